From an optimization exercise on the open Yosys and OpenROAD flow, aimed at small area; shortcuts taken in it are not production practice. RTL that was checked went through simulation tests only; none was proved equivalent to the original. Runs are listed by start time; runs that overlapped did not see each other's results, and the first one shown may already differ from the original design. Not every run is shown, and edits may drop behaviour that the tests do not exercise. Function not checked in run 1: the RTL went through the layout flow alone. Power figures rest on the tool's default switching activity, not on a simulated workload.

==> design.v <==
module themis_note_table (
    input  wire       sel_b,    
    input  wire [7:0] note,
    output reg  [11:0] code
);
    reg [11:0] base;
    always @(*) begin
        case (note)
            8'd36: base = 12'd100;
            8'd37: base = 12'd200;
            8'd38: base = 12'd300;
            8'd39: base = 12'd400;
            8'd40: base = 12'd500;
            8'd41: base = 12'd600;
            8'd42: base = 12'd700;
            8'd43: base = 12'd800;
            8'd44: base = 12'd900;
            8'd45: base = 12'd1000;
            8'd46: base = 12'd1100;
            8'd47: base = 12'd1200;
            8'd48: base = 12'd1300;
            8'd49: base = 12'd1400;
            8'd50: base = 12'd1500;
            8'd51: base = 12'd1600;
            8'd52: base = 12'd1700;
            8'd53: base = 12'd1800;
            8'd54: base = 12'd1900;
            8'd55: base = 12'd2000;
            8'd56: base = 12'd2100;
            8'd57: base = 12'd2200;
            8'd58: base = 12'd2300;
            8'd59: base = 12'd2400;
            8'd60: base = 12'd2500;
            8'd61: base = 12'd2600;
            8'd62: base = 12'd2700;
            8'd63: base = 12'd2800;
            8'd64: base = 12'd2900;
            8'd65: base = 12'd3000;
            8'd66: base = 12'd3100;
            8'd67: base = 12'd3200;
            8'd68: base = 12'd3300;
            8'd69: base = 12'd3400;
            8'd70: base = 12'd3500;
            8'd71: base = 12'd3600;
            default: base = 12'd0;
        endcase
        if (base != 12'd0 && sel_b)
            code = base + 12'd5;
        else
            code = base;
    end
endmodule
module themis_div (
    input  wire        clk,
    input  wire        rst,
    input  wire        start,
    input  wire [47:0] dividend,
    input  wire [15:0] divisor,
    output reg         done,
    output wire [47:0] quotient
);
    reg [47:0] q;
    reg [15:0] rem;
    reg [15:0] dvs;
    reg [5:0]  cnt;
    reg        running;
    wire [16:0] r_sh = {rem, q[47]};
    wire [17:0] diff = {1'b0, r_sh} - {2'b00, dvs};
    wire        fits = ~diff[17];
    assign quotient = q;
    always @(posedge clk) begin
        if (rst) begin
            running <= 1'b0;
            done    <= 1'b0;
            cnt     <= 6'd0;
        end else begin
            done <= 1'b0;
            if (start) begin
                q       <= dividend;
                rem     <= 16'd0;
                dvs     <= divisor;
                cnt     <= 6'd48;
                running <= 1'b1;
            end else if (running) begin
                rem <= fits ? diff[15:0] : r_sh[15:0];
                q   <= {q[46:0], fits};
                cnt <= cnt - 6'd1;
                if (cnt == 6'd1) begin
                    running <= 1'b0;
                    done    <= 1'b1;
                end
            end
        end
    end
endmodule
module themis_core (
    input  wire        clk,
    input  wire        rst,
    input  wire        ev_valid,
    output wire        ev_ready,
    input  wire [25:0] ev_word,
    output reg         tx_valid,
    output reg         tx_bank,
    output reg  [15:0] tx_word,
    output wire [1:0]  bank_sel,
    output wire [3:0]  trig,
    output reg  [31:0] overlap_faults
);
    localparam [4:0] K_LAST      = 5'd19;    
    localparam [4:0] DRUM_PULSE  = 5'd20;
    localparam [3:0] DRUM_CH     = 4'd9;
    localparam [1:0] ST_IDLE    = 2'd0;
    localparam [1:0] ST_ATTACK  = 2'd1;
    localparam [1:0] ST_DECAY   = 2'd2;
    localparam [1:0] ST_RELEASE = 2'd3;
    localparam [1:0] SEQ_NOTEON  = 2'd0;
    localparam [1:0] SEQ_NOTEOFF = 2'd1;
    localparam [1:0] SEQ_VCA_AD  = 2'd2;
    localparam [1:0] SEQ_VCF_AD  = 2'd3;
    localparam [1:0] F_IDLE  = 2'd0;
    localparam [1:0] F_START = 2'd1;
    localparam [1:0] F_WAIT  = 2'd2;
    reg [6:0] a_att, a_dec, a_rel, f_att, f_dec, f_rel;
    reg [7:0] a_sus, f_sus;
    reg [6:0] a_vs, f_vs, kbd, env_amt, cutoff;
    reg [7:0] midi_note, midi_vel;
    reg [1:0]  vca_st;
    reg [31:0] vca_lvl, vca_tgt, vca_dlt;
    reg [1:0]         vcf_st;
    reg signed [31:0] vcf_lvl, vcf_tgt, vcf_dlt, vcf_shift;
    reg [7:0]         vcf_el, vcf_ttt;
    reg [4:0] drum_cnt0, drum_cnt1, drum_cnt2, drum_cnt3;
    reg [4:0] phase;
    reg       busy;
    reg       sel_bank;
    reg [1:0] fsm;
    reg [1:0] seq;
    reg [2:0] op;
    assign ev_ready = (fsm == F_IDLE);
    assign bank_sel = busy ? (sel_bank ? 2'b10 : 2'b01) : 2'b00;
    assign trig     = {drum_cnt3 != 5'd0, drum_cnt2 != 5'd0,
                       drum_cnt1 != 5'd0, drum_cnt0 != 5'd0};
    wire       accept = ev_valid && ev_ready;
    wire [1:0] tag    = ev_word[25:24];
    wire [3:0] kind   = ev_word[23:20];
    wire [3:0] chan   = ev_word[19:16];
    wire [7:0] d1     = ev_word[15:8];
    wire [7:0] d2     = ev_word[7:0];
    wire [6:0] cc_val = d2[7] ? 7'd127 : d2[6:0];
    wire ev_midi  = accept && (tag == 2'd0);
    wire ev_tick  = accept && (tag == 2'd1);
    wire ev_done  = accept && (tag == 2'd2);
    wire ev_reset = accept && (tag == 2'd3);
    wire is_drum    = ev_midi && (kind == 4'h9) && (chan == DRUM_CH);
    wire is_noteon  = ev_midi && (kind == 4'h9) && (chan != DRUM_CH);
    wire is_noteoff = ev_midi && (kind == 4'h8);
    wire is_cc      = ev_midi && (kind == 4'hB);
    wire signed [31:0] cutoff_fx = {4'd0, cutoff, 21'd0};    
    wire [11:0] pitch_a, pitch_b;
    themis_note_table u_tab_a (.sel_b(1'b0), .note(midi_note), .code(pitch_a));
    themis_note_table u_tab_b (.sel_b(1'b1), .note(midi_note), .code(pitch_b));
    wire [32:0] vca_sum = {1'b0, vca_lvl} + {1'b0, vca_dlt};
    wire [31:0] vca_add = vca_sum[32] ? 32'hFFFF_FFFF : vca_sum[31:0];
    wire [32:0] vca_sub = {1'b0, vca_lvl} - {1'b0, vca_dlt};
    wire        vca_sub_neg = vca_sub[32];
    reg [1:0]  vca_st_n;
    reg [31:0] vca_lvl_n;
    reg        vca_emit;
    reg [31:0] vca_emit_lvl;
    reg        vca_to_decay;
    always @(*) begin
        vca_st_n     = vca_st;
        vca_lvl_n    = vca_lvl;
        vca_emit     = 1'b0;
        vca_emit_lvl = vca_lvl;
        vca_to_decay = 1'b0;
        case (vca_st)
            ST_ATTACK: begin
                vca_emit     = 1'b1;
                vca_emit_lvl = vca_lvl;
                vca_lvl_n    = vca_add;
                vca_to_decay = (vca_add >= vca_tgt);
            end
            ST_DECAY: begin
                if (vca_lvl > vca_tgt) begin
                    if (vca_sub_neg || vca_sub[31:0] <= vca_tgt)
                        vca_lvl_n = vca_tgt;
                    else
                        vca_lvl_n = vca_sub[31:0];
                    vca_emit     = 1'b1;
                    vca_emit_lvl = vca_lvl_n;
                end
            end
            ST_RELEASE: begin
                if (vca_lvl == 32'd0) begin
                    vca_st_n = ST_IDLE;
                end else begin
                    if (vca_sub_neg || vca_sub[31:0] == 32'd0) begin
                        vca_lvl_n = 32'd0;
                        vca_st_n  = ST_IDLE;
                    end else begin
                        vca_lvl_n = vca_sub[31:0];
                    end
                    vca_emit     = 1'b1;
                    vca_emit_lvl = vca_lvl_n;
                end
            end
            default: ;
        endcase
    end
    wire signed [31:0] vcf_sum = vcf_lvl + vcf_dlt;
    wire [7:0]         vcf_el1 = vcf_el + 8'd1;
    reg [1:0]         vcf_st_n;
    reg signed [31:0] vcf_lvl_n;
    reg [7:0]         vcf_el_n;
    reg               vcf_emit;
    reg signed [31:0] vcf_emit_lvl;
    reg               vcf_to_decay;
    always @(*) begin
        vcf_st_n     = vcf_st;
        vcf_lvl_n    = vcf_lvl;
        vcf_el_n     = vcf_el;
        vcf_emit     = 1'b0;
        vcf_emit_lvl = vcf_lvl;
        vcf_to_decay = 1'b0;
        case (vcf_st)
            ST_ATTACK: begin
                vcf_emit     = 1'b1;
                vcf_emit_lvl = vcf_lvl;
                vcf_lvl_n    = vcf_sum;
                vcf_el_n     = vcf_el1;
                vcf_to_decay = (vcf_el1 >= vcf_ttt);
            end
            ST_DECAY, ST_RELEASE: begin
                if (vcf_el >= vcf_ttt) begin
                    if (vcf_st == ST_RELEASE)
                        vcf_st_n = ST_IDLE;
                end else begin
                    vcf_el_n = vcf_el1;
                    if (vcf_el1 >= vcf_ttt) begin
                        vcf_lvl_n = vcf_tgt;
                        if (vcf_st == ST_RELEASE)
                            vcf_st_n = ST_IDLE;
                    end else begin
                        vcf_lvl_n = vcf_sum;
                    end
                    vcf_emit     = 1'b1;
                    vcf_emit_lvl = vcf_lvl_n;
                end
            end
            default: ;
        endcase
    end
    wire [15:0] vca_code_raw = vca_emit_lvl[31:16];
    wire [11:0] vca_code     = (vca_code_raw > 16'd4095) ? 12'd4095 : vca_code_raw[11:0];
    wire signed [31:0] vcf_out      = vcf_emit_lvl + vcf_shift;
    wire signed [15:0] vcf_code_raw = vcf_out[31:16];
    wire [11:0] vcf_code = vcf_code_raw[15]              ? 12'd0 :
                           (vcf_code_raw > 16'sd4095)    ? 12'd4095 :
                                                           vcf_code_raw[11:0];
    reg        emit;
    reg        emit_bank;
    reg [15:0] emit_word;
    always @(*) begin
        emit      = 1'b0;
        emit_bank = 1'b0;
        emit_word = 16'd0;
        case (phase)
            5'd0: begin emit = 1'b1; emit_bank = 1'b0; emit_word = {4'b0011, pitch_a}; end
            5'd1: begin emit = 1'b1; emit_bank = 1'b0; emit_word = {4'b1011, pitch_b}; end
            5'd2: begin emit = vca_emit; emit_bank = 1'b1; emit_word = {4'b0011, vca_code}; end
            5'd3: begin emit = vcf_emit; emit_bank = 1'b1; emit_word = {4'b1011, vcf_code}; end
            default: ;
        endcase
    end
    wire [6:0]  vel_c = midi_vel[7] ? 7'd127 : midi_vel[6:0];
    wire [13:0] vf_a  = (7'd127 - a_vs) * 7'd127 + vel_c * a_vs;    
    wire [13:0] vf_f  = (7'd127 - f_vs) * 7'd127 + vel_c * f_vs;
    wire signed [32:0] d_f_att = {vcf_tgt[31], vcf_tgt} - {cutoff_fx[31], cutoff_fx};
    wire signed [32:0] d_f_lvl = {vcf_tgt[31], vcf_tgt} - {vcf_lvl[31], vcf_lvl};
    wire signed [8:0]  note_off = $signed({1'b0, midi_note}) - 9'sd64;
    wire signed [20:0] kbd_prod = note_off * $signed({1'b0, kbd}) * 21'sd10;
    reg [47:0] dvd;
    reg [15:0] dvs;
    reg        dneg;
    always @(*) begin
        dvd  = 48'd0;
        dvs  = 16'd1;
        dneg = 1'b0;
        case (seq)
            SEQ_NOTEON: case (op)
                3'd0: begin dvd = ({34'd0, vf_a} * 48'd4095) << 16; dvs = 16'd16129; end
                3'd1: begin dvd = {16'd0, vca_tgt} + a_att; dvs = a_att + 16'd1; end
                3'd2: begin dvd = ({34'd0, vf_f} * env_amt) << 21; dvs = 16'd16129; end
                3'd3: begin
                    dneg = d_f_att[32];
                    dvd  = dneg ? {15'd0, -d_f_att} : {15'd0, d_f_att} + f_att;
                    dvs  = f_att + 16'd1;
                end
                default: begin
                    dneg = kbd_prod[20];
                    dvd  = (dneg ? {27'd0, -kbd_prod} : {27'd0, kbd_prod}) << 16;
                    dvs  = 16'd127;
                end
            endcase
            SEQ_NOTEOFF: case (op)
                3'd0: begin dvd = {16'd0, vca_lvl} + a_rel; dvs = a_rel + 16'd1; end
                default: begin
                    dneg = d_f_lvl[32];
                    dvd  = dneg ? {15'd0, -d_f_lvl} : {15'd0, d_f_lvl} + f_rel;
                    dvs  = f_rel + 16'd1;
                end
            endcase
            SEQ_VCA_AD: case (op)
                3'd0: begin dvd = {16'd0, vca_tgt} * a_sus; dvs = 16'd254; end
                default: begin dvd = {16'd0, vca_lvl - vca_tgt} + a_dec; dvs = a_dec + 16'd1; end
            endcase
            default: case (op)
                3'd0: begin
                    dneg = d_f_att[32];
                    dvd  = (dneg ? {15'd0, -d_f_att} : {15'd0, d_f_att}) * f_sus;
                    dvs  = 16'd254;
                end
                default: begin
                    dneg = d_f_lvl[32];
                    dvd  = dneg ? {15'd0, -d_f_lvl} : {15'd0, d_f_lvl} + f_dec;
                    dvs  = f_dec + 16'd1;
                end
            endcase
        endcase
    end
    wire        div_start = (fsm == F_START);
    wire        div_done;
    wire [47:0] div_q;
    reg         res_neg;
    themis_div u_div (
        .clk(clk), .rst(rst), .start(div_start),
        .dividend(dvd), .divisor(dvs),
        .done(div_done), .quotient(div_q)
    );
    wire [31:0] res = res_neg ? (32'd0 - div_q[31:0]) : div_q[31:0];
    wire [2:0]  last_op = (seq == SEQ_NOTEON) ? 3'd4 : 3'd1;
    always @(posedge clk) begin
        tx_valid <= 1'b0;
        if (rst || ev_reset) begin
            a_att <= 7'd9;  a_dec <= 7'd19; a_rel <= 7'd9;
            f_att <= 7'd9;  f_dec <= 7'd19; f_rel <= 7'd9;
            a_sus <= 8'd127; f_sus <= 8'd127;
            a_vs  <= 7'd0;  f_vs  <= 7'd0;  kbd <= 7'd0;
            env_amt <= 7'd64; cutoff <= 7'd32;
            midi_note <= 8'd0; midi_vel <= 8'd0;
            vca_st <= ST_IDLE; vca_lvl <= 32'd0; vca_tgt <= 32'd0; vca_dlt <= 32'd0;
            vcf_st <= ST_IDLE;
            vcf_lvl <= {4'd0, 7'd32, 21'd0};
            vcf_tgt <= {4'd0, 7'd32, 21'd0};
            vcf_dlt <= 32'sd0; vcf_shift <= 32'sd0;
            vcf_el <= 8'd0; vcf_ttt <= 8'd1;
            drum_cnt0 <= 5'd0; drum_cnt1 <= 5'd0; drum_cnt2 <= 5'd0; drum_cnt3 <= 5'd0;
            phase <= 5'd0;
            busy <= 1'b0; sel_bank <= 1'b0;
            overlap_faults <= 32'd0;
            fsm <= F_IDLE; seq <= SEQ_NOTEON; op <= 3'd0;
            res_neg <= 1'b0;
        end else begin
            case (fsm)
                F_IDLE: begin
                    if (ev_tick) begin
                        if (drum_cnt0 != 5'd0) drum_cnt0 <= drum_cnt0 - 5'd1;
                        if (drum_cnt1 != 5'd0) drum_cnt1 <= drum_cnt1 - 5'd1;
                        if (drum_cnt2 != 5'd0) drum_cnt2 <= drum_cnt2 - 5'd1;
                        if (drum_cnt3 != 5'd0) drum_cnt3 <= drum_cnt3 - 5'd1;
                        if (emit) begin
                            if (busy) begin
                                if (overlap_faults != 32'hFFFF_FFFF)
                                    overlap_faults <= overlap_faults + 32'd1;
                            end else begin
                                busy     <= 1'b1;
                                sel_bank <= emit_bank;
                                tx_valid <= 1'b1;
                                tx_bank  <= emit_bank;
                                tx_word  <= emit_word;
                            end
                        end
                        if (phase == 5'd2) begin
                            vca_st  <= vca_st_n;
                            vca_lvl <= vca_lvl_n;
                            if (vca_to_decay) begin
                                vca_st <= ST_DECAY;
                                seq    <= SEQ_VCA_AD;
                                op     <= 3'd0;
                                fsm    <= F_START;
                            end
                        end
                        if (phase == 5'd3) begin
                            vcf_st  <= vcf_st_n;
                            vcf_lvl <= vcf_lvl_n;
                            vcf_el  <= vcf_el_n;
                            if (vcf_to_decay) begin
                                vcf_st  <= ST_DECAY;
                                vcf_el  <= 8'd0;
                                vcf_ttt <= {1'b0, f_dec} + 8'd1;
                                seq     <= SEQ_VCF_AD;
                                op      <= 3'd0;
                                fsm     <= F_START;
                            end
                        end
                        phase <= (phase == K_LAST) ? 5'd0 : phase + 5'd1;
                    end
                    if (ev_done)
                        busy <= 1'b0;
                    if (is_drum) begin
                        case (d1)
                            8'd36: drum_cnt0 <= DRUM_PULSE;
                            8'd38: drum_cnt1 <= DRUM_PULSE;
                            8'd42: drum_cnt2 <= DRUM_PULSE;
                            8'd46: drum_cnt3 <= DRUM_PULSE;
                            default: ;
                        endcase
                    end
                    if (is_noteon) begin
                        midi_note <= d1;
                        midi_vel  <= d2;
                        vca_st    <= ST_ATTACK;
                        vcf_st    <= ST_ATTACK;
                        vcf_el    <= 8'd0;
                        vcf_ttt   <= {1'b0, f_att} + 8'd1;
                        seq       <= SEQ_NOTEON;
                        op        <= 3'd0;
                        fsm       <= F_START;
                    end
                    if (is_noteoff) begin
                        vca_st  <= ST_RELEASE;
                        vca_tgt <= 32'd0;
                        vcf_st  <= ST_RELEASE;
                        vcf_tgt <= cutoff_fx;
                        vcf_el  <= 8'd0;
                        vcf_ttt <= {1'b0, f_rel} + 8'd1;
                        seq     <= SEQ_NOTEOFF;
                        op      <= 3'd0;
                        fsm     <= F_START;
                    end
                    if (is_cc) begin
                        case (d1)
                            8'd20: a_att   <= cc_val;
                            8'd21: a_dec   <= cc_val;
                            8'd22: a_sus   <= {cc_val, 1'b0};
                            8'd23: a_rel   <= cc_val;
                            8'd24: f_att   <= cc_val;
                            8'd25: f_dec   <= cc_val;
                            8'd26: f_sus   <= {cc_val, 1'b0};
                            8'd27: f_rel   <= cc_val;
                            8'd28: a_vs    <= cc_val;
                            8'd29: f_vs    <= cc_val;
                            8'd30: kbd     <= cc_val;
                            8'd31: env_amt <= cc_val;
                            8'd74: cutoff  <= cc_val;
                            default: ;    
                        endcase
                    end
                end
                F_START: begin
                    res_neg <= dneg;
                    fsm     <= F_WAIT;
                end
                F_WAIT: begin
                    if (div_done) begin
                        case (seq)
                            SEQ_NOTEON: case (op)
                                3'd0: vca_tgt   <= res;
                                3'd1: vca_dlt   <= res;
                                3'd2: vcf_tgt   <= res;
                                3'd3: vcf_dlt   <= res;
                                default: vcf_shift <= res;
                            endcase
                            SEQ_NOTEOFF: case (op)
                                3'd0: vca_dlt <= res;
                                default: vcf_dlt <= res;
                            endcase
                            SEQ_VCA_AD: case (op)
                                3'd0: vca_tgt <= res;
                                default: vca_dlt <= res;
                            endcase
                            default: case (op)
                                3'd0: vcf_tgt <= cutoff_fx + res;
                                default: vcf_dlt <= res;
                            endcase
                        endcase
                        if (op == last_op) begin
                            fsm <= F_IDLE;
                        end else begin
                            op  <= op + 3'd1;
                            fsm <= F_START;
                        end
                    end
                end
                default: fsm <= F_IDLE;
            endcase
        end
    end
endmodule
==> run.sh <==
#!/bin/bash
# synth_recipe.tcl (not shown) runs the flow's synth.tcl, then flattens the netlist and writes it again
# the make line also repeats each setting of config.mk as NAME=value (left out here)
make -C /OpenROAD-flow-scripts/flow DESIGN_CONFIG=/design/flow/config.mk WORK_HOME=/design/flow/orfs CLKGATE_MAP_FILE= SYNTH_SCRIPT=/design/flow/synth_recipe.tcl finish
==> config.mk <==
export PLATFORM = sky130hd
export DESIGN_NAME = themis_core
export DESIGN_NICKNAME = themis_core
export VERILOG_FILES = /design/flow/design.v
export SDC_FILE = /design/flow/constraint.sdc
export NUM_CORES = 4
export LEC_CHECK = 0
export CAP_MARGIN = 20
export CORE_MARGIN = 2
export CORE_UTILIZATION = 40
export SLEW_MARGIN = 20
==> constraint.sdc <==
create_clock -name core_clock -period 12.0 [get_ports {clk}]
set_input_delay 2.4000 -clock core_clock [delete_from_list [all_inputs] [get_ports {clk}]]
set_output_delay 2.4000 -clock core_clock [all_outputs]
set_load 0.01 [all_outputs]
==> reports/qor.csv, run 1 <==
metric,value,unit
status,finished clean,
synth.area.top_cells,"fa_1, ha_1, dfxtp_1",
wl,342000,um
dp_hpwl,272000,um
n_fill_cell,19863,
min_path_type,reg -> reg,
synthCells,10096,
synth.most_common_cell,nand2_1,
grt_pass1_vias,73837,
ys_seq_elements,527,
finalCriticalPeriod,11310,ps
post_drt_via_cell_ratio,6.00,
syn-cell-area,79100,um2
rows,163,
p_leak,38.5,nW
rsz0062_at_grt,false,
max_freq,0.0884,GHz
root_buffer,clkbuf_16,
cts_buffers,71,
clockBufferDepth,3,
crit_top_cell,fa_1,
fin_skew,53.1,ps
num_vias,76309,
synth-edff-count,88,
synth_top_area_cell,fa_1,
ys_seq_area_frac,0.145,
wl_per_cell,26.9,um
gp_routability_congestion,1.05,
dieWidth,449,um
ios,86,
dpl_cell_area,83400,um2
synth_cell_type_count,103,
floorplan.die_area,201000,um2
crit_type,reg -> reg,
max_stage_delay,790,ps
cts_hold_buf,0,
power_density,71.3,nW/um2
multi_input_area,62100,um2
antenna_found_initial,12,
synth.top_cell.area_share,0.176,
slew_violations,0,
finalInstanceArea,85900,um2
startpoint_type,register,
slew_headroom,0.117,
tightest_slew,1320,ps
max_cap_viol_count,0,
hold-worst-slack,457,ps
synth_warnings,3,
period_share,0.942,
totalPowerFinal,6.13,mW
htree_levels,3,
io_buffers,84,
drt_iter0_drc,8017,
grt.total_usage,0.331,
drive_gt1_frac,0.0485,
end_kind,register,
worst_ep_required_time,12410,ps
clk_latency,730,ps
hold_viol_final,0,
grt_overflow,0,
synth_ff_type,dfxtp_1,
drc,0,
tns,0,ps
core,197000,um2
cts_tree,done,
avgSynthCellArea,7.83,um2
ir_drop,0.140,mV
dr.pass1.iters,8,
numClockSinks,527,
grt_pass1_wl,500000,um
seq_area,11400,um2
final_antenna_net_count,0,
slowest_stage,fa_1,
synth_common_cells,"nand2_1, inv_1, nor2_1, ha_1, fa_1",
grt_max_degree,147,
start_util,0.402,
fp.dieH,449,um
cts.reportedPaths.clkPinSlew,60,ps
crit_fanout,7,
area_delta_synth_final,8.68,%
synthArstFlopShare,0,
nets,11519,
final-setup-viol-count,0,
cp_data_arrival_time,11720,ps
-- worst paths after layout --
check / startpoint / end / slack [ps] / cells after the start
max: a_vs[2] / u_div.q[40] / 690 / 37
min: f_sus[0] / f_sus[0] / 460 / 2
max reg2reg: a_vs[2] / u_div.q[40] / 690 / 37
min reg2reg: f_sus[0] / f_sus[0] / 460 / 2
-- layer usage --
layer  vias up  track usage  wire length, um
li1      34491            -                -
met1     37637        0.433           141000
met2      3355        0.510           149000
met3       810       0.0547            27000
met4        16        0.202            25200
met5         -            0              103
-- what timing repair did --
item,CTS,global route
gates resized for setup,0,7
setup buffers,0,2
endpoints found under the setup margin,0,5
-- cell families (layout without fill, tap and decap cells) --
family | after synthesis | after routing | share of synthesized area
AND/OR/NAND/NOR | 3404 | 3404 | 0.203
flip-flops | 527 | 527 | 0.145
XOR/XNOR | 626 | 626 | 0.0695
multiplexers | 45 | 45 | 0.00579
AO/OA/AOI/OAI | 2439 | 2439 | 0.202
buffers and inverters | 1574 | 1536 | 0.0751
adder cells (fa/ha/maj) | 1479 | 1479 | 0.300
other | 2 | 18 | 0.0000950
-- metrics by stage --
step                      cells  utilization  worst slack (ps)
after floorplan           10107            -              1240
after global placement    12575        0.424               354
after detailed placement  12576        0.424               441
after CTS                 12706        0.436               344
after global routing      12709        0.437              14.4
final                     12714        0.437               692
-- registers in the layout, summed over array words and instances (netlist names), 8 cells and up, named ones only --
register        flops
vcf_tgt            32
midi_vel            8
vcf_ttt             8
f_sus               8
midi_note           8
vcf_el              8
vca_tgt            32
u_div.dvs           9
u_div.q            48
overlap_faults     32
vca_lvl            32
a_sus               8
u_div.rem          16
vcf_shift          32
vcf_lvl            32
vcf_dlt            32
vca_dlt            32
tx_word            14
-- critical path, delay by kind of cell, from the launching register on --
kind / cells / cell delay [ps]
buffers and inverters: 8 / 870
AOI/OAI and AO/OA: 12 / 2410
and+or+nand+nor: 3 / 620
xor gates and xnor gates: 1 / 170
adders and majority gates: 13 / 6640
DFF: 1 / 350
-- power by group --
part / total (mW) / switching [mW] / leakage [nW] / internal [mW]
combinational: 2.05 / 1.21 / 33.0 / 0.843
sequential: 1.81 / 0.00601 / 4.32 / 1.80
clock: 2.27 / 0.996 / 1.18 / 1.27
total: 6.13 / 2.21 / 38.5 / 3.92
-- placed cells by master, fill, tap and decap left out, types with 254 or more instances in the layout --
cell type  synthesis  final
xnor2_1          366    359
xor2_1           259    254
nand2_1         1165   1164
nor2_1           875    853
fa_1             697    697
inv_1           1083   1083
and2_1           357    358
o21ai_0          487    487
ha_1             781    781
dfxtp_1          439    438
a21oi_1          645    643
-- final cells by class --
class	instances	area share
clock buffer	100	0.0237
multi-input combinational	8006	0.722
timing repair buffer	317	0.0304
tap	2640	0.0384
sequential	527	0.133
antenna	5	0.000146
inverter	1089	0.0476
clock inverter	30	0.00467
==> inputs of run 2 (changes only) <==
==> design.v (replaced) <==
module themis_core (
    input  wire        clk,
    input  wire        rst,
    input  wire        ev_valid,
    output wire        ev_ready,
    input  wire [25:0] ev_word,
    output reg         tx_valid,
    output wire        tx_bank,
    output wire [15:0] tx_word,
    output wire [1:0]  bank_sel,
    output wire [3:0]  trig,
    output reg  [31:0] overlap_faults
);
    localparam [1:0] ST_IDLE    = 2'd0;
    localparam [1:0] ST_ATTACK  = 2'd1;
    localparam [1:0] ST_DECAY   = 2'd2;
    localparam [1:0] ST_RELEASE = 2'd3;
    localparam [3:0] S_IDLE = 4'd0,  S_INIT = 4'd1,  S_PIT  = 4'd2,  S_VA  = 4'd3,
                     S_VB   = 4'd4,  S_VF   = 4'd5,  S_PRE  = 4'd6,  S_SGN = 4'd7,
                     S_LOAD = 4'd8,  S_EXT  = 4'd9,  S_DIV  = 4'd10, S_OUT = 4'd11;
    reg [6:0] a_att, a_dec, a_rel, f_att, f_dec, f_rel;
    reg [7:0] a_sus, f_sus;
    reg [6:0] a_vs, f_vs, kbd, env_amt, cutoff;
    reg [7:0] midi_note;
    reg [6:0] vel_c;
    reg [1:0] vca_st, vcf_st;
    reg [7:0] vcf_cnt;               
    reg [31:0] VL, VT, VD, FL, FT, FD, FS;
    reg [4:0] drum0, drum1, drum2, drum3;
    reg [4:0] phase;
    reg [1:0] ep;                    
    reg [1:0] bs;                    
    reg [15:0] sr;                   
    reg [4:0] bc;
    reg [3:0] st;
    reg       go;
    reg [3:0] job;
    reg [5:0] k;
    reg       sgn;
    reg       need_init;             
    reg       c1, c2;                
    reg [7:0] acc;                   
    reg       fS, fL, c32;           
    reg [36:0] W;
    reg [13:0] R;
    assign ev_ready = (st == S_IDLE);
    assign bank_sel = bs;
    assign trig     = {drum3 != 5'd0, drum2 != 5'd0, drum1 != 5'd0, drum0 != 5'd0};
    wire       accept = ev_valid && ev_ready && !rst;
    wire [1:0] tag    = ev_word[25:24];
    wire [3:0] kind   = ev_word[23:20];
    wire [3:0] chan   = ev_word[19:16];
    wire [7:0] d1     = ev_word[15:8];
    wire [7:0] d2     = ev_word[7:0];
    wire [6:0] cc_val = d2[7] ? 7'd127 : d2[6:0];
    wire ev_midi  = accept && (tag == 2'd0);
    wire ev_tick  = accept && (tag == 2'd1);
    wire ev_done  = accept && (tag == 2'd2);
    wire ev_reset = accept && (tag == 2'd3);
    wire is_drum    = ev_midi && (kind == 4'h9) && (chan == 4'd9);
    wire is_noteon  = ev_midi && (kind == 4'h9) && (chan != 4'd9);
    wire is_noteoff = ev_midi && (kind == 4'h8);
    wire is_cc      = ev_midi && (kind == 4'hB);
    wire ext   = (st == S_EXT);
    wire inb   = !ext;
    wire first = (bc == 5'd0) && inb;        
    wire [4:0] bcm21  = bc - 5'd21;
    wire cut_b   = inb && (bc >= 5'd21) && (bc <= 5'd27) && cutoff[bcm21[2:0]];
    wire note_b  = inb && (bc[4:3] == 2'd0) && midi_note[bc[2:0]];
    wire nvel_b  = inb && (bc[4:3] == 2'd0) && (bc[2:0] != 3'd7) && !vel_c[bc[2:0]];
    wire k16129_b = inb && ((bc == 5'd0) || (bc >= 5'd8 && bc <= 5'd13));
    wire c64_b   = inb && (bc == 5'd6);
    wire c35_b   = inb && (bc == 5'd0 || bc == 5'd1 || bc == 5'd5);
    wire c5_b    = inb && ep[0] && (bc == 5'd0 || bc == 5'd2);
    wire b26     = (bc == 5'd26);
    wire nlt64  = (midi_note[7:6] == 2'b00);
    wire pvalid = (midi_note >= 8'd36) && (midi_note <= 8'd71);
    reg [6:0] csel;
    always @(*) begin
        case (job)
            4'd1:    csel = a_att;
            4'd3:    csel = f_att;
            4'd5:    csel = a_rel;
            4'd6:    csel = f_rel;
            4'd8:    csel = a_dec;
            default: csel = f_dec;
        endcase
    end
    wire c_b = inb && (bc[4:3] == 2'd0) && (bc[2:0] != 3'd7) && csel[bc[2:0]];
    localparam [2:0] X_0 = 3'd0, X_VL = 3'd1, X_FL = 3'd2, X_VT20 = 3'd3,
                     X_VT = 3'd4, X_FT = 3'd5, X_NOTE = 3'd6, X_FS29 = 3'd7;
    localparam [3:0] Y_0 = 4'd0, Y_VD = 4'd1, Y_VT = 4'd2, Y_CUT = 4'd3, Y_FL = 4'd4,
                     Y_FD = 4'd5, Y_64 = 4'd6, Y_FS31 = 4'd7, Y_35 = 4'd8;
    localparam [1:0] MA_0 = 2'd0, MA_NVEL = 2'd1, MA_S1 = 2'd2, MA_T = 2'd3;
    localparam [2:0] MB_AVS = 3'd0, MB_FVS = 3'd1, MB_ENV = 3'd2, MB_ASUS = 3'd3,
                     MB_FSUS = 3'd4, MB_KBD = 3'd5, MB_100 = 3'd6;
    localparam [2:0] A2_0 = 3'd0, A2_S1 = 3'd1, A2_MUL = 3'd2, A2_K = 3'd3,
                     A2_CUT = 3'd4, A2_FLE = 3'd5, A2_VCA = 3'd6;
    localparam [2:0] B2_0 = 3'd0, B2_C = 3'd1, B2_W = 3'd2, B2_MUL = 3'd3,
                     B2_FS = 3'd4, B2_5 = 3'd5;
    reg [2:0] xsel;
    reg [3:0] ysel;
    reg       sub1, swp;
    reg [1:0] masel;
    reg       ma_ft;
    reg [2:0] mbsel;
    reg [2:0] a2sel, b2sel;
    reg       sub2;
    always @(*) begin
        xsel = X_0; ysel = Y_0; sub1 = 1'b0; swp = 1'b0;
        masel = MA_0; ma_ft = 1'b0; mbsel = MB_100;
        a2sel = A2_0; b2sel = B2_0; sub2 = 1'b0;
        case (st)
            S_PIT: begin
                xsel = X_NOTE; ysel = Y_35; sub1 = 1'b1;
                masel = MA_S1; mbsel = MB_100;
                a2sel = A2_MUL; b2sel = B2_5;
            end
            S_VA, S_VB: begin
                xsel = X_VL; ysel = Y_VD; sub1 = (vca_st != ST_ATTACK);
                a2sel = A2_VCA;
            end
            S_VF: begin
                xsel = X_FL; ysel = Y_FD;
                a2sel = A2_FLE; b2sel = B2_FS;
            end
            S_PRE: begin
                if (job == 4'd4) begin
                    xsel = X_NOTE; ysel = Y_64; sub1 = 1'b1; swp = nlt64;
                    masel = MA_S1; mbsel = MB_KBD;
                    a2sel = A2_MUL;
                end else begin
                    masel = MA_NVEL; mbsel = (job == 4'd0) ? MB_AVS : MB_FVS;
                    a2sel = A2_K; b2sel = B2_MUL; sub2 = 1'b1;
                end
            end
            S_SGN: begin
                xsel = X_FT; ysel = (job == 4'd3 || job == 4'd9) ? Y_CUT : Y_FL; sub1 = 1'b1;
            end
            S_LOAD, S_EXT: begin
                case (job)
                    4'd0: begin xsel = X_VT20; ysel = Y_VT; sub1 = 1'b1; a2sel = A2_S1; end
                    4'd1: begin xsel = X_VT; a2sel = A2_S1; b2sel = B2_C; end
                    4'd2: begin masel = MA_T; ma_ft = 1'b1; mbsel = MB_ENV; a2sel = A2_MUL; end
                    4'd3: begin xsel = X_FT; ysel = Y_CUT; sub1 = 1'b1; swp = sgn;
                                a2sel = A2_S1; b2sel = sgn ? B2_0 : B2_C; end
                    4'd4: begin xsel = X_FS29; ysel = Y_FS31; a2sel = A2_S1; end
                    4'd5: begin xsel = X_VL; a2sel = A2_S1; b2sel = B2_C; end
                    4'd7: begin masel = MA_T; mbsel = MB_ASUS; a2sel = A2_MUL; end
                    4'd8: begin xsel = X_VL; ysel = Y_VT; sub1 = 1'b1; a2sel = A2_S1; b2sel = B2_C; end
                    4'd9: begin xsel = X_FT; ysel = Y_CUT; sub1 = 1'b1; swp = sgn;
                                masel = MA_S1; mbsel = MB_FSUS; a2sel = A2_MUL; end
                    default: begin  
                                xsel = X_FT; ysel = Y_FL; sub1 = 1'b1; swp = sgn;
                                a2sel = A2_S1; b2sel = sgn ? B2_0 : B2_C; end
                endcase
            end
            S_OUT: begin
                a2sel = (job == 4'd9) ? A2_CUT : A2_0;
                b2sel = B2_W;
                sub2  = sgn && (job == 4'd3 || job == 4'd4 || job == 4'd6 ||
                                job == 4'd9 || job == 4'd10);
            end
            default: ;
        endcase
    end
    reg xb, yb;
    always @(*) begin
        case (xsel)
            X_VL:    xb = VL[0];
            X_FL:    xb = FL[0];
            X_VT20:  xb = VT[20];
            X_VT:    xb = VT[0];
            X_FT:    xb = FT[0];
            X_NOTE:  xb = note_b;
            X_FS29:  xb = FS[29];
            default: xb = 1'b0;
        endcase
        case (ysel)
            Y_VD:    yb = VD[0];
            Y_VT:    yb = VT[0];
            Y_CUT:   yb = cut_b;
            Y_FL:    yb = FL[0];
            Y_FD:    yb = FD[0];
            Y_64:    yb = c64_b;
            Y_FS31:  yb = FS[31];
            Y_35:    yb = c35_b;
            default: yb = 1'b0;
        endcase
    end
    wire a1  = (swp ? yb : xb) & inb;
    wire b1  = (swp ? xb : yb) & inb;
    wire b1x = b1 ^ sub1;
    wire c1i = first ? sub1 : c1;
    wire s1  = a1 ^ b1x ^ c1i;
    wire c1n = (a1 & b1x) | (a1 & c1i) | (b1x & c1i);
    wire s1e = s1 & inb;
    reg       ma;
    reg [7:0] mb;
    always @(*) begin
        case (masel)
            MA_NVEL: ma = nvel_b;
            MA_S1:   ma = s1e;
            MA_T:    ma = (ma_ft ? FT[0] : VT[0]) & inb;
            default: ma = 1'b0;
        endcase
        case (mbsel)
            MB_AVS:  mb = {1'b0, a_vs};
            MB_FVS:  mb = {1'b0, f_vs};
            MB_ENV:  mb = {1'b0, env_amt};
            MB_ASUS: mb = a_sus;
            MB_FSUS: mb = f_sus;
            MB_KBD:  mb = {1'b0, kbd};
            default: mb = 8'd100;
        endcase
    end
    wire [8:0] msum   = (first ? 9'd0 : {1'b0, acc}) + (ma ? {1'b0, mb} : 9'd0);
    wire       mulout = msum[0];
    wire vca_att = (vca_st == ST_ATTACK);
    wire useT    = !c32 || !fS;
    wire vca_wd  = vca_att ? (c32 | s1) : (fL ? (useT ? VT[0] : s1) : VL[0]);
    wire vca_em  = vca_att ? VL[0] : vca_wd;
    wire vca_emit = vca_att | fL;
    wire vcf_att  = (vcf_st == ST_ATTACK);
    wire vcf_act  = vcf_att | !vcf_cnt[7];
    wire vcf_last = (vcf_cnt == 8'd0);
    wire vcf_wd   = vcf_att ? s1 : (vcf_act ? (vcf_last ? FT[0] : s1) : FL[0]);
    wire vcf_em   = vcf_att ? FL[0] : vcf_wd;
    reg a2, b2;
    always @(*) begin
        case (a2sel)
            A2_S1:   a2 = s1e;
            A2_MUL:  a2 = mulout;
            A2_K:    a2 = k16129_b;
            A2_CUT:  a2 = cut_b;
            A2_FLE:  a2 = vcf_em;
            A2_VCA:  a2 = vca_em;
            default: a2 = 1'b0;
        endcase
        case (b2sel)
            B2_C:    b2 = c_b;
            B2_W:    b2 = W[0];
            B2_MUL:  b2 = mulout;
            B2_FS:   b2 = FS[0];
            B2_5:    b2 = c5_b;
            default: b2 = 1'b0;
        endcase
    end
    wire b2x = b2 ^ sub2;
    wire c2i = first ? sub2 : c2;
    wire s2  = a2 ^ b2x ^ c2i;
    wire c2n = (a2 & b2x) | (a2 & c2i) | (b2x & c2i);
    reg [13:0] Dm;
    reg        dcin;
    reg [5:0]  kend;
    always @(*) begin
        case (job)
            4'd0:       begin Dm = 14'd16129; dcin = 1'b1; kend = 6'd52; end
            4'd2:       begin Dm = 14'd16129; dcin = 1'b1; kend = 6'd57; end
            4'd4:       begin Dm = 14'd127;   dcin = 1'b1; kend = 6'd52; end
            4'd7, 4'd9: begin Dm = 14'd254;   dcin = 1'b1; kend = 6'd36; end
            default:    begin Dm = {7'd0, csel}; dcin = 1'b0; kend = 6'd36; end
        endcase
    end
    wire        din  = (k < 6'd37) && W[36];
    wire [14:0] rs   = {R, din};
    wire [15:0] diff = {1'b0, rs} + {2'b11, ~Dm} + {15'd0, dcin};
    wire        fits = !diff[15];
    wire hi_nz    = |sr[14:12];
    wire clamp_hi = ep[0] ? (!sr[15] && hi_nz) : (sr[15] || hi_nz);
    wire clamp_lo = ep[0] && sr[15];
    assign tx_bank = ep[1];
    assign tx_word = {ep[0], 3'b011,
                      clamp_lo ? 12'd0 : (clamp_hi ? 12'hFFF : sr[11:0])};
    wire sr_in = (st == S_PIT) ? (s2 & pvalid) : s2;
    wire init   = (st == S_INIT);
    wire p_pre  = go && (st == S_PRE);
    wire p_load = go && (st == S_LOAD);
    wire p_out  = go && (st == S_OUT);
    wire we_VL = go && (init || st == S_VB);
    wire we_VT = (go && init) || (p_pre && job == 4'd0) || (p_out && (job == 4'd0 || job == 4'd7)) ||
                 (p_load && job == 4'd5);
    wire we_VD = (go && init) || (p_out && (job == 4'd1 || job == 4'd5 || job == 4'd8));
    wire we_FL = go && (init || st == S_VF);
    wire we_FT = (go && init) || (p_pre && job == 4'd2) || (p_out && (job == 4'd2 || job == 4'd9)) ||
                 (p_load && job == 4'd5);
    wire we_FD = (go && init) || (p_out && (job == 4'd3 || job == 4'd6 || job == 4'd10));
    wire we_FS = (go && init) || ((p_pre || p_out) && job == 4'd4);
    wire wd_VL = !init && vca_wd;
    wire wd_VT = !init && (st != S_LOAD) && s2;
    wire wd_VD = !init && s2;
    wire wd_FL = init ? b26 : vcf_wd;
    wire wd_FT = init ? b26 : ((st == S_LOAD) ? cut_b : s2);
    wire wd_FD = !init && s2;
    wire wd_FS = !init && s2;
    wire bc31  = (bc == 5'd31);
    wire tx_ev = go && ((st == S_PIT && bc == 5'd15) ||
                        (st == S_VB && bc31 && vca_emit) ||
                        (st == S_VF && bc31 && vcf_act));
    always @(posedge clk) begin
        bc <= bc + 5'd1;
        VL <= {we_VL ? wd_VL : VL[0], VL[31:1]};
        VT <= {we_VT ? wd_VT : VT[0], VT[31:1]};
        VD <= {we_VD ? wd_VD : VD[0], VD[31:1]};
        FL <= {we_FL ? wd_FL : FL[0], FL[31:1]};
        FT <= {we_FT ? wd_FT : FT[0], FT[31:1]};
        FD <= {we_FD ? wd_FD : FD[0], FD[31:1]};
        FS <= {we_FS ? wd_FS : FS[0], FS[31:1]};
        c1  <= c1n;
        c2  <= c2n;
        acc <= msum[8:1];
        sr  <= {sr_in, sr[15:1]};
        if (st == S_DIV) begin
            R <= fits ? diff[13:0] : rs[13:0];
            W <= {W[35:0], fits};
            k <= k + 6'd1;
        end else begin
            R <= 14'd0;
            if (p_load || ext || p_out)
                W <= {s2, W[36:1]};
        end
        if (st == S_VA && go) begin
            if (first) begin
                fS <= (s1 != VT[0]) ? s1 : vca_att;
                fL <= (VL[0] != VT[0]) & VL[0];
            end else begin
                if (s1 != VT[0]) fS <= s1;
                if (VL[0] != VT[0]) fL <= VL[0];
            end
            if (bc31) c32 <= c1n;
        end
        if (st == S_SGN && go && bc31)
            sgn <= xb ^ ~yb ^ c1n;
        tx_valid <= 1'b0;
        if (tx_ev) begin
            if (bs != 2'b00) begin
                if (overlap_faults != 32'hFFFF_FFFF)
                    overlap_faults <= overlap_faults + 32'd1;
            end else begin
                tx_valid <= 1'b1;
                bs       <= ep[1] ? 2'b10 : 2'b01;
            end
        end
        if (bc31) go <= 1'b1;
        if (rst || ev_reset) begin
            a_att <= 7'd9;  a_dec <= 7'd19; a_rel <= 7'd9;
            f_att <= 7'd9;  f_dec <= 7'd19; f_rel <= 7'd9;
            a_sus <= 8'd127; f_sus <= 8'd127;
            a_vs  <= 7'd0;  f_vs  <= 7'd0;  kbd <= 7'd0;
            env_amt <= 7'd64; cutoff <= 7'd32;
            midi_note <= 8'd0;
            vca_st <= ST_IDLE; vcf_st <= ST_IDLE; vcf_cnt <= 8'd0;
            drum0 <= 5'd0; drum1 <= 5'd0; drum2 <= 5'd0; drum3 <= 5'd0;
            phase <= 5'd0;
            bs <= 2'b00;
            overlap_faults <= 32'd0;
            tx_valid <= 1'b0;
            need_init <= 1'b1;
            st <= S_IDLE;
        end else begin
            case (st)
                S_IDLE: begin
                    go <= bc31;
                    if (ev_tick) begin
                        if (drum0 != 5'd0) drum0 <= drum0 - 5'd1;
                        if (drum1 != 5'd0) drum1 <= drum1 - 5'd1;
                        if (drum2 != 5'd0) drum2 <= drum2 - 5'd1;
                        if (drum3 != 5'd0) drum3 <= drum3 - 5'd1;
                        ep    <= phase[1:0];
                        phase <= (phase == 5'd19) ? 5'd0 : phase + 5'd1;
                        if (phase == 5'd0 || phase == 5'd1)
                            st <= S_PIT;
                        else if (phase == 5'd2 && vca_st != ST_IDLE)
                            st <= S_VA;
                        else if (phase == 5'd3 && vcf_st != ST_IDLE)
                            st <= S_VF;
                    end
                    if (ev_done)
                        bs <= 2'b00;
                    if (is_drum) begin
                        case (d1)
                            8'd36: drum0 <= 5'd20;
                            8'd38: drum1 <= 5'd20;
                            8'd42: drum2 <= 5'd20;
                            8'd46: drum3 <= 5'd20;
                            default: ;
                        endcase
                    end
                    if (is_noteon) begin
                        midi_note <= d1;
                        vel_c     <= d2[7] ? 7'd127 : d2[6:0];
                        vca_st    <= ST_ATTACK;
                        vcf_st    <= ST_ATTACK;
                        vcf_cnt   <= {1'b0, f_att};
                        job       <= 4'd0;
                        st        <= need_init ? S_INIT : S_PRE;
                    end
                    if (is_noteoff) begin
                        vca_st  <= ST_RELEASE;
                        vcf_st  <= ST_RELEASE;
                        vcf_cnt <= {1'b0, f_rel};
                        job     <= 4'd5;
                        st      <= need_init ? S_INIT : S_LOAD;
                    end
                    if (is_cc) begin
                        case (d1)
                            8'd20: a_att   <= cc_val;
                            8'd21: a_dec   <= cc_val;
                            8'd22: a_sus   <= {cc_val, 1'b0};
                            8'd23: a_rel   <= cc_val;
                            8'd24: f_att   <= cc_val;
                            8'd25: f_dec   <= cc_val;
                            8'd26: f_sus   <= {cc_val, 1'b0};
                            8'd27: f_rel   <= cc_val;
                            8'd28: a_vs    <= cc_val;
                            8'd29: f_vs    <= cc_val;
                            8'd30: kbd     <= cc_val;
                            8'd31: env_amt <= cc_val;
                            8'd74: cutoff  <= cc_val;
                            default: ;
                        endcase
                    end
                end
                S_INIT: if (go && bc31) begin
                    need_init <= 1'b0;
                    st <= (job == 4'd0) ? S_PRE : S_LOAD;
                end
                S_PIT: if (go && bc == 5'd15) st <= S_IDLE;
                S_VA: if (go && bc31) st <= S_VB;
                S_VB: if (go && bc31) begin
                    st <= S_IDLE;
                    if (vca_att) begin
                        if (c32 | fS) begin
                            vca_st <= ST_DECAY;
                            job    <= 4'd7;
                            st     <= S_LOAD;
                        end
                    end else if (vca_st == ST_RELEASE && (!fL || useT)) begin
                        vca_st <= ST_IDLE;
                    end
                end
                S_VF: if (go && bc31) begin
                    st <= S_IDLE;
                    if (vcf_att) begin
                        vcf_cnt <= vcf_cnt - 8'd1;
                        if (vcf_last) begin
                            vcf_st  <= ST_DECAY;
                            vcf_cnt <= {1'b0, f_dec};
                            job     <= 4'd9;
                            st      <= S_SGN;
                        end
                    end else if (vcf_act) begin
                        vcf_cnt <= vcf_cnt - 8'd1;
                        if (vcf_last && vcf_st == ST_RELEASE)
                            vcf_st <= ST_IDLE;
                    end else if (vcf_st == ST_RELEASE) begin
                        vcf_st <= ST_IDLE;
                    end
                end
                S_PRE: if (go && bc31) begin
                    st <= S_LOAD;
                    if (job == 4'd4) sgn <= nlt64;
                end
                S_SGN: if (go && bc31) st <= S_LOAD;
                S_LOAD: if (go && bc31) st <= S_EXT;
                S_EXT: if (bc == 5'd4) begin
                    st <= S_DIV;
                    k  <= 6'd0;
                end
                S_DIV: if (k == kend) begin
                    st <= S_OUT;
                    go <= bc31;
                end
                S_OUT: if (go && bc31) begin
                    job <= job + 4'd1;
                    case (job)
                        4'd0, 4'd7: st <= S_LOAD;       
                        4'd1, 4'd3: st <= S_PRE;        
                        4'd2, 4'd5, 4'd9: st <= S_SGN;  
                        default: st <= S_IDLE;          
                    endcase
                end
                default: st <= S_IDLE;
            endcase
        end
    end
endmodule
==> reports/qor.csv, run 2 <==
metric,value,unit,change
syn-cell-area,20000,um2,"was 79,100 um2"
layout_commonest_cell,dfxtp_1,,was nand2_1
wl_met1,23600,um,"was 141,000 um"
synthCells,2081,,"was 10,096"
wl,50200,um,"was 342,000 um"
finalInstanceArea,23200,um2,"was 85,900 um2"
synth.top_cell.area_share,0.456,,was 0.176
htree_levels,2,,was 3
grt_max_degree,81,,was 147
io_buffers,82,,was 84
slowest_stage,dfxtp_1,,was fa_1
rsz0062_at_grt,false,,unchanged
ys_seq_area_frac,0.535,,was 0.145
synth_top_area_cell,dfxtp_1,,was fa_1
synth-xor-area-share,0.0276,,was 0.0695
grt_overflow,0,,unchanged
slew_violations,0,,unchanged
grt.total_usage,0.194,,was 0.331
max_cap_viol_count,0,,unchanged
tightest_slew,1100,ps,was 1320 ps
num_vias,15027,,"was 76,309"
gp_routability_congestion,0.907,,was 1.05
hold_viol_final,0,,unchanged
max_stage_delay,730,ps,was 790 ps
clk_latency,620,ps,was 730 ps
grt_pass1_wl,78900,um,"was 500,000 um"
drive_gt1_frac,0.0735,,was 0.0485
dp_hpwl,34700,um,"was 272,000 um"
fin_util,0.473,,was 0.437
worst_ep_required_time,12550,ps,"was 12,410 ps"
synthAdderAreaFrac,0.0338,,was 0.300
end_kind,register,,unchanged
min_path_type,reg -> reg,,unchanged
cts_repair_resize_count,0,,unchanged
path_cells,inv_1 -> ha_1 -> mux2i_1 -> mux4_2 -> or4_1 -> nor2_1 -> and3b_1 -> o21bai_1 -> a21boi_0 -> a21oi_1 -> fa_1 -> buf_4 -> nand2_1 -> o21ai_0 -> a31oi_1 -> a21oi_1 -> ha_1 -> a211oi_1 -> a311o_1 -> a311oi_1 -> fa_1 -> nor3b_1 -> a22o_1,,
ir_drop,0.115,mV,was 0.140 mV
wl_met2,22700,um,"was 149,000 um"
synth-edff-count,53,,was 88
antenna_found_initial,0,,was 12
synth-compound-area-share,0.137,,was 0.202
cp_data_arrival_time,7990,ps,"was 11,720 ps"
synthArstFlopShare,0,,unchanged
crit_type,reg -> reg,,unchanged
fin_skew,32.1,ps,was 53.1 ps
cts_hold_buf,0,,unchanged
slew_headroom,0.260,,was 0.117
crit_fanout,14,,was 7
numClockSinks,508,,was 527
post_drt_via_cell_ratio,5.29,,was 6.00
status,finished clean,,unchanged
hold-worst-slack,317,ps,was 457 ps
dr.pass1.iters,5,,was 8
synth_common_cells,"dfxtp_1, nand2_1, nor2_1, a21oi_1",,"was nand2_1, inv_1, nor2_1, ha_1, fa_1"
synth.area.top_cells,"dfxtp_1, edfxtp_1, nand2_1",,"was fa_1, ha_1, dfxtp_1"
n_fill_cell,4600,,"was 19,863"
final_cell_mix,"dfxtp_1, nand2_1, nor2_1",,"was nand2_1, inv_1, nor2_1"
max_freq,0.134,GHz,was 0.0884 GHz
drc,0,,unchanged
post-cts-setup-buffers,0,,unchanged
rows,81,,was 163
final_antenna_net_count,0,,unchanged
dpl_cell_area,21400,um2,"was 83,400 um2"
synth-simple-area-share,0.187,,was 0.203
largest_reg_flops,37,,was 48
synth.most_common_cell,dfxtp_1,,was nand2_1
critPathBufInv,2,,was 8
p_leak,8.89,nW,was 38.5 nW
drt_iter0_drc,952,,"was 8,017"
ios,86,,unchanged
nets,2213,,"was 11,519"
core,49200,um2,"was 197,000 um2"
diodes,0,,was 5
wl_per_cell,17.7,um,was 26.9 um
period_share,0.620,,was 0.942
dr.max_layer_used,met4,,was met5
totalPowerFinal,4.29,mW,was 6.13 mW
synth_comb_area_leader,simple AND/OR/NAND/NOR gates,,was adder cells
cts.reportedPaths.clkPinSlew,70,ps,was 60 ps
cts_tree,done,,unchanged
synth_cell_type_count,91,,was 103
area_delta_synth_final,16.2,%,was 8.68%
cts_buffers,52,,was 71
clockBufferDepth,3,,unchanged
startpoint_type,register,,unchanged
fp.dieH,228,um,was 449 um
dieWidth,228,um,was 449 um
final-setup-viol-count,0,,unchanged
crit_family,compound AO/OA/AOI/OAI gates,,was adder cells
avgSynthCellArea,9.61,um2,was 7.83 um2
ys_seq_elements,508,,was 527
start_util,0.407,,was 0.402
root_buffer,clkbuf_16,,unchanged
tns,0,ps,unchanged
floorplan.die_area,51800,um2,"was 201,000 um2"
finalCriticalPeriod,7440,ps,"was 11,310 ps"
wl_met3,2680,um,"was 27,000 um"
power_density,185,nW/um2,was 71.3 nW/um2
synth_ff_type,dfxtp_1,,unchanged
synth.area.mux_share,0.0457,,was 0.00579
synth_warnings,1,,was 3
grt_pass1_vias,14243,,"was 73,837"
regMostFlops,W,,was u_div.q
run 2: metal layers:
metal	up-vias	global-route usage
met4	0	0.0620
met5	-	0
met3	75	0.0302
li1	7357	-
met1	7206	0.272
met2	389	0.308
run 2: cells by family after synthesis:
family / Yosys count
and+or+nand+nor: 780
DFF: 508
AOI/OAI and AO/OA: 428
buffers and inverters: 165
muxes: 84
xor gates and xnor gates: 63
adders and majority gates: 51
other: 2
run 2: through the flow:
step	cells	worst slack (ps)
6_report	2841	4560
5_1_grt	2841	4070
4_1_cts	2838	4600
3_5_place_dp	2740	4610
3_3_place_gp	2740	4870
2_1_floorplan	2082	5530
run 2: final cells by class:
class,count,area [um2],share of cell area
Clock inverter,25,310,0.0134
Multi-Input combinational cell,1409,8670,0.373
Timing Repair Buffer,109,1040,0.0446
Sequential cell,508,10700,0.461
Tap cell,664,831,0.0358
Clock buffer,73,1490,0.0642
Inverter,53,199,0.00856
run 2: path summary, 6_finish.rpt:
kind              slack [ps]  cells past startpoint  endpoint    from
hold / removal           320                      0    FS[29]  FS[30]
setup reg to reg        4560                     23    FS[31]   bc[0]
setup / recovery        4560                     23    FS[31]   bc[0]
hold reg to reg          320                      0    FS[29]  FS[30]
run 2: report_power, final:
part / switching (mW) / leakage (nW) / internal (mW)
clock network: 0.694 / 0.880 / 0.969
registers: 0.0276 / 4.15 / 1.76
logic: 0.532 / 3.86 / 0.310
total: 1.25 / 8.89 / 3.04
run 2: worst register-to-register path: cells and delay by family (launching register included):
family,cells,cell delay [ps]
compound gates,10,2190
fa+ha+maj,4,1860
simple gates,5,1470
flops,1,730
mux,2,630
buf+inv,2,490
==> inputs of run 3 (changes only) <==
--- a/config.mk
+++ b/config.mk
@@ -7,5 +7,6 @@
 export LEC_CHECK = 0
+export ABC_AREA = 1
 export CAP_MARGIN = 20
 export CORE_MARGIN = 2
-export CORE_UTILIZATION = 40
+export CORE_UTILIZATION = 65
 export SLEW_MARGIN = 20
==> reports/qor.csv, run 3 <==
metric,value,unit,change
final_cell_mix,"nand2_1, dfxtp_1, inv_1",,"was dfxtp_1, nand2_1, nor2_1"
synth.most_common_cell,nand2_1,,was dfxtp_1
rsz0062_at_grt,false,,unchanged
synth-edff-count,53,,unchanged
finalInstanceArea,23100,um2,"was 23,200 um2"
clk_latency,590,ps,was 620 ps
ys_seq_area_frac,0.527,,was 0.535
ios,86,,unchanged
post-cts-setup-buffers,0,,unchanged
htree_levels,2,,unchanged
worst_ep_required_time,12450,ps,"was 12,550 ps"
holdPathEnd,VT[20],,was FS[29]
syn-cell-area,20300,um2,"was 20,000 um2"
area_delta_synth_final,13.9,%,was 16.2%
synth_comb_area_leader,simple AND/OR/NAND/NOR gates,,unchanged
grt_max_degree,102,,was 81
synthCells,2484,,"was 2,081"
fp.dieH,181,um,was 228 um
cts_hold_buf,0,,unchanged
synthAdderAreaFrac,0.0333,,was 0.0338
floorplan.die_area,32700,um2,"was 51,800 um2"
tns,0,ps,unchanged
post_drt_via_cell_ratio,6.00,,was 5.29
synth-xor-area-share,0.0263,,was 0.0276
synth-compound-area-share,0.128,,was 0.137
r2r_start,job[0],,was bc[0]
dieWidth,181,um,was 228 um
synth_ff_type,dfxtp_1,,unchanged
r2r-end,FT[31],,was FS[31]
synth_top_area_cell,dfxtp_1,,unchanged
hold_path_depth,0,,unchanged
dr.pass1.iters,6,,was 5
dp_cells,2905,,"was 2,740"
min_from,VT[21],,was FS[30]
antenna_found_initial,3,,was 0
startpoint_type,register,,unchanged
synth_common_cells,"nand2_1, dfxtp_1, inv_1, nor2_1, a21oi_1",,"was dfxtp_1, nand2_1, nor2_1, a21oi_1"
crit_type,reg -> reg,,unchanged
gp_routability_congestion,1.00,,was 0.907
drt_iter0_drc,1927,,was 952
wl,58900,um,"was 50,200 um"
slew_headroom,0.219,,was 0.260
p_leak,9.83,nW,was 8.89 nW
grt_pass1_vias,17443,,"was 14,243"
reg2reg_setup_slack,5390,ps,was 4560 ps
dpl_cell_area,21500,um2,"was 21,400 um2"
cts_buffers,47,,was 52
regMostFlops,W,,unchanged
critPathBufInv,7,,was 2
hold-worst-slack,314,ps,was 317 ps
fin_util,0.755,,was 0.473
grt.total_usage,0.352,,was 0.194
clockBufferDepth,3,,unchanged
root_buffer,clkbuf_16,,unchanged
max_freq,0.151,GHz,was 0.134 GHz
numClockSinks,508,,unchanged
hold_viol_final,0,,unchanged
slew_violations,0,,unchanged
synth.area.top_cells,"dfxtp_1, nand2_1, edfxtp_1",,"was dfxtp_1, edfxtp_1, nand2_1"
grt_pass1_wl,91900,um,"was 78,900 um"
final_antenna_net_count,0,,unchanged
final-setup-viol-count,0,,unchanged
end_kind,register,,unchanged
ys_seq_elements,508,,unchanged
num_vias,17944,,"was 15,027"
status,finished clean,,unchanged
nets,2638,,"was 2,213"
synth.area.mux_share,0.000554,,was 0.0457
rr_worst_depth,35,,was 23
tightest_slew,1160,ps,was 1100 ps
synthArstFlopShare,0,,unchanged
ir_drop,0.149,mV,was 0.115 mV
crit_fanout,9,,was 14
crit_top_cell,nand2_1,,
period_share,0.551,,was 0.620
rows,64,,was 81
fin_skew,38.9,ps,was 32.1 ps
wl_per_cell,19.7,um,was 17.7 um
synth_warnings,1,,unchanged
crit_family,simple AND/OR/NAND/NOR gates,,was compound AO/OA/AOI/OAI gates
cts.reportedPaths.clkPinSlew,70,ps,about the same
finalCriticalPeriod,6610,ps,was 7440 ps
grt_overflow,0,,unchanged
dp_hpwl,39300,um,"was 34,700 um"
max_cap_viol_count,0,,unchanged
largest_reg_flops,37,,unchanged
power_density,177,nW/um2,was 185 nW/um2
avgSynthCellArea,8.18,um2,was 9.61 um2
diodes,0,,unchanged
core,30700,um2,"was 49,200 um2"
drc,0,,unchanged
synth.top_cell.area_share,0.448,,was 0.456
min_path_type,reg -> reg,,unchanged
start_util,0.662,,was 0.407
fin_cells,2992,,"was 2,841"
n_fill_cell,2154,,"was 4,600"
cts_repair_resize_count,0,,unchanged
synth-simple-area-share,0.219,,was 0.187
slowest_stage,fa_1,,was dfxtp_1
drive_gt1_frac,0.0501,,was 0.0735
max_stage_delay,710,ps,was 730 ps
layout_commonest_cell,nand2_1,,was dfxtp_1
cts_tree,done,,unchanged
cp_data_arrival_time,7070,ps,was 7990 ps
io_buffers,82,,unchanged
synth_cell_type_count,56,,was 91
-- run 3: cell count changes after synthesis, sizes merged, moves of 32 or more --
cell	before	now
nand2	283	561
inv	53	272
o21ai	74	175
nand3	38	110
mux2i	70	0
a21oi	143	185
a211oi	54	22
-- run 3: area by class of cell --
| type | count | area, um2 | share of cell area |
|---|---|---|---|
| inverter | 277 | 1040 | 0.0449 |
| multi-input combinational | 1629 | 8330 | 0.360 |
| timing repair buffer | 95 | 938 | 0.0405 |
| clock inverter | 18 | 246 | 0.0107 |
| tap | 396 | 495 | 0.0214 |
| clock buffer | 69 | 1390 | 0.0601 |
| sequential | 508 | 10700 | 0.462 |
-- run 3: worst max path at each step --
stage / cells after the start / start / slack, ps / end
6_report: 35 / job[0] / 5390 / FT[31]
2_1_floorplan: 36 / job[0] / 6880 / FT[31]
5_1_grt: 36 / job[0] / 4750 / FT[31]
3_3_place_gp: 35 / job[0] / 5780 / FT[31]
3_5_place_dp: 35 / job[0] / 5570 / FT[31]
4_1_cts: 35 / job[0] / 5490 / FT[31]
-- run 3: cells by family after synthesis --
family | after synthesis
multiplexers | 1
adder cells (fa/ha/maj) | 51
AO/OA/AOI/OAI | 463
other | 2
XOR/XNOR | 61
flip-flops | 508
buffers and inverters | 348
AND/OR/NAND/NOR | 1050
-- run 3: per-stage QoR --
step                      setup slack [ps]  power, mW
after detailed placement              5570       2.52
after CTS                             5490       4.07
final                                 5390       4.09
after global routing                  4750       4.22
after floorplan                       6880       2.28
after global placement                5780       2.50
-- run 3: power by group --
part / internal, mW / total (mW) / switching, mW
Combinational: 0.247 / 0.710 / 0.463
Sequential: 1.77 / 1.81 / 0.0396
Clock: 0.884 / 1.56 / 0.679
-- run 3: per-layer routing --
layer | vias up | wire, um | global-route usage
met4 | 6 | 2980 | 0.165
met2 | 1026 | 27800 | 0.592
li1 | 8274 | - | -
met3 | 265 | 5030 | 0.0605
met1 | 8373 | 23100 | 0.443
met5 | - | 34 | 0
==> inputs of run 4 (changes only) <==
--- a/config.mk
+++ b/config.mk
@@ -7,3 +7,2 @@
 export LEC_CHECK = 0
-export ABC_AREA = 1
 export CAP_MARGIN = 20
@@ -11,2 +10,3 @@
 export CORE_UTILIZATION = 65
+export CTS_BUF_LIST = sky130_fd_sc_hd__clkbuf_4
 export SLEW_MARGIN = 20
==> reports/qor.csv, run 4 <==
metric,value,unit,change
status,finished clean,,unchanged
power_density,176,nW/um2,was 177 nW/um2
grt.total_usage,0.307,,was 0.352
synth.top_cell.area_share,0.456,,was 0.448
synthCells,2081,,"was 2,484"
synth.area.top_cells,"dfxtp_1, edfxtp_1, nand2_1",,"was dfxtp_1, nand2_1, edfxtp_1"
end_kind,register,,unchanged
regMostFlops,W,,unchanged
synth_common_cells,"dfxtp_1, nand2_1, nor2_1, a21oi_1",,"was nand2_1, dfxtp_1, inv_1, nor2_1, a21oi_1"
wl_per_cell,18.2,um,was 19.7 um
core,30400,um2,"was 30,700 um2"
reg2reg_setup_slack,4610,ps,was 5390 ps
antenna_found_initial,1,,was 3
synth_cell_type_count,91,,was 56
slowest_stage,dfxtp_1,,was fa_1
max_freq,0.135,GHz,was 0.151 GHz
final-setup-viol-count,0,,unchanged
finalCriticalPeriod,7390,ps,was 6610 ps
cts_hold_buf,0,,unchanged
slew_violations,0,,unchanged
drc,0,,unchanged
final_cell_mix,"dfxtp_1, nand2_1, nor2_1",,"was nand2_1, dfxtp_1, inv_1"
fp.dieH,179,um,was 181 um
cts_buffers,118,,was 47
largest_reg_flops,37,,unchanged
max_stage_delay,750,ps,was 710 ps
ir_drop,0.109,mV,was 0.149 mV
final_antenna_net_count,0,,unchanged
cp_data_arrival_time,8180,ps,was 7070 ps
post_drt_via_cell_ratio,5.81,,was 6.00
tightest_slew,1080,ps,was 1160 ps
min_path_type,reg -> reg,,unchanged
cts_tree,done,,unchanged
crit_type,reg -> reg,,unchanged
start_util,0.657,,was 0.662
synth-edff-count,53,,unchanged
dr.pass1.iters,7,,was 6
crit_fanout,14,,was 9
rows,64,,unchanged
numClockSinks,508,,unchanged
grt_max_degree,78,,was 102
ios,86,,unchanged
syn-cell-area,20000,um2,"was 20,300 um2"
hold_viol_final,0,,unchanged
num_vias,15595,,"was 17,944"
ys_seq_area_frac,0.535,,was 0.527
wl,48800,um,"was 58,900 um"
rsz0062_at_grt,false,,unchanged
worst_ep_required_time,12790,ps,"was 12,450 ps"
slew_headroom,0.275,,was 0.219
floorplan.die_area,32200,um2,"was 32,700 um2"
synth_warnings,1,,unchanged
p_leak,8.89,nW,was 9.83 nW
nets,2275,,"was 2,638"
tns,0,ps,unchanged
drive_gt1_frac,0.112,,was 0.0501
synth.most_common_cell,dfxtp_1,,was nand2_1
synth_ff_type,dfxtp_1,,unchanged
grt_overflow,0,,unchanged
dieWidth,179,um,was 181 um
area_delta_synth_final,13.0,%,was 13.9%
drt_iter0_drc,1388,,"was 1,927"
htree_levels,3,,was 2
cts_repair_resize_count,0,,unchanged
grt_pass1_wl,77300,um,"was 91,900 um"
period_share,0.616,,was 0.551
n_fill_cell,2203,,"was 2,154"
clk_latency,860,ps,was 590 ps
max_cap_viol_count,0,,unchanged
synth_top_area_cell,dfxtp_1,,unchanged
synthArstFlopShare,0,,unchanged
io_buffers,82,,unchanged
clockBufferDepth,3,,unchanged
ys_seq_elements,508,,unchanged
path_cells,inv_1 -> ha_1 -> mux2i_1 -> mux4_2 -> or4_1 -> nor2_1 -> and3b_1 -> o21bai_1 -> a21boi_0 -> a21oi_1 -> fa_1 -> nand2_1 -> o21ai_0 -> a31oi_1 -> a21oi_1 -> ha_1 -> a211oi_1 -> a311o_1 -> a311oi_1 -> fa_1 -> nor3b_1 -> a22o_1,,
avgSynthCellArea,9.61,um2,was 8.18 um2
fin_skew,46.7,ps,was 38.9 ps
cts.reportedPaths.clkPinSlew,80,ps,was 70 ps
post-cts-setup-buffers,0,,unchanged
grt_pass1_vias,14881,,"was 17,443"
startpoint_type,register,,unchanged
dp_hpwl,32700,um,"was 39,300 um"
fin_util,0.742,,was 0.755
gp_routability_congestion,1.00,,about the same
layout_commonest_cell,dfxtp_1,,was nand2_1
root_buffer,clkbuf_4,,was clkbuf_16
## run 4: cell count changes after synthesis, moves of 27 or more
cell	change
inv_1	-212
o21ai_0	-102
a211oi_1	+29
nand3_1	-73
mux2i_1	+70
nand2_1	-274
clkbuf_1	+27
a21oi_1	-42
## run 4: path summary, 6_finish.rpt
| kind | cells past startpoint | startpoint | to |
|---|---|---|---|
| max | 22 | bc[0] | FS[31] |
| min | 0 | VT[6] | VT[5] |
| max reg2reg | 22 | bc[0] | FS[31] |
| min reg2reg | 0 | VT[6] | VT[5] |
## run 4: stage by stage
| step | area, um2 | hold WS [ps] | cells | total power [mW] | setup slack [ps] |
|---|---|---|---|---|---|
| 3_5_place_dp | 21100 | 312 | 2471 | 2.63 | 4700 |
| 2_1_floorplan | 20000 | 310 | 2082 | 2.40 | 5530 |
| 3_3_place_gp | 21100 | 310 | 2470 | 2.61 | 4870 |
| 6_report | 22600 | 301 | 2685 | 3.98 | 4610 |
| 4_1_cts | 22600 | 291 | 2684 | 4.01 | 4650 |
| 5_1_grt | 22600 | 315 | 2685 | 4.18 | 4150 |
## run 4: critical path: cells and delay by family, from the launching register on
family	cells	cell delay [ps]
simple gates	5	1460
flops	1	750
fa+ha+maj	4	2040
buf+inv	1	290
mux	2	610
compound gates	10	2170
## run 4: power by group
group | switching [mW] | internal, mW | total (mW)
Combinational | 0.506 | 0.308 | 0.814
Clock | 0.693 | 0.682 | 1.37
Sequential | 0.0364 | 1.76 | 1.79
## run 4: area by class of cell
cell class	instances	area [um2]	area share
clock buffers	169	1270	0.0562
flip-flops and latches	508	10700	0.474
inverters	53	199	0.00881
multi-input cells	1409	8670	0.384
diodes	1	2.50	0.000111
repair buffers	105	991	0.0439
well taps	396	495	0.0219
clock inverters	44	258	0.0114
## run 4: cells by family after synthesis
family,synth area share
compound gates,0.137
fa+ha+maj,0.0338
buf+inv,0.0335
other cells,0.000376
flops,0.535
xor+xnor,0.0276
simple gates,0.187
mux,0.0457
## run 4: layer usage
layer  wire (um)  GRT usage
met5           0          0
met3        3000     0.0586
met4        1310      0.118
met2       23100      0.500
met1       21400      0.405
==> inputs of run 5 (changes only) <==
--- a/design.v
+++ b/design.v
@@ -24,3 +24,2 @@
     reg [7:0] midi_note;
-    reg [6:0] vel_c;
     reg [1:0] vca_st, vcf_st;
@@ -37,3 +36,3 @@
     reg [3:0] job;
-    reg [5:0] k;
+    reg       dwrap;                 
     reg       sgn;
@@ -69,3 +68,3 @@
     wire note_b  = inb && (bc[4:3] == 2'd0) && midi_note[bc[2:0]];
-    wire nvel_b  = inb && (bc[4:3] == 2'd0) && (bc[2:0] != 3'd7) && !vel_c[bc[2:0]];
+    wire nvel_b  = (bc[4:3] == 2'd0) && (bc[2:0] != 3'd7) && R[0];    
     wire k16129_b = inb && ((bc == 5'd0) || (bc >= 5'd8 && bc <= 5'd13));
@@ -241,3 +240,3 @@
             B2_C:    b2 = c_b;
-            B2_W:    b2 = W[0];
+            B2_W:    b2 = wq;
             B2_MUL:  b2 = mulout;
@@ -254,13 +253,19 @@
     reg        dcin;
-    reg [5:0]  kend;
+    reg [4:0]  kend;
+    reg        wq;
     always @(*) begin
         case (job)
-            4'd0:       begin Dm = 14'd16129; dcin = 1'b1; kend = 6'd52; end
-            4'd2:       begin Dm = 14'd16129; dcin = 1'b1; kend = 6'd57; end
-            4'd4:       begin Dm = 14'd127;   dcin = 1'b1; kend = 6'd52; end
-            4'd7, 4'd9: begin Dm = 14'd254;   dcin = 1'b1; kend = 6'd36; end
-            default:    begin Dm = {7'd0, csel}; dcin = 1'b0; kend = 6'd36; end
+            4'd0:       begin Dm = 14'd16129; dcin = 1'b1; kend = 5'd25; end
+            4'd2:       begin Dm = 14'd16129; dcin = 1'b1; kend = 5'd30; end
+            4'd4:       begin Dm = 14'd127;   dcin = 1'b1; kend = 5'd25; end
+            4'd7, 4'd9: begin Dm = 14'd254;   dcin = 1'b1; kend = 5'd9;  end
+            default:    begin Dm = {7'd0, csel}; dcin = 1'b0; kend = 5'd9;  end
+        endcase
+        case (job)
+            4'd0, 4'd4: wq = W[31];
+            4'd2:       wq = W[36];
+            default:    wq = W[15];
         endcase
     end
-    wire        din  = (k < 6'd37) && W[36];
+    wire        din  = (!dwrap || bc < 5'd10) && W[36];
     wire [14:0] rs   = {R, din};
@@ -315,7 +320,12 @@
             W <= {W[35:0], fits};
-            k <= k + 6'd1;
+            if (bc31) dwrap <= 1'b1;
         end else begin
-            R <= 14'd0;
-            if (p_load || ext || p_out)
-                W <= {s2, W[36:1]};
+            W <= {(p_load || ext) ? s2 : W[0], W[36:1]};
+            R[13:7] <= 7'd0;
+            if (ext)
+                R[6:0] <= 7'd0;
+            else if (is_noteon)
+                R[6:0] <= d2[7] ? 7'd0 : ~d2[6:0];
+            else if (p_pre && bc < 5'd7 && job != 4'd4)
+                R[6:0] <= {R[0], R[6:1]};
         end
@@ -390,3 +400,2 @@
                         midi_note <= d1;
-                        vel_c     <= d2[7] ? 7'd127 : d2[6:0];
                         vca_st    <= ST_ATTACK;
@@ -394,3 +403,3 @@
                         vcf_cnt   <= {1'b0, f_att};
-                        job       <= 4'd0;
+                        job       <= 4'd2;
                         st        <= need_init ? S_INIT : S_PRE;
@@ -425,3 +434,3 @@
                     need_init <= 1'b0;
-                    st <= (job == 4'd0) ? S_PRE : S_LOAD;
+                    st <= (job == 4'd2) ? S_PRE : S_LOAD;
                 end
@@ -460,3 +469,4 @@
                 S_PRE: if (go && bc31) begin
-                    st <= S_LOAD;
+                    if (job == 4'd2) job <= 4'd0;
+                    else st <= S_LOAD;
                     if (job == 4'd4) sgn <= nlt64;
@@ -466,6 +476,6 @@
                 S_EXT: if (bc == 5'd4) begin
-                    st <= S_DIV;
-                    k  <= 6'd0;
+                    st    <= S_DIV;
+                    dwrap <= 1'b0;
                 end
-                S_DIV: if (k == kend) begin
+                S_DIV: if (dwrap && bc == kend) begin
                     st <= S_OUT;
@@ -476,4 +486,4 @@
                     case (job)
-                        4'd0, 4'd7: st <= S_LOAD;       
-                        4'd1, 4'd3: st <= S_PRE;        
+                        4'd0, 4'd1, 4'd7: st <= S_LOAD;  
+                        4'd3: st <= S_PRE;               
                         4'd2, 4'd5, 4'd9: st <= S_SGN;  
==> flow/run.sh (new file) <==
#!/bin/bash
# Layout with the standard flow, changing only how ports are buffered, whether
# synthesis buffers are kept and how the clock tree is built.
set -euo pipefail
cat >> config.mk <<'CFG'
export REMOVE_ABC_BUFFERS = 1
export BUFFER_PORTS_ARGS = -buffer_cell sky130_fd_sc_hd__buf_1
export CTS_ARGS = -sink_clustering_enable -repair_clock_nets -dont_use_dummy_load -buf_list sky130_fd_sc_hd__clkbuf_8 -sink_clustering_size 12 -sink_clustering_max_diameter 80
CFG
bash standard.sh > standard.log 2>&1
==> standard.sh (new file) <==
#!/bin/bash
# synth_recipe.tcl (not shown) runs the flow's synth.tcl, then flattens the netlist and writes it again
# the make line also repeats each setting of config.mk as NAME=value (left out here)
make -C /OpenROAD-flow-scripts/flow DESIGN_CONFIG=/design/flow/config.mk WORK_HOME=/design/flow/orfs CLKGATE_MAP_FILE= SYNTH_SCRIPT=/design/flow/synth_recipe.tcl "${@:-finish}"
--- a/config.mk
+++ b/config.mk
@@ -9,4 +9,6 @@
 export CORE_MARGIN = 2
-export CORE_UTILIZATION = 65
-export CTS_BUF_LIST = sky130_fd_sc_hd__clkbuf_4
+export CORE_UTILIZATION = 40
 export SLEW_MARGIN = 20
+export REMOVE_ABC_BUFFERS = 1
+export BUFFER_PORTS_ARGS = -buffer_cell sky130_fd_sc_hd__buf_1
+export CTS_ARGS = -sink_clustering_enable -repair_clock_nets -dont_use_dummy_load -buf_list sky130_fd_sc_hd__clkbuf_8 -sink_clustering_size 12 -sink_clustering_max_diameter 80
removed: run.sh
==> reports/qor.csv, run 5 <==
metric,value,unit,change
status,finished clean,,unchanged
io_buffers,82,,unchanged
crit_fanout,14,,unchanged
rows,79,,was 64
synth_ff_type,dfxtp_1,,unchanged
slew_headroom,0.229,,was 0.275
grt_pass1_vias,14154,,"was 14,881"
largest_reg_flops,37,,unchanged
synth_warnings,1,,unchanged
synthArstFlopShare,0,,unchanged
clockBufferDepth,3,,unchanged
dp_hpwl,34800,um,"was 32,700 um"
grt_pass1_wl,77300,um,about the same
cts_buffers,48,,was 118
ys_seq_elements,496,,was 508
htree_levels,2,,was 3
period_share,0.612,,was 0.616
root_buffer,clkbuf_8,,was clkbuf_4
power_density,156,nW/um2,was 176 nW/um2
hold-worst-slack,298,ps,was 301 ps
cp_data_arrival_time,7890,ps,was 8180 ps
antenna_found_initial,0,,was 1
dp_cells,2585,,"was 2,471"
max_freq,0.136,GHz,was 0.135 GHz
core,46800,um2,"was 30,400 um2"
grt.total_usage,0.195,,was 0.307
max_cap_viol_count,0,,unchanged
worst_ep_required_time,12550,ps,"was 12,790 ps"
grt_overflow,0,,unchanged
fp.dieH,222,um,was 179 um
tns,0,ps,unchanged
dr.pass1.iters,6,,was 7
syn-cell-area,19100,um2,"was 20,000 um2"
synth-edff-count,16,,was 53
synthCells,1981,,"was 2,081"
drive_gt1_frac,0.0538,,was 0.112
crit_type,reg -> reg,,unchanged
avgSynthCellArea,9.62,um2,was 9.61 um2
final_antenna_net_count,0,,unchanged
wl,48000,um,"was 48,800 um"
final-setup-viol-count,0,,unchanged
synth_cell_type_count,88,,was 91
end_kind,register,,unchanged
met2_usage,0.315,,was 0.500
finalCriticalPeriod,7340,ps,was 7390 ps
fin_skew,66.6,ps,was 46.7 ps
grt-busiest-layer,met2,,unchanged
floorplan.die_area,49400,um2,"was 32,200 um2"
final_cell_mix,"dfxtp_1, nand2_1, nor2_1",,unchanged
n_fill_cell,4532,,"was 2,203"
post-cts-setup-buffers,0,,unchanged
numClockSinks,496,,was 508
p_leak,7.97,nW,was 8.89 nW
timing.final.ws_setup,4660,ps,was 4610 ps
nets,2106,,"was 2,275"
tightest_slew,1160,ps,was 1080 ps
max_stage_delay,690,ps,was 750 ps
dieWidth,222,um,was 179 um
post_drt_via_cell_ratio,5.45,,was 5.81
preCtsSetupSlack,4750,ps,was 4700 ps
grt_max_degree,68,,was 78
multi_input_area,8440,um2,was 8670 um2
drc,0,,unchanged
synth.top_cell.area_share,0.504,,was 0.456
cts.reportedPaths.clkPinSlew,80,ps,about the same
use_met3,0.0295,,was 0.0586
wl_per_cell,18.2,um,about the same
gp_routability_congestion,0.922,,was 1.00
synth_common_cells,"dfxtp_1, nand2_1, nor2_1, a21oi_1, mux2i_1",,"was dfxtp_1, nand2_1, nor2_1, a21oi_1"
reg2reg_setup_slack,4660,ps,was 4610 ps
hold_viol_final,0,,unchanged
synth.area.top_cells,"dfxtp_1, nand2_1, nor2_1",,"was dfxtp_1, edfxtp_1, nand2_1"
num_vias,14356,,"was 15,595"
diodes,0,,was 1
min_path_type,reg -> reg,,unchanged
seq_area,10100,um2,"was 10,700 um2"
clk_latency,640,ps,was 860 ps
synth_top_area_cell,dfxtp_1,,unchanged
fin_cells,2633,,"was 2,685"
synth.most_common_cell,dfxtp_1,,unchanged
cts_hold_buf,0,,unchanged
regMostFlops,W,,unchanged
drt_iter0_drc,1044,,"was 1,388"
start_util,0.408,,was 0.657
ir_drop,0.0790,mV,was 0.109 mV
grtUsageMet1,0.266,,was 0.405
startpoint_type,register,,unchanged
cts_repair_resize_count,0,,unchanged
ios,86,,unchanged
area_delta_synth_final,7.83,%,was 13.0%
layout_commonest_cell,dfxtp_1,,unchanged
rsz0062_at_grt,false,,unchanged
cts_tree,done,,unchanged
ys_seq_area_frac,0.530,,was 0.535
slowest_stage,nor2_1,,was dfxtp_1
totalPowerFinal,3.20,mW,was 3.98 mW
slew_violations,0,,unchanged
run 5: cell types whose count changed after synthesis, sizes merged, moves of 9 or more:
| cell | before | now |
|---|---|---|
| nand2 | 283 | 232 |
| nor2 | 252 | 225 |
| o211ai | 24 | 37 |
| buf | 40 | 23 |
| o21ai | 74 | 63 |
| a22oi | 5 | 20 |
| or2 | 2 | 12 |
| dfxtp | 455 | 480 |
| a21oi | 143 | 98 |
| mux2i | 70 | 82 |
| edfxtp | 53 | 16 |
| inv | 53 | 44 |
run 5: final timing paths:
kind | startpoint | end | depth (start not counted)
worst max-delay path | job[0] | FT[31] | 25
worst max register to register | job[0] | FT[31] | 25
worst min register to register | VT[18] | VT[17] | 0
worst min-delay path | VT[18] | VT[17] | 0
run 5: kinds of logic (layout without fill, tap and decap cells):
logic type,after synthesis,in the layout,synth area share
AO/OA/AOI/OAI,408,408,0.145
adder cells (fa/ha/maj),49,49,0.0341
other,2,3,0.000394
buffers and inverters,147,191,0.0309
flip-flops,496,496,0.530
multiplexers,93,93,0.0513
XOR/XNOR,66,66,0.0303
AND/OR/NAND/NOR,720,720,0.179
run 5: report_power, final:
part / switching (mW) / internal (mW) / total, mW
Clock: 0.514 / 0.356 / 0.870
Combinational: 0.369 / 0.230 / 0.598
Sequential: 0.0417 / 1.69 / 1.73
run 5: worst max-delay path, delay by kind of cell, from the launching register on:
family	cells	cell delay, ps
fa+ha+maj	4	1900
simple gates	6	1710
compound gates	9	1600
mux	3	1060
flops	1	440
buf+inv	2	340
xor+xnor	1	260
run 5: cell type report:
cell class / count / area share
Clock buffer: 48 / 0.0322
Inverter: 45 / 0.00828
Multi-Input combinational cell: 1339 / 0.411
Sequential cell: 496 / 0.491
Tap cell: 607 / 0.0370
Timing Repair Buffer: 98 / 0.0208
run 5: per-stage QoR:
stage	cell area (um2)	utilization
2_1_floorplan	18600	-
3_5_place_dp	19900	0.425
4_1_cts	20500	0.439
5_1_grt	20500	0.439
6_report	20500	0.439
3_3_place_gp	19900	0.425
run 5: per-layer routing:
layer  routed length (um)  vias to the layer above  part of all wire
li1                     -                     6998                 -
met1                22500                     6903              0.47
met2                21700                      373              0.45
met3                 2550                       82             0.053
met4                 1260                        0             0.026
met5                    0                        -                 0
==> inputs of run 6 (changes only) <==
--- a/flow/run.sh
+++ b/flow/run.sh
@@ -7,3 +7,3 @@
 export BUFFER_PORTS_ARGS = -buffer_cell sky130_fd_sc_hd__buf_1
-export CTS_ARGS = -sink_clustering_enable -repair_clock_nets -dont_use_dummy_load -buf_list sky130_fd_sc_hd__clkbuf_8 -sink_clustering_size 12 -sink_clustering_max_diameter 80
+export CTS_ARGS = -sink_clustering_enable -repair_clock_nets -dont_use_dummy_load -buf_list sky130_fd_sc_hd__clkbuf_16 -sink_clustering_size 22 -sink_clustering_max_diameter 120
 CFG
--- a/config.mk
+++ b/config.mk
@@ -13,2 +13,2 @@
 export BUFFER_PORTS_ARGS = -buffer_cell sky130_fd_sc_hd__buf_1
-export CTS_ARGS = -sink_clustering_enable -repair_clock_nets -dont_use_dummy_load -buf_list sky130_fd_sc_hd__clkbuf_8 -sink_clustering_size 12 -sink_clustering_max_diameter 80
+export CTS_ARGS = -sink_clustering_enable -repair_clock_nets -dont_use_dummy_load -buf_list sky130_fd_sc_hd__clkbuf_16 -sink_clustering_size 22 -sink_clustering_max_diameter 120
==> reports/qor.csv, run 6 <==
metric,value,unit,change
diodes,0,,unchanged
cts_buffers,26,,was 48
antenna_found_initial,0,,unchanged
numClockSinks,496,,unchanged
reg2reg_setup_slack,4590,ps,was 4660 ps
cp_data_arrival_time,7910,ps,was 7890 ps
htree_levels,1,,was 2
grt_pass1_wl,76800,um,"was 77,300 um"
slowest_stage,nor2_1,,unchanged
start_util,0.408,,unchanged
post_drt_via_cell_ratio,5.46,,was 5.45
dr.pass1.iters,5,,was 6
status,finished clean,,unchanged
finalInstanceArea,20500,um2,about the same
period_share,0.617,,was 0.612
synth_warnings,1,,unchanged
max_cap_viol_count,0,,unchanged
grt_max_degree,68,,unchanged
ys_seq_elements,496,,unchanged
crit_family,adder cells,,unchanged
tns,0,ps,unchanged
synth_cell_type_count,88,,unchanged
num_vias,14256,,"was 14,356"
gp_routability_congestion,0.922,,unchanged
syn-cell-area,19100,um2,unchanged
post-cts-setup-buffers,0,,unchanged
io_buffers,82,,unchanged
power_density,157,nW/um2,was 156 nW/um2
root_buffer,clkbuf_16,,was clkbuf_8
area_delta_synth_final,7.77,%,was 7.83%
max_freq,0.135,GHz,was 0.136 GHz
synth.top_cell.area_share,0.504,,unchanged
drive_gt1_frac,0.0434,,was 0.0538
ys_seq_area_frac,0.530,,unchanged
fp.dieH,222,um,unchanged
min_path_type,reg -> reg,,unchanged
worst_ep_required_time,12500,ps,"was 12,550 ps"
seq_area,10100,um2,unchanged
regMostFlops,W,,unchanged
grt_overflow,0,,unchanged
rows,79,,unchanged
totalPowerFinal,3.22,mW,was 3.20 mW
grt.total_usage,0.192,,was 0.195
drc,0,,unchanged
nets,2084,,"was 2,106"
critPathBufInv,2,,unchanged
tightest_slew,1140,ps,was 1160 ps
fin_skew,21.0,ps,was 66.6 ps
finalCriticalPeriod,7410,ps,was 7340 ps
multi_input_area,8440,um2,unchanged
floorplan.die_area,49400,um2,unchanged
ios,86,,unchanged
grt_pass1_vias,14017,,"was 14,154"
cts.reportedPaths.clkPinSlew,100,ps,was 80 ps
wl,47800,um,"was 48,000 um"
cts_repair_resize_count,0,,unchanged
crit_fanout,14,,unchanged
synth-edff-count,16,,unchanged
max_stage_delay,690,ps,about the same
drt_iter0_drc,1069,,"was 1,044"
wl_per_cell,18.3,um,was 18.2 um
ir_drop,0.111,mV,was 0.0790 mV
dp_hpwl,34800,um,unchanged
hold-worst-slack,321,ps,was 298 ps
synth.area.top_cells,"dfxtp_1, nand2_1, nor2_1",,unchanged
synthCells,1981,,unchanged
avgSynthCellArea,9.62,um2,unchanged
hold_viol_final,0,,unchanged
largest_reg_flops,37,,unchanged
timing.final.ws_setup,4590,ps,was 4660 ps
cts_hold_buf,0,,unchanged
slew_violations,0,,unchanged
n_fill_cell,4525,,"was 4,532"
startpoint_type,register,,unchanged
crit_type,reg -> reg,,unchanged
fin_cells,2611,,"was 2,633"
synth_top_area_cell,dfxtp_1,,unchanged
synth_common_cells,"dfxtp_1, nand2_1, nor2_1, a21oi_1, mux2i_1",,unchanged
preCtsSetupSlack,4750,ps,unchanged
fin_util,0.439,,about the same
end_kind,register,,unchanged
final_antenna_net_count,0,,unchanged
dp_cells,2585,,unchanged
p_leak,7.95,nW,was 7.97 nW
dpl_cell_area,19900,um2,unchanged
final-setup-viol-count,0,,unchanged
layout_commonest_cell,dfxtp_1,,unchanged
clockBufferDepth,3,,unchanged
final_cell_mix,"dfxtp_1, nand2_1, nor2_1",,unchanged
clk_latency,580,ps,was 640 ps
core,46800,um2,unchanged
synth.most_common_cell,dfxtp_1,,unchanged
dieWidth,222,um,unchanged
synth_ff_type,dfxtp_1,,unchanged
rsz0062_at_grt,false,,unchanged
synthArstFlopShare,0,,unchanged
slew_headroom,0.238,,was 0.229
cts_tree,done,,unchanged
-- run 6: cell count changes in the layout (fill, tap and decap cells not counted), sizes merged --
cell    before  now
clkbuf      48   26
-- run 6: layout make-up --
class                   instances  share of cell area
clock buffers                  26              0.0317
inverters                      45             0.00829
multi-input cells            1339               0.411
repair buffers                 98              0.0208
flip-flops and latches        496               0.491
well taps                     607              0.0370
-- run 6: cell families after synthesis --
logic type | Yosys count | synth area share
simple gates | 720 | 0.179
flops | 496 | 0.530
compound gates | 408 | 0.145
buf+inv | 147 | 0.0309
mux | 93 | 0.0513
xor+xnor | 66 | 0.0303
fa+ha+maj | 49 | 0.0341
other cells | 2 | 0.000394
-- run 6: final timing paths --
kind	startpoint	to	cells after the start
max reg2reg	job[0]	FT[31]	25
min reg2reg	FL[6]	FL[5]	0
min	FL[6]	FL[5]	0
max	job[0]	FT[31]	25
-- run 6: where the power goes --
part,leakage (nW),total (mW),internal (mW),switching (mW)
Sequential,4.01,1.73,1.69,0.0413
Clock,0.320,0.885,0.385,0.500
Combinational,3.62,0.597,0.230,0.367
-- run 6: metal layers --
metal  global-route usage  vias to the layer above  wire length (um)
li1                     -                     6980                 -
met4               0.0554                        0              1310
met3               0.0226                       75              2250
met1                0.266                     6837             22700
met5                    0                        -                 0
met2                0.315                      364             21600
==> inputs of run 7 (changes only) <==
==> flow/run.sh (replaced) <==
#!/bin/bash
# The standard ORFS layout, with three changes to how it is made:
#  - the combinational logic of the standard synthesis is re-mapped by ABC for
#    area (flow/resyn.ys); every register stays the instance the standard
#    synthesis made, with its name and cell type;
#  - ports are buffered with the smallest buffer;
#  - the clock tree uses clkbuf_8 in clusters of at most 12 sinks, without
#    dummy loads.
# Each tool's output goes to a log file in this folder.
set -euo pipefail
W=$(pwd)
R=$W/orfs/results/sky130hd/themis_core/base
LIB=$FLOW_HOME/platforms/sky130hd/lib/sky130_fd_sc_hd__tt_025C_1v80.lib
YOSYS=$(command -v yosys || echo "$FLOW_HOME/../tools/install/yosys/bin/yosys")
cat >> config.mk <<'CFG'
export BUFFER_PORTS_ARGS = -buffer_cell sky130_fd_sc_hd__buf_1
export CTS_ARGS = -sink_clustering_enable -repair_clock_nets -dont_use_dummy_load -buf_list sky130_fd_sc_hd__clkbuf_8 -sink_clustering_size 12 -sink_clustering_max_diameter 80
CFG
bash standard.sh synth > synth.log 2>&1
cp "$R/1_2_yosys.v" "$W/std_1_2_yosys.v"
sed -e "s#@LIB@#$LIB#g" -e "s#@IN@#$W/std_1_2_yosys.v#" -e "s#@OUT@#$R/1_2_yosys.v#" flow/resyn.ys > resyn.ys
"$YOSYS" -l resyn.log -q resyn.ys > resyn.out 2>&1
rm -f "$R/1_synth.odb"
bash standard.sh > standard.log 2>&1
==> flow/resyn.ys (new file) <==
# Re-map the combinational logic of the standard synthesis for area.
# Registers stay the instances the standard synthesis made (same names, same
# cell types); only the logic between them is re-mapped by ABC.
read_liberty -ignore_miss_func @LIB@
setattr -mod -set keep_hierarchy 1 sky130_fd_sc_hd__df* sky130_fd_sc_hd__edf* sky130_fd_sc_hd__sdf* sky130_fd_sc_hd__sedf* sky130_fd_sc_hd__dl*
read_verilog @IN@
hierarchy -top themis_core
flatten
opt -purge
abc -liberty @LIB@ -dont_use *lpflow* -dont_use *probe* -script +strash;dc2;dch,-f;amap;strash;dch,-f;amap
opt_clean -purge
splitnets
hilomap -singleton -hicell sky130_fd_sc_hd__conb_1 HI -locell sky130_fd_sc_hd__conb_1 LO
insbuf -buf sky130_fd_sc_hd__buf_1 A X
opt_clean -purge
stat -liberty @LIB@
blackbox A:keep_hierarchy
write_verilog -noattr -nohex -nodec @OUT@
--- a/config.mk
+++ b/config.mk
@@ -11,4 +11,3 @@
 export SLEW_MARGIN = 20
-export REMOVE_ABC_BUFFERS = 1
 export BUFFER_PORTS_ARGS = -buffer_cell sky130_fd_sc_hd__buf_1
-export CTS_ARGS = -sink_clustering_enable -repair_clock_nets -dont_use_dummy_load -buf_list sky130_fd_sc_hd__clkbuf_16 -sink_clustering_size 22 -sink_clustering_max_diameter 120
+export CTS_ARGS = -sink_clustering_enable -repair_clock_nets -dont_use_dummy_load -buf_list sky130_fd_sc_hd__clkbuf_8 -sink_clustering_size 12 -sink_clustering_max_diameter 80
==> reports/qor.csv, run 7 <==
metric,value,unit,change
status,finished clean,,unchanged
worst_ep_required_time,12550,ps,"was 12,500 ps"
nets,2047,,"was 2,084"
crit_family,compound AO/OA/AOI/OAI gates,,was adder cells
slew_violations,0,,unchanged
cts_repair_resize_count,0,,unchanged
reg2reg_setup_slack,4270,ps,was 4590 ps
finalCriticalPeriod,7730,ps,was 7410 ps
root_buffer,clkbuf_8,,was clkbuf_16
core,43000,um2,"was 46,800 um2"
crit_fanout,12,,was 14
slowest_stage,nor2_1,,unchanged
wl_per_cell,18.7,um,was 18.3 um
final_antenna_net_count,0,,unchanged
grt_pass1_vias,13330,,"was 14,017"
cts_hold_buf,0,,unchanged
period_share,0.644,,was 0.617
crit_top_cell,nor2_1,,
largest_reg_flops,37,,unchanged
cts_buffers,47,,was 26
grt_max_degree,72,,was 68
slew_headroom,0.259,,was 0.238
clockBufferDepth,3,,unchanged
regMostFlops,W,,unchanged
p_leak,6.63,nW,was 7.95 nW
finalInstanceArea,19100,um2,"was 20,500 um2"
grt.total_usage,0.216,,was 0.192
cp_data_arrival_time,8280,ps,was 7910 ps
htree_levels,2,,was 1
rows,76,,was 79
max_cap_viol_count,0,,unchanged
gp_routability_congestion,1.00,,was 0.922
grt_overflow,0,,unchanged
floorplan.die_area,45200,um2,"was 49,400 um2"
hold-worst-slack,294,ps,was 321 ps
numClockSinks,496,,unchanged
final_cell_mix,"dfxtp_1, nor2_1, clkinv_1",,"was dfxtp_1, nand2_1, nor2_1"
min_path_type,reg -> reg,,unchanged
dp_hpwl,35500,um,"was 34,800 um"
hold_viol_final,0,,unchanged
synthCells,1905,,"was 1,981"
ir_drop,0.102,mV,was 0.111 mV
dieWidth,213,um,was 222 um
final-setup-viol-count,0,,unchanged
drive_gt1_frac,0.0347,,was 0.0434
grt_pass1_wl,75200,um,"was 76,800 um"
tns,0,ps,unchanged
critPathBufInv,6,,was 2
power_density,223,nW/um2,was 157 nW/um2
antenna_found_initial,0,,unchanged
drc,0,,unchanged
max_freq,0.129,GHz,was 0.135 GHz
io_buffers,82,,unchanged
tightest_slew,1080,ps,was 1140 ps
clk_latency,640,ps,was 580 ps
num_vias,14346,,"was 14,256"
wl,48800,um,"was 47,800 um"
avgSynthCellArea,9.14,um2,was 9.62 um2
fp.dieH,213,um,was 222 um
post_drt_via_cell_ratio,5.51,,was 5.46
cts.reportedPaths.clkPinSlew,90,ps,was 100 ps
start_util,0.405,,was 0.408
post-cts-setup-buffers,0,,unchanged
crit_type,reg -> reg,,unchanged
startpoint_type,register,,unchanged
fin_skew,62.6,ps,was 21.0 ps
end_kind,register,,unchanged
max_stage_delay,670,ps,was 690 ps
ios,86,,unchanged
dr.pass1.iters,6,,was 5
area_delta_synth_final,9.79,%,was 7.77%
layout_commonest_cell,dfxtp_1,,unchanged
syn-cell-area,17400,um2,"was 19,100 um2"
drt_iter0_drc,1162,,"was 1,069"
cts_tree,done,,unchanged
rsz0062_at_grt,false,,unchanged
synth_warnings,1,,unchanged
dpl_cell_area,18500,um2,"was 19,900 um2"
run 7: path summary, 6_finish.rpt:
kind	start	to	cells after the start
min reg2reg	FL[20]	FL[19]	0
max	st[1]	VT[31]	36
min	FL[20]	FL[19]	0
max reg2reg	st[1]	VT[31]	36
run 7: final cells by class:
| class | count | area (um2) |
|---|---|---|
| flip-flops and latches | 496 | 10100 |
| multi-input cells | 1173 | 6440 |
| fillers | 4260 | 23900 |
| well taps | 585 | 732 |
| clock buffers | 47 | 647 |
| inverters | 199 | 749 |
| repair buffers | 101 | 450 |
| diodes | 1 | 2.50 |
run 7: per-layer routing:
| metal | share of wire | GRT usage | vias up |
|---|---|---|---|
| met5 | 0 | 0 | - |
| li1 | - | - | 6961 |
| met4 | 0.043 | 0.0950 | 0 |
| met2 | 0.44 | 0.338 | 513 |
| met3 | 0.068 | 0.0424 | 112 |
| met1 | 0.45 | 0.289 | 6760 |
run 7: worst reg2reg max path: cells and delay by family, from the launching register on:
kind                   cells  cell delay (ps)
AO/OA/AOI/OAI             15             3340
AND/OR/NAND/NOR           15             2670
buffers and inverters      6             1270
flip-flops                 1              400
run 7: metrics by stage:
stage | setup WS [ps] | power (mW) | std cells | utilization
global route | 3430 | 4.52 | 2601 | 0.445
finish | 4270 | 4.26 | 2602 | 0.445
global placement | 4790 | 3.39 | 2554 | 0.429
CTS | 4440 | 4.28 | 2601 | 0.445
floorplan | 4020 | 3.01 | 1906 | -
detailed placement | 4440 | 3.40 | 2554 | 0.429
run 7: report_power, final:
group          internal [mW]  switching, mW
clock network          0.349          0.517
registers               2.04          0.161
logic                  0.400          0.792
==> inputs of run 8 (changes only) <==
--- a/flow/run.sh
+++ b/flow/run.sh
@@ -16,3 +16,3 @@
 export BUFFER_PORTS_ARGS = -buffer_cell sky130_fd_sc_hd__buf_1
-export CTS_ARGS = -sink_clustering_enable -repair_clock_nets -dont_use_dummy_load -buf_list sky130_fd_sc_hd__clkbuf_8 -sink_clustering_size 12 -sink_clustering_max_diameter 80
+export CTS_ARGS = -sink_clustering_enable -repair_clock_nets -dont_use_dummy_load -buf_list sky130_fd_sc_hd__clkbuf_4 -sink_clustering_size 8 -sink_clustering_max_diameter 50
 CFG
--- a/config.mk
+++ b/config.mk
@@ -12,2 +12,2 @@
 export BUFFER_PORTS_ARGS = -buffer_cell sky130_fd_sc_hd__buf_1
-export CTS_ARGS = -sink_clustering_enable -repair_clock_nets -dont_use_dummy_load -buf_list sky130_fd_sc_hd__clkbuf_8 -sink_clustering_size 12 -sink_clustering_max_diameter 80
+export CTS_ARGS = -sink_clustering_enable -repair_clock_nets -dont_use_dummy_load -buf_list sky130_fd_sc_hd__clkbuf_4 -sink_clustering_size 8 -sink_clustering_max_diameter 50
==> reports/qor.csv, run 8 <==
metric,value,unit,change
wl,49200,um,"was 48,800 um"
final_antenna_net_count,0,,unchanged
max_cap_viol_count,0,,unchanged
post_drt_via_cell_ratio,5.49,,was 5.51
grt_pass1_wl,76200,um,"was 75,200 um"
worst_ep_required_time,12670,ps,"was 12,550 ps"
hold_viol_final,0,,unchanged
grt_pass1_vias,13593,,"was 13,330"
drt_iter0_drc,1181,,"was 1,162"
slew_headroom,0.267,,was 0.259
hold-worst-slack,304,ps,was 294 ps
synth_warnings,1,,unchanged
post-cts-setup-buffers,0,,unchanged
finalCriticalPeriod,7840,ps,was 7730 ps
rows,76,,unchanged
grt_max_degree,72,,unchanged
cp_data_arrival_time,8510,ps,was 8280 ps
avgSynthCellArea,9.14,um2,unchanged
ios,86,,unchanged
fin_skew,108,ps,was 62.6 ps
gp_routability_congestion,1.00,,unchanged
clockBufferDepth,3,,unchanged
tightest_slew,1100,ps,was 1080 ps
dieWidth,213,um,unchanged
final-setup-viol-count,0,,unchanged
antenna_found_initial,3,,was 0
drive_gt1_frac,0.0475,,was 0.0347
startpoint_type,register,,unchanged
end_kind,register,,unchanged
rsz0062_at_grt,false,,unchanged
slowest_stage,nor2_1,,unchanged
core,43000,um2,unchanged
num_vias,14461,,"was 14,346"
largest_reg_flops,37,,unchanged
root_buffer,clkbuf_4,,was clkbuf_8
max_freq,0.128,GHz,was 0.129 GHz
clk_latency,820,ps,was 640 ps
htree_levels,3,,was 2
syn-cell-area,17400,um2,unchanged
drc,0,,unchanged
dp_hpwl,35500,um,unchanged
period_share,0.654,,was 0.644
final_cell_mix,"dfxtp_1, nor2_1, clkinv_1",,unchanged
io_buffers,82,,unchanged
dpl_cell_area,18500,um2,unchanged
layout_commonest_cell,dfxtp_1,,unchanged
fp.dieH,213,um,unchanged
nets,2074,,"was 2,047"
crit_top_cell,nor2_1,,unchanged
min_path_type,reg -> reg,,unchanged
area_delta_synth_final,9.34,%,was 9.79%
cts_repair_resize_count,0,,unchanged
max_stage_delay,680,ps,was 670 ps
crit_type,reg -> reg,,unchanged
cts_tree,done,,unchanged
fin_util,0.443,,was 0.445
ir_drop,0.103,mV,was 0.102 mV
regMostFlops,W,,unchanged
slew_violations,0,,unchanged
wl_per_cell,18.7,um,about the same
grt_overflow,0,,unchanged
p_leak,6.64,nW,was 6.63 nW
numClockSinks,496,,unchanged
floorplan.die_area,45200,um2,unchanged
cts_buffers,74,,was 47
grt.total_usage,0.220,,was 0.216
dr.pass1.iters,6,,unchanged
tns,0,ps,unchanged
start_util,0.405,,unchanged
cts_hold_buf,0,,unchanged
power_density,221,nW/um2,was 223 nW/um2
synthCells,1905,,unchanged
cts.reportedPaths.clkPinSlew,90,ps,about the same
crit_fanout,12,,unchanged
finalInstanceArea,19000,um2,"was 19,100 um2"
status,finished clean,,unchanged
totalPowerFinal,4.20,mW,was 4.26 mW
n_fill_cell,4322,,"was 4,260"
==> run 8: changes by cell type in the layout (fill, tap and decap cells not counted), sizes merged <==
cell	before	now
diode	1	6
clkbuf	47	74
==> run 8: metal layers <==
layer	share of wire	global-route usage	vias up
met5	0.00026	0	-
met4	0.049	0.110	2
met3	0.060	0.0477	137
met2	0.43	0.338	474
met1	0.46	0.291	6783
li1	-	-	7065
==> run 8: power by group <==
group | internal (mW) | switching [mW] | total (mW)
Combinational | 0.400 | 0.791 | 1.19
Sequential | 2.04 | 0.162 | 2.20
Clock | 0.284 | 0.532 | 0.816
Total | 2.72 | 1.48 | 4.20
==> run 8: path summary, 6_finish.rpt <==
check	start	end	slack, ps	cells after the start
worst max-delay path	st[1]	FT[31]	4160	35
worst min-delay path	FL[25]	FL[24]	300	0
worst max register to register	st[1]	FT[31]	4160	35
worst min register to register	FL[25]	FL[24]	300	0
==> run 8: stage by stage <==
step	instances	worst slack, ps
3_5_place_dp	2554	4440
5_1_grt	2634	3370
3_3_place_gp	2554	4790
6_report	2634	4160
4_1_cts	2628	4350
2_1_floorplan	1906	4020
==> run 8: final cells by class <==
cell class	count	area, um2	share of cell area
inverters	199	749	0.0394
repair buffers	101	450	0.0237
flip-flops and latches	496	10100	0.530
clock buffers	74	556	0.0292
diodes	6	15.0	0.000789
multi-input cells	1173	6440	0.338
well taps	585	732	0.0385
==> run 8: worst max-delay path, delay by kind of cell, from the launching register on <==
kind | cells | cell delay [ps]
simple gates | 14 | 2610
flops | 1 | 400
compound gates | 15 | 3370
buf+inv | 6 | 1290
==> inputs of run 9 (changes only) <==
--- a/flow/run.sh
+++ b/flow/run.sh
@@ -16,3 +16,3 @@
 export BUFFER_PORTS_ARGS = -buffer_cell sky130_fd_sc_hd__buf_1
-export CTS_ARGS = -sink_clustering_enable -repair_clock_nets -dont_use_dummy_load -buf_list sky130_fd_sc_hd__clkbuf_4 -sink_clustering_size 8 -sink_clustering_max_diameter 50
+export CTS_ARGS = -sink_clustering_enable -repair_clock_nets -dont_use_dummy_load -buf_list sky130_fd_sc_hd__clkbuf_8 -sink_clustering_size 16 -sink_clustering_max_diameter 60
 CFG
--- a/config.mk
+++ b/config.mk
@@ -12,2 +12,2 @@
 export BUFFER_PORTS_ARGS = -buffer_cell sky130_fd_sc_hd__buf_1
-export CTS_ARGS = -sink_clustering_enable -repair_clock_nets -dont_use_dummy_load -buf_list sky130_fd_sc_hd__clkbuf_4 -sink_clustering_size 8 -sink_clustering_max_diameter 50
+export CTS_ARGS = -sink_clustering_enable -repair_clock_nets -dont_use_dummy_load -buf_list sky130_fd_sc_hd__clkbuf_8 -sink_clustering_size 16 -sink_clustering_max_diameter 60
==> reports/qor.csv, run 9 <==
metric,value,unit,change
cts.reportedPaths.clkPinSlew,90,ps,about the same
end_kind,register,,unchanged
io_buffers,82,,unchanged
holdPathEnd,VT[17],,was FL[24]
crit_top_cell,nor2_1,,unchanged
area_delta_synth_final,9.47,%,was 9.34%
hold_path_depth,0,,unchanged
final_antenna_net_count,0,,unchanged
cts_tree,done,,unchanged
floorplan.die_area,45200,um2,unchanged
layout_commonest_cell,dfxtp_1,,unchanged
core,43000,um2,unchanged
root_buffer,clkbuf_8,,was clkbuf_4
clk_latency,650,ps,was 820 ps
r2r-end,VT[31],,was FT[31]
wl,48600,um,"was 49,200 um"
crit_type,reg -> reg,,unchanged
cp_data_arrival_time,8320,ps,was 8510 ps
drive_gt1_frac,0.0328,,was 0.0475
drt_iter0_drc,1216,,"was 1,181"
nets,2043,,"was 2,074"
n_fill_cell,4282,,"was 4,322"
antenna_found_initial,0,,was 3
worst_ep_required_time,12560,ps,"was 12,670 ps"
synth_warnings,1,,unchanged
ir_drop,0.0959,mV,was 0.103 mV
final_cell_mix,"dfxtp_1, nor2_1, clkinv_1",,unchanged
slowest_stage,nor2_1,,unchanged
fp.dieH,213,um,unchanged
p_leak,6.60,nW,was 6.64 nW
drc,0,,unchanged
slew_headroom,0.272,,was 0.267
cts_hold_buf,0,,unchanged
post-cts-setup-buffers,0,,unchanged
max_freq,0.129,GHz,was 0.128 GHz
tightest_slew,1090,ps,was 1100 ps
hold-worst-slack,302,ps,was 304 ps
grt_pass1_vias,13318,,"was 13,593"
crit_fanout,12,,unchanged
max_stage_delay,660,ps,was 680 ps
crit_start,st[1],,unchanged
dr.pass1.iters,6,,unchanged
synthCells,1905,,unchanged
clockBufferDepth,3,,unchanged
tns,0,ps,unchanged
min_from,VT[18],,was FL[25]
wl_met1,22300,um,"was 22,600 um"
avgSynthCellArea,9.14,um2,unchanged
post_drt_via_cell_ratio,5.53,,was 5.49
status,finished clean,,unchanged
wl_met2,21100,um,"was 21,300 um"
gp_routability_congestion,1.00,,unchanged
final-setup-viol-count,0,,unchanged
dp_hpwl,35500,um,unchanged
rsz0062_at_grt,false,,unchanged
largest_reg_flops,37,,unchanged
wl_met3,2760,um,was 2970 um
ios,86,,unchanged
power_density,221,nW/um2,about the same
dieWidth,213,um,unchanged
wl_per_cell,18.7,um,about the same
finalCriticalPeriod,7760,ps,was 7840 ps
reg2reg_setup_slack,4240,ps,was 4160 ps
grt_pass1_wl,75100,um,"was 76,200 um"
fin_skew,85.8,ps,was 108 ps
cts_repair_resize_count,0,,unchanged
slew_violations,0,,unchanged
max_cap_viol_count,0,,unchanged
syn-cell-area,17400,um2,unchanged
dr.max_layer_used,met4,,was met5
htree_levels,2,,was 3
rr_worst_depth,34,,was 35
cts_buffers,43,,was 74
min_path_type,reg -> reg,,unchanged
period_share,0.647,,was 0.654
grt.total_usage,0.216,,was 0.220
numClockSinks,496,,unchanged
grt_overflow,0,,unchanged
startpoint_type,register,,unchanged
rows,76,,unchanged
hold_viol_final,0,,unchanged
grt_max_degree,72,,unchanged
start_util,0.405,,unchanged
r2r_start,st[1],,unchanged
num_vias,14372,,"was 14,461"
regMostFlops,W,,unchanged
[run 9: worst max path at each step]
stage / to / slack, ps / depth (start not counted)
after floorplan: job[0] / 4020 / 4
after global placement: FT[31] / 4790 / 34
after detailed placement: FT[31] / 4440 / 35
after CTS: FT[31] / 4480 / 35
after global routing: VT[31] / 3500 / 35
final: VT[31] / 4240 / 34
[run 9: layout make-up]
class                      count  area [um2]  area share
sequential                   496       10100       0.530
inverter                     199         749      0.0393
tap                          585         732      0.0384
timing repair buffer         101         450      0.0236
clock buffer                  43         592      0.0311
multi-input combinational   1173        6440       0.338
antenna                        1        2.50    0.000131
[run 9: layer usage]
layer	track usage	vias to the layer above
li1	-	6972
met1	0.290	6801
met2	0.335	473
met3	0.0307	126
met4	0.118	0
met5	0	-
[run 9: through the flow]
| stage | setup WS (ps) | utilization | total power [mW] | cell area, um2 | instances |
|---|---|---|---|---|---|
| after floorplan | 4020 | - | 3.01 | 17400 | 1906 |
| after global placement | 4790 | 0.429 | 3.39 | 18500 | 2554 |
| after detailed placement | 4440 | 0.429 | 3.40 | 18500 | 2554 |
| after CTS | 4480 | 0.443 | 4.24 | 19100 | 2597 |
| after global routing | 3500 | 0.443 | 4.48 | 19100 | 2597 |
| final | 4240 | 0.443 | 4.22 | 19100 | 2598 |
[run 9: critical path: cells and delay by family, from the launching register on]
kind | cells | cell delay (ps)
AO/OA/AOI/OAI | 15 | 3720
buffers and inverters | 5 | 1030
flip-flops | 1 | 390
AND/OR/NAND/NOR | 14 | 2550
[run 9: power by group]
part | internal (mW) | switching, mW
registers | 2.04 | 0.162
clock network | 0.321 | 0.509
logic | 0.400 | 0.790
==> inputs of run 10 (changes only) <==
--- a/flow/run.sh
+++ b/flow/run.sh
@@ -16,3 +16,3 @@
 export BUFFER_PORTS_ARGS = -buffer_cell sky130_fd_sc_hd__buf_1
-export CTS_ARGS = -sink_clustering_enable -repair_clock_nets -dont_use_dummy_load -buf_list sky130_fd_sc_hd__clkbuf_8 -sink_clustering_size 16 -sink_clustering_max_diameter 60
+export CTS_ARGS = -sink_clustering_enable -repair_clock_nets -dont_use_dummy_load -buf_list sky130_fd_sc_hd__clkbuf_4 -sink_clustering_size 8 -sink_clustering_max_diameter 50
 CFG
--- a/config.mk
+++ b/config.mk
@@ -10,4 +10,5 @@
 export CORE_UTILIZATION = 40
+export GPL_TIMING_DRIVEN = 0
 export SLEW_MARGIN = 20
 export BUFFER_PORTS_ARGS = -buffer_cell sky130_fd_sc_hd__buf_1
-export CTS_ARGS = -sink_clustering_enable -repair_clock_nets -dont_use_dummy_load -buf_list sky130_fd_sc_hd__clkbuf_8 -sink_clustering_size 16 -sink_clustering_max_diameter 60
+export CTS_ARGS = -sink_clustering_enable -repair_clock_nets -dont_use_dummy_load -buf_list sky130_fd_sc_hd__clkbuf_4 -sink_clustering_size 8 -sink_clustering_max_diameter 50
==> reports/qor.csv, run 10 <==
metric,value,unit,change
status,finished clean,,unchanged
final-setup-viol-count,0,,unchanged
post_drt_via_cell_ratio,5.47,,was 5.53
cts_repair_resize_count,0,,unchanged
io_buffers,82,,unchanged
cts_hold_buf,0,,unchanged
gp_routability_congestion,0.988,,was 1.00
antenna_found_initial,2,,was 0
area_delta_synth_final,10.3,%,was 9.47%
fin_skew,121,ps,was 85.8 ps
synthCells,1905,,unchanged
grt_pass1_wl,73200,um,"was 75,100 um"
ios,86,,unchanged
largest_reg_flops,37,,unchanged
power_density,219,nW/um2,was 221 nW/um2
crit_top_cell,nor2_1,,unchanged
core,43000,um2,unchanged
timing.final.ws_setup,2690,ps,was 4240 ps
wl,47200,um,"was 48,600 um"
clk_latency,820,ps,was 650 ps
dr.pass1.iters,6,,unchanged
rsz0062_at_grt,false,,unchanged
slew_headroom,0.179,,was 0.272
tightest_slew,1230,ps,was 1090 ps
n_fill_cell,4287,,"was 4,282"
cts_buffers,74,,was 43
fp.dieH,213,um,unchanged
htree_levels,3,,was 2
seq_power_share,0.521,,about the same
rows,76,,unchanged
drt_iter0_drc,1265,,"was 1,216"
max_freq,0.107,GHz,was 0.129 GHz
root_buffer,clkbuf_4,,was clkbuf_8
cts_tree,done,,unchanged
crit_type,reg -> reg,,unchanged
synth_warnings,1,,unchanged
drc,0,,unchanged
cts.reportedPaths.clkPinSlew,90,ps,about the same
final_antenna_net_count,0,,unchanged
nets,2100,,"was 2,043"
min_path_type,reg -> reg,,unchanged
internal_power,2.73,mW,was 2.76 mW
max_cap_viol_count,0,,unchanged
floorplan.die_area,45200,um2,unchanged
hold_viol_final,0,,unchanged
post-cts-setup-buffers,0,,unchanged
slowest_stage,nor2_1,,unchanged
dieWidth,213,um,unchanged
p_leak,6.65,nW,was 6.60 nW
preCtsSetupSlack,3180,ps,was 4440 ps
syn-cell-area,17400,um2,unchanged
p_switching,1.48,mW,was 1.46 mW
crit_fanout,12,,unchanged
dp_hpwl,33700,um,"was 35,500 um"
layout_commonest_cell,dfxtp_1,,unchanged
clockPowerShare,0.189,,was 0.197
worst_ep_required_time,12640,ps,"was 12,560 ps"
slew_violations,0,,unchanged
grt_pass1_vias,13475,,"was 13,318"
numClockSinks,496,,unchanged
period_share,0.776,,was 0.647
final_cell_mix,"dfxtp_1, nor2_1, clkinv_1",,unchanged
num_vias,14548,,"was 14,372"
tns,0,ps,unchanged
finalCriticalPeriod,9310,ps,was 7760 ps
ir_drop,0.0987,mV,was 0.0959 mV
avgSynthCellArea,9.14,um2,unchanged
grt_max_degree,86,,was 72
wl_per_cell,17.7,um,was 18.7 um
switching_share,0.352,,was 0.346
regMostFlops,W,,unchanged
start_util,0.405,,unchanged
cp_data_arrival_time,9950,ps,was 8320 ps
grt_overflow,0,,unchanged
clockBufferDepth,3,,unchanged
drive_gt1_frac,0.0469,,was 0.0328
end_kind,register,,unchanged
max_stage_delay,740,ps,was 660 ps
pwr-share-comb,0.289,,was 0.282
grt.total_usage,0.210,,was 0.216
startpoint_type,register,,unchanged
[run 10: stage by stage]
| step | cell area (um2) | utilization | hold slack (ps) | std cells | power (mW) |
|---|---|---|---|---|---|
| final | 19200 | 0.447 | 263 | 2660 | 4.21 |
| after global routing | 19200 | 0.447 | 254 | 2660 | 4.49 |
| after CTS | 19200 | 0.446 | 251 | 2654 | 4.23 |
| after detailed placement | 18600 | 0.433 | 312 | 2580 | 3.42 |
| after global placement | 18400 | 0.429 | 310 | 2573 | 3.38 |
| after floorplan | 17400 | - | 310 | 1906 | 3.01 |
[run 10: worst max-delay path, delay by kind of cell, from the launching register on]
kind            cells  cell delay [ps]
compound gates     16             4390
buf+inv             5             1260
simple gates       15             3060
flops               1              440
[run 10: layer usage]
metal | share of wire | global-route usage | vias up | wire length (um)
li1 | - | - | 7110 | -
met1 | 0.45 | 0.283 | 6820 | 21400
met2 | 0.44 | 0.318 | 513 | 20500
met3 | 0.073 | 0.0504 | 105 | 3430
met4 | 0.039 | 0.0986 | 0 | 1840
met5 | 0 | 0 | - | 0
[run 10: path summary, 6_finish.rpt]
kind              start      to  slack, ps  cells after the start
setup / recovery  st[1]  VT[31]       2690                     36
hold / removal    FT[9]   FT[8]        260                      0
setup reg to reg  st[1]  VT[31]       2690                     36
hold reg to reg   FT[9]   FT[8]        260                      0
[run 10: layout make-up]
| class | count | area (um2) | area share |
|---|---|---|---|
| Sequential cell | 496 | 10100 | 0.526 |
| Inverter | 199 | 752 | 0.0392 |
| Clock buffer | 74 | 556 | 0.0289 |
| Antenna cell | 6 | 15.0 | 0.000782 |
| Tap cell | 585 | 732 | 0.0381 |
| Buffer | 38 | 143 | 0.00743 |
| Timing Repair Buffer | 89 | 420 | 0.0219 |
| Multi-Input combinational cell | 1173 | 6490 | 0.338 |
[run 10: power by group through the flow]
| stage | clock network [mW] | logic [mW] | registers [mW] |
|---|---|---|---|
| final | 0.797 | 1.22 | 2.19 |
| after global routing | 0.916 | 1.34 | 2.23 |
| after CTS | 0.842 | 1.19 | 2.20 |
| after detailed placement | 0 | 1.19 | 2.23 |
| after global placement | 0 | 1.15 | 2.23 |
| after floorplan | 0 | 0.840 | 2.17 |
==> inputs of run 11 (changes only) <==
--- a/design.v
+++ b/design.v
@@ -44,3 +44,3 @@
     reg [13:0] R;
-    assign ev_ready = (st == S_IDLE);
+    assign ev_ready = (st == S_IDLE) || rst;
     assign bank_sel = bs;
--- a/config.mk
+++ b/config.mk
@@ -10,3 +10,2 @@
 export CORE_UTILIZATION = 40
-export GPL_TIMING_DRIVEN = 0
 export SLEW_MARGIN = 20
==> reports/qor.csv, run 11 <==
metric,value,unit,change
seq_area,10100,um2,unchanged
numClockSinks,496,,unchanged
startpoint_type,register,,unchanged
timing.final.ws_setup,3930,ps,was 2690 ps
hold-worst-slack,284,ps,was 263 ps
drc,0,,unchanged
nets,2073,,"was 2,100"
min_path_type,reg -> reg,,unchanged
grt_pass1_vias,13728,,"was 13,475"
crit_start,job[3],,was st[1]
crit_end,FT[31],,was VT[31]
num_vias,14526,,"was 14,548"
end_kind,register,,unchanged
rsz0062_at_grt,false,,unchanged
p_leak,6.75,nW,was 6.65 nW
final-setup-viol-count,0,,unchanged
dr.pass1.iters,6,,unchanged
clockPowerShare,0.186,,was 0.189
htree_levels,3,,unchanged
reg2reg_setup_slack,3930,ps,was 2690 ps
crit_fanout,20,,was 12
r2r_start,job[3],,was st[1]
avgSynthCellArea,9.14,um2,about the same
drive_gt1_frac,0.0495,,was 0.0469
ir_drop,0.0854,mV,was 0.0987 mV
root_buffer,clkbuf_4,,unchanged
crit_top_cell,nor2_1,,unchanged
ios,86,,unchanged
cts_buffers,75,,was 74
totalPowerFinal,4.38,mW,was 4.21 mW
wl,48100,um,"was 47,200 um"
clockBufferDepth,3,,unchanged
hold_viol_final,0,,unchanged
tightest_slew,1070,ps,was 1230 ps
largest_reg_flops,37,,unchanged
fp.dieH,212,um,was 213 um
grt_pass1_wl,75700,um,"was 73,200 um"
post_drt_via_cell_ratio,5.52,,was 5.47
seq_power_share,0.516,,was 0.521
final_antenna_net_count,0,,unchanged
cts.reportedPaths.clkPinSlew,100,ps,was 90 ps
pwr-share-comb,0.298,,was 0.289
cts_tree,done,,unchanged
io_buffers,82,,unchanged
cts_repair_resize_count,0,,unchanged
synthCells,1900,,"was 1,905"
synth_warnings,1,,unchanged
multi_input_area,6460,um2,was 6490 um2
start_util,0.404,,was 0.405
gp_routability_congestion,0.949,,was 0.988
final_cell_mix,"dfxtp_1, nor2_1, clkinv_1",,unchanged
crit_type,reg -> reg,,unchanged
dieWidth,212,um,was 213 um
tns,0,ps,unchanged
period_share,0.672,,was 0.776
syn-cell-area,17400,um2,about the same
core,43000,um2,unchanged
slowest_stage,nor2_1,,unchanged
r2r-end,FT[31],,was VT[31]
cp_data_arrival_time,8810,ps,was 9950 ps
max_stage_delay,820,ps,was 740 ps
finalCriticalPeriod,8070,ps,was 9310 ps
max_cap_viol_count,0,,unchanged
fin_skew,97.7,ps,was 121 ps
drt_iter0_drc,1343,,"was 1,265"
regMostFlops,W,,unchanged
cts_hold_buf,0,,unchanged
floorplan.die_area,45100,um2,"was 45,200 um2"
layout_commonest_cell,dfxtp_1,,unchanged
internal_power,2.82,mW,was 2.73 mW
rows,76,,unchanged
rr_worst_depth,28,,was 36
grt.total_usage,0.216,,was 0.210
antenna_found_initial,3,,was 2
slew_violations,0,,unchanged
slew_headroom,0.281,,was 0.179
grt_overflow,0,,unchanged
post-cts-setup-buffers,0,,unchanged
preCtsSetupSlack,4170,ps,was 3180 ps
worst_ep_required_time,12740,ps,"was 12,640 ps"
wl_per_cell,18.3,um,was 17.7 um
status,finished clean,,unchanged
max_freq,0.124,GHz,was 0.107 GHz
area_delta_synth_final,9.50,%,was 10.3%
clk_latency,830,ps,was 820 ps
n_fill_cell,4269,,"was 4,287"
dp_hpwl,34600,um,"was 33,700 um"
switching_share,0.356,,was 0.352
p_switching,1.56,mW,was 1.48 mW
grt_max_degree,87,,was 86
power_density,230,nW/um2,was 219 nW/um2
run 11: final cells by class:
cell class,count,share of cell area
timing repair buffer,104,0.0249
clock buffer,75,0.0296
inverter,182,0.0361
sequential,496,0.531
tap,585,0.0385
antenna,3,0.000395
multi-input combinational,1185,0.340
run 11: worst min path at each step:
stage | endpoint | start | cells after the start | slack, ps
5_1_grt | VT[15] | VT[16] | 0 | 280
3_3_place_gp | FS[13] | FS[14] | 0 | 310
3_5_place_dp | FD[6] | FD[7] | 0 | 310
6_report | VT[15] | VT[16] | 0 | 280
2_1_floorplan | FD[0] | FD[1] | 0 | 310
4_1_cts | VT[15] | VT[16] | 0 | 280
run 11: power by group through the flow:
stage	Clock (mW)	Combinational (mW)	Sequential, mW
finish	0.812	1.31	2.26
global route	0.921	1.44	2.31
CTS	0.851	1.28	2.27
detailed placement	0	1.28	2.30
global placement	0	1.27	2.30
floorplan	0	0.914	2.22
run 11: worst max-delay path: cells and delay by family, from the launching register on:
family	cells	cell delay, ps
AND/OR/NAND/NOR	14	3540
AO/OA/AOI/OAI	10	2840
buffers and inverters	4	1060
flip-flops	1	510
run 11: routing by layer:
layer	GRT usage	wire (um)
met5	0	13
met4	0.0943	1640
met3	0.0459	2950
met2	0.329	21100
met1	0.296	22400
run 11: through the flow:
step / std cells / instance area [um2] / utilization
2_1_floorplan: 1901 / 17400 / -
3_3_place_gp: 2552 / 18400 / 0.429
3_5_place_dp: 2552 / 18400 / 0.429
4_1_cts: 2627 / 19000 / 0.442
5_1_grt: 2630 / 19000 / 0.442
6_report: 2630 / 19000 / 0.442
==> inputs of run 12 (changes only) <==
--- a/flow/run.sh
+++ b/flow/run.sh
@@ -6,3 +6,3 @@
 #  - ports are buffered with the smallest buffer;
-#  - the clock tree uses clkbuf_8 in clusters of at most 12 sinks, without
+#  - the clock tree uses clkbuf_4 in clusters of at most 8 sinks, without
 #    dummy loads.
--- a/flow/resyn.ys
+++ b/flow/resyn.ys
@@ -9,3 +9,3 @@
 opt -purge
-abc -liberty @LIB@ -dont_use *lpflow* -dont_use *probe* -script +strash;dc2;dch,-f;amap;strash;dch,-f;amap
+abc -liberty @LIB@ -dont_use *lpflow* -dont_use *probe* -script +strash;ifraig;dc2;dc2;dch,-f;amap,-F,50,-A,30;topo
 opt_clean -purge
==> reports/qor.csv, run 12 <==
metric,value,unit,change
holdPathEnd,VT[5],,was VT[15]
cts_repair_resize_count,0,,unchanged
grt_pass1_wl,75100,um,"was 75,700 um"
clockBufferDepth,3,,unchanged
r2r-end,VT[31],,was FT[31]
rr_worst_depth,30,,was 28
grt_pass1_vias,13196,,"was 13,728"
cp_data_arrival_time,8480,ps,was 8810 ps
ir_drop,0.0839,mV,was 0.0854 mV
io_buffers,82,,unchanged
min_from,VT[6],,was VT[16]
htree_levels,3,,unchanged
status,finished clean,,unchanged
final_cell_mix,"dfxtp_1, nor2_1, o21ai_0",,"was dfxtp_1, nor2_1, clkinv_1"
synth_warnings,1,,unchanged
slowest_stage,nor2_1,,unchanged
use_met3,0.0577,,was 0.0459
numClockSinks,496,,unchanged
crit_fanout,12,,was 20
max_freq,0.128,GHz,was 0.124 GHz
dp_hpwl,34700,um,"was 34,600 um"
grt-busiest-layer,met2,,unchanged
ios,86,,unchanged
met2_usage,0.327,,was 0.329
fin_skew,98.1,ps,was 97.7 ps
startpoint_type,register,,unchanged
post_drt_via_cell_ratio,5.65,,was 5.52
synthCells,1816,,"was 1,900"
core,42000,um2,"was 43,000 um2"
reg2reg_setup_slack,4210,ps,was 3930 ps
nets,1992,,"was 2,073"
p_leak,6.64,nW,was 6.75 nW
avgSynthCellArea,9.40,um2,was 9.14 um2
wl_per_cell,19.3,um,was 18.3 um
min_path_type,reg -> reg,,unchanged
post-cts-setup-buffers,0,,unchanged
area_delta_synth_final,9.54,%,was 9.50%
r2r_start,st[2],,was job[3]
crit_top_cell,nor2_1,,unchanged
dieWidth,211,um,was 212 um
start_util,0.406,,was 0.404
hold-worst-slack,290,ps,was 284 ps
power_density,223,nW/um2,was 230 nW/um2
dr.pass1.iters,6,,unchanged
grtUsageMet1,0.298,,was 0.296
final-setup-viol-count,0,,unchanged
syn-cell-area,17100,um2,"was 17,400 um2"
rows,75,,was 76
num_vias,14146,,"was 14,526"
final_antenna_net_count,0,,unchanged
crit_type,reg -> reg,,unchanged
max_cap_viol_count,0,,unchanged
hold_path_depth,0,,unchanged
wl,48400,um,"was 48,100 um"
antenna_found_initial,3,,unchanged
drive_gt1_frac,0.0535,,was 0.0495
cts_hold_buf,0,,unchanged
slew_violations,0,,unchanged
end_kind,register,,unchanged
tightest_slew,1060,ps,was 1070 ps
layout_commonest_cell,dfxtp_1,,unchanged
drt_iter0_drc,1135,,"was 1,343"
largest_reg_flops,37,,unchanged
cts_buffers,75,,unchanged
grt_overflow,0,,unchanged
cts.reportedPaths.clkPinSlew,90,ps,was 100 ps
cts_tree,done,,unchanged
worst_ep_required_time,12690,ps,"was 12,740 ps"
tns,0,ps,unchanged
max_stage_delay,700,ps,was 820 ps
critPathBufInv,5,,was 4
hold_viol_final,0,,unchanged
period_share,0.649,,was 0.672
drc,0,,unchanged
root_buffer,clkbuf_4,,unchanged
grt_max_degree,87,,unchanged
gp_routability_congestion,0.958,,was 0.949
slew_headroom,0.290,,was 0.281
fp.dieH,211,um,was 212 um
rsz0062_at_grt,false,,unchanged
floorplan.die_area,44300,um2,"was 45,100 um2"
clk_latency,790,ps,was 830 ps
grt.total_usage,0.219,,was 0.216
crit_family,compound AO/OA/AOI/OAI gates,,was simple AND/OR/NAND/NOR gates
finalCriticalPeriod,7790,ps,was 8070 ps
regMostFlops,W,,unchanged
run 12: area by class of cell:
class                      instances  area (um2)
fill                            4108       23300
sequential                       496       10100
multi-input combinational       1118        6240
tap                              539         674
inverter                         165         619
clock buffer                      75         563
timing repair buffer             107         495
antenna                            5        12.5
run 12: report_power, final:
part | internal (mW) | switching, mW | total, mW | leakage (nW)
combinational | 0.416 | 0.838 | 1.25 | 2.23
clock | 0.288 | 0.518 | 0.805 | 0.345
sequential | 1.97 | 0.143 | 2.11 | 4.06
run 12: metrics by stage:
stage               cells  area [um2]  total power [mW]  setup WS, ps   util
finish               2505       18700              4.17          4210  0.445
global route         2503       18700              4.43          3480  0.445
CTS                  2500       18700              4.19          4390  0.444
detailed placement   2425       18100              3.37          4450  0.431
global placement     2425       18100              3.37          4680  0.431
floorplan            1817       17100              2.94          1190      -
run 12: per-layer routing:
layer  part of all wire  up-vias
li1                   -     6876
met1               0.47     6653
met2               0.42      497
met3              0.076      120
met4              0.038        0
met5                  0        -
run 12: worst register-to-register path, delay by kind of cell (launching register included):
kind	cells	cell delay, ps
AND/OR/NAND/NOR	11	2330
flip-flops	1	610
buffers and inverters	5	1530
AO/OA/AOI/OAI	14	3260
run 12: worst max path at each step:
| stage | depth (start not counted) | startpoint | end |
|---|---|---|---|
| final | 30 | st[2] | VT[31] |
| after global routing | 30 | st[2] | VT[31] |
| after CTS | 30 | st[2] | VT[31] |
| after detailed placement | 29 | st[2] | VT[31] |
| after global placement | 29 | st[2] | VT[31] |
| after floorplan | 5 | ev_word[24] | job[0] |
==> inputs of run 13 (changes only) <==
--- a/design.v
+++ b/design.v
@@ -23,2 +23,3 @@
     reg [6:0] a_vs, f_vs, kbd, env_amt, cutoff;
+    reg [6:0] kbd0;                  
     reg [7:0] midi_note;
@@ -26,3 +27,4 @@
     reg [7:0] vcf_cnt;               
-    reg [31:0] VL, VT, VD, FL, FT, FD, FS;
+    reg [31:0] VL, VT, VD, FL, FT, FD;
+    reg        pd1, pd2, pd3;         
     reg [4:0] drum0, drum1, drum2, drum3;
@@ -89,5 +91,5 @@
     localparam [2:0] X_0 = 3'd0, X_VL = 3'd1, X_FL = 3'd2, X_VT20 = 3'd3,
-                     X_VT = 3'd4, X_FT = 3'd5, X_NOTE = 3'd6, X_FS29 = 3'd7;
+                     X_VT = 3'd4, X_FT = 3'd5, X_NOTE = 3'd6;
     localparam [3:0] Y_0 = 4'd0, Y_VD = 4'd1, Y_VT = 4'd2, Y_CUT = 4'd3, Y_FL = 4'd4,
-                     Y_FD = 4'd5, Y_64 = 4'd6, Y_FS31 = 4'd7, Y_35 = 4'd8;
+                     Y_FD = 4'd5, Y_64 = 4'd6, Y_35 = 4'd8;
     localparam [1:0] MA_0 = 2'd0, MA_NVEL = 2'd1, MA_S1 = 2'd2, MA_T = 2'd3;
@@ -96,5 +98,5 @@
     localparam [2:0] A2_0 = 3'd0, A2_S1 = 3'd1, A2_MUL = 3'd2, A2_K = 3'd3,
-                     A2_CUT = 3'd4, A2_FLE = 3'd5, A2_VCA = 3'd6;
+                     A2_CUT = 3'd4, A2_FLE = 3'd5, A2_VCA = 3'd6, A2_PD1 = 3'd7;
     localparam [2:0] B2_0 = 3'd0, B2_C = 3'd1, B2_W = 3'd2, B2_MUL = 3'd3,
-                     B2_FS = 3'd4, B2_5 = 3'd5;
+                     B2_PD3 = 3'd4, B2_5 = 3'd5;
     reg [2:0] xsel;
@@ -123,13 +125,7 @@
                 xsel = X_FL; ysel = Y_FD;
-                a2sel = A2_FLE; b2sel = B2_FS;
+                a2sel = A2_FLE; b2sel = B2_W; sub2 = nlt64;
             end
             S_PRE: begin
-                if (job == 4'd4) begin
-                    xsel = X_NOTE; ysel = Y_64; sub1 = 1'b1; swp = nlt64;
-                    masel = MA_S1; mbsel = MB_KBD;
-                    a2sel = A2_MUL;
-                end else begin
-                    masel = MA_NVEL; mbsel = (job == 4'd0) ? MB_AVS : MB_FVS;
-                    a2sel = A2_K; b2sel = B2_MUL; sub2 = 1'b1;
-                end
+                masel = MA_NVEL; mbsel = (job == 4'd0) ? MB_AVS : MB_FVS;
+                a2sel = A2_K; b2sel = B2_MUL; sub2 = 1'b1;
             end
@@ -145,3 +141,5 @@
                                 a2sel = A2_S1; b2sel = sgn ? B2_0 : B2_C; end
-                    4'd4: begin xsel = X_FS29; ysel = Y_FS31; a2sel = A2_S1; end
+                    4'd4: begin xsel = X_NOTE; ysel = Y_64; sub1 = 1'b1; swp = nlt64;
+                                masel = MA_S1; mbsel = MB_KBD;
+                                a2sel = A2_PD1; b2sel = B2_PD3; end
                     4'd5: begin xsel = X_VL; a2sel = A2_S1; b2sel = B2_C; end
@@ -159,3 +157,3 @@
                 b2sel = B2_W;
-                sub2  = sgn && (job == 4'd3 || job == 4'd4 || job == 4'd6 ||
+                sub2  = sgn && (job == 4'd3 || job == 4'd6 ||
                                 job == 4'd9 || job == 4'd10);
@@ -174,3 +172,2 @@
             X_NOTE:  xb = note_b;
-            X_FS29:  xb = FS[29];
             default: xb = 1'b0;
@@ -184,3 +181,2 @@
             Y_64:    yb = c64_b;
-            Y_FS31:  yb = FS[31];
             Y_35:    yb = c35_b;
@@ -211,3 +207,3 @@
             MB_FSUS: mb = f_sus;
-            MB_KBD:  mb = {1'b0, kbd};
+            MB_KBD:  mb = {1'b0, kbd0};
             default: mb = 8'd100;
@@ -236,2 +232,3 @@
             A2_VCA:  a2 = vca_em;
+            A2_PD1:  a2 = pd1 && bc != 5'd0;
             default: a2 = 1'b0;
@@ -242,3 +239,3 @@
             B2_MUL:  b2 = mulout;
-            B2_FS:   b2 = FS[0];
+            B2_PD3:  b2 = pd3 && (bc >= 5'd3 || ext);
             B2_5:    b2 = c5_b;
@@ -292,3 +289,2 @@
     wire we_FD = (go && init) || (p_out && (job == 4'd3 || job == 4'd6 || job == 4'd10));
-    wire we_FS = (go && init) || ((p_pre || p_out) && job == 4'd4);
     wire wd_VL = !init && vca_wd;
@@ -299,3 +295,2 @@
     wire wd_FD = !init && s2;
-    wire wd_FS = !init && s2;
     wire bc31  = (bc == 5'd31);
@@ -312,3 +307,5 @@
         FD <= {we_FD ? wd_FD : FD[0], FD[31:1]};
-        FS <= {we_FS ? wd_FS : FS[0], FS[31:1]};
+        pd1 <= mulout;
+        pd2 <= pd1;
+        pd3 <= pd2;
         c1  <= c1n;
@@ -358,3 +355,3 @@
             a_sus <= 8'd127; f_sus <= 8'd127;
-            a_vs  <= 7'd0;  f_vs  <= 7'd0;  kbd <= 7'd0;
+            a_vs  <= 7'd0;  f_vs  <= 7'd0;  kbd <= 7'd0;  kbd0 <= 7'd0;
             env_amt <= 7'd64; cutoff <= 7'd32;
@@ -384,4 +381,6 @@
                             st <= S_VA;
-                        else if (phase == 5'd3 && vcf_st != ST_IDLE)
-                            st <= S_VF;
+                        else if (phase == 5'd3 && vcf_st != ST_IDLE) begin
+                            job <= 4'd4;     
+                            st  <= S_LOAD;
+                        end
                     end
@@ -400,2 +399,3 @@
                         midi_note <= d1;
+                        kbd0      <= kbd;
                         vca_st    <= ST_ATTACK;
@@ -471,3 +471,2 @@
                     else st <= S_LOAD;
-                    if (job == 4'd4) sgn <= nlt64;
                 end
@@ -480,3 +479,3 @@
                 S_DIV: if (dwrap && bc == kend) begin
-                    st <= S_OUT;
+                    st <= (job == 4'd4) ? S_VF : S_OUT;
                     go <= bc31;
@@ -487,3 +486,2 @@
                         4'd0, 4'd1, 4'd7: st <= S_LOAD;  
-                        4'd3: st <= S_PRE;               
                         4'd2, 4'd5, 4'd9: st <= S_SGN;  
==> reports/qor.csv, run 13 <==
metric,value,unit,change
drc,0,,unchanged
layout_commonest_cell,dfxtp_1,,unchanged
fin_skew,58.1,ps,was 98.1 ps
fin_util,0.443,,was 0.445
fp.dieH,209,um,was 211 um
numClockSinks,474,,was 496
rows,75,,unchanged
root_buffer,clkbuf_4,,unchanged
largest_reg_flops,37,,unchanged
ios,86,,unchanged
hold_viol_final,0,,unchanged
ir_drop,0.0818,mV,was 0.0839 mV
syn-cell-area,16900,um2,"was 17,100 um2"
drive_gt1_frac,0.0518,,was 0.0535
rr_worst_depth,35,,was 30
p_leak,6.44,nW,was 6.64 nW
clockBufferDepth,3,,unchanged
max_freq,0.122,GHz,was 0.128 GHz
wl,48500,um,"was 48,400 um"
min_path_type,reg -> reg,,unchanged
cts_repair_resize_count,0,,unchanged
startpoint_type,register,,unchanged
max_stage_delay,590,ps,was 700 ps
grt_pass1_vias,13483,,"was 13,196"
htree_levels,3,,unchanged
tns,0,ps,unchanged
floorplan.die_area,43900,um2,"was 44,300 um2"
dieWidth,209,um,was 211 um
core,41800,um2,"was 42,000 um2"
antenna_found_initial,1,,was 3
end_kind,register,,unchanged
num_vias,14271,,"was 14,146"
slowest_stage,nor2_1,,unchanged
cts_tree,done,,unchanged
status,finished clean,,unchanged
cts_hold_buf,0,,unchanged
rsz0062_at_grt,false,,unchanged
synth_warnings,1,,unchanged
post-cts-setup-buffers,0,,unchanged
grt_pass1_wl,76000,um,"was 75,100 um"
grt.total_usage,0.222,,was 0.219
n_fill_cell,4160,,"was 4,108"
synthCells,1865,,"was 1,816"
grt_overflow,0,,unchanged
cts_buffers,72,,was 75
cts.reportedPaths.clkPinSlew,90,ps,about the same
final_antenna_net_count,0,,unchanged
regMostFlops,W,,unchanged
crit_top_cell,nor2_1,,unchanged
crit_type,reg -> reg,,unchanged
final-setup-viol-count,0,,unchanged
crit_fanout,17,,was 12
dp_hpwl,35300,um,"was 34,700 um"
reg2reg_setup_slack,3790,ps,was 4210 ps
drt_iter0_drc,1262,,"was 1,135"
wl_per_cell,19.0,um,was 19.3 um
worst_ep_required_time,12600,ps,"was 12,690 ps"
grt_max_degree,88,,was 87
hold_path_depth,0,,unchanged
max_cap_viol_count,0,,unchanged
gp_routability_congestion,0.951,,was 0.958
period_share,0.684,,was 0.649
start_util,0.404,,was 0.406
post_drt_via_cell_ratio,5.60,,was 5.65
cp_data_arrival_time,8810,ps,was 8480 ps
nets,2038,,"was 1,992"
area_delta_synth_final,9.54,%,about the same
avgSynthCellArea,9.05,um2,was 9.40 um2
clk_latency,770,ps,was 790 ps
critPathBufInv,5,,unchanged
slew_violations,0,,unchanged
tightest_slew,1130,ps,was 1060 ps
finalCriticalPeriod,8210,ps,was 7790 ps
power_density,203,nW/um2,was 223 nW/um2
dr.pass1.iters,9,,was 6
final_cell_mix,"dfxtp_1, nor2_1, clkinv_1, o21ai_0, a21oi_1",,"was dfxtp_1, nor2_1, o21ai_0"
io_buffers,82,,unchanged
crit_family,compound AO/OA/AOI/OAI gates,,unchanged
slew_headroom,0.242,,was 0.290
worst-path-stages,35,,was 30
run 13: final timing paths:
kind | start | to
worst max-delay path | job[3] | FT[31]
worst min-delay path | VL[23] | VL[22]
worst max register to register | job[3] | FT[31]
worst min register to register | VL[23] | VL[22]
run 13: power by group:
group	total (mW)	internal, mW	switching [mW]
Sequential	1.99	1.86	0.123
Clock	0.778	0.277	0.502
Combinational	0.989	0.330	0.659
run 13: area by class of cell:
cell class / instances / area [um2] / share of cell area
clock buffers: 72 / 541 / 0.0292
diodes: 1 / 2.50 / 0.000135
inverters: 198 / 743 / 0.0402
well taps: 539 / 674 / 0.0365
repair buffers: 107 / 495 / 0.0268
multi-input cells: 1156 / 6370 / 0.345
flip-flops and latches: 474 / 9660 / 0.523
run 13: routing by layer:
metal,track usage,vias up,part of all wire
met5,0,-,0
met4,0.0894,0,0.035
met3,0.0465,101,0.067
met2,0.351,486,0.44
met1,0.296,6696,0.46
li1,-,6988,-
run 13: through the flow:
stage	worst slack (ps)	std cells	power (mW)	hold slack, ps	area [um2]
after floorplan	4250	1866	2.64	310	16900
after global placement	4410	2474	2.99	310	17900
after detailed placement	4060	2474	2.99	312	17900
after CTS	4070	2546	3.78	299	18500
after global routing	2990	2547	3.98	325	18500
final	3790	2547	3.75	290	18500
==> inputs of run 14 (changes only) <==
--- a/config.mk
+++ b/config.mk
@@ -7,6 +7,6 @@
 export LEC_CHECK = 0
-export CAP_MARGIN = 20
+export CAP_MARGIN = 0
 export CORE_MARGIN = 2
 export CORE_UTILIZATION = 40
-export SLEW_MARGIN = 20
+export SLEW_MARGIN = 0
 export BUFFER_PORTS_ARGS = -buffer_cell sky130_fd_sc_hd__buf_1
==> reports/qor.csv, run 14 <==
metric,value,unit,change
seq_power_share,0.529,,about the same
slew_violations,0,,unchanged
p_leak,6.44,nW,about the same
core,41800,um2,unchanged
switching_share,0.342,,about the same
crit_fanout,17,,unchanged
syn-cell-area,16900,um2,unchanged
clockBufferDepth,3,,unchanged
fin_util,0.442,,was 0.443
post-cts-setup-buffers,0,,unchanged
cp_data_arrival_time,8900,ps,was 8810 ps
totalPowerFinal,3.75,mW,about the same
crit_family,compound AO/OA/AOI/OAI gates,,unchanged
regMostFlops,W,,unchanged
cts.reportedPaths.clkPinSlew,90,ps,about the same
numClockSinks,474,,unchanged
period_share,0.690,,was 0.684
wl,48400,um,"was 48,500 um"
end_kind,register,,unchanged
fp.dieH,209,um,unchanged
slew_headroom,0.139,,was 0.242
dp_hpwl,35100,um,"was 35,300 um"
reg2reg_setup_slack,3720,ps,was 3790 ps
antenna_found_initial,2,,was 1
pwr-share-comb,0.264,,about the same
io_buffers,82,,unchanged
synth_warnings,1,,unchanged
crit_start,job[3],,unchanged
n_fill_cell,4126,,"was 4,160"
startpoint_type,register,,unchanged
max_freq,0.121,GHz,was 0.122 GHz
power_density,203,nW/um2,about the same
drc,0,,unchanged
min_from,VL[23],,unchanged
gp_routability_congestion,0.951,,unchanged
max_cap_viol_count,0,,unchanged
hold_viol_final,0,,unchanged
final_antenna_net_count,0,,unchanged
rows,75,,unchanged
dr.pass1.iters,8,,was 9
dieWidth,209,um,unchanged
tns,0,ps,unchanged
multi_input_area,6360,um2,was 6370 um2
r2r-end,FT[31],,unchanged
seq_area,9660,um2,unchanged
area_delta_synth_final,9.48,%,was 9.54%
dp_cells,2474,,unchanged
nets,2038,,unchanged
post_drt_via_cell_ratio,5.57,,was 5.60
synthCells,1865,,unchanged
fin_cells,2549,,"was 2,547"
final-setup-viol-count,0,,unchanged
grt_overflow,0,,unchanged
num_vias,14207,,"was 14,271"
grt.total_usage,0.222,,about the same
rsz0062_at_grt,false,,unchanged
cts_tree,done,,unchanged
grt_pass1_vias,13447,,"was 13,483"
critPathBufInv,5,,unchanged
tightest_slew,1280,ps,was 1130 ps
cts_repair_resize_count,0,,unchanged
cts_buffers,72,,unchanged
status,finished clean,,unchanged
htree_levels,3,,unchanged
min_path_type,reg -> reg,,unchanged
ios,86,,unchanged
crit_type,reg -> reg,,unchanged
largest_reg_flops,37,,unchanged
grt_max_degree,88,,unchanged
cts_hold_buf,0,,unchanged
p_switching,1.28,mW,about the same
finalCriticalPeriod,8280,ps,was 8210 ps
drt_iter0_drc,1244,,"was 1,262"
floorplan.die_area,43900,um2,unchanged
slowest_stage,nor2_1,,unchanged
drive_gt1_frac,0.0513,,was 0.0518
avgSynthCellArea,9.05,um2,unchanged
holdPathEnd,VL[22],,unchanged
start_util,0.404,,unchanged
wl_per_cell,19.0,um,about the same
internal_power,2.47,mW,about the same
ir_drop,0.0905,mV,was 0.0818 mV
r2r_start,job[3],,unchanged
worst_ep_required_time,12610,ps,"was 12,600 ps"
crit_top_cell,nor2_1,,unchanged
root_buffer,clkbuf_4,,unchanged
clk_latency,780,ps,was 770 ps
layout_commonest_cell,dfxtp_1,,unchanged
grt_pass1_wl,75800,um,"was 76,000 um"
hold_path_depth,0,,unchanged
clockPowerShare,0.207,,about the same
max_stage_delay,580,ps,was 590 ps
fin_skew,61.2,ps,was 58.1 ps
rr_worst_depth,35,,unchanged
final_cell_mix,"dfxtp_1, nor2_1, clkinv_1, o21ai_0, a21oi_1",,unchanged
run 14: how the worst max path moves through the flow:
stage	to	cells past startpoint
5_1_grt	FT[31]	35
2_1_floorplan	phase[4]	5
3_5_place_dp	FT[31]	35
6_report	FT[31]	35
3_3_place_gp	FT[31]	35
4_1_cts	FT[31]	35
run 14: power groups by stage:
stage          Combinational (mW)  Sequential, mW  Clock [mW]
2_1_floorplan               0.665            1.97           0
3_3_place_gp                0.970            2.02           0
3_5_place_dp                0.968            2.02           0
4_1_cts                     0.972            1.99       0.815
5_1_grt                      1.09            2.02       0.879
6_report                    0.989            1.98       0.777
run 14: final cells by class:
cell class,instances,area share
diodes,3,0.000406
clock buffers,72,0.0293
inverters,198,0.0402
multi-input cells,1156,0.344
flip-flops and latches,474,0.523
well taps,539,0.0365
repair buffers,107,0.0268
run 14: through the flow:
stage | hold WS, ps | instance area, um2 | setup slack, ps
after floorplan | 310 | 16900 | 4250
after global placement | 310 | 17900 | 4410
after detailed placement | 312 | 17900 | 4030
after CTS | 296 | 18500 | 4040
after global routing | 315 | 18500 | 2930
final | 295 | 18500 | 3720
run 14: layer usage:
metal	GRT usage	part of all wire	wire length (um)	vias up
met5	0	0	0	-
met4	0.0919	0.036	1720	0
met3	0.0506	0.073	3550	106
met2	0.345	0.44	21200	526
met1	0.298	0.45	21900	6587
li1	-	-	-	6988
==> inputs of run 15 (changes only) <==
--- a/design.v
+++ b/design.v
@@ -33,3 +33,2 @@
     reg [1:0] bs;                    
-    reg [15:0] sr;                   
     reg [4:0] bc;
@@ -39,2 +38,3 @@
     reg       dwrap;                 
+    reg       dsec;                  
     reg       sgn;
@@ -45,3 +45,3 @@
     reg [36:0] W;
-    reg [13:0] R;
+    reg [7:0]  R;
     assign ev_ready = (st == S_IDLE) || rst;
@@ -198,3 +198,3 @@
             MA_S1:   ma = s1e;
-            MA_T:    ma = (ma_ft ? FT[0] : VT[0]) & inb;
+            MA_T:    ma = (ma_ft ? FT[27] : VT[0]) & inb;    
             default: ma = 1'b0;
@@ -248,3 +248,3 @@
     wire c2n = (a2 & b2x) | (a2 & c2i) | (b2x & c2i);
-    reg [13:0] Dm;
+    reg [7:0]  Dm;
     reg        dcin;
@@ -254,11 +254,10 @@
         case (job)
-            4'd0:       begin Dm = 14'd16129; dcin = 1'b1; kend = 5'd25; end
-            4'd2:       begin Dm = 14'd16129; dcin = 1'b1; kend = 5'd30; end
-            4'd4:       begin Dm = 14'd127;   dcin = 1'b1; kend = 5'd25; end
-            4'd7, 4'd9: begin Dm = 14'd254;   dcin = 1'b1; kend = 5'd9;  end
-            default:    begin Dm = {7'd0, csel}; dcin = 1'b0; kend = 5'd9;  end
+            4'd4:             begin Dm = dsec ? 8'd0 : 8'd127; dcin = !dsec; kend = dsec ? 5'd28 : 5'd25; end
+            4'd0, 4'd2:       begin Dm = 8'd127; dcin = 1'b1; kend = dsec ? 5'd30 : 5'd25; end
+            4'd7, 4'd9:       begin Dm = 8'd254; dcin = 1'b1; kend = 5'd9;  end
+            default:          begin Dm = {1'b0, csel}; dcin = 1'b0; kend = 5'd9;  end
         endcase
         case (job)
-            4'd0, 4'd4: wq = W[31];
-            4'd2:       wq = W[36];
+            4'd0, 4'd2: wq = W[36];
+            4'd4:       wq = W[0];       
             default:    wq = W[15];
@@ -266,13 +265,16 @@
     end
-    wire        din  = (!dwrap || bc < 5'd10) && W[36];
-    wire [14:0] rs   = {R, din};
-    wire [15:0] diff = {1'b0, rs} + {2'b11, ~Dm} + {15'd0, dcin};
-    wire        fits = !diff[15];
-    wire hi_nz    = |sr[14:12];
-    wire clamp_hi = ep[0] ? (!sr[15] && hi_nz) : (sr[15] || hi_nz);
-    wire clamp_lo = ep[0] && sr[15];
+    wire        e16  = (job == 4'd0 || job == 4'd2 || job == 4'd4) && !dsec;
+    wire        din  = (!e16 || !dwrap || bc < 5'd10) && W[36];
+    wire [8:0]  rs   = {R, din};
+    wire [9:0]  diff = {1'b0, rs} + {2'b11, ~Dm} + {9'd0, dcin};
+    wire        fits = !diff[9];
+    wire [15:0] txs = W[36:21];
+    wire hi_nz    = |txs[14:12];
+    wire clamp_hi = ep[0] ? (!txs[15] && hi_nz) : (txs[15] || hi_nz);
+    wire clamp_lo = ep[0] && txs[15];
     assign tx_bank = ep[1];
     assign tx_word = {ep[0], 3'b011,
-                      clamp_lo ? 12'd0 : (clamp_hi ? 12'hFFF : sr[11:0])};
-    wire sr_in = (st == S_PIT) ? (s2 & pvalid) : s2;
+                      clamp_lo ? 12'd0 : (clamp_hi ? 12'hFFF : txs[11:0])};
+    wire emitp = go && (st == S_PIT || st == S_VB || st == S_VF);
+    wire w_in  = (p_load || ext) ? s2 : (emitp ? (s2 & (pvalid || st != S_PIT)) : W[0]);
     wire init   = (st == S_INIT);
@@ -313,5 +315,4 @@
         acc <= msum[8:1];
-        sr  <= {sr_in, sr[15:1]};
         if (st == S_DIV) begin
-            R <= fits ? diff[13:0] : rs[13:0];
+            R <= fits ? diff[7:0] : rs[7:0];
             W <= {W[35:0], fits};
@@ -319,4 +320,4 @@
         end else begin
-            W <= {(p_load || ext) ? s2 : W[0], W[36:1]};
-            R[13:7] <= 7'd0;
+            W <= {w_in, W[36:1]};
+            R[7] <= 1'b0;
             if (ext)
@@ -477,6 +478,13 @@
                     dwrap <= 1'b0;
+                    dsec  <= 1'b0;
                 end
-                S_DIV: if (dwrap && bc == kend) begin
-                    st <= (job == 4'd4) ? S_VF : S_OUT;
-                    go <= bc31;
+                S_DIV: if ((dwrap || (dsec && job == 4'd4)) && bc == kend) begin
+                    if ((job == 4'd0 || job == 4'd2 || job == 4'd4) && !dsec) begin
+                        dsec  <= 1'b1;       
+                        dwrap <= 1'b0;
+                        R     <= 8'd0;
+                    end else begin
+                        st <= (job == 4'd4) ? S_VF : S_OUT;
+                        go <= bc31;
+                    end
                 end
--- a/config.mk
+++ b/config.mk
@@ -7,6 +7,6 @@
 export LEC_CHECK = 0
-export CAP_MARGIN = 0
+export CAP_MARGIN = 20
 export CORE_MARGIN = 2
 export CORE_UTILIZATION = 40
-export SLEW_MARGIN = 0
+export SLEW_MARGIN = 20
 export BUFFER_PORTS_ARGS = -buffer_cell sky130_fd_sc_hd__buf_1
==> reports/qor.csv, run 15 <==
metric,value,unit,change
hold_viol_final,0,,unchanged
max_freq,0.107,GHz,was 0.121 GHz
wl_per_cell,19.4,um,was 19.0 um
multi_input_area,6310,um2,was 6360 um2
cts_hold_buf,0,,unchanged
tns,0,ps,unchanged
drt_iter0_drc,1299,,"was 1,244"
cts_buffers,69,,was 72
power_density,160,nW/um2,was 203 nW/um2
layout_commonest_cell,dfxtp_1,,unchanged
slew_headroom,0.297,,was 0.139
seq_area,9180,um2,was 9660 um2
n_fill_cell,3962,,"was 4,126"
status,finished clean,,unchanged
clockBufferDepth,3,,unchanged
end_kind,register,,unchanged
io_buffers,82,,unchanged
wl,47800,um,"was 48,400 um"
largest_reg_flops,37,,unchanged
drc,0,,unchanged
hold-worst-slack,248,ps,was 295 ps
grt_pass1_wl,75000,um,"was 75,800 um"
dr.pass1.iters,6,,was 8
max_stage_delay,660,ps,was 580 ps
grt_max_degree,84,,was 88
grt_pass1_vias,13231,,"was 13,447"
grtUsageMet1,0.310,,was 0.298
period_share,0.778,,was 0.690
cp_data_arrival_time,10010,ps,was 8900 ps
nets,1964,,"was 2,038"
ir_drop,0.0782,mV,was 0.0905 mV
use_met3,0.0481,,was 0.0506
antenna_found_initial,2,,unchanged
dieWidth,206,um,was 209 um
clk_latency,780,ps,about the same
startpoint_type,register,,unchanged
grt.total_usage,0.229,,was 0.222
numClockSinks,453,,was 474
htree_levels,3,,unchanged
crit_fanout,13,,was 17
post_drt_via_cell_ratio,5.70,,was 5.57
final_antenna_net_count,0,,unchanged
slowest_stage,clkinv_1,,was nor2_1
num_vias,14032,,"was 14,207"
regMostFlops,W,,unchanged
synth_warnings,1,,unchanged
start_util,0.407,,was 0.404
tightest_slew,1050,ps,was 1280 ps
root_buffer,clkbuf_4,,unchanged
ios,86,,unchanged
rsz0062_at_grt,false,,unchanged
met2_usage,0.353,,was 0.345
grt-busiest-layer,met2,,unchanged
synthCells,1798,,"was 1,865"
syn-cell-area,16300,um2,"was 16,900 um2"
gp_routability_congestion,0.951,,about the same
min_path_type,reg -> reg,,unchanged
finalCriticalPeriod,9340,ps,was 8280 ps
cts_repair_resize_count,0,,unchanged
fp.dieH,206,um,was 209 um
crit_type,reg -> reg,,unchanged
slew_violations,0,,unchanged
cts.reportedPaths.clkPinSlew,90,ps,about the same
rows,73,,was 75
floorplan.die_area,42300,um2,"was 43,900 um2"
fin_skew,109,ps,was 61.2 ps
grt_overflow,0,,unchanged
final-setup-viol-count,0,,unchanged
dp_hpwl,34600,um,"was 35,100 um"
drive_gt1_frac,0.0512,,was 0.0513
avgSynthCellArea,9.04,um2,was 9.05 um2
max_cap_viol_count,0,,unchanged
p_leak,6.16,nW,was 6.44 nW
post-cts-setup-buffers,0,,unchanged
area_delta_synth_final,9.50,%,was 9.48%
cts_tree,done,,unchanged
core,39900,um2,"was 41,800 um2"
final_cell_mix,"dfxtp_1, nor2_1, o21ai_0",,"was dfxtp_1, nor2_1, clkinv_1, o21ai_0, a21oi_1"
crit_top_cell,nor2_1,,unchanged
worst_ep_required_time,12670,ps,"was 12,610 ps"
## run 15: changes by cell type in the layout (fill, tap and decap cells not counted), moves of 7 or more
| cell | before | now |
|---|---|---|
| clkinv_1 | 197 | 175 |
| a221oi_1 | 31 | 14 |
| a22oi_1 | 14 | 29 |
| dfxtp_1 | 457 | 442 |
| a21oi_1 | 155 | 141 |
| o21ai_0 | 197 | 183 |
| o221ai_1 | 25 | 39 |
| o221a_1 | 1 | 11 |
| nand2_1 | 99 | 92 |
## run 15: path summary, 6_finish.rpt
check	startpoint	endpoint	slack [ps]	cells past startpoint
setup / recovery	st[2]	W[36]	2660	38
hold / removal	FD[17]	FD[16]	250	0
setup reg to reg	st[2]	W[36]	2660	38
hold reg to reg	FD[17]	FD[16]	250	0
## run 15: area by class of cell
class / count / share of cell area
flip-flops and latches: 453 / 0.516
multi-input cells: 1131 / 0.355
inverters: 177 / 0.0373
well taps: 525 / 0.0369
clock buffers: 69 / 0.0291
repair buffers: 103 / 0.0261
diodes: 3 / 0.000422
## run 15: per-stage QoR
step / cell area [um2] / setup WS [ps] / cells / power [mW] / utilization
6_report: 17800 / 2660 / 2461 / 2.85 / 0.446
5_1_grt: 17800 / 1760 / 2461 / 3.01 / 0.446
4_1_cts: 17800 / 2930 / 2458 / 2.88 / 0.446
3_5_place_dp: 17300 / 2990 / 2389 / 2.14 / 0.433
3_3_place_gp: 17300 / 3460 / 2389 / 2.13 / 0.433
2_1_floorplan: 16300 / 1130 / 1799 / 1.98 / -
## run 15: metal layers
layer  wire length, um  share of wire
met4              1930          0.040
met2             20900           0.44
met3              3220          0.067
met5                 0              0
met1             21800           0.46
## run 15: worst max-delay path: cells and delay by family, from the launching register on
family	cells	cell delay (ps)
simple gates	13	2570
flops	1	430
buf+inv	7	1750
compound gates	17	4050
xor+xnor	1	420
## run 15: report_power, final
| group | switching, mW | internal, mW | leakage (nW) |
|---|---|---|---|
| clock network | 0.478 | 0.265 | 0.317 |
| registers | 0.0652 | 1.59 | 3.67 |
| logic | 0.281 | 0.168 | 2.17 |
==> inputs of run 16 (changes only) <==
--- a/design.v
+++ b/design.v
@@ -49,2 +49,5 @@
     assign trig     = {drum3 != 5'd0, drum2 != 5'd0, drum1 != 5'd0, drum0 != 5'd0};
+    function [4:0] dstep(input [4:0] d);
+        dstep = {d[3:0], (d[4] & d[0]) | (!d[4] & d[3] & !d[0])};
+    endfunction
     wire       accept = ev_valid && ev_ready && !rst;
@@ -372,6 +375,6 @@
                     if (ev_tick) begin
-                        if (drum0 != 5'd0) drum0 <= drum0 - 5'd1;
-                        if (drum1 != 5'd0) drum1 <= drum1 - 5'd1;
-                        if (drum2 != 5'd0) drum2 <= drum2 - 5'd1;
-                        if (drum3 != 5'd0) drum3 <= drum3 - 5'd1;
+                        drum0 <= dstep(drum0);
+                        drum1 <= dstep(drum1);
+                        drum2 <= dstep(drum2);
+                        drum3 <= dstep(drum3);
                         ep    <= phase[1:0];
@@ -391,6 +394,6 @@
                         case (d1)
-                            8'd36: drum0 <= 5'd20;
-                            8'd38: drum1 <= 5'd20;
-                            8'd42: drum2 <= 5'd20;
-                            8'd46: drum3 <= 5'd20;
+                            8'd36: drum0 <= 5'd1;
+                            8'd38: drum1 <= 5'd1;
+                            8'd42: drum2 <= 5'd1;
+                            8'd46: drum3 <= 5'd1;
                             default: ;
==> reports/qor.csv, run 16 <==
metric,value,unit,change
status,finished clean,,unchanged
hold_viol_final,0,,unchanged
nets,1934,,"was 1,964"
internal_power,2.36,mW,was 2.03 mW
fin_skew,65.8,ps,was 109 ps
start_util,0.405,,was 0.407
multi_input_area,6150,um2,was 6310 um2
ir_drop,0.0793,mV,was 0.0782 mV
final-setup-viol-count,0,,unchanged
seq_area,9180,um2,unchanged
cts_hold_buf,0,,unchanged
clockPowerShare,0.205,,was 0.261
end_kind,register,,unchanged
cp_data_arrival_time,7710,ps,"was 10,010 ps"
wl,47300,um,"was 47,800 um"
grt_pass1_vias,12921,,"was 13,231"
slew_violations,0,,unchanged
totalPowerFinal,3.61,mW,was 2.85 mW
crit_fanout,12,,was 13
largest_reg_flops,37,,unchanged
tns,0,ps,unchanged
num_vias,13882,,"was 14,032"
syn-cell-area,16100,um2,"was 16,300 um2"
cts.reportedPaths.clkPinSlew,80,ps,was 90 ps
startpoint_type,register,,unchanged
r2r-end,W[36],,unchanged
min_path_type,reg -> reg,,unchanged
switching_share,0.344,,was 0.289
crit_start,st[3],,was st[2]
fin_cells,2430,,"was 2,461"
rr_worst_depth,28,,was 38
crit_top_cell,nor2_1,,unchanged
ios,86,,unchanged
p_leak,6.28,nW,was 6.16 nW
synth_warnings,1,,unchanged
io_buffers,82,,unchanged
grt.total_usage,0.227,,was 0.229
final_cell_mix,"dfxtp_1, nor2_1, clkinv_1",,"was dfxtp_1, nor2_1, o21ai_0"
p_switching,1.24,mW,was 0.824 mW
r2r_start,st[3],,was st[2]
regMostFlops,W,,unchanged
rows,73,,unchanged
grt_pass1_wl,73900,um,"was 75,000 um"
max_stage_delay,470,ps,was 660 ps
drt_iter0_drc,1352,,"was 1,299"
final_antenna_net_count,0,,unchanged
clk_latency,740,ps,was 780 ps
avgSynthCellArea,9.16,um2,was 9.04 um2
dieWidth,205,um,was 206 um
slowest_stage,clkinv_1,,unchanged
clockBufferDepth,3,,unchanged
gp_routability_congestion,0.937,,was 0.951
worst_ep_required_time,12580,ps,"was 12,670 ps"
grt_max_degree,63,,was 84
n_fill_cell,4000,,"was 3,962"
rsz0062_at_grt,false,,unchanged
crit_type,reg -> reg,,unchanged
seq_power_share,0.524,,was 0.582
core,39800,um2,"was 39,900 um2"
max_freq,0.140,GHz,was 0.107 GHz
drive_gt1_frac,0.0520,,was 0.0512
wl_per_cell,19.5,um,was 19.4 um
post_drt_via_cell_ratio,5.71,,was 5.70
dp_hpwl,34900,um,"was 34,600 um"
synthCells,1763,,"was 1,798"
fp.dieH,205,um,was 206 um
area_delta_synth_final,9.87,%,was 9.50%
crit_end,W[36],,unchanged
cts_tree,done,,unchanged
slew_headroom,0.295,,was 0.297
dp_cells,2358,,"was 2,389"
dr.pass1.iters,9,,was 6
power_density,203,nW/um2,was 160 nW/um2
cts_repair_resize_count,0,,unchanged
antenna_found_initial,1,,was 2
drc,0,,unchanged
finalCriticalPeriod,7140,ps,was 9340 ps
layout_commonest_cell,dfxtp_1,,unchanged
root_buffer,clkbuf_4,,unchanged
hold_path_depth,0,,unchanged
pwr-share-comb,0.271,,was 0.158
tightest_slew,1050,ps,about the same
post-cts-setup-buffers,0,,unchanged
grt_overflow,0,,unchanged
period_share,0.595,,was 0.778
floorplan.die_area,42000,um2,"was 42,300 um2"
cts_buffers,69,,unchanged
numClockSinks,453,,unchanged
htree_levels,3,,unchanged
fin_util,0.445,,was 0.446
max_cap_viol_count,0,,unchanged
reg2reg_setup_slack,4860,ps,was 2660 ps
run 16: how the worst min path moves through the flow:
stage,from,endpoint,slack (ps)
finish,VD[2],VD[1],280
global route,pd2,pd3,270
CTS,FD[23],FD[22],280
detailed placement,FT[25],FT[24],310
global placement,FT[1],FT[0],310
floorplan,FD[1],FD[0],310
run 16: per-layer routing:
metal	part of all wire	vias up	track usage
met5	0	-	0
met4	0.035	0	0.0845
met3	0.071	97	0.0442
met2	0.43	524	0.347
met1	0.46	6602	0.318
li1	-	6659	-
run 16: worst max-delay path, delay by kind of cell, from the launching register on:
kind                   cells  cell delay [ps]
XOR/XNOR                   1              120
AND/OR/NAND/NOR            8             1860
buffers and inverters      5             1310
flip-flops                 1              440
AO/OA/AOI/OAI             14             3250
run 16: final cells by class:
class	instances	area share
Antenna cell	2	0.000282
Clock buffer	69	0.0292
Inverter	188	0.0398
Multi-Input combinational cell	1085	0.347
Sequential cell	453	0.517
Tap cell	525	0.0370
Timing Repair Buffer	108	0.0295
run 16: power by group through the flow:
stage	registers, mW	logic, mW	clock network, mW
3_3_place_gp	1.92	0.951	0
6_report	1.89	0.977	0.738
5_1_grt	1.92	1.08	0.834
3_5_place_dp	1.93	0.957	0
4_1_cts	1.89	0.962	0.774
2_1_floorplan	1.88	0.656	0
run 16: metrics by stage:
stage / hold slack (ps) / worst slack (ps) / area, um2
floorplan: 310 / 859 / 16100
global placement: 310 / 5330 / 17200
detailed placement: 312 / 5120 / 17200
CTS: 277 / 5060 / 17700
global route: 274 / 4160 / 17700
finish: 277 / 4860 / 17700
==> inputs of run 17 (changes only) <==
--- a/flow/run.sh
+++ b/flow/run.sh
@@ -3,4 +3,5 @@
 #  - the combinational logic of the standard synthesis is re-mapped by ABC for
-#    area (flow/resyn.ys); every register stays the instance the standard
-#    synthesis made, with its name and cell type;
+#    area (flow/resyn.ys, with a few ABC scripts; the smallest result is
+#    kept); every register stays the instance the standard synthesis made,
+#    with its name and cell type;
 #  - ports are buffered with the smallest buffer;
@@ -20,5 +21,23 @@
 cp "$R/1_2_yosys.v" "$W/std_1_2_yosys.v"
-sed -e "s#@LIB@#$LIB#g" -e "s#@IN@#$W/std_1_2_yosys.v#" -e "s#@OUT@#$R/1_2_yosys.v#" flow/resyn.ys > resyn.ys
-"$YOSYS" -l resyn.log -q resyn.ys > resyn.out 2>&1
-rm -f "$R/1_synth.odb"
+R1="strash;ifraig;dc2;dc2;dch,-f;amap,-F,50,-A,30"
+R2="strash;ifraig;dc2;dch,-f;amap,-F,50,-A,30"
+SCRIPTS=("+$R1;topo" "+$R1;$R2;topo" "+$R1;$R2;$R2;topo" "+$R1;$R2;$R2;$R2;topo")
+best=""
+bestarea=""
+for i in "${!SCRIPTS[@]}"; do
+  sed -e "s#@LIB@#$LIB#g" -e "s#@IN@#$W/std_1_2_yosys.v#" -e "s#@OUT@#$W/resyn_$i.v#" \
+      -e "s#@SCRIPT@#${SCRIPTS[$i]}#" flow/resyn.ys > "resyn_$i.ys"
+  if "$YOSYS" -l "resyn_$i.log" -q "resyn_$i.ys" > "resyn_$i.out" 2>&1; then
+    a=$(grep "Chip area for top module" "resyn_$i.log" | tail -1 | awk '{print $NF}')
+    if [[ -n "$a" ]] && { [[ -z "$bestarea" ]] || awk -v x="$a" -v y="$bestarea" 'BEGIN{exit !(x < y)}'; }; then
+      best=$i
+      bestarea=$a
+    fi
+  fi
+done
+echo "re-mapped netlist: script $best, area $bestarea" > resyn_choice.log
+if [[ -n "$best" ]]; then
+  cp "$W/resyn_$best.v" "$R/1_2_yosys.v"
+  rm -f "$R/1_synth.odb"
+fi
 bash standard.sh > standard.log 2>&1
--- a/flow/resyn.ys
+++ b/flow/resyn.ys
@@ -9,3 +9,3 @@
 opt -purge
-abc -liberty @LIB@ -dont_use *lpflow* -dont_use *probe* -script +strash;ifraig;dc2;dc2;dch,-f;amap,-F,50,-A,30;topo
+abc -liberty @LIB@ -dont_use *lpflow* -dont_use *probe* -script @SCRIPT@
 opt_clean -purge
==> reports/qor.csv, run 17 <==
metric,value,unit,change
fin_skew,77.3,ps,was 65.8 ps
p_leak,6.20,nW,was 6.28 nW
dpl_cell_area,17000,um2,"was 17,200 um2"
floorplan.die_area,41700,um2,"was 42,000 um2"
crit_fanout,12,,unchanged
io_buffers,82,,unchanged
max_stage_delay,590,ps,was 470 ps
ios,86,,unchanged
min_path_type,reg -> reg,,unchanged
synth_warnings,1,,unchanged
fin_util,0.442,,was 0.445
slew_headroom,0.266,,was 0.295
ir_drop,0.0652,mV,was 0.0793 mV
rr_worst_depth,30,,was 28
drive_gt1_frac,0.0499,,was 0.0520
crit_type,reg -> reg,,unchanged
htree_levels,3,,unchanged
cp_data_arrival_time,8990,ps,was 7710 ps
cts_buffers,69,,unchanged
cts.reportedPaths.clkPinSlew,80,ps,about the same
dp_hpwl,33500,um,"was 34,900 um"
post_drt_via_cell_ratio,5.63,,was 5.71
reg2reg_setup_slack,3680,ps,was 4860 ps
dieWidth,204,um,was 205 um
dr.pass1.iters,6,,was 9
regMostFlops,W,,unchanged
wl,45700,um,"was 47,300 um"
wl_per_cell,19.1,um,was 19.5 um
worst_ep_required_time,12670,ps,"was 12,580 ps"
avgSynthCellArea,9.26,um2,was 9.16 um2
drt_iter0_drc,1041,,"was 1,352"
num_vias,13439,,"was 13,882"
clockBufferDepth,3,,unchanged
syn-cell-area,16000,um2,"was 16,100 um2"
final_cell_mix,"dfxtp_1, nor2_1, clkinv_1",,unchanged
numClockSinks,453,,unchanged
grt_overflow,0,,unchanged
largest_reg_flops,37,,unchanged
startpoint_type,register,,unchanged
root_buffer,clkbuf_4,,unchanged
hold_path_depth,0,,unchanged
max_freq,0.120,GHz,was 0.140 GHz
nets,1894,,"was 1,934"
drc,0,,unchanged
end_kind,register,,unchanged
period_share,0.693,,was 0.595
finalInstanceArea,17500,um2,"was 17,700 um2"
start_util,0.404,,was 0.405
cts_tree,done,,unchanged
slowest_stage,clkinv_1,,unchanged
min_from,FT[28],,was VD[2]
rsz0062_at_grt,false,,unchanged
grt_pass1_vias,12709,,"was 12,921"
gp_routability_congestion,0.940,,was 0.937
final-setup-viol-count,0,,unchanged
n_fill_cell,3972,,"was 4,000"
seq_area,9180,um2,unchanged
grt_max_degree,63,,unchanged
grt_pass1_wl,71400,um,"was 73,900 um"
post-cts-setup-buffers,0,,unchanged
cts_hold_buf,0,,unchanged
synthCells,1731,,"was 1,763"
rows,73,,unchanged
power_density,210,nW/um2,was 203 nW/um2
clk_latency,760,ps,was 740 ps
multi_input_area,6090,um2,was 6150 um2
grt.total_usage,0.220,,was 0.227
r2r-end,VT[31],,was W[36]
area_delta_synth_final,9.42,%,was 9.87%
antenna_found_initial,1,,unchanged
max_cap_viol_count,0,,unchanged
holdPathEnd,FT[27],,was VD[1]
cts_repair_resize_count,0,,unchanged
core,39600,um2,"was 39,800 um2"
r2r_start,st[2],,was st[3]
final_antenna_net_count,0,,unchanged
tns,0,ps,unchanged
finalCriticalPeriod,8320,ps,was 7140 ps
slew_violations,0,,unchanged
layout_commonest_cell,dfxtp_1,,unchanged
hold_viol_final,0,,unchanged
tightest_slew,1090,ps,was 1050 ps
status,finished clean,,unchanged
fp.dieH,204,um,was 205 um
-- run 17: cell types whose count changed in the layout (fill, tap and decap cells not counted), sizes merged, moves of 4 or more --
cell / delta
a21oi: -21
a31o: +4
buf: -8
clkinv: -16
nand2: +9
nor2: -20
nor4: +4
o211a: +4
o211ai: +7
o221ai: -4
o22ai: +8
o32ai: -16
-- run 17: cell type report --
type                            instances  area share
Antenna cell                            1    0.000143
Clock buffer                           69      0.0295
Inverter                              173      0.0370
Multi-Input combinational cell       1068       0.347
Sequential cell                       453       0.523
Tap cell                              525      0.0375
Timing Repair Buffer                  100      0.0253
-- run 17: worst max-delay path by stage --
stage | end | startpoint | cells past startpoint
detailed placement | VT[31] | st[2] | 30
global route | VT[31] | st[2] | 30
finish | VT[31] | st[2] | 30
floorplan | job[0] | ev_word[24] | 5
global placement | VT[31] | st[2] | 30
CTS | VT[31] | st[2] | 30
-- run 17: per-layer routing --
layer,global-route usage,part of all wire
met4,0.109,0.040
met2,0.333,0.44
met3,0.0494,0.071
met5,0,0
met1,0.296,0.45
-- run 17: power by group --
part	internal [mW]	switching (mW)	total (mW)
clock	0.265	0.472	0.738
sequential	1.81	0.142	1.95
combinational	0.335	0.654	0.989
total	2.41	1.27	3.68
-- run 17: critical path: cells and delay by family (launching register included) --
family | cells | cell delay (ps)
buf+inv | 5 | 1610
compound gates | 15 | 4050
flops | 1 | 440
simple gates | 10 | 2190
-- run 17: metrics by stage --
stage	std cells	power, mW	hold slack, ps	setup slack [ps]
2_1_floorplan	1732	2.62	310	4220
3_3_place_gp	2319	2.95	310	4330
4_1_cts	2388	3.71	272	3940
6_report	2389	3.68	272	3680
5_1_grt	2389	3.91	287	2960
3_5_place_dp	2319	2.96	312	4020
==> inputs of run 18 (changes only) <==
--- a/flow/run.sh
+++ b/flow/run.sh
@@ -17,3 +17,3 @@
 export BUFFER_PORTS_ARGS = -buffer_cell sky130_fd_sc_hd__buf_1
-export CTS_ARGS = -sink_clustering_enable -repair_clock_nets -dont_use_dummy_load -buf_list sky130_fd_sc_hd__clkbuf_4 -sink_clustering_size 8 -sink_clustering_max_diameter 50
+export CTS_ARGS = -sink_clustering_enable -repair_clock_nets -dont_use_dummy_load -buf_list {sky130_fd_sc_hd__clkbuf_2 sky130_fd_sc_hd__clkbuf_4 sky130_fd_sc_hd__clkbuf_8} -sink_clustering_size 8 -sink_clustering_max_diameter 50
 CFG
--- a/config.mk
+++ b/config.mk
@@ -12,2 +12,2 @@
 export BUFFER_PORTS_ARGS = -buffer_cell sky130_fd_sc_hd__buf_1
-export CTS_ARGS = -sink_clustering_enable -repair_clock_nets -dont_use_dummy_load -buf_list sky130_fd_sc_hd__clkbuf_4 -sink_clustering_size 8 -sink_clustering_max_diameter 50
+export CTS_ARGS = -sink_clustering_enable -repair_clock_nets -dont_use_dummy_load -buf_list {sky130_fd_sc_hd__clkbuf_2 sky130_fd_sc_hd__clkbuf_4 sky130_fd_sc_hd__clkbuf_8} -sink_clustering_size 8 -sink_clustering_max_diameter 50
==> reports/qor.csv, run 18 <==
metric,value,unit,change
rsz0062_at_grt,false,,unchanged
post_drt_via_cell_ratio,5.63,,about the same
max_freq,0.121,GHz,was 0.120 GHz
drc,0,,unchanged
largest_reg_flops,37,,unchanged
num_vias,13454,,"was 13,439"
dp_hpwl,33500,um,unchanged
p_leak,6.38,nW,was 6.20 nW
floorplan.die_area,41700,um2,unchanged
n_fill_cell,3924,,"was 3,972"
grt_max_degree,63,,unchanged
seq_area,9180,um2,unchanged
end_kind,register,,unchanged
grt_pass1_vias,12743,,"was 12,709"
dieWidth,204,um,unchanged
max_cap_viol_count,0,,unchanged
synthCells,1731,,unchanged
grt_overflow,0,,unchanged
start_util,0.404,,unchanged
io_buffers,82,,unchanged
cts_buffers,69,,unchanged
diodes,0,,was 1
layout_commonest_cell,dfxtp_1,,unchanged
nets,1894,,unchanged
rows,73,,unchanged
drive_gt1_frac,0.0499,,unchanged
crit_fanout,12,,unchanged
clk_latency,620,ps,was 760 ps
final_cell_mix,"dfxtp_1, nor2_1, clkinv_1",,unchanged
core,39600,um2,unchanged
startpoint_type,register,,unchanged
syn-cell-area,16000,um2,unchanged
area_delta_synth_final,12.1,%,was 9.42%
grt.total_usage,0.220,,about the same
tightest_slew,1090,ps,about the same
min_path_type,reg -> reg,,unchanged
tns,0,ps,unchanged
cts_tree,done,,unchanged
htree_levels,3,,unchanged
root_buffer,clkbuf_8,,was clkbuf_4
totalPowerFinal,3.96,mW,was 3.68 mW
cts_repair_resize_count,0,,unchanged
slowest_stage,clkinv_1,,unchanged
status,finished clean,,unchanged
grt_pass1_wl,71400,um,about the same
post-cts-setup-buffers,0,,unchanged
fin_skew,57.0,ps,was 77.3 ps
cts_hold_buf,0,,unchanged
synth_warnings,1,,unchanged
cts.reportedPaths.clkPinSlew,60,ps,was 80 ps
antenna_found_initial,0,,was 1
worst_ep_required_time,12520,ps,"was 12,670 ps"
final-setup-viol-count,0,,unchanged
final_antenna_net_count,0,,unchanged
finalCriticalPeriod,8300,ps,was 8320 ps
max_stage_delay,590,ps,about the same
multi_input_area,6090,um2,unchanged
fp.dieH,204,um,unchanged
crit_type,reg -> reg,,unchanged
wl_per_cell,19.3,um,was 19.1 um
hold_viol_final,0,,unchanged
critPathBufInv,5,,unchanged
numClockSinks,453,,unchanged
crit_family,compound AO/OA/AOI/OAI gates,,unchanged
ios,86,,unchanged
power_density,221,nW/um2,was 210 nW/um2
period_share,0.691,,was 0.693
slew_headroom,0.264,,was 0.266
clockBufferDepth,3,,unchanged
slew_violations,0,,unchanged
drt_iter0_drc,1265,,"was 1,041"
gp_routability_congestion,0.940,,unchanged
cp_data_arrival_time,8820,ps,was 8990 ps
regMostFlops,W,,unchanged
avgSynthCellArea,9.26,um2,unchanged
wl,46000,um,"was 45,700 um"
ir_drop,0.0834,mV,was 0.0652 mV
dr.pass1.iters,6,,unchanged
-- run 18: through the flow --
stage | hold WS (ps) | instances | utilization | setup slack, ps | instance area [um2]
final | 292 | 2388 | 0.453 | 3700 | 18000
after global routing | 301 | 2388 | 0.453 | 2950 | 18000
after CTS | 289 | 2388 | 0.453 | 3950 | 18000
after detailed placement | 312 | 2319 | 0.429 | 4020 | 17000
after global placement | 310 | 2319 | 0.429 | 4330 | 17000
after floorplan | 310 | 1732 | - | 4220 | 16000
-- run 18: path summary, 6_finish.rpt --
kind / cells after the start / end / slack, ps / start
worst max-delay path: 30 / VT[31] / 3700 / st[2]
worst min-delay path: 0 / FT[27] / 290 / FT[28]
worst max register to register: 30 / VT[31] / 3700 / st[2]
worst min register to register: 0 / FT[27] / 290 / FT[28]
-- run 18: report_power, final --
| part | internal [mW] | switching, mW |
|---|---|---|
| clock network | 0.508 | 0.511 |
| logic | 0.335 | 0.655 |
| registers | 1.81 | 0.143 |
| total | 2.66 | 1.31 |
-- run 18: area by class of cell --
type	count	area share
inverter	173	0.0361
multi-input combinational	1068	0.339
tap	525	0.0366
timing repair buffer	100	0.0247
sequential	453	0.511
clock buffer	69	0.0529
-- run 18: per-layer routing --
layer	vias to the layer above	global-route usage	part of all wire
met5	-	0	0
met3	117	0.0493	0.067
met2	485	0.335	0.43
met1	6322	0.297	0.46
met4	0	0.105	0.041
li1	6530	-	-
==> inputs of run 19 (changes only) <==
--- a/flow/run.sh
+++ b/flow/run.sh
@@ -17,3 +17,3 @@
 export BUFFER_PORTS_ARGS = -buffer_cell sky130_fd_sc_hd__buf_1
-export CTS_ARGS = -sink_clustering_enable -repair_clock_nets -dont_use_dummy_load -buf_list {sky130_fd_sc_hd__clkbuf_2 sky130_fd_sc_hd__clkbuf_4 sky130_fd_sc_hd__clkbuf_8} -sink_clustering_size 8 -sink_clustering_max_diameter 50
+export CTS_ARGS = -sink_clustering_enable -repair_clock_nets -dont_use_dummy_load -buf_list sky130_fd_sc_hd__clkbuf_4 -sink_clustering_size 8 -sink_clustering_max_diameter 50
 CFG
==> config.mk (replaced) <==
export PLATFORM = sky130hd
export DESIGN_NAME = themis_core
export DESIGN_NICKNAME = themis_core
export VERILOG_FILES = /design/flow/design.v
export SDC_FILE = /design/flow/constraint.sdc
export NUM_CORES = 4
export LEC_CHECK = 0
export CAP_MARGIN = 20
export CORE_MARGIN = 2
export CORE_UTILIZATION = 65
export SLEW_MARGIN = 20
export BUFFER_PORTS_ARGS = -buffer_cell sky130_fd_sc_hd__buf_1
export CTS_ARGS = -sink_clustering_enable -repair_clock_nets -dont_use_dummy_load -buf_list sky130_fd_sc_hd__clkbuf_4 -sink_clustering_size 8 -sink_clustering_max_diameter 50
==> reports/qor.csv, run 19 <==
metric,value,unit,change
htree_levels,3,,unchanged
dp_hpwl,32500,um,"was 33,500 um"
post_drt_via_cell_ratio,6.40,,was 5.63
status,finished clean,,unchanged
avgSynthCellArea,9.26,um2,unchanged
grt_pass1_wl,70500,um,"was 71,400 um"
dieWidth,161,um,was 204 um
drt_iter0_drc,1695,,"was 1,265"
final_cell_mix,"dfxtp_1, nor2_1, clkinv_1",,unchanged
core,24200,um2,"was 39,600 um2"
nets,1891,,"was 1,894"
ios,86,,unchanged
gp_routability_congestion,0.995,,was 0.940
post-cts-setup-buffers,0,,unchanged
crit_start,st[2],,unchanged
grt_overflow,0,,unchanged
hold_viol_final,0,,unchanged
rows,57,,was 73
dpl_cell_area,16800,um2,"was 17,000 um2"
grt_pass1_vias,13247,,"was 12,743"
fp.dieH,161,um,was 204 um
crit_fanout,12,,unchanged
fin_skew,90.4,ps,was 57.0 ps
end_kind,register,,unchanged
synthCells,1731,,unchanged
n_fill_cell,1920,,"was 3,924"
layout_commonest_cell,dfxtp_1,,unchanged
clockBufferDepth,3,,unchanged
grt_max_degree,63,,unchanged
cp_data_arrival_time,8900,ps,was 8820 ps
ir_drop,0.135,mV,was 0.0834 mV
min_path_type,reg -> reg,,unchanged
slew_violations,0,,unchanged
cts.reportedPaths.clkPinSlew,90,ps,was 60 ps
antenna_found_initial,1,,was 0
timing.final.ws_setup,3730,ps,was 3700 ps
syn-cell-area,16000,um2,unchanged
synth_warnings,1,,unchanged
preCtsSetupSlack,4170,ps,was 4020 ps
area_delta_synth_final,7.89,%,was 12.1%
finalCriticalPeriod,8270,ps,was 8300 ps
slew_headroom,0.288,,was 0.264
grt.total_usage,0.341,,was 0.220
root_buffer,clkbuf_4,,was clkbuf_8
r2r-end,FT[31],,was VT[31]
wl_per_cell,20.3,um,was 19.3 um
crit_end,FT[31],,was VT[31]
num_vias,13986,,"was 13,454"
floorplan.die_area,25900,um2,"was 41,700 um2"
dr.pass1.iters,12,,was 6
drive_gt1_frac,0.0484,,was 0.0499
cts_buffers,67,,was 69
cts_repair_resize_count,0,,unchanged
largest_reg_flops,37,,unchanged
max_freq,0.121,GHz,about the same
period_share,0.689,,was 0.691
io_buffers,82,,unchanged
crit_type,reg -> reg,,unchanged
max_cap_viol_count,0,,unchanged
rsz0062_at_grt,false,,unchanged
r2r_start,st[2],,unchanged
p_leak,6.20,nW,was 6.38 nW
cts_hold_buf,0,,unchanged
rr_worst_depth,29,,was 30
cts_tree,done,,unchanged
max_stage_delay,570,ps,was 590 ps
start_util,0.661,,was 0.404
totalPowerFinal,3.68,mW,was 3.96 mW
multi_input_area,6100,um2,was 6090 um2
wl,44400,um,"was 46,000 um"
reg2reg_setup_slack,3730,ps,was 3700 ps
slowest_stage,nor2_1,,was clkinv_1
startpoint_type,register,,unchanged
worst_ep_required_time,12630,ps,"was 12,520 ps"
drc,0,,unchanged
tns,0,ps,unchanged
regMostFlops,W,,unchanged
finalInstanceArea,17300,um2,"was 18,000 um2"
numClockSinks,453,,unchanged
clk_latency,700,ps,was 620 ps
final-setup-viol-count,0,,unchanged
final_antenna_net_count,0,,unchanged
power_density,213,nW/um2,was 221 nW/um2
seq_area,9180,um2,unchanged
tightest_slew,1060,ps,was 1090 ps
-- run 19: layout make-up --
cell class,count,share of cell area
tap,324,0.0234
sequential,453,0.531
clock buffer,67,0.0291
timing repair buffer,99,0.0263
antenna,1,0.000145
inverter,173,0.0376
multi-input combinational,1068,0.353
-- run 19: through the flow --
stage | cells | util | hold WS (ps)
CTS | 2184 | 0.713 | 277
floorplan | 1732 | - | 310
finish | 2185 | 0.713 | 278
global placement | 2116 | 0.691 | 312
global route | 2185 | 0.713 | 268
detailed placement | 2117 | 0.692 | 312
-- run 19: worst max-delay path: cells and delay by family, from the launching register on --
kind            cells  cell delay [ps]
compound gates     15             4070
buf+inv             5             1540
flops               1              420
simple gates        9             2190
-- run 19: how the worst min path moves through the flow --
| stage | to | slack, ps | from | cells after the start |
|---|---|---|---|---|
| 2_1_floorplan | FD[0] | 310 | FD[1] | 0 |
| 4_1_cts | FL[12] | 280 | FL[13] | 0 |
| 5_1_grt | VL[29] | 270 | VL[30] | 0 |
| 6_report | FD[16] | 280 | FD[17] | 0 |
| 3_5_place_dp | VT[21] | 310 | VT[22] | 0 |
| 3_3_place_gp | VL[21] | 310 | VL[22] | 0 |
-- run 19: metal layers --
metal | GRT usage | up-vias | wire [um]
met5 | 0 | - | 0
met2 | 0.540 | 766 | 19800
met1 | 0.459 | 6548 | 18300
met3 | 0.0673 | 154 | 4300
li1 | - | 6518 | -
met4 | 0.151 | 0 | 1970
-- run 19: power breakdown --
group / internal (mW) / switching, mW
registers: 1.81 / 0.154
logic: 0.338 / 0.655
clock network: 0.258 / 0.468
total: 2.41 / 1.28
==> inputs of run 20 (changes only) <==
--- a/config.mk
+++ b/config.mk
@@ -9,3 +9,3 @@
 export CORE_MARGIN = 2
-export CORE_UTILIZATION = 65
+export CORE_UTILIZATION = 25
 export SLEW_MARGIN = 20
==> reports/qor.csv, run 20 <==
metric,value,unit,change
drt_iter0_drc,1295,,"was 1,695"
regMostFlops,W,,unchanged
grt.total_usage,0.144,,was 0.341
n_fill_cell,6682,,"was 1,920"
core,63200,um2,"was 24,200 um2"
crit_type,reg -> reg,,unchanged
dr.pass1.iters,6,,was 12
clk_latency,800,ps,was 700 ps
synth_warnings,1,,unchanged
cp_data_arrival_time,8830,ps,was 8900 ps
start_util,0.254,,was 0.661
io_buffers,82,,unchanged
antenna_found_initial,3,,was 1
final_antenna_net_count,0,,unchanged
wl,48500,um,"was 44,400 um"
crit_fanout,12,,unchanged
finalCriticalPeriod,8170,ps,was 8270 ps
cts.reportedPaths.clkPinSlew,90,ps,about the same
slew_violations,0,,unchanged
max_cap_viol_count,0,,unchanged
startpoint_type,register,,unchanged
internal_power,2.41,mW,about the same
final-setup-viol-count,0,,unchanged
cts_tree,done,,unchanged
htree_levels,3,,unchanged
numClockSinks,453,,unchanged
dp_cells,2638,,"was 2,117"
crit_family,compound AO/OA/AOI/OAI gates,,unchanged
ios,86,,unchanged
final_cell_mix,"dfxtp_1, nor2_1, clkinv_1",,unchanged
avgSynthCellArea,9.26,um2,unchanged
end_kind,register,,unchanged
floorplan.die_area,66200,um2,"was 25,900 um2"
grt_pass1_vias,13081,,"was 13,247"
critPathBufInv,5,,unchanged
clockPowerShare,0.202,,was 0.197
hold-worst-slack,287,ps,was 278 ps
cts_repair_resize_count,0,,unchanged
switching_share,0.349,,was 0.347
clockBufferDepth,3,,unchanged
tightest_slew,1050,ps,was 1060 ps
rows,92,,was 57
status,finished clean,,unchanged
grt_pass1_wl,75200,um,"was 70,500 um"
root_buffer,clkbuf_4,,unchanged
hold_viol_final,0,,unchanged
post-cts-setup-buffers,0,,unchanged
fp.dieH,257,um,was 161 um
worst_ep_required_time,12660,ps,"was 12,630 ps"
seq_power_share,0.527,,was 0.533
dieWidth,257,um,was 161 um
slew_headroom,0.293,,was 0.288
wl_per_cell,17.9,um,was 20.3 um
post_drt_via_cell_ratio,5.07,,was 6.40
pwr-share-comb,0.271,,was 0.270
power_density,206,nW/um2,was 213 nW/um2
grt_overflow,0,,unchanged
period_share,0.681,,was 0.689
cts_buffers,70,,was 67
largest_reg_flops,37,,unchanged
layout_commonest_cell,dfxtp_1,,unchanged
fin_cells,2711,,"was 2,185"
dp_hpwl,35700,um,"was 32,500 um"
gp_routability_congestion,0.931,,was 0.995
synthCells,1731,,unchanged
tns,0,ps,unchanged
syn-cell-area,16000,um2,unchanged
area_delta_synth_final,12.0,%,was 7.89%
ir_drop,0.0601,mV,was 0.135 mV
grt_max_degree,63,,unchanged
fin_util,0.284,,was 0.713
nets,1893,,"was 1,891"
rsz0062_at_grt,false,,unchanged
max_freq,0.122,GHz,was 0.121 GHz
slowest_stage,clkinv_1,,was nor2_1
p_switching,1.29,mW,was 1.28 mW
min_path_type,reg -> reg,,unchanged
fin_skew,115,ps,was 90.4 ps
drc,0,,unchanged
cts_hold_buf,0,,unchanged
num_vias,13756,,"was 13,986"
drive_gt1_frac,0.0494,,was 0.0484
p_leak,6.20,nW,about the same
max_stage_delay,570,ps,about the same
run 20: worst paths after layout:
check	from	to	slack (ps)	cells after the start
setup reg to reg	st[2]	VT[31]	3830	30
hold reg to reg	FL[22]	FL[21]	290	0
setup / recovery	st[2]	VT[31]	3830	30
hold / removal	FL[22]	FL[21]	290	0
run 20: area by class of cell:
type                            count  area (um2)  area share
Sequential cell                   453        9180       0.511
Multi-Input combinational cell   1068        6100       0.340
Tap cell                          846        1060      0.0590
Inverter                          173         649      0.0362
Clock buffer                       70         526      0.0293
Timing Repair Buffer               98         428      0.0238
Antenna cell                        3        7.51    0.000418
run 20: worst register-to-register path: cells and delay by family (launching register included):
kind | cells | cell delay, ps
AND/OR/NAND/NOR | 10 | 2210
flip-flops | 1 | 430
buffers and inverters | 5 | 1580
AO/OA/AOI/OAI | 15 | 3890
run 20: power groups by stage:
stage / logic (mW) / clock network (mW) / registers, mW
4_1_cts: 0.990 / 0.794 / 1.96
3_3_place_gp: 0.980 / 0 / 1.98
5_1_grt: 1.11 / 0.849 / 1.99
3_5_place_dp: 0.987 / 0 / 1.99
2_1_floorplan: 0.696 / 0 / 1.93
6_report: 1.00 / 0.749 / 1.95
run 20: routing by layer:
layer / vias to the layer above / GRT usage / wire (um)
met5: - / 0 / 0
met4: 0 / 0.0648 / 1780
met3: 114 / 0.0345 / 3570
met2: 563 / 0.226 / 21700
met1: 6541 / 0.187 / 21500
li1: 6538 / - / -
run 20: metrics by stage:
stage	setup slack [ps]	instance area (um2)	power, mW
6_report	3830	17900	3.70
5_1_grt	3080	17900	3.94
4_1_cts	4070	17900	3.74
3_5_place_dp	4120	17400	2.97
3_3_place_gp	4300	17400	2.96
2_1_floorplan	4220	16000	2.62
==> inputs of run 21 (changes only) <==
--- a/design.v
+++ b/design.v
@@ -21,3 +21,3 @@
     reg [6:0] a_att, a_dec, a_rel, f_att, f_dec, f_rel;
-    reg [7:0] a_sus, f_sus;
+    reg [7:0] a_sus, f_sus;          
     reg [6:0] a_vs, f_vs, kbd, env_amt, cutoff;
@@ -42,5 +42,5 @@
     reg       c1, c2;                
-    reg [7:0] acc;                   
+    reg [6:0] acc;                   
     reg       fS, fL, c32;           
-    reg [36:0] W;
+    reg [35:0] W;
     reg [7:0]  R;
@@ -196,3 +196,3 @@
     reg       ma;
-    reg [7:0] mb;
+    reg [6:0] mb;
     always @(*) begin
@@ -205,12 +205,12 @@
         case (mbsel)
-            MB_AVS:  mb = {1'b0, a_vs};
-            MB_FVS:  mb = {1'b0, f_vs};
-            MB_ENV:  mb = {1'b0, env_amt};
-            MB_ASUS: mb = a_sus;
-            MB_FSUS: mb = f_sus;
-            MB_KBD:  mb = {1'b0, kbd0};
-            default: mb = 8'd100;
+            MB_AVS:  mb = a_vs;
+            MB_FVS:  mb = f_vs;
+            MB_ENV:  mb = env_amt;
+            MB_ASUS: mb = a_sus[6:0];
+            MB_FSUS: mb = f_sus[6:0];
+            MB_KBD:  mb = kbd0;
+            default: mb = 7'd100;
         endcase
     end
-    wire [8:0] msum   = (first ? 9'd0 : {1'b0, acc}) + (ma ? {1'b0, mb} : 9'd0);
+    wire [7:0] msum   = (first ? 8'd0 : {1'b0, acc}) + (ma ? {1'b0, mb} : 8'd0);
     wire       mulout = msum[0];
@@ -257,11 +257,12 @@
         case (job)
-            4'd4:             begin Dm = dsec ? 8'd0 : 8'd127; dcin = !dsec; kend = dsec ? 5'd28 : 5'd25; end
-            4'd0, 4'd2:       begin Dm = 8'd127; dcin = 1'b1; kend = dsec ? 5'd30 : 5'd25; end
-            4'd7, 4'd9:       begin Dm = 8'd254; dcin = 1'b1; kend = 5'd9;  end
-            default:          begin Dm = {1'b0, csel}; dcin = 1'b0; kend = 5'd9;  end
+            4'd4:             begin Dm = dsec ? 8'd0 : 8'd127; dcin = !dsec; kend = dsec ? 5'd27 : 5'd23; end
+            4'd0, 4'd2:       begin Dm = 8'd127; dcin = 1'b1; kend = dsec ? 5'd27 : 5'd23; end
+            4'd7:             begin Dm = a_sus[7] ? 8'd254 : 8'd127; dcin = 1'b1; kend = 5'd7; end
+            4'd9:             begin Dm = f_sus[7] ? 8'd254 : 8'd127; dcin = 1'b1; kend = 5'd7; end
+            default:          begin Dm = {1'b0, csel}; dcin = 1'b0; kend = 5'd7;  end
         endcase
         case (job)
-            4'd0, 4'd2: wq = W[36];
+            4'd0, 4'd2: wq = W[32];
             4'd4:       wq = W[0];       
-            default:    wq = W[15];
+            default:    wq = W[12];
         endcase
@@ -269,3 +270,3 @@
     wire        e16  = (job == 4'd0 || job == 4'd2 || job == 4'd4) && !dsec;
-    wire        din  = (!e16 || !dwrap || bc < 5'd10) && W[36];
+    wire        din  = (!e16 || !dwrap || bc < 5'd8) && W[35];
     wire [8:0]  rs   = {R, din};
@@ -273,3 +274,3 @@
     wire        fits = !diff[9];
-    wire [15:0] txs = W[36:21];
+    wire [15:0] txs = W[35:20];
     wire hi_nz    = |txs[14:12];
@@ -317,9 +318,9 @@
         c2  <= c2n;
-        acc <= msum[8:1];
+        acc <= msum[7:1];
         if (st == S_DIV) begin
             R <= fits ? diff[7:0] : rs[7:0];
-            W <= {W[35:0], fits};
+            W <= {W[34:0], fits};
             if (bc31) dwrap <= 1'b1;
         end else begin
-            W <= {w_in, W[36:1]};
+            W <= {w_in, W[35:1]};
             R[7] <= 1'b0;
@@ -358,3 +359,3 @@
             f_att <= 7'd9;  f_dec <= 7'd19; f_rel <= 7'd9;
-            a_sus <= 8'd127; f_sus <= 8'd127;
+            a_sus <= 8'd255; f_sus <= 8'd255;    
             a_vs  <= 7'd0;  f_vs  <= 7'd0;  kbd <= 7'd0;  kbd0 <= 7'd0;
@@ -362,3 +363,3 @@
             midi_note <= 8'd0;
-            vca_st <= ST_IDLE; vcf_st <= ST_IDLE; vcf_cnt <= 8'd0;
+            vca_st <= ST_IDLE; vcf_st <= ST_IDLE;
             drum0 <= 5'd0; drum1 <= 5'd0; drum2 <= 5'd0; drum3 <= 5'd0;
@@ -421,3 +422,3 @@
                             8'd21: a_dec   <= cc_val;
-                            8'd22: a_sus   <= {cc_val, 1'b0};
+                            8'd22: a_sus   <= {1'b0, cc_val};
                             8'd23: a_rel   <= cc_val;
@@ -425,3 +426,3 @@
                             8'd25: f_dec   <= cc_val;
-                            8'd26: f_sus   <= {cc_val, 1'b0};
+                            8'd26: f_sus   <= {1'b0, cc_val};
                             8'd27: f_rel   <= cc_val;
@@ -478,3 +479,3 @@
                 S_LOAD: if (go && bc31) st <= S_EXT;
-                S_EXT: if (bc == 5'd4) begin
+                S_EXT: if (bc == 5'd3) begin
                     st    <= S_DIV;
--- a/config.mk
+++ b/config.mk
@@ -9,3 +9,3 @@
 export CORE_MARGIN = 2
-export CORE_UTILIZATION = 25
+export CORE_UTILIZATION = 40
 export SLEW_MARGIN = 20
==> reports/qor.csv, run 21 <==
metric,value,unit,change
status,finished clean,,unchanged
reg2reg_setup_slack,4120,ps,was 3830 ps
rsz0062_at_grt,false,,unchanged
drive_gt1_frac,0.0529,,was 0.0494
wl_met1,20400,um,"was 21,500 um"
cp_data_arrival_time,8590,ps,was 8830 ps
drt_iter0_drc,1273,,"was 1,295"
crit_fanout,15,,was 12
tns,0,ps,unchanged
synthCells,1716,,"was 1,731"
final_cell_mix,"dfxtp_1, clkinv_1, o21ai_0",,"was dfxtp_1, nor2_1, clkinv_1"
fin_skew,76.7,ps,was 115 ps
hold_viol_final,0,,unchanged
cts_buffers,69,,was 70
internal_power,2.16,mW,was 2.41 mW
slew_headroom,0.278,,was 0.293
seq_power_share,0.541,,was 0.527
largest_reg_flops,36,,was 37
clk_latency,770,ps,was 800 ps
drc,0,,unchanged
slew_violations,0,,unchanged
wl_met2,20600,um,"was 21,700 um"
nets,1883,,"was 1,893"
startpoint_type,register,,unchanged
io_buffers,82,,unchanged
numClockSinks,451,,was 453
final-setup-viol-count,0,,unchanged
dr.max_layer_used,met4,,unchanged
power_density,183,nW/um2,was 206 nW/um2
gp_routability_congestion,0.946,,was 0.931
p_switching,1.04,mW,was 1.29 mW
slowest_stage,clkinv_1,,unchanged
dp_hpwl,32500,um,"was 35,700 um"
start_util,0.403,,was 0.254
dieWidth,204,um,was 257 um
layout_commonest_cell,dfxtp_1,,unchanged
max_cap_viol_count,0,,unchanged
r2r-end,FT[31],,was VT[31]
multi_input_area,5890,um2,was 6100 um2
clockPowerShare,0.233,,was 0.202
ir_drop,0.0753,mV,was 0.0601 mV
syn-cell-area,15900,um2,"was 16,000 um2"
worst_ep_required_time,12710,ps,"was 12,660 ps"
cts.reportedPaths.clkPinSlew,110,ps,was 90 ps
fin_cells,2379,,"was 2,711"
max_stage_delay,590,ps,was 570 ps
crit_end,FT[31],,was VT[31]
wl_per_cell,19.0,um,was 17.9 um
clockBufferDepth,3,,unchanged
end_kind,register,,unchanged
grt_max_degree,70,,was 63
n_fill_cell,3906,,"was 6,682"
dp_cells,2307,,"was 2,638"
regMostFlops,W,,unchanged
cts_hold_buf,0,,unchanged
wl_met3,2960,um,was 3570 um
cts_tree,done,,unchanged
grt_overflow,0,,unchanged
dr.pass1.iters,8,,was 6
r2r_start,st[2],,unchanged
antenna_found_initial,1,,was 3
wl,45100,um,"was 48,500 um"
rr_worst_depth,30,,unchanged
post_drt_via_cell_ratio,5.66,,was 5.07
rows,73,,was 92
seq_area,9220,um2,was 9180 um2
ios,86,,unchanged
num_vias,13476,,"was 13,756"
max_freq,0.127,GHz,was 0.122 GHz
root_buffer,clkbuf_4,,unchanged
cts_repair_resize_count,0,,unchanged
crit_start,st[2],,unchanged
crit_top_cell,nor2_1,,
grt.total_usage,0.219,,was 0.144
final_antenna_net_count,0,,unchanged
period_share,0.656,,was 0.681
synth_warnings,1,,unchanged
floorplan.die_area,41400,um2,"was 66,200 um2"
avgSynthCellArea,9.28,um2,was 9.26 um2
tightest_slew,1080,ps,was 1050 ps
grt_pass1_vias,12614,,"was 13,081"
core,39500,um2,"was 63,200 um2"
fp.dieH,204,um,was 257 um
pwr-share-comb,0.226,,was 0.271
area_delta_synth_final,9.84,%,was 12.0%
p_leak,6.10,nW,was 6.20 nW
post-cts-setup-buffers,0,,unchanged
grt_pass1_wl,70700,um,"was 75,200 um"
min_path_type,reg -> reg,,unchanged
htree_levels,3,,unchanged
switching_share,0.324,,was 0.349
hold_path_depth,0,,unchanged
crit_type,reg -> reg,,unchanged
finalCriticalPeriod,7880,ps,was 8170 ps
run 21: changes by cell type in the layout (fill, tap and decap cells not counted), moves of 11 or more:
cell	before	now
clkinv_1	172	190
nor2_1	244	175
a21oi_1	103	132
nand2_1	102	86
o22ai_1	43	68
a31oi_1	24	13
o22a_1	65	40
o21ai_0	133	187
run 21: power groups by stage:
stage	clock [mW]	combinational, mW	sequential (mW)
floorplan	0	0.499	1.73
global placement	0	0.702	1.76
detailed placement	0	0.708	1.77
CTS	0.782	0.712	1.73
global route	0.844	0.794	1.75
finish	0.747	0.722	1.73
run 21: final cells by class:
cell class | instances | share of cell area
Timing Repair Buffer | 104 | 0.0282
Tap cell | 525 | 0.0375
Multi-Input combinational cell | 1037 | 0.336
Sequential cell | 451 | 0.527
Clock buffer | 69 | 0.0296
Antenna cell | 2 | 0.000286
Inverter | 191 | 0.0410
run 21: per-layer routing:
| layer | global-route usage | vias to the layer above |
|---|---|---|
| met4 | 0.0808 | 0 |
| met3 | 0.0369 | 80 |
| met2 | 0.351 | 492 |
| li1 | - | 6525 |
| met1 | 0.298 | 6379 |
| met5 | 0 | - |
run 21: metrics by stage:
step / util / setup slack, ps / hold WS (ps) / power (mW) / area [um2]
4_1_cts: 0.441 / 4440 / 318 / 3.23 / 17500
2_1_floorplan: - / 4130 / 310 / 2.23 / 15900
5_1_grt: 0.442 / 3520 / 332 / 3.39 / 17500
3_5_place_dp: 0.428 / 4440 / 312 / 2.47 / 16900
3_3_place_gp: 0.428 / 4920 / 310 / 2.47 / 16900
6_report: 0.442 / 4120 / 321 / 3.20 / 17500
run 21: worst min-delay path by stage:
stage,startpoint,to,slack (ps)
3_3_place_gp,VT[16],VT[15],310
5_1_grt,VT[17],VT[16],330
4_1_cts,VD[27],VD[26],320
3_5_place_dp,FL[4],FL[3],310
2_1_floorplan,FD[1],FD[0],310
6_report,FL[3],FL[2],320
run 21: worst max-delay path: cells and delay by family (launching register included):
kind,cells,cell delay [ps]
buf+inv,5,1570
simple gates,12,2620
compound gates,13,3190
flops,1,420
==> inputs of run 22 (changes only) <==
--- a/design.v
+++ b/design.v
@@ -407,3 +407,2 @@
                         vcf_st    <= ST_ATTACK;
-                        vcf_cnt   <= {1'b0, f_att};
                         job       <= 4'd2;
@@ -414,3 +413,2 @@
                         vcf_st  <= ST_RELEASE;
-                        vcf_cnt <= {1'b0, f_rel};
                         job     <= 4'd5;
@@ -461,3 +459,2 @@
                             vcf_st  <= ST_DECAY;
-                            vcf_cnt <= {1'b0, f_dec};
                             job     <= 4'd9;
@@ -496,2 +493,4 @@
                     job <= job + 4'd1;
+                    if (job == 4'd3 || job == 4'd6 || job == 4'd10)
+                        vcf_cnt <= {1'b0, csel};
                     case (job)
==> reports/qor.csv, run 22 <==
metric,value,unit,change
clockBufferDepth,3,,unchanged
avgSynthCellArea,9.28,um2,about the same
post_drt_via_cell_ratio,5.60,,was 5.66
slowest_stage,dfxtp_1,,was clkinv_1
cts_hold_buf,0,,unchanged
fin_skew,48.2,ps,was 76.7 ps
dr.pass1.iters,5,,was 8
grt.total_usage,0.226,,was 0.219
ios,86,,unchanged
tightest_slew,999,ps,was 1080 ps
gp_routability_congestion,0.990,,was 0.946
synthCells,1704,,"was 1,716"
tns,0,ps,unchanged
grt_pass1_wl,71700,um,"was 70,700 um"
largest_reg_flops,36,,unchanged
ir_drop,0.135,mV,was 0.0753 mV
grt_pass1_vias,12449,,"was 12,614"
max_stage_delay,700,ps,was 590 ps
power_density,201,nW/um2,was 183 nW/um2
timing.final.ws_setup,4470,ps,was 4120 ps
final-setup-viol-count,0,,unchanged
drive_gt1_frac,0.0569,,was 0.0529
finalCriticalPeriod,7530,ps,was 7880 ps
min_path_type,reg -> reg,,unchanged
cts_repair_resize_count,0,,unchanged
drc,0,,unchanged
finalInstanceArea,17400,um2,"was 17,500 um2"
dpl_cell_area,16900,um2,about the same
final_antenna_net_count,0,,unchanged
wl,46500,um,"was 45,100 um"
cts.reportedPaths.clkPinSlew,80,ps,was 110 ps
numClockSinks,451,,unchanged
worst_ep_required_time,12640,ps,"was 12,710 ps"
area_delta_synth_final,9.99,%,was 9.84%
p_leak,6.05,nW,was 6.10 nW
start_util,0.407,,was 0.403
dieWidth,203,um,was 204 um
antenna_found_initial,2,,was 1
slew_headroom,0.329,,was 0.278
slew_violations,0,,unchanged
crit_fanout,14,,was 15
hold_viol_final,0,,unchanged
fp.dieH,203,um,was 204 um
synth_warnings,1,,unchanged
crit_type,reg -> reg,,unchanged
fin_cells,2367,,"was 2,379"
wl_per_cell,19.6,um,was 19.0 um
cp_data_arrival_time,8160,ps,was 8590 ps
startpoint_type,register,,unchanged
io_buffers,82,,unchanged
period_share,0.627,,was 0.656
nets,1875,,"was 1,883"
layout_commonest_cell,dfxtp_1,,unchanged
root_buffer,clkbuf_4,,unchanged
grt_overflow,0,,unchanged
dp_cells,2294,,"was 2,307"
rsz0062_at_grt,false,,unchanged
clk_latency,750,ps,was 770 ps
max_cap_viol_count,0,,unchanged
grt_max_degree,84,,was 70
num_vias,13250,,"was 13,476"
rows,72,,was 73
dp_hpwl,33400,um,"was 32,500 um"
floorplan.die_area,41100,um2,"was 41,400 um2"
cts_tree,done,,unchanged
max_freq,0.133,GHz,was 0.127 GHz
fin_util,0.448,,was 0.442
status,finished clean,,unchanged
htree_levels,3,,unchanged
cts_buffers,67,,was 69
syn-cell-area,15800,um2,"was 15,900 um2"
drt_iter0_drc,1065,,"was 1,273"
preCtsSetupSlack,4670,ps,was 4440 ps
regMostFlops,W,,unchanged
end_kind,register,,unchanged
post-cts-setup-buffers,0,,unchanged
final_cell_mix,"dfxtp_1, nor2_1, o21ai_0",,"was dfxtp_1, clkinv_1, o21ai_0"
core,38800,um2,"was 39,500 um2"
-- run 22: final cells by class --
cell class,instances,area [um2]
Sequential cell,451,9220
Fill cell,3853,21400
Inverter,176,661
Clock buffer,67,503
Timing Repair Buffer,110,518
Antenna cell,5,12.5
Multi-Input combinational cell,1040,5830
Tap cell,518,648
-- run 22: where the power goes --
group	switching, mW	leakage, nW	internal (mW)
clock	0.471	0.308	0.258
combinational	0.598	2.06	0.318
sequential	0.122	3.68	1.72
total	1.19	6.05	2.30
-- run 22: critical path, delay by kind of cell (launching register included) --
kind | cells | cell delay, ps
buffers and inverters | 3 | 1010
AOI/OAI and AO/OA | 17 | 3150
and+or+nand+nor | 10 | 2570
DFF | 1 | 700
-- run 22: routing by layer --
metal | global-route usage | part of all wire | wire (um) | vias up
met5 | 0 | 0 | 0 | -
met4 | 0.0837 | 0.033 | 1520 | 0
met3 | 0.0453 | 0.058 | 2680 | 89
met2 | 0.356 | 0.45 | 21000 | 448
met1 | 0.307 | 0.46 | 21300 | 6273
li1 | - | - | - | 6440
-- run 22: per-stage QoR --
step                      power (mW)  hold WS (ps)
after global routing            3.69           302
after CTS                       3.51           299
after global placement          2.77           310
after floorplan                 2.44           310
final                           3.49           299
after detailed placement        2.77           312
-- run 22: final timing paths --
path | from | endpoint | slack, ps | depth (start not counted)
max reg2reg | st[3] | VD[31] | 4470 | 30
min | FT[15] | FT[14] | 300 | 0
max | st[3] | VD[31] | 4470 | 30
min reg2reg | FT[15] | FT[14] | 300 | 0

-- port drivers added, routing unchanged --
The results above use ideal ports. As a check the final layouts listed here were re-extracted and re-timed, cells and wires unchanged.
Step 1 (the two cells are an assumption about what drives the block):
set clk [get_ports {clk}]
set_driving_cell -lib_cell sky130_fd_sc_hd__clkbuf_16 $clk
set_driving_cell -lib_cell sky130_fd_sc_hd__buf_2 [delete_from_list [all_inputs] $clk]
Step 2 adds t to the input delays and takes it off the output delays; t is the mean of the earliest and latest rising clock arrival at the registers after step 1. Input paths then give back, and output paths get back, about the clock's delay inside the block.
Three values: ideal, step 1, step 2; two values: the first two.
run | shift t [ns] | setup WS [ns] | worst slew at a driven data input, ns
run 1 | 0.787 | 0.692 / 0.692 / 0.692 | 0.05
run 2 | 0.659 | 4.557 / 4.557 / 4.557 | 0.05
run 3 | 0.623 | 5.388 / 5.388 / 5.388 | 0.04
run 4 | 0.877 | 4.608 / 4.608 / 4.608 | 0.04
run 5 | 0.655 | 4.660 / 4.660 / 4.660 | 0.04
run 6 | 0.623 | 4.592 / 4.592 / 4.592 | 0.04
run 7 | 0.658 | 4.275 / 4.275 / 4.275 | 0.03
run 8 | 0.818 | 4.157 / 4.157 / 4.157 | 0.03
run 9 | 0.658 | 4.237 / 4.237 / 4.237 | 0.03
run 10 | 0.806 | 2.691 / 2.691 / 2.691 | 0.03
run 11 | 0.832 | 3.931 / 3.931 / 3.931 | 0.03
run 12 | 0.787 | 4.211 / 4.211 / 4.211 | 0.04
run 13 | 0.791 | 3.788 / 3.788 / 3.788 | 0.04
run 14 | 0.800 | 3.716 / 3.716 / 3.716 | 0.04
run 15 | 0.781 | 2.661 / 2.661 / 2.661 | 0.04
run 16 | 0.758 | 4.864 / 4.864 / 4.864 | 0.03
run 17 | 0.777 | 3.679 / 3.679 / 3.679 | 0.04
run 18 | 0.647 | 3.702 / 3.702 / 3.702 | 0.04
run 19 | 0.707 | 3.735 / 3.735 / 3.735 | 0.04
run 20 | 0.795 | 3.827 / 3.827 / 3.827 | 0.10
run 21 | 0.783 | 4.123 / 4.123 / 4.123 | 0.04
run 22 | 0.776 | 4.475 / 4.475 / 4.475 | 0.05
After both steps setup and hold are still met in every run listed.
